This is an optimization exercise on Yosys and OpenROAD, whose aim is small area, not a production implementation.
RTL that was checked went through simulation tests only; none was proved equivalent to the original.
Order is by start time. A run may have started before the one above it ended, and the first run may already hold edits.
The series may have gaps, and a smaller design here may also do less where the tests do not look.
Function not checked in run 8: the RTL went through the layout flow alone.
No activity file was given, so power comes from the tool's default toggle rates.

==> flow/design.v <==
module io22_core (
    input             clk,
    input             rst,           
    input             cmd_valid,
    input             cmd_edge,
    input      [63:0] cmd_word,
    output            cmd_ready,
    output reg        done,          
    output     [31:0] result,        
    output            ser_data,
    output            ser_clk,
    output            ser_latch,
    output            oe_n
);
    localparam [3:0] C_NONE     = 4'd0,
                     C_ILLEGAL  = 4'd1,
                     C_RESERVED = 4'd2,
                     C_POSITION = 4'd3,
                     C_SYMBOL   = 4'd4,
                     C_DIGITS   = 4'd5,
                     C_MESSAGE  = 4'd6,
                     C_TIMER    = 4'd7,
                     C_SELECTOR = 4'd8,
                     C_THORDER  = 4'd9;
    localparam [1:0] ST_STOPPED = 2'd0, ST_LOW = 2'd1, ST_HIGH = 2'd2;
    function [15:0] glyph(input [3:0] c);
        case (c)
            4'd0:  glyph = 16'h2010;
            4'd1:  glyph = 16'h2619;
            4'd2:  glyph = 16'h2204;
            4'd3:  glyph = 16'h2600;
            4'd4:  glyph = 16'h2409;
            4'd5:  glyph = 16'h2402;
            4'd6:  glyph = 16'h2002;
            4'd7:  glyph = 16'h2618;
            4'd8:  glyph = 16'h2000;
            4'd9:  glyph = 16'h2400;
            4'd10: glyph = 16'h261F;
            4'd11: glyph = 16'h220B;
            4'd12: glyph = 16'h200E;
            4'd13: glyph = 16'h2006;
            4'd14: glyph = 16'h220F;
            default: glyph = 16'h2617;
        endcase
    endfunction
    function [3:0] sym_code(input [4:0] s);
        if (s == 5'd11)      sym_code = 4'd0;
        else if (s > 5'd11)  sym_code = s[3:0] - 4'd1;
        else                 sym_code = s[3:0];
    endfunction
    function [3:0] msg_code(input [1:0] m, input [1:0] p);
        case ({m, p})
            4'b01_10: msg_code = 4'd0;
            4'b01_11: msg_code = 4'd11;
            4'b10_01: msg_code = 4'd0;
            4'b10_10: msg_code = 4'd12;
            4'b10_11: msg_code = 4'd12;
            4'b11_01: msg_code = 4'd13;
            4'b11_10: msg_code = 4'd14;
            4'b11_11: msg_code = 4'd14;
            default:  msg_code = 4'd10;
        endcase
    endfunction
    function [3:0] dd(input [3:0] x);
        dd = (x >= 4'd5) ? x + 4'd3 : x;
    endfunction
    wire [7:0]  op = cmd_word[63:56];
    wire [7:0]  fa = cmd_word[55:48];
    wire [7:0]  fb = cmd_word[47:40];
    wire [7:0]  fc = cmd_word[39:32];
    wire [31:0] ft = cmd_word[31:0];
    wire a0 = (fa == 8'd0);
    wire b0 = (fb == 8'd0);
    wire t0 = (ft == 32'd0);
    reg       legal;
    reg       reserved_bad;
    reg [3:0] range_cause;
    always @* begin
        legal        = 1'b1;
        reserved_bad = 1'b0;
        range_cause  = C_NONE;
        case (op)
            8'h10: begin reserved_bad = !t0;
                         if (fa >= 8'd4) range_cause = C_POSITION;
                         else if (fb >= 8'd17) range_cause = C_SYMBOL; end
            8'h11: begin reserved_bad = !b0 || (ft[31:16] != 16'd0);
                         if (fa == 8'd0 || fa > 8'd4) range_cause = C_DIGITS; end
            8'h12: begin reserved_bad = !b0 || !t0;
                         if (fa >= 8'd4) range_cause = C_MESSAGE; end
            8'h13: reserved_bad = (fa[7:1] != 7'd0) || !b0 || !t0;
            8'h14: reserved_bad = !a0 || !b0 || !t0;
            8'h15: begin reserved_bad = !b0 || !t0;
                         if (fa >= 8'd4) range_cause = C_POSITION; end
            8'h20: reserved_bad = !t0;
            8'h21: reserved_bad = (fb[7:1] != 7'd0) || !t0;
            8'h22, 8'h23, 8'h24: reserved_bad = !b0 || !t0;
            8'h25, 8'h26, 8'h30: reserved_bad = !a0 || !b0 || !t0;
            8'h40: if (fa >= 8'd8) range_cause = C_TIMER;
            8'h41, 8'h42, 8'h44: begin reserved_bad = !b0;
                         if (fa >= 8'd8) range_cause = C_TIMER; end
            8'h43, 8'h45: begin reserved_bad = !b0 || !t0;
                         if (fa >= 8'd8) range_cause = C_TIMER; end
            8'h51: reserved_bad = !a0 || !b0;
            8'h52: begin reserved_bad = !b0;
                         if (fa >= 8'd3) range_cause = C_SELECTOR; end
            8'h53: begin reserved_bad = !b0 || !t0;
                         if (fa >= 8'd7) range_cause = C_SELECTOR; end
            8'h60: reserved_bad = !a0 || !b0 || !t0;
            default: legal = 1'b0;
        endcase
        if (fc != 8'd0) reserved_bad = 1'b1;
    end
    wire [3:0] cmd_cause = !legal       ? C_ILLEGAL  :
                           reserved_bad ? C_RESERVED : range_cause;
    reg [7:0]   cnt;                  
    reg         clr;                  
    reg [63:0]  to0, to1, to2, to3;
    reg [63:0]  st0, st1, st2, st3;
    reg [63:0]  mk_l;
    reg [31:0]  last_l, acc_l;        
    reg [31:0]  thl_l, thu_l, ths_l;  
    reg [31:0]  res_l;                
    reg [7:0]   ta_l;                 
    reg [3:0]   code0, code1, code2, code3;
    reg         dp1, dp2;
    reg         colon;
    reg [7:0]   rb_l;                 
    reg         oe;
    reg [1:0]   f_state;
    reg         fault;
    reg [3:0]   cause;
    reg         busy;                 
    reg         pv;                   
    reg [1:0]   ph;                   
    reg         rdy;
    reg         exp_r;                
    reg         bw1, bw2, cy2, bw3;   
    reg         g_sil, g_lu, g_us, g_sps_lt, g_sps_gt, g_spu, g_spl;
    reg         ser_data_r, ser_clk_r, ser_latch_r;
    assign result    = res_l;
    assign ser_data  = ser_data_r;
    assign ser_clk   = ser_clk_r;
    assign ser_latch = ser_latch_r;
    assign oe_n      = oe;
    wire [4:0] bi    = cnt[4:0];
    wire [2:0] wi    = cnt[7:5];
    wire       first = (bi == 5'd0);
    wire       lastb = (bi == 5'd31);
    wire [2:0] tid    = fa[2:0];
    wire is_cmd = !cmd_edge;
    wire okc    = is_cmd && !fault && (cmd_cause == C_NONE);
    wire halted_status = is_cmd && fault && (op == 8'h60) && (fc == 8'd0) && a0 && b0 && t0;
    wire o_tcfg   = okc && (op == 8'h40);
    wire o_tstart = okc && (op == 8'h41);
    wire o_ttick  = okc && (op == 8'h42);
    wire o_tstop  = okc && (op == 8'h43);
    wire o_trem   = okc && (op == 8'h44);
    wire o_ftick  = okc && (op == 8'h51);
    wire o_refr   = okc && (op == 8'h30);
    wire o_num    = okc && (op == 8'h11);
    wire o_fset   = okc && (op == 8'h52);
    wire ex_edge  = cmd_edge && !fault;
    wire t_win = o_tcfg || o_tstart || o_ttick || o_trem;
    wire need0 = t_win || o_ftick || o_refr;
    wire [1:0] eph = (ph == 2'd0 && !need0) ? (o_tstop ? 2'd1 : 2'd2) : ph;
    wire twin = (cnt[5] == tid[0]);
    wire wok = (eph == 2'd0) ? (t_win ? twin : o_refr ? (wi == 3'd7) : 1'b1) :
               (eph == 2'd1) ? twin : 1'b1;
    wire inwin = cmd_valid && !busy && !clr && (first || pv);
    wire fire  = inwin && wok;
    wire fin   = (eph != 2'd0) || o_refr || o_trem || o_tcfg || o_tstart;
    wire accept = rdy && cmd_valid;
    assign cmd_ready = rdy;
    wire p0 = fire && (eph == 2'd0);
    wire slot = fire && twin && (bi[4:3] == tid[2:1]);
    wire p1 = slot && (eph == 2'd1 || (eph == 2'd0 && (o_tcfg || o_tstart)));
    wire p2 = fire && fin;
    wire [4:0] tidx = o_num ? {1'b0, ~bi[3:0]} : bi;
    wire tbit  = ft[tidx];
    wire bbit  = fb[cnt[2:0]];
    wire sp_i  = (bi[4:1] != 4'hF) && acc_l[2];
    reg to_t, st_t;
    always @* begin
        case (tid[2:1])
            2'd0: begin to_t = to0[0]; st_t = st0[0]; end
            2'd1: begin to_t = to1[0]; st_t = st1[0]; end
            2'd2: begin to_t = to2[0]; st_t = st2[0]; end
            default: begin to_t = to3[0]; st_t = st3[0]; end
        endcase
    end
    wire x1    = t_win ? st_t : last_l[0];
    wire bw1_e = !first && bw1;
    wire d_i   = tbit ^ x1 ^ bw1_e;
    wire bw1_n = (!tbit && x1) || (!(tbit ^ x1) && bw1_e);
    wire cy2_e = !first && cy2;
    wire s_i   = acc_l[0] ^ d_i ^ cy2_e;
    wire cy2_n = (acc_l[0] && d_i) || ((acc_l[0] ^ d_i) && cy2_e);
    wire bw3_e = !first && bw3;
    wire n_i   = s_i ^ sp_i ^ bw3_e;
    wire bw3_n = (!s_i && sp_i) || (!(s_i ^ sp_i) && bw3_e);
    wire bw2_e = !first && bw2;
    wire r_i   = to_t ^ d_i ^ bw2_e;
    wire bw2_n = (!to_t && d_i) || (!(to_t ^ d_i) && bw2_e);
    function gtn(input a, input b, input g);
        gtn = (a && !b) || ((a || !b) && g);
    endfunction
    wire nf = !first;
    wire g_sil_n    = gtn(d_i,      ths_l[0], nf && g_sil);
    wire g_lu_n     = gtn(thu_l[0], thl_l[0], nf && g_lu);
    wire g_us_n     = gtn(ths_l[0], thu_l[0], nf && g_us);
    wire g_sps_lt_n = gtn(ths_l[0], sp_i,     nf && g_sps_lt);
    wire g_sps_gt_n = gtn(sp_i,     ths_l[0], nf && g_sps_gt);
    wire g_spu_n    = gtn(sp_i,     thu_l[0], nf && g_spu);
    wire g_spl_n    = gtn(thl_l[0], sp_i,     nf && g_spl);
    reg [1:0] fsn;
    always @* begin
        fsn = f_state;
        if (g_sil_n)
            fsn = ST_STOPPED;
        else begin
            case (f_state)
                ST_STOPPED: if (g_sps_lt_n) fsn = g_spu_n ? ST_LOW : ST_HIGH;
                ST_LOW:     if (g_spl_n) fsn = ST_HIGH;
                            else if (g_sps_gt_n) fsn = ST_STOPPED;
                ST_HIGH:    if (g_sps_gt_n) fsn = ST_STOPPED;
                            else if (g_spu_n) fsn = ST_LOW;
                default:    fsn = f_state;
            endcase
        end
    end
    wire order_ok = g_lu_n && g_us_n;
    localparam [31:0] TH_L0 = 32'd10000, TH_U0 = 32'd20000, TH_S0 = 32'd500000;
    wire [1:0] psel = busy ? cnt[7:6] : fa[1:0];
    reg  [3:0] code_s;
    always @* begin
        case (psel)
            2'd0: code_s = code0;
            2'd1: code_s = code1;
            2'd2: code_s = code2;
            default: code_s = code3;
        endcase
    end
    wire [15:0] gl = glyph(code_s);
    wire dp_s = (psel == 2'd1) ? dp1 : (psel == 2'd2) ? dp2 : 1'b1;
    wire [15:0] dbv = {psel == 2'd3, psel == 2'd0, dp_s, psel == 2'd2, psel == 2'd1,
                       gl[10:9], 4'b0000, gl[4:0]};
    wire [4:0] fk   = cnt[5:1];
    wire [4:0] vidx = busy ? {fk[4:3], ~fk[2:0]} : bi;
    wire [2:0] rbi = vidx[2:0] - cnt[2:0];
    wire vbit = vidx[4] ? rb_l[rbi] : dbv[vidx[3:0]];
    wire [7:0] rmask = (fa >= 8'd1 && fa <= 8'd7) ? (8'd1 << fa[2:0]) : 8'h01;
    wire [7:0] stat  = {1'b0, colon, oe, fault, cause};
    wire lowbyte = (bi[4:3] == 2'd0);
    wire [2:0] j3 = cnt[2:0];
    wire [2:0] tai = tid - j3;
    wire act_t   = ta_l[tai];
    wire faj     = fa[j3];
    reg rbit;
    always @* begin
        rbit = 1'b0;
        if (halted_status)
            rbit = lowbyte && stat[bi[2:0]];
        else if (okc) begin
            case (op)
                8'h14: rbit = first && !colon;
                8'h15: rbit = !bi[4] && vbit;
                8'h22: rbit = lowbyte && rb_l[0] && faj;
                8'h23: rbit = first && ((rb_l & rmask) != 8'd0);
                8'h24: rbit = lowbyte && rmask[bi[2:0]];
                8'h42: rbit = first && act_t && !exp_r;
                8'h44: rbit = !act_t || r_i;
                8'h45: rbit = first && act_t;
                8'h51: rbit = (bi[4:1] == 4'd0) && f_state[bi[0]];
                8'h53: case (fa[2:0])
                           3'd0: rbit = thl_l[0];
                           3'd1: rbit = thu_l[0];
                           3'd2: rbit = ths_l[0];
                           3'd3: rbit = sp_i;
                           3'd4: rbit = acc_l[0];
                           3'd5: rbit = last_l[0];
                           default: rbit = (bi[4:1] == 4'd0) && f_state[bi[0]];
                       endcase
                8'h60: rbit = lowbyte && stat[bi[2:0]];
                default: rbit = 1'b0;
            endcase
        end
    end
    wire wr_to  = p0 && o_tcfg;
    wire wr_st  = p0 && o_tstart;
    wire wr_mk  = p1 && o_tcfg;
    wire [1:0] tq = tid[2:1];
    wire wr_acc = p2 && ex_edge;
    wire wr_th  = p2 && o_fset;
    wire wr_res = p2 && is_cmd;
    always @(posedge clk) begin
        to0    <= {clr ? 1'b0 : (wr_to && tq == 2'd0) ? tbit : to0[0], to0[63:1]};
        to1    <= {clr ? 1'b0 : (wr_to && tq == 2'd1) ? tbit : to1[0], to1[63:1]};
        to2    <= {clr ? 1'b0 : (wr_to && tq == 2'd2) ? tbit : to2[0], to2[63:1]};
        to3    <= {clr ? 1'b0 : (wr_to && tq == 2'd3) ? tbit : to3[0], to3[63:1]};
        st0    <= {(wr_st && tq == 2'd0) ? tbit : st0[0], st0[63:1]};
        st1    <= {(wr_st && tq == 2'd1) ? tbit : st1[0], st1[63:1]};
        st2    <= {(wr_st && tq == 2'd2) ? tbit : st2[0], st2[63:1]};
        st3    <= {(wr_st && tq == 2'd3) ? tbit : st3[0], st3[63:1]};
        mk_l   <= {clr ? 1'b0 : wr_mk ? bbit : mk_l[0], mk_l[63:1]};
        acc_l  <= {clr ? 1'b0 : wr_acc ? n_i : acc_l[0], acc_l[31:1]};
        last_l <= {clr ? 1'b0 : wr_acc ? tbit : last_l[0], last_l[31:1]};
        thl_l  <= {clr ? TH_L0[bi] : (wr_th && fa[1:0] == 2'd0) ? tbit : thl_l[0], thl_l[31:1]};
        thu_l  <= {clr ? TH_U0[bi] : (wr_th && fa[1:0] == 2'd1) ? tbit : thu_l[0], thu_l[31:1]};
        ths_l  <= {clr ? TH_S0[bi] : (wr_th && fa[1:0] == 2'd2) ? tbit : ths_l[0], ths_l[31:1]};
        res_l  <= {wr_res ? rbit : res_l[0], res_l[31:1]};
        bw1 <= bw1_n; cy2 <= cy2_n; bw3 <= bw3_n; bw2 <= bw2_n;
        g_sil <= g_sil_n; g_lu <= g_lu_n; g_us <= g_us_n;
        g_sps_lt <= g_sps_lt_n; g_sps_gt <= g_sps_gt_n;
        g_spu <= g_spu_n; g_spl <= g_spl_n;
    end
    wire colon_en = (op == 8'h13) ? fa[0] : !colon;
    wire [2:0] nd = fa[2:0];            
    wire dab  = p2 && o_num && bi[4];                     
    wire nclr = p2 && o_num && (bi[4:2] == 3'b011);       
    wire wdig = p2 && okc && (op == 8'h10) && (bi[4:2] == 3'b000);
    wire wmsg = p2 && okc && (op == 8'h12) && (bi[4:2] == 3'b000);
    wire [1:0] kb = ~bi[1:0];
    wire [3:0] scode = sym_code(fb[4:0]);
    wire [3:0] m0 = msg_code(fa[1:0], 2'd0), m1 = msg_code(fa[1:0], 2'd1),
               m2 = msg_code(fa[1:0], 2'd2), m3 = msg_code(fa[1:0], 2'd3);
    wire [3:0] c0 = dab ? dd(code0) : code0;
    wire [3:0] c1 = dab ? dd(code1) : code1;
    wire [3:0] c2 = dab ? dd(code2) : code2;
    wire [3:0] c3 = dab ? dd(code3) : code3;
    wire nsh = dab || nclr;
    wire sh0 = clr || (wdig && fa[1:0] == 2'd0) || wmsg || nsh;
    wire sh1 = clr || (wdig && fa[1:0] == 2'd1) || wmsg || (nsh && nd >= 3'd2);
    wire sh2 = clr || (wdig && fa[1:0] == 2'd2) || wmsg || (nsh && nd >= 3'd3);
    wire sh3 = clr || (wdig && fa[1:0] == 2'd3) || wmsg || (nsh && nd >= 3'd4);
    wire sb = clr ? !cnt[0] : wdig ? scode[kb] : 1'b0;
    wire s0 = sb || (wmsg && m0[kb]) || (dab && ((nd == 3'd1) ? tbit : c1[3]));
    wire s1 = sb || (wmsg && m1[kb]) || (dab && ((nd == 3'd2) ? tbit : c2[3]));
    wire s2 = sb || (wmsg && m2[kb]) || (dab && ((nd == 3'd3) ? tbit : c3[3]));
    wire s3 = sb || (wmsg && m3[kb]) || (dab && tbit);
    wire rmj = (fa >= 8'd1 && fa <= 8'd7) ? (fa[2:0] == j3) : (j3 == 3'd0);
    reg rb_in, ta_in;
    always @* begin
        rb_in = rb_l[0];
        if (clr)
            rb_in = 1'b0;
        else if (p2 && okc && op == 8'h20)
            rb_in = faj ? fb[j3] : rb_l[0];
        else if (p2 && okc && op == 8'h21)
            rb_in = rmj ? fb[0] : rb_l[0];
        else if (p1 && mk_l[0]) begin
            if (o_tstart) rb_in = 1'b1;
            if (o_tstop || (o_ttick && exp_r)) rb_in = 1'b0;
        end
        ta_in = ta_l[0];
        if (clr)
            ta_in = 1'b0;
        else if (p2 && j3 == tid) begin
            if (o_tcfg || o_tstop || (o_ttick && exp_r)) ta_in = 1'b0;
            if (o_tstart) ta_in = 1'b1;
        end
    end
    always @(posedge clk) begin
        rb_l <= {rb_in, rb_l[7:1]};
        ta_l <= {ta_in, ta_l[7:1]};
        if (sh0) code0 <= {c0[2:0], s0};
        if (sh1) code1 <= {c1[2:0], s1};
        if (sh2) code2 <= {c2[2:0], s2};
        if (sh3) code3 <= {c3[2:0], s3};
    end
    always @(posedge clk) begin
        if (rst) begin
            cnt      <= 8'd0;
            clr      <= 1'b1;
            dp1 <= 1'b1; dp2 <= 1'b1;
            colon    <= 1'b0;
            oe       <= 1'b1;
            f_state  <= ST_STOPPED;
            fault    <= 1'b0;
            cause    <= C_NONE;
            busy     <= 1'b0;
            pv       <= 1'b0;
            ph       <= 2'd0;
            rdy      <= 1'b0;
            done     <= 1'b0;
            ser_data_r  <= 1'b0;
            ser_clk_r   <= 1'b0;
            ser_latch_r <= 1'b1;
        end else begin
            cnt  <= cnt + 8'd1;
            if (cnt[5:0] == 6'h3F) clr <= 1'b0;
            pv   <= inwin && !accept;
            rdy  <= fire && fin && (bi == 5'd30);
            done <= (accept && is_cmd && !o_refr) || (busy && cnt == 8'hFF);
            ser_latch_r <= !(busy && cnt[5:0] < 6'd48);
            ser_clk_r   <= busy && cnt[5:0] < 6'd48 && cnt[0];
            ser_data_r  <= busy && cnt[5:0] < 6'd48 && vbit;
            if (busy && cnt == 8'hFF) busy <= 1'b0;
            if (accept)
                ph <= 2'd0;
            else if (fire && lastb && !fin)
                ph <= o_ttick ? 2'd1 : 2'd2;
            if (p0 && lastb) begin
                if (o_ttick) exp_r <= act_t && bw2_n;
                if (o_ftick) begin
                    if (order_ok) f_state <= fsn;
                    else begin fault <= 1'b1; cause <= C_THORDER; end
                end
            end
            if (accept && is_cmd) begin
                if (fault) begin
                end else if (cmd_cause != C_NONE) begin
                    fault <= 1'b1;
                    cause <= cmd_cause;
                end else begin
                    case (op)
                        8'h10: begin
                            if (fa[1:0] == 2'd1) dp1 <= 1'b1;
                            if (fa[1:0] == 2'd2) dp2 <= 1'b1;
                        end
                        8'h11: begin
                            if (nd >= 3'd2) dp1 <= 1'b1;
                            if (nd >= 3'd3) dp2 <= 1'b1;
                        end
                        8'h12: begin
                            dp1 <= 1'b1; dp2 <= 1'b1;
                        end
                        8'h13, 8'h14: begin
                            dp1   <= !colon_en;
                            dp2   <= !colon_en;
                            colon <= colon_en;
                        end
                        8'h25: oe <= 1'b0;
                        8'h26: oe <= 1'b1;
                        8'h30: busy <= 1'b1;
                        default: ;
                    endcase
                end
            end
        end
    end
endmodule
==> flow/run.sh <==
#!/bin/bash
# synth_recipe.tcl (not shown) runs the flow's synth.tcl, then flattens the netlist and writes it again
# the make line also repeats each setting of config.mk as NAME=value (left out here)
make -C /OpenROAD-flow-scripts/flow DESIGN_CONFIG=/design/flow/config.mk WORK_HOME=/design/flow/orfs CLKGATE_MAP_FILE= SYNTH_SCRIPT=/design/flow/synth_recipe.tcl finish
==> flow/config.mk <==
export PLATFORM = sky130hd
export DESIGN_NAME = io22_core
export DESIGN_NICKNAME = io22_core
export VERILOG_FILES = /design/flow/design.v
export SDC_FILE = /design/flow/constraint.sdc
export NUM_CORES = 4
export LEC_CHECK = 0
export CAP_MARGIN = 20
export CORE_MARGIN = 2
export CORE_UTILIZATION = 40
export SLEW_MARGIN = 20
==> flow/constraint.sdc <==
create_clock -name core_clock -period 20.0 [get_ports {clk}]
set_input_delay 4.0000 -clock core_clock [delete_from_list [all_inputs] [get_ports {clk}]]
set_output_delay 4.0000 -clock core_clock [all_outputs]
set_load 0.01 [all_outputs]
==> results.txt, run 1 <==
Outcome
The run finished with no timing, DRC or antenna violations.

Drt
After detailed routing, the number of remaining DRC violations is 0. The number of vias per cell is 4.83. The routed layout has 12651 vias. The final antenna-violating net count is 0.

The starting DRC count in detailed routing is 792. The number of detailed-routing iterations run before antenna repair is 5. The routed length per placed instance is 18.5 microns. The routed design has 48.6 mm of wire.

Layout
In the final design database the tool counted 1913 nets. The layout has 4974 filler cells. Of the cells placed in the final design, the portion with a size suffix greater than 1 is 0.114. The filler-free cell count of the finished design is 2620.

The area growth from synthesis to layout is 20.5%.

STA
The final count of negative-setup-slack endpoints is 0. Of the available clock period, the critical path in the final layout requires 0.474. The fmax is 105 MHz. The relative slew slack is 0.297. The final setup skew is 0.0464 ns. The final setup TNS is 0 ns. The pin slew with the least headroom to its limit is 1.02 ns. Setup repair after global routing left no endpoint under its margin. The worst path in the final design needs a cycle of 9.48 ns, including I/O delays and setup.

The hold violation total from the final report came to 0. The max-slew violation count is 0.

Synthesis
The compound-cell area share of the yosys netlist is 0.0657. The number of enable flip-flop cells after synthesis is 17. The average size of a mapped cell is 13.8 sq um. Of the total synthesized cell area, the portion taken by full adders, half adders and majority gates is 0.0282. Summing every instance area after synthesis gives 22800 sq um. The number of standard cells after synthesis is 1656. Of the total synthesized cell area, the portion taken by XOR and XNOR cells is 0.00769.

For this run, the number of Yosys warnings is 1. The library cell with the largest summed area after synthesis is sky130_fd_sc_hd__dfxtp_1. Ranked by instance count, the synthesized netlist is headed by 824 x sky130_fd_sc_hd__dfxtp_1, 75 x sky130_fd_sc_hd__nand2_1, 72 x sky130_fd_sc_hd__nor2_1. Among all flip-flop cells after synthesis, the most frequent one is sky130_fd_sc_hd__dfxtp_1. Sorting the synthesized cells by area gives the leading types as sky130_fd_sc_hd__dfxtp_1 72%, sky130_fd_sc_hd__mux4_2 2.9%, sky130_fd_sc_hd__edfxtp_1 2.2%, sky130_fd_sc_hd__ha_1 2.0%, sky130_fd_sc_hd__mux2i_1 1.5%.

Of the post-synthesis cell area, the part taken by muxes is 0.0515. Counting flops with an async set or reset pin after synthesis yields a share of 0. The most numerous cell in the Yosys netlist is sky130_fd_sc_hd__dfxtp_1. The simple-gate share of the synthesized area is 0.0832. Counting flops and latches in the post-synthesis netlist gives 841. When the netlist entered floorplanning its net count stood at 1767. The share of synthesized area occupied by flip-flops and latches is 0.746. The share of synthesized area in the top cell type comes to 0.724.

The synthesized netlist contains 86 unique library cells. By area, the combinational part of the netlist is dominated by simple AND/OR/NAND/NOR gates.

Die
The horizontal die dimension is 243 microns. The core box area is 56400 sq um. During I/O placement, the number of pins put on the boundary was 106. The row count is 87. The die is 243 microns tall. The floorplan die area is 58900 sq um. The initial standard-cell utilization of the core is 0.404.

Clocking
The clock root buffer master is sky130_fd_sc_hd__clkbuf_16. The clock tree buffer depth is 3. The number of levels the H-tree was split into is 3. The clock edge transition at the registers on the reported setup and hold paths is 0.06 ns. The cts-stage hold buffer count is 0. In this run, CTS created clock tree buffers numbering 78. For the worst-skew pair, the clock arrives at the later sink with an insertion delay of 0.62 ns. TritonCTS built the clock tree. The number of clock sinks seen by CTS is 841. After clock tree synthesis, the repair step resized 0 gates. The number of buffers inserted to repair setup after CTS is 0.

Job
Max-cap violations in this run came to 0.

Worst hold path
The hold path startpoint is to0[57]$_DFF_P_. The terminating pin of the worst hold path is to0[56]$_DFF_P_. The worst hold path was traced through 0 stages.

The min-delay analysis places its worst path in the category reg -> reg.

Global route
The via count of the first global-routing pass is 12730. The largest net degree at the start of global routing is 44. The total overflow reported by the global router is 0. For this run, the total global-route usage over all layers was measured as 0.167.

The number of antenna violations at the first check in global routing came to 1. The first global-routing pass estimated 76.3 mm of wire.

Setup path
The critical path in this run is classified as in -> reg. The internal reg-to-reg setup slack is 14.74 ns. The number of cells on the worst reg-to-reg path is 15. The endpoint identified for the worst register-to-register timing path is res_l[31]$_DFF_P_. The worst setup path is captured at a flop. Of all nets on the critical path, the largest fanout is 31. The worst reg2reg path startpoint is cnt[1]$_SDFF_PP0_. The startpoint type of the worst setup path is a primary input. The data arrival time of the critical path is 10.02 ns. At the worst endpoint, the required time is 20.53 ns.

Power and ir drop
The worst-case IR drop observed on VDD is 0.0924 mV. In this run the power density over the cells is 122 nW/um^2. The total chip power is 0.00334 W.

The leakage power summed over all cells is 10.4 nW.

Placed design
The global placer's final weighted congestion is 0.891. The number of port buffers is 105. In this run, placement finished with an instance count of 2478.

The HPWL after detailed placement is 32.2 mm.
==> sequential cells by signal, summed over array words and instances (netlist names), 8 cells and up <==
register  flops
st0          64
to3          64
to1          64
thu_l        32
mk_l         64
st1          64
rb_l          8
acc_l        32
ths_l        32
last_l       32
cnt           8
ta_l          8
to2          64
thl_l        32
st2          64
res_l        32
st3          64
to0          64
==> metrics by stage <==
step	util	cell area (sq um)	setup slack, ns	hold WS (ns)
after detailed placement	0.438	24700	9.85	0.312
after CTS	0.487	27500	10.51	0.279
after floorplan	-	22800	11.57	0.310
after global routing	0.487	27500	10.20	0.282
final	0.487	27500	10.52	0.282
after global placement	0.438	24700	9.90	0.310
==> critical path, stage by stage <==
cell and delay, ns:
sky130_fd_sc_hd__clkdlybuf4s50_1 0.95, sky130_fd_sc_hd__or4_1 0.91, sky130_fd_sc_hd__or4b_4 0.65, sky130_fd_sc_hd__o211ai_2 0.11, sky130_fd_sc_hd__or3_2 0.18, sky130_fd_sc_hd__o211ai_4 0.13
sky130_fd_sc_hd__nor4_1 0.37, sky130_fd_sc_hd__mux2_2 0.48, sky130_fd_sc_hd__inv_1 0.16, sky130_fd_sc_hd__fa_1 0.55, sky130_fd_sc_hd__inv_1 0.10, sky130_fd_sc_hd__fa_1 0.47
sky130_fd_sc_hd__nor2b_1 0.14, sky130_fd_sc_hd__nor3_1 0.30, sky130_fd_sc_hd__a41oi_1 0.08, sky130_fd_sc_hd__nand4_1 0.15, sky130_fd_sc_hd__nor4_1 0.06, sky130_fd_sc_hd__o31ai_1 0.23
==> cell families (layout without fill, tap and decap cells) <==
family	after synthesis	in the layout
flops	841	841
simple gates	349	349
compound gates	218	218
buf+inv	100	307
mux	79	79
fa+ha+maj	49	49
xor+xnor	20	20
other cells	0	1
==> report_power, final <==
group	internal (W)	switching (W)
registers	0.00169	0.00000628
logic	0.0000518	0.0000725
clock network	0.000899	0.000622
total	0.00264	0.000701
==> layer usage <==
layer  part of all wire  wire, microns  track usage  vias to the layer above
met5                  0              0            0                        -
met4              0.024           1180       0.0579                        0
met3              0.046           2240       0.0354                       81
met2               0.44          21400        0.254                      315
met1               0.49          23800        0.236                     6205
li1                   -              -            -                     6050
==> how the worst max path moves through the flow <==
stage	from	endpoint	slack, ns	cells after the start
2_1_floorplan	cmd_word[49]	res_l[31]$_DFF_P_	11.57	22
3_3_place_gp	cmd_word[57]	res_l[31]$_DFF_P_	9.90	18
3_5_place_dp	cmd_word[57]	res_l[31]$_DFF_P_	9.85	18
4_1_cts	cmd_word[57]	res_l[31]$_DFF_P_	10.51	18
5_1_grt	cmd_word[57]	res_l[31]$_DFF_P_	10.20	18
6_report	cmd_word[57]	res_l[31]$_DFF_P_	10.52	18
==> layout make-up <==
class                      instances  area (sq um)  area share
clock buffer                     109          2230      0.0813
antenna                            1          2.50   0.0000912
sequential                       841         17000       0.620
tap                              756           946      0.0345
timing repair buffer             124          1190      0.0435
inverter                          42           158     0.00574
clock inverter                    32           519      0.0189
multi-input combinational        715          5400       0.197
==> layout by cell type (no fill, tap or decap), types with 13 or more instances in the layout <==
cell type,Yosys,layout
sky130_fd_sc_hd__nor2_1,72,72
sky130_fd_sc_hd__mux2_2,15,15
sky130_fd_sc_hd__nor2b_1,18,18
sky130_fd_sc_hd__nand2b_1,15,15
sky130_fd_sc_hd__edfxtp_1,17,17
sky130_fd_sc_hd__inv_1,40,40
sky130_fd_sc_hd__buf_4,0,19
sky130_fd_sc_hd__nand4_1,16,16
sky130_fd_sc_hd__nand2_1,75,75
sky130_fd_sc_hd__o211ai_1,15,15
sky130_fd_sc_hd__ha_1,37,37
sky130_fd_sc_hd__xnor2_1,13,13
sky130_fd_sc_hd__mux4_2,29,29
sky130_fd_sc_hd__nand3_1,22,22
sky130_fd_sc_hd__clkdlybuf4s50_1,0,105
sky130_fd_sc_hd__nor4_1,23,23
sky130_fd_sc_hd__dfxtp_1,824,823
sky130_fd_sc_hd__a21oi_1,45,45
sky130_fd_sc_hd__o21ai_0,40,40
sky130_fd_sc_hd__clkbuf_16,0,80
sky130_fd_sc_hd__nor3_1,33,33
sky130_fd_sc_hd__clkbuf_1,40,17
sky130_fd_sc_hd__mux2i_1,35,35
==> run 2: changes to the inputs <==
--- a/flow/config.mk
+++ b/flow/config.mk
@@ -8,4 +8,7 @@
 export CAP_MARGIN = 20
 export CORE_MARGIN = 2
 export CORE_UTILIZATION = 40
+export CTS_BUF_LIST = sky130_fd_sc_hd__clkbuf_8
+export CTS_CLUSTER_DIAMETER = 50
+export CTS_CLUSTER_SIZE = 20
 export SLEW_MARGIN = 20
==> run 2 against run 1 <==
Effect of this change:
- largest power group unchanged
- maximum frequency up 0.56%
- die area unchanged
- register-to-register slack about the same
- sequential share of layout area up 3.4 points
- largest cell class unchanged
==> results.txt, run 2 <==
Power and ir drop
The portion of total power attributed to combinational logic is 0.045 (was 0.037). The relative contribution of sequential cells to total power is 0.619 (was 0.508). The leakage power summed over all cells is 9.79 nW (was 10.4 nW).

The power per unit of standard cell area is 105 nW/um^2 (was 122 nW/um^2). The cell internal power dissipation is 0.00211 W (was 0.00264 W). The power spent charging and discharging nets is 0.000629 W (was 0.000701 W). The clock share of power is 0.336 (was 0.455).

The switching power as a share of total power is 0.230 (was 0.210). The worst supply voltage drop on vdd is 0.0622 mV (was 0.0924 mV).

Clocking
The clock edge transition at the registers on the reported setup and hold paths is 0.12 ns (was 0.06 ns). The number of clock sinks seen by CTS is 841 (unchanged). The clock tree buffer depth is 3 (unchanged). The cts-stage hold buffer count is 0 (unchanged). The clock root buffer master is sky130_fd_sc_hd__clkbuf_8 (was sky130_fd_sc_hd__clkbuf_16). The clock latency on the worst-skew pair came to 0.70 ns (was 0.62 ns). The clock buffer count from CTS is 60 (was 78).

The TritonCTS clock tree was built (unchanged). The number of levels the H-tree was split into is 2 (was 3). The number of buffers inserted to repair setup after CTS is 0 (unchanged). The count of cells resized by post-cts repair is 0 (unchanged).

Setup path
The element type at the critical path end was a flop (unchanged). The startpoint type of the worst setup path is a primary input (unchanged). The end of the worst register-to-register path is res_l[31]$_DFF_P_ (unchanged). The classification of the worst setup path is in -> reg (unchanged). The worst path required time is 20.61 ns (was 20.53 ns). The worst reg2reg path startpoint is cnt[1]$_SDFF_PP0_ (unchanged). The internal reg-to-reg setup slack is 14.73 ns (was 14.74 ns). The data arrival time of the critical path was 10.04 ns (was 10.02 ns). The number of cells on the worst reg-to-reg path is 15 (unchanged). The largest fanout on the critical path is 31 (unchanged).

Die
The row count came to 87 (unchanged). The number of top-level design ports is 106 (unchanged). The core box area was 56400 sq um (unchanged). The height of the die was 243 microns (unchanged).

The floorplan die area was 58900 sq um (unchanged). The initial standard-cell utilization of the core is 0.404 (unchanged). The horizontal die dimension is 243 microns (unchanged).

Synthesis
The multiplexer share of the synthesized area was 0.0515 (unchanged). The simple-gate share of the synthesized area is 0.0832 (unchanged). The adder and majority gate portion of the synthesized area is 0.0282 (unchanged). The main flop type after synthesis is sky130_fd_sc_hd__dfxtp_1 (unchanged). The post-synthesis xor/xnor area fraction is 0.00769 (unchanged). The share of synthesized area occupied by flip-flops and latches is 0.746 (unchanged).

The number of synthesized register bits was 841 (unchanged). Ranking of synthesized cells by area: sky130_fd_sc_hd__dfxtp_1 72%, sky130_fd_sc_hd__mux4_2 2.9%, sky130_fd_sc_hd__edfxtp_1 2.2%, sky130_fd_sc_hd__ha_1 2.0%, sky130_fd_sc_hd__mux2i_1 1.5% (unchanged). Post-synth top cells: 824 x sky130_fd_sc_hd__dfxtp_1, 75 x sky130_fd_sc_hd__nand2_1, 72 x sky130_fd_sc_hd__nor2_1 (unchanged). The number of library cell types mapped by synthesis is 86 (unchanged).

The yosys synthesis warning count came to 1 (unchanged). The compound-cell area share of the yosys netlist is 0.0657 (unchanged). The number of standard cells after synthesis is 1656 (unchanged). The number of enable flip-flop cells after synthesis is 17 (unchanged). The net count of the mapped netlist is 1767 (unchanged). The combinational family with the most area after synthesis is simple AND/OR/NAND/NOR gates (unchanged). The most numerous cell in the Yosys netlist is sky130_fd_sc_hd__dfxtp_1 (unchanged).

The share of flip-flops with an asynchronous set or reset is 0 (unchanged). The average size of a mapped cell is 13.8 sq um (unchanged). The library cell with the largest summed area after synthesis was sky130_fd_sc_hd__dfxtp_1 (unchanged). The post-synth design cell area is 22800 sq um (unchanged). The area fraction of the dominant cell type after synthesis is 0.724 (unchanged).

Layout
The area growth from synthesis to layout was 14.2% (was 20.5%). The leading cell type in the layout, fill and taps excluded is sky130_fd_sc_hd__dfxtp_1 (unchanged). The net count of the finished layout is 1895 (was 1913). The share of layout cells above drive strength 1 is 0.0988 (was 0.114). The number of antenna cells inserted is 0 (was 1).

The total of fill cells in the finished design is 5144 (was 4974). Most frequent cells in the layout: 823 x sky130_fd_sc_hd__dfxtp_1, 105 x sky130_fd_sc_hd__clkdlybuf4s50_1, 75 x sky130_fd_sc_hd__nand2_1 (was 823 x sky130_fd_sc_hd__dfxtp_1, 105 x sky130_fd_sc_hd__clkdlybuf4s50_1, 80 x sky130_fd_sc_hd__clkbuf_16). The area taken by flip-flops and latches was 17000 sq um (unchanged). The footprint of the multi-input gates is 5400 sq um (unchanged).

STA
The minimum clock period after layout was 9.43 ns (was 9.48 ns). The relative slew slack is 0.309 (was 0.297). The final critical-path share of the clock period came to 0.472 (was 0.474). Setup repair after global routing missed its margin: no (unchanged). The worst hold slack is 0.310 ns (was 0.282 ns). The final setup skew is 0.0347 ns (was 0.0464 ns).

The fmax is 106 MHz (was 105 MHz). The hold violation total from the final report is 0 (unchanged). The final count of negative-setup-slack endpoints is 0 (unchanged).

The final setup TNS is 0 ns (unchanged). The max-slew violation count came to 0 (unchanged). The pin slew with the least headroom to its limit came to 1.01 ns (was 1.02 ns).

Global route
The wire length of the first global-routing pass is 74.9 mm (was 76.3 mm). The largest net degree at the start of global routing is 44 (unchanged). The total routing resource utilization after global routing is 0.163 (was 0.167). The via count of the first global-routing pass is 12419 (was 12730). The total overflow reported by the global router came to 0 (unchanged). The number of antenna violations at the first check in global routing is 1 (unchanged).

Drt
The routed length per placed instance was 18.5 microns (about the same). The starting DRC count in detailed routing is 791 (was 792). The remaining design rule violation count came to 0 (unchanged).

The routed wire length came to 47.7 mm (was 48.6 mm). The number of detailed-routing iterations run before antenna repair came to 5 (unchanged). The final antenna-violating net count was 0 (unchanged). The detailed-route via count came to 12446 (was 12651). The number of vias per cell came to 4.83 (about the same).

Placed design
The HPWL after detailed placement is 32.2 mm (unchanged). The number of port buffers was 105 (unchanged). The global placer's final weighted congestion came to 0.891 (unchanged).

Worst hold path
The terminating pin of the worst hold path is thl_l[5]$_DFF_P_ (was to0[56]$_DFF_P_). The hold path startpoint is thl_l[6]$_DFF_P_ (was to0[57]$_DFF_P_). The cell depth of the worst min-delay path is 0 (unchanged). The type of the worst min-delay path is reg -> reg (unchanged).

Outcome
Outcome: no timing/DRC/antenna violations (unchanged).

Job
The number of violations of the max-capacitance limit is 0 (unchanged).
==> run 2: cell types whose count changed in the layout (fill, tap and decap cells not counted) <==
cell,delta
sky130_fd_sc_hd__inv_8,+8
sky130_fd_sc_hd__clkinvlp_4,-3
sky130_fd_sc_hd__diode_2,-1
sky130_fd_sc_hd__clkbuf_8,+50
sky130_fd_sc_hd__inv_12,+3
sky130_fd_sc_hd__clkbuf_16,-80
sky130_fd_sc_hd__clkinv_16,-3
sky130_fd_sc_hd__inv_6,+5
sky130_fd_sc_hd__inv_1,+8
sky130_fd_sc_hd__clkbuf_1,-17
sky130_fd_sc_hd__bufinv_16,-4
sky130_fd_sc_hd__clkinv_8,+1
sky130_fd_sc_hd__clkinv_4,-3
sky130_fd_sc_hd__clkinv_2,-7
==> run 2: how the worst max path moves through the flow <==
stage | end | cells past startpoint | start | slack [ns]
2_1_floorplan | res_l[31]$_DFF_P_ | 22 | cmd_word[49] | 11.57
3_3_place_gp | res_l[31]$_DFF_P_ | 18 | cmd_word[57] | 9.90
3_5_place_dp | res_l[31]$_DFF_P_ | 18 | cmd_word[57] | 9.85
4_1_cts | res_l[31]$_DFF_P_ | 18 | cmd_word[57] | 10.61
5_1_grt | res_l[31]$_DFF_P_ | 18 | cmd_word[57] | 10.29
6_report | res_l[31]$_DFF_P_ | 18 | cmd_word[57] | 10.57
==> run 2: logic make-up after synthesis <==
| kind of cell | Yosys count |
|---|---|
| adders and majority gates | 49 |
| and+or+nand+nor | 349 |
| muxes | 79 |
| AOI/OAI and AO/OA | 218 |
| DFF | 841 |
| buffers and inverters | 100 |
| xor gates and xnor gates | 20 |
==> run 2: power by group through the flow <==
stage / clock (W) / sequential [W] / combinational (W)
after CTS: 0.000959 / 0.00170 / 0.000124
after floorplan: 0 / 0.00173 / 0.0000767
after global placement: 0 / 0.00173 / 0.000122
final: 0.000921 / 0.00170 / 0.000124
after global routing: 0.00103 / 0.00170 / 0.000135
after detailed placement: 0 / 0.00174 / 0.000123
==> run 2: final cells by class <==
type                    count  share of cell area
inverters                  42             0.00606
repair buffers            124              0.0459
multi-input cells         715               0.207
well taps                 756              0.0364
clock buffers              62              0.0328
flip-flops and latches    841               0.654
clock inverters            37              0.0175
==> run 2: layer usage <==
metal,global-route usage,share of wire
met5,0,0
met3,0.0304,0.051
met1,0.235,0.49
met4,0.0500,0.024
met2,0.248,0.44
==> run 2: through the flow <==
| step | std cells | power [W] | instance area [sq um] | worst slack (ns) | util |
|---|---|---|---|---|---|
| finish | 2577 | 0.00274 | 26000 | 10.57 | 0.461 |
| global route | 2577 | 0.00286 | 26000 | 10.29 | 0.461 |
| CTS | 2577 | 0.00278 | 26000 | 10.61 | 0.461 |
| detailed placement | 2478 | 0.00186 | 24700 | 9.85 | 0.438 |
| global placement | 2478 | 0.00186 | 24700 | 9.90 | 0.438 |
| floorplan | 1656 | 0.00181 | 22800 | 11.57 | - |
==> run 2: critical path, stage by stage <==
cell and delay, ns:
sky130_fd_sc_hd__clkdlybuf4s50_1 0.94, sky130_fd_sc_hd__or4_1 0.91, sky130_fd_sc_hd__or4b_4 0.65, sky130_fd_sc_hd__o211ai_2 0.11
sky130_fd_sc_hd__or3_2 0.18, sky130_fd_sc_hd__o211ai_4 0.13, sky130_fd_sc_hd__nor4_1 0.37, sky130_fd_sc_hd__mux2_2 0.48
sky130_fd_sc_hd__inv_1 0.16, sky130_fd_sc_hd__fa_1 0.55, sky130_fd_sc_hd__inv_1 0.10, sky130_fd_sc_hd__fa_1 0.47
sky130_fd_sc_hd__nor2b_1 0.14, sky130_fd_sc_hd__nor3_1 0.31, sky130_fd_sc_hd__a41oi_1 0.08, sky130_fd_sc_hd__nand4_1 0.15
sky130_fd_sc_hd__nor4_1 0.05, sky130_fd_sc_hd__o31ai_1 0.23
==> run 3: changes to the inputs <==
==> flow/flow/run.sh (new file) <==
#!/bin/bash
set -euo pipefail
export BUFFER_PORTS_ARGS="-buffer_cell sky130_fd_sc_hd__buf_1"
bash standard.sh > standard_flow.log 2>&1
==> flow/standard.sh (new file) <==
#!/bin/bash
# synth_recipe.tcl (not shown) runs the flow's synth.tcl, then flattens the netlist and writes it again
# the make line also repeats each setting of config.mk as NAME=value (left out here)
make -C /OpenROAD-flow-scripts/flow DESIGN_CONFIG=/design/flow/config.mk WORK_HOME=/design/flow/orfs CLKGATE_MAP_FILE= SYNTH_SCRIPT=/design/flow/synth_recipe.tcl "${@:-finish}"
removed: flow/run.sh
==> run 3 against run 2 <==
Effect of this change:
- still clean
- clock power is 5.1% lower
- sequential power hardly changed
- cell count is 0.54% lower
- critical path depth stayed put
- area after synthesis stayed put
- global-route usage is 0.31 points lower
- critical path type unchanged
==> results.txt, run 3 <==
Outcome
Outcome: no timing/DRC/antenna violations (unchanged).

STA
The worst hold slack is 0.322 ns (was 0.310 ns). The relative slew slack is 0.258 (was 0.309). The minimum clock period after layout was 9.24 ns (was 9.43 ns). The max-slew violation count is 0 (unchanged). The final setup skew is 0.0439 ns (was 0.0347 ns). The final setup slack of the worst path is 10.76 ns (was 10.57 ns). The fmax is 108 MHz (was 106 MHz). The hold violation total from the final report is 0 (unchanged). The final critical-path share of the clock period is 0.462 (was 0.472). The pin slew with the least headroom to its limit is 1.11 ns (was 1.01 ns).

The final count of negative-setup-slack endpoints was 0 (unchanged). The final setup TNS is 0 ns (unchanged). Setup repair after global routing missed its margin: no (unchanged).

Synthesis
The net count of the mapped netlist is 1767 (unchanged). The main flop type after synthesis is sky130_fd_sc_hd__dfxtp_1 (unchanged). Post-synth top cells: 824 x sky130_fd_sc_hd__dfxtp_1, 75 x sky130_fd_sc_hd__nand2_1, 72 x sky130_fd_sc_hd__nor2_1 (unchanged). Ranking of synthesized cells by area: sky130_fd_sc_hd__dfxtp_1 72%, sky130_fd_sc_hd__mux4_2 2.9%, sky130_fd_sc_hd__edfxtp_1 2.2%, sky130_fd_sc_hd__ha_1 2.0%, sky130_fd_sc_hd__mux2i_1 1.5% (unchanged). The yosys synthesis warning count is 1 (unchanged). The most numerous cell in the Yosys netlist is sky130_fd_sc_hd__dfxtp_1 (unchanged).

The number of synthesized register bits is 841 (unchanged). The number of library cell types mapped by synthesis came to 86 (unchanged). The post-synth design cell area is 22800 sq um (unchanged). The area fraction of the dominant cell type after synthesis came to 0.724 (unchanged). The share of synthesized area occupied by flip-flops and latches is 0.746 (unchanged). The number of enable flip-flop cells after synthesis was 17 (unchanged). The number of standard cells after synthesis is 1656 (unchanged). The average size of a mapped cell is 13.8 sq um (unchanged). The library cell with the largest summed area after synthesis is sky130_fd_sc_hd__dfxtp_1 (unchanged). The share of flip-flops with an asynchronous set or reset is 0 (unchanged).

Die
The row count is 87 (unchanged). The core box area came to 56400 sq um (unchanged). The initial standard-cell utilization of the core is 0.404 (unchanged).

The horizontal die dimension is 243 microns (unchanged). The number of top-level design ports is 106 (unchanged). The floorplan die area is 58900 sq um (unchanged). The height of the die was 243 microns (unchanged).

Setup path
The largest fanout on the critical path is 24 (was 31). The worst path required time came to 20.61 ns (about the same). The data arrival time of the critical path is 9.84 ns (was 10.04 ns). The element type at the critical path end is a flop (unchanged). The number of cells on the worst reg-to-reg path is 13 (was 15).

The internal reg-to-reg setup slack is 14.92 ns (was 14.73 ns). The startpoint type of the worst setup path is a primary input (unchanged). The classification of the worst setup path is in -> reg (unchanged).

Layout
The share of layout cells above drive strength 1 is 0.0952 (was 0.0988). Most frequent cells in the layout: 823 x sky130_fd_sc_hd__dfxtp_1, 104 x sky130_fd_sc_hd__buf_1, 75 x sky130_fd_sc_hd__nand2_1 (was 823 x sky130_fd_sc_hd__dfxtp_1, 105 x sky130_fd_sc_hd__clkdlybuf4s50_1, 75 x sky130_fd_sc_hd__nand2_1). The leading cell type in the layout, fill and taps excluded is sky130_fd_sc_hd__dfxtp_1 (unchanged). The area growth from synthesis to layout is 10.7% (was 14.2%). The net count of the finished layout was 1890 (was 1895).

Clocking
The clock edge transition at the registers on the reported setup and hold paths was 0.11 ns (was 0.12 ns). The clock buffer count from CTS is 58 (was 60). The number of clock sinks seen by CTS was 841 (unchanged). The clock tree buffer depth is 3 (unchanged). The clock latency on the worst-skew pair is 0.71 ns (was 0.70 ns). The TritonCTS clock tree is built (unchanged). The number of buffers inserted to repair setup after CTS is 0 (unchanged). The clock root buffer master is sky130_fd_sc_hd__clkbuf_8 (unchanged). The cts-stage hold buffer count is 0 (unchanged). The number of levels the H-tree was split into is 2 (unchanged). The count of cells resized by post-cts repair is 0 (unchanged).

Drt
The number of detailed-routing iterations run before antenna repair is 6 (was 5). The final antenna-violating net count is 0 (unchanged). The routed length per placed instance is 18.3 microns (was 18.5 microns). The routed wire length is 47.0 mm (was 47.7 mm).

The remaining design rule violation count is 0 (unchanged). The number of vias per cell was 4.82 (was 4.83). The starting DRC count in detailed routing came to 819 (was 791). The detailed-route via count is 12359 (was 12446).

Power and ir drop
The power per unit of standard cell area is 107 nW/um^2 (was 105 nW/um^2). The worst supply voltage drop on vdd is 0.0579 mV (was 0.0622 mV). The total chip power came to 0.00269 W (was 0.00274 W). The leakage power summed over all cells was 9.41 nW (was 9.79 nW).

Worst hold path
The cell depth of the worst min-delay path is 0 (unchanged). The type of the worst min-delay path is reg -> reg (unchanged).

Placed design
The number of port buffers is 105 (unchanged). The global placer's final weighted congestion came to 0.895 (was 0.891). The HPWL after detailed placement came to 31.8 mm (was 32.2 mm).

The setup slack at placement came to 10.15 ns (was 9.85 ns).

Global route
The total overflow reported by the global router is 0 (unchanged). The number of antenna violations at the first check in global routing was 2 (was 1). The total routing resource utilization after global routing is 0.160 (was 0.163). The via count of the first global-routing pass is 12228 (was 12419). The largest net degree at the start of global routing came to 44 (unchanged). The wire length of the first global-routing pass came to 73.3 mm (was 74.9 mm).

Job
The number of violations of the max-capacitance limit was 0 (unchanged).
-- run 3: changes by cell type in the layout (fill, tap and decap cells not counted), moves of 2 or more --
cell	before	now
sky130_fd_sc_hd__buf_4	19	16
sky130_fd_sc_hd__clkinvlp_4	1	3
sky130_fd_sc_hd__inv_8	9	3
sky130_fd_sc_hd__inv_12	3	7
sky130_fd_sc_hd__inv_1	48	42
sky130_fd_sc_hd__buf_1	0	104
sky130_fd_sc_hd__clkdlybuf4s50_1	105	0
sky130_fd_sc_hd__bufinv_16	4	2
-- run 3: per-layer routing --
layer	track usage	wire (microns)	vias to the layer above
met3	0.0290	2230	73
met5	0	0	-
met2	0.251	20900	281
met1	0.225	22800	6035
li1	-	-	5970
met4	0.0482	1080	0
-- run 3: path summary, 6_finish.rpt --
| kind | startpoint | endpoint |
|---|---|---|
| setup reg to reg | cnt[1]$_SDFF_PP0_ | res_l[31]$_DFF_P_ |
| setup / recovery | cmd_word[60] | res_l[31]$_DFF_P_ |
| hold reg to reg | to0[8]$_DFF_P_ | to0[7]$_DFF_P_ |
| hold / removal | to0[8]$_DFF_P_ | to0[7]$_DFF_P_ |
-- run 3: kinds of logic (layout without fill, tap and decap cells) --
logic type / Yosys count / count (layout) / share of synthesized area
compound gates: 218 / 218 / 0.0657
xor+xnor: 20 / 20 / 0.00769
other cells: 0 / 1 / 0
buf+inv: 100 / 250 / 0.0173
fa+ha+maj: 49 / 49 / 0.0282
simple gates: 349 / 349 / 0.0832
flops: 841 / 841 / 0.746
mux: 79 / 79 / 0.0515
-- run 3: layout make-up --
| class | instances | area (sq um) |
|---|---|---|
| Inverter | 42 | 158 |
| Clock buffer | 61 | 840 |
| Sequential cell | 841 | 17000 |
| Clock inverter | 26 | 339 |
| Timing Repair Buffer | 121 | 515 |
| Multi-Input combinational cell | 715 | 5400 |
| Antenna cell | 1 | 2.50 |
| Fill cell | 5147 | 31200 |
| Tap cell | 756 | 946 |
-- run 3: critical path: stages --
cell and delay, ns:
sky130_fd_sc_hd__buf_1 0.71, sky130_fd_sc_hd__nor4b_2 0.95, sky130_fd_sc_hd__nand2b_1 0.33, sky130_fd_sc_hd__o221ai_1 0.28, sky130_fd_sc_hd__or3_2 0.21, sky130_fd_sc_hd__o211ai_4 0.13, sky130_fd_sc_hd__or4_1 0.77, sky130_fd_sc_hd__o21ai_0 0.27
sky130_fd_sc_hd__nand2_1 0.10, sky130_fd_sc_hd__fa_1 0.50, sky130_fd_sc_hd__inv_1 0.11, sky130_fd_sc_hd__fa_1 0.48, sky130_fd_sc_hd__nor2b_1 0.13, sky130_fd_sc_hd__nor3_1 0.31, sky130_fd_sc_hd__a41oi_1 0.08, sky130_fd_sc_hd__nand4_1 0.15
sky130_fd_sc_hd__nor4_1 0.05, sky130_fd_sc_hd__o31ai_1 0.25
-- run 3: power by group --
group          leakage [nW]  switching (W)  internal (W)
logic                  2.01      0.0000718     0.0000432
clock network         0.597       0.000541      0.000333
registers              6.80     0.00000630       0.00169
total                  9.41       0.000619       0.00207
-- run 3: metrics by stage --
stage               instance area, sq um  instances  utilization
floorplan                          22800       1656            -
global placement                   24000       2475        0.426
detailed placement                 24000       2475        0.426
CTS                                25200       2562        0.447
global route                       25200       2562        0.447
finish                             25200       2563        0.447
==> run 4: changes to the inputs <==
--- a/flow/config.mk
+++ b/flow/config.mk
@@ -7,8 +7,9 @@
 export LEC_CHECK = 0
 export CAP_MARGIN = 20
 export CORE_MARGIN = 2
-export CORE_UTILIZATION = 40
-export CTS_BUF_LIST = sky130_fd_sc_hd__clkbuf_8
+export CORE_UTILIZATION = 60
+export CTS_BUF_LIST = sky130_fd_sc_hd__clkbuf_16
 export CTS_CLUSTER_DIAMETER = 50
-export CTS_CLUSTER_SIZE = 20
+export CTS_CLUSTER_SIZE = 32
+export PLACE_DENSITY = 0.7
 export SLEW_MARGIN = 20
==> run 4 against run 3 <==
Effect of this change:
- worst hold slack lost 0.0043 ns
- clock power grew 14%
- die area shrank 33%
- synthesized cell count is the same
- area after synthesis is the same
- clock skew shrank 0.0069 ns
- cell count shrank 10%
- flip-flop and latch count is the same
- count of clock-buffer cells in the layout shrank 19
- critical path type unchanged
==> results.txt, run 4 <==
Clocking
The TritonCTS clock tree is built (unchanged). The clock buffer count from CTS was 42 (was 58). The clock root buffer master is sky130_fd_sc_hd__clkbuf_16 (was sky130_fd_sc_hd__clkbuf_8). The clock edge transition at the registers on the reported setup and hold paths is 0.10 ns (was 0.11 ns). The number of clock sinks seen by CTS is 841 (unchanged). The clock tree buffer depth is 3 (unchanged). The cts-stage hold buffer count is 0 (unchanged). The count of cells resized by post-cts repair is 0 (unchanged). The number of levels the H-tree was split into is 2 (unchanged). The number of buffers inserted to repair setup after CTS is 0 (unchanged).

The clock latency on the worst-skew pair came to 0.62 ns (was 0.71 ns).

STA
The final critical-path share of the clock period is 0.446 (was 0.462). The fmax is 112 MHz (was 108 MHz). The minimum clock period after layout is 8.91 ns (was 9.24 ns). The max-slew violation count was 0 (unchanged). The final setup skew is 0.0370 ns (was 0.0439 ns).

The pin slew with the least headroom to its limit was 1.10 ns (was 1.11 ns). The final count of negative-setup-slack endpoints is 0 (unchanged). The hold violation total from the final report is 0 (unchanged). The final setup TNS came to 0 ns (unchanged). Setup repair after global routing missed its margin: no (unchanged). The relative slew slack was 0.260 (was 0.258).

Global route
The number of antenna violations at the first check in global routing was 1 (was 2). The wire length of the first global-routing pass is 76.3 mm (was 73.3 mm). The global-route track usage on met3 is 0.0424 (was 0.0290). The layer with the highest usage is met2 (unchanged).

The largest net degree at the start of global routing was 44 (unchanged). The met1 track utilization from global routing is 0.341 (was 0.225). The via count of the first global-routing pass came to 12683 (was 12228). The total routing resource utilization after global routing is 0.259 (was 0.160).

The total overflow reported by the global router is 0 (unchanged). The met2 demand-to-capacity share in global routing was 0.433 (was 0.251).

Layout
The area growth from synthesis to layout is 10.6% (was 10.7%). The leading cell type in the layout, fill and taps excluded is sky130_fd_sc_hd__dfxtp_1 (unchanged). The filler-free cell count of the finished design came to 2303 (was 2563).

The net count of the finished layout is 1876 (was 1890). The total non-filler cell area in the finished layout was 25200 sq um (about the same). The footprint of the multi-input gates is 5390 sq um (was 5400 sq um). Most frequent cells in the layout: 822 x sky130_fd_sc_hd__dfxtp_1, 104 x sky130_fd_sc_hd__buf_1, 75 x sky130_fd_sc_hd__nand2_1 (was 823 x sky130_fd_sc_hd__dfxtp_1, 104 x sky130_fd_sc_hd__buf_1, 75 x sky130_fd_sc_hd__nand2_1). The share of layout cells above drive strength 1 is 0.0887 (was 0.0952). The final core utilization was 0.672 (was 0.447).

The area taken by flip-flops and latches came to 17000 sq um (about the same). The total of fill cells in the finished design is 2486 (was 5147). The number of antenna cells inserted came to 0 (was 1).

Placed design
The count of placed standard cells including taps is 2232 (was 2475). The standard cell area after detailed placement is 23700 sq um (was 24000 sq um). The global placer's final weighted congestion is 0.919 (was 0.895). The number of port buffers is 105 (unchanged). The HPWL after detailed placement is 31.4 mm (was 31.8 mm).

Worst hold path
The cell depth of the worst min-delay path is 0 (unchanged). The type of the worst min-delay path is reg -> reg (unchanged).

Power and ir drop
The power per unit of standard cell area is 112 nW/um^2 (was 107 nW/um^2). The worst supply voltage drop on vdd was 0.101 mV (was 0.0579 mV). The leakage power summed over all cells is 9.53 nW (was 9.41 nW).

Setup path
The startpoint type of the worst setup path is a primary input (unchanged). The number of cells on the worst reg-to-reg path is 9 (was 13). The element type at the critical path end is a flop (unchanged). The worst path required time is 20.45 ns (was 20.61 ns). The largest fanout on the critical path is 24 (unchanged). The data arrival time of the critical path is 9.37 ns (was 9.84 ns). The classification of the worst setup path is in -> reg (unchanged).

Synthesis
The average size of a mapped cell is 13.8 sq um (unchanged). The number of enable flip-flop cells after synthesis is 17 (unchanged). The number of library cell types mapped by synthesis came to 86 (unchanged). The net count of the mapped netlist is 1767 (unchanged). The share of flip-flops with an asynchronous set or reset is 0 (unchanged). The share of synthesized area occupied by flip-flops and latches came to 0.746 (unchanged). The area fraction of the dominant cell type after synthesis is 0.724 (unchanged).

The most numerous cell in the Yosys netlist is sky130_fd_sc_hd__dfxtp_1 (unchanged). The library cell with the largest summed area after synthesis is sky130_fd_sc_hd__dfxtp_1 (unchanged). The yosys synthesis warning count is 1 (unchanged). The post-synth design cell area is 22800 sq um (unchanged). The main flop type after synthesis was sky130_fd_sc_hd__dfxtp_1 (unchanged). Post-synth top cells: 824 x sky130_fd_sc_hd__dfxtp_1, 75 x sky130_fd_sc_hd__nand2_1, 72 x sky130_fd_sc_hd__nor2_1 (unchanged). The number of synthesized register bits is 841 (unchanged). The number of standard cells after synthesis is 1656 (unchanged). Ranking of synthesized cells by area: sky130_fd_sc_hd__dfxtp_1 72%, sky130_fd_sc_hd__mux4_2 2.9%, sky130_fd_sc_hd__edfxtp_1 2.2%, sky130_fd_sc_hd__ha_1 2.0%, sky130_fd_sc_hd__mux2i_1 1.5% (unchanged).

Drt
The starting DRC count in detailed routing is 927 (was 819). The routed wire length was 50.2 mm (was 47.0 mm). The remaining design rule violation count is 0 (unchanged). The number of vias per cell is 5.46 (was 4.82). The routed length per placed instance is 21.8 microns (was 18.3 microns). The detailed-route via count is 12579 (was 12359). The final antenna-violating net count is 0 (unchanged). The number of detailed-routing iterations run before antenna repair is 5 (was 6).

Outcome
Outcome: no timing/DRC/antenna violations (unchanged).

Die
The number of top-level design ports is 106 (unchanged). The core box area came to 37500 sq um (was 56400 sq um). The height of the die is 199 microns (was 243 microns). The floorplan die area came to 39500 sq um (was 58900 sq um). The horizontal die dimension is 199 microns (was 243 microns). The row count is 71 (was 87). The initial standard-cell utilization of the core is 0.608 (was 0.404).

Job
The number of violations of the max-capacitance limit is 0 (unchanged).
[run 4: per-layer routing]
layer / up-vias / wire length (microns)
met1: 6161 / 21600
met3: 103 / 2600
met5: - / 0
met2: 379 / 24300
met4: 0 / 1690
li1: 5936 / -
[run 4: path summary, 6_finish.rpt]
check,start,to,slack [ns]
setup / recovery,cmd_word[58],res_l[31]$_DFF_P_,11.09
hold / removal,ths_l[19]$_DFF_P_,ths_l[18]$_DFF_P_,0.32
setup reg to reg,cnt[1]$_SDFF_PP0_,code1[0]$_DFFE_PP_,15.12
hold reg to reg,ths_l[19]$_DFF_P_,ths_l[18]$_DFF_P_,0.32
[run 4: cell type report]
class / count / area share
flip-flops and latches: 841 / 0.675
multi-input cells: 715 / 0.214
clock buffers: 42 / 0.0417
well taps: 511 / 0.0254
repair buffers: 123 / 0.0211
clock inverters: 29 / 0.0166
inverters: 42 / 0.00626
[run 4: logic make-up (layout without fill, tap and decap cells)]
| kind of cell | Yosys count | in the layout | share of synthesized area |
|---|---|---|---|
| multiplexers | 79 | 79 | 0.0515 |
| XOR/XNOR | 20 | 20 | 0.00769 |
| AND/OR/NAND/NOR | 349 | 349 | 0.0832 |
| AO/OA/AOI/OAI | 218 | 218 | 0.0657 |
| buffers and inverters | 100 | 236 | 0.0173 |
| flip-flops | 841 | 841 | 0.746 |
| adder cells (fa/ha/maj) | 49 | 49 | 0.0282 |
[run 4: power by group]
group / switching [W] / internal, W / total, W
Sequential: 0.00000660 / 0.00169 / 0.00170
Clock: 0.000570 / 0.000434 / 0.00100
Combinational: 0.0000728 / 0.0000433 / 0.000116
[run 4: worst max-delay path, cell delays in order]
cell and delay [ns]:
sky130_fd_sc_hd__buf_1 0.39, sky130_fd_sc_hd__or4_1 0.85, sky130_fd_sc_hd__or4b_4 0.64, sky130_fd_sc_hd__o211ai_2 0.10
sky130_fd_sc_hd__or3_2 0.18, sky130_fd_sc_hd__o211ai_4 0.12, sky130_fd_sc_hd__or4_1 0.76, sky130_fd_sc_hd__o21ai_0 0.28
sky130_fd_sc_hd__nand2_1 0.10, sky130_fd_sc_hd__fa_1 0.51, sky130_fd_sc_hd__inv_1 0.11, sky130_fd_sc_hd__fa_1 0.54
sky130_fd_sc_hd__nor2b_1 0.12, sky130_fd_sc_hd__nor3_1 0.06, sky130_fd_sc_hd__a41oi_1 0.17, sky130_fd_sc_hd__nand4_1 0.11
sky130_fd_sc_hd__nor4_1 0.20, sky130_fd_sc_hd__o31ai_1 0.11
[run 4: through the flow]
stage               hold slack [ns]  total power, W  setup slack (ns)
floorplan                     0.310         0.00181             11.57
global route                  0.317         0.00290             10.89
global placement              0.310         0.00185             10.57
CTS                           0.312         0.00284             11.15
finish                        0.318         0.00282             11.09
detailed placement            0.312         0.00185             10.53
==> run 5: changes to the inputs <==
--- a/flow/config.mk
+++ b/flow/config.mk
@@ -8,8 +8,8 @@
 export CAP_MARGIN = 20
 export CORE_MARGIN = 2
 export CORE_UTILIZATION = 60
-export CTS_BUF_LIST = sky130_fd_sc_hd__clkbuf_16
+export CTS_BUF_LIST = sky130_fd_sc_hd__clkbuf_8
 export CTS_CLUSTER_DIAMETER = 50
-export CTS_CLUSTER_SIZE = 32
+export CTS_CLUSTER_SIZE = 18
 export PLACE_DENSITY = 0.7
 export SLEW_MARGIN = 20
==> run 5 against run 4 <==
Effect of this change:
- maximum frequency increased by 0.80%
- global-route usage decreased by 2.4 points
- synthesized cell count unchanged
- clock power decreased by 23%
- first-iteration DRC count decreased by 15%
- clock skew decreased by 0.0019 ns
- combinational power about the same
- sequential share of layout area increased by 1.4 points
- die area unchanged
- total power decreased by 8.3%
==> results.txt, run 5 <==
Power and ir drop
The relative contribution of sequential cells to total power was 0.657 (was 0.602). The portion of total power attributed to combinational logic came to 0.045 (was 0.041). The worst supply voltage drop on vdd is 0.0923 mV (was 0.101 mV). The leakage power summed over all cells was 9.33 nW (was 9.53 nW). The power spent charging and discharging nets is 0.000569 W (was 0.000649 W). The cell internal power dissipation is 0.00201 W (was 0.00217 W). The switching power as a share of total power is 0.220 (was 0.231). The power per unit of standard cell area is 105 nW/um^2 (was 112 nW/um^2).

The clock share of power is 0.299 (was 0.356).

Placed design
The global placer's final weighted congestion is 0.919 (unchanged). The count of placed standard cells including taps is 2232 (unchanged). The number of port buffers came to 105 (unchanged). The HPWL after detailed placement is 31.4 mm (unchanged).

Setup path
The startpoint type of the worst setup path is a primary input (unchanged). The worst path required time is 20.54 ns (was 20.45 ns). The data arrival time of the critical path is 9.38 ns (was 9.37 ns). The library cell contributing the largest single delay on the critical path is sky130_fd_sc_hd__or4_1 (unchanged). The delay contributed by the slowest stage of the critical path came to 0.84 ns (was 0.85 ns). The element type at the critical path end was a flop (unchanged). CP Cell Sequence: buf_1 > or4_1 > or4b_4 > o211ai_2 > or3_2 > o211ai_4 > or4_1 > o21ai_0 > nand2_1 > fa_1 > inv_1 > fa_1 > nor2b_1 > nor3_1 > a41oi_1 > nand4_1 > nor4_1 > o31ai_1 (unchanged).

The worst reg2reg path startpoint is cnt[1]$_SDFF_PP0_ (unchanged). The classification of the worst setup path is in -> reg (unchanged). The number of cells on the worst reg-to-reg path is 9 (unchanged).

The internal reg-to-reg setup slack came to 15.10 ns (was 15.12 ns). The end of the worst register-to-register path is code1[1]$_DFFE_PP_ (was code1[0]$_DFFE_PP_). The largest fanout on the critical path was 24 (unchanged).

Die
The number of top-level design ports is 106 (unchanged). The row count is 71 (unchanged). The height of the die is 199 microns (unchanged).

The initial standard-cell utilization of the core is 0.608 (unchanged). The core box area is 37500 sq um (unchanged). The horizontal die dimension is 199 microns (unchanged). The floorplan die area is 39500 sq um (unchanged).

Clocking
The clock tree buffer depth came to 3 (unchanged). The TritonCTS clock tree is built (unchanged). The cts-stage hold buffer count is 0 (unchanged). The clock edge transition at the registers on the reported setup and hold paths is 0.10 ns (about the same). The number of clock sinks seen by CTS is 841 (unchanged).

The clock latency on the worst-skew pair is 0.68 ns (was 0.62 ns). The number of buffers inserted to repair setup after CTS was 0 (unchanged). The number of levels the H-tree was split into is 2 (unchanged). The clock buffer count from CTS was 57 (was 42). The count of cells resized by post-cts repair is 0 (unchanged).

The clock root buffer master is sky130_fd_sc_hd__clkbuf_8 (was sky130_fd_sc_hd__clkbuf_16).

Synthesis
The yosys synthesis warning count was 1 (unchanged). The net count of the mapped netlist is 1767 (unchanged). The simple-gate share of the synthesized area is 0.0832 (unchanged).

The adder and majority gate portion of the synthesized area is 0.0282 (unchanged). The number of standard cells after synthesis is 1656 (unchanged). The share of flip-flops with an asynchronous set or reset was 0 (unchanged).

The post-synthesis xor/xnor area fraction is 0.00769 (unchanged). The number of synthesized register bits is 841 (unchanged). The number of library cell types mapped by synthesis is 86 (unchanged).

The combinational family with the most area after synthesis is simple AND/OR/NAND/NOR gates (unchanged). The library cell with the largest summed area after synthesis is sky130_fd_sc_hd__dfxtp_1 (unchanged). The post-synth design cell area is 22800 sq um (unchanged). The area fraction of the dominant cell type after synthesis is 0.724 (unchanged). The average size of a mapped cell is 13.8 sq um (unchanged). Ranking of synthesized cells by area: sky130_fd_sc_hd__dfxtp_1 72%, sky130_fd_sc_hd__mux4_2 2.9%, sky130_fd_sc_hd__edfxtp_1 2.2%, sky130_fd_sc_hd__ha_1 2.0%, sky130_fd_sc_hd__mux2i_1 1.5% (unchanged).

The main flop type after synthesis is sky130_fd_sc_hd__dfxtp_1 (unchanged). The most numerous cell in the Yosys netlist is sky130_fd_sc_hd__dfxtp_1 (unchanged). The compound-cell area share of the yosys netlist is 0.0657 (unchanged).

The multiplexer share of the synthesized area is 0.0515 (unchanged). The share of synthesized area occupied by flip-flops and latches is 0.746 (unchanged). Post-synth top cells: 824 x sky130_fd_sc_hd__dfxtp_1, 75 x sky130_fd_sc_hd__nand2_1, 72 x sky130_fd_sc_hd__nor2_1 (unchanged).

The number of enable flip-flop cells after synthesis is 17 (unchanged).

Drt
The routed wire length was 46.0 mm (was 50.2 mm). The detailed-route via count is 12508 (was 12579). The final antenna-violating net count came to 0 (unchanged). The routed length per placed instance is 20.0 microns (was 21.8 microns).

The starting DRC count in detailed routing is 792 (was 927). The number of detailed-routing iterations run before antenna repair came to 5 (unchanged). The number of vias per cell is 5.42 (was 5.46). The remaining design rule violation count is 0 (unchanged).

Worst hold path
The cell depth of the worst min-delay path is 0 (unchanged). The terminating pin of the worst hold path is to3[12]$_DFF_P_ (was ths_l[18]$_DFF_P_). The hold path startpoint was to3[13]$_DFF_P_ (was ths_l[19]$_DFF_P_). The type of the worst min-delay path is reg -> reg (unchanged).

Job
The number of violations of the max-capacitance limit is 0 (unchanged).

STA
The fmax came to 113 MHz (was 112 MHz). The hold violation total from the final report is 0 (unchanged). The final setup TNS is 0 ns (unchanged).

The minimum clock period after layout came to 8.84 ns (was 8.91 ns). The pin slew with the least headroom to its limit came to 1.05 ns (was 1.10 ns). The final count of negative-setup-slack endpoints came to 0 (unchanged). The max-slew violation count is 0 (unchanged). Setup repair after global routing missed its margin: no (unchanged). The final critical-path share of the clock period came to 0.442 (was 0.446). The final setup skew is 0.0350 ns (was 0.0370 ns). The relative slew slack was 0.296 (was 0.260).

Layout
The leading cell type in the layout, fill and taps excluded is sky130_fd_sc_hd__dfxtp_1 (unchanged). The net count of the finished layout is 1891 (was 1876). The final core utilization is 0.659 (was 0.672). The share of layout cells above drive strength 1 is 0.0903 (was 0.0887). Most frequent cells in the layout: 822 x sky130_fd_sc_hd__dfxtp_1, 104 x sky130_fd_sc_hd__buf_1, 75 x sky130_fd_sc_hd__nand2_1 (unchanged). The number of antenna cells inserted is 0 (unchanged).

The area growth from synthesis to layout is 8.40% (was 10.6%). The filler-free cell count of the finished design was 2306 (was 2303).

Global route
The number of antenna violations at the first check in global routing is 1 (unchanged). The wire length of the first global-routing pass is 69.9 mm (was 76.3 mm). The total overflow reported by the global router is 0 (unchanged). The total routing resource utilization after global routing came to 0.235 (was 0.259). The largest net degree at the start of global routing is 44 (unchanged). The via count of the first global-routing pass came to 12282 (was 12683).

Outcome
Outcome: no timing/DRC/antenna violations (unchanged).
-- run 5: worst max-delay path: cells and delay by family --
kind                     cells  cell delay, ns
AND/OR/NAND/NOR              9            3.02
buffers and inverters        2            0.51
adder cells (fa/ha/maj)      2            1.05
AO/OA/AOI/OAI                5            0.80
-- run 5: stage by stage --
step	total power, W	area [sq um]	worst slack [ns]	hold WS (ns)
after floorplan	0.00181	22800	11.57	0.310
after global placement	0.00185	23700	10.57	0.310
after detailed placement	0.00185	23700	10.53	0.312
after CTS	0.00261	24700	11.27	0.315
after global routing	0.00267	24700	10.99	0.326
final	0.00258	24700	11.16	0.310
-- run 5: how the worst max path moves through the flow --
stage                             from                end  slack, ns  cells past startpoint
after floorplan           cmd_word[49]  res_l[31]$_DFF_P_      11.57                     22
after global placement    cmd_word[58]  res_l[31]$_DFF_P_      10.57                     18
after detailed placement  cmd_word[58]  res_l[31]$_DFF_P_      10.53                     18
after CTS                 cmd_word[58]  res_l[31]$_DFF_P_      11.27                     18
after global routing      cmd_word[58]  res_l[31]$_DFF_P_      10.99                     18
final                     cmd_word[58]  res_l[31]$_DFF_P_      11.16                     18
-- run 5: cell type report --
cell class                      instances  area [sq um]
Sequential cell                       841         17000
Inverter                               42           158
Tap cell                              511           639
Fill cell                            2607         12800
Multi-Input combinational cell        715          5390
Clock inverter                         15           156
Timing Repair Buffer                  123           531
Clock buffer                           59           812
-- run 5: kinds of logic (layout without fill, tap and decap cells) --
logic type,after synthesis,count (layout)
simple gates,349,349
xor+xnor,20,20
flops,841,841
mux,79,79
fa+ha+maj,49,49
compound gates,218,218
buf+inv,100,239
-- run 5: routing by layer --
layer	up-vias	routed length, microns	global-route usage
met5	-	0	0
met4	0	1680	0.100
met3	98	2570	0.0417
met2	393	21200	0.374
met1	6073	20600	0.318
li1	5944	-	-
-- run 5: power groups by stage --
stage                     Sequential (W)  Combinational, W  Clock (W)
after floorplan                  0.00173         0.0000767          0
after global placement           0.00173          0.000112          0
after detailed placement         0.00174          0.000113          0
after CTS                        0.00170          0.000114   0.000797
after global routing             0.00170          0.000124   0.000850
final                            0.00170          0.000115   0.000772
==> run 6: changes to the inputs <==
--- a/flow/config.mk
+++ b/flow/config.mk
@@ -7,9 +7,8 @@
 export LEC_CHECK = 0
 export CAP_MARGIN = 20
 export CORE_MARGIN = 2
-export CORE_UTILIZATION = 60
+export CORE_UTILIZATION = 40
 export CTS_BUF_LIST = sky130_fd_sc_hd__clkbuf_8
-export CTS_CLUSTER_DIAMETER = 50
+export CTS_CLUSTER_DIAMETER = 70
 export CTS_CLUSTER_SIZE = 18
-export PLACE_DENSITY = 0.7
 export SLEW_MARGIN = 20
==> run 6 against run 5 <==
Effect of this change:
- combinational power hardly changed
- clock skew is 0.017 ns higher
- non-clock buffer count is 2 lower
- sequential power hardly changed
- critical path type unchanged
- critical endpoint unchanged
- highest routed layer unchanged
==> results.txt, run 6 <==
Outcome
Outcome: no timing/DRC/antenna violations (unchanged).

Global route
The met1 track utilization from global routing is 0.224 (was 0.318). The via count of the first global-routing pass is 12289 (was 12282). The wire length of the first global-routing pass is 73.3 mm (was 69.9 mm). The largest net degree at the start of global routing was 44 (unchanged). The layer with the highest usage is met2 (unchanged). The total overflow reported by the global router is 0 (unchanged).

The total routing resource utilization after global routing is 0.160 (was 0.235). The global-route track usage on met3 is 0.0263 (was 0.0417). The met2 demand-to-capacity share in global routing was 0.253 (was 0.374). The number of antenna violations at the first check in global routing is 1 (unchanged).

Drt
The routed wire length is 46.8 mm (was 46.0 mm). The number of vias per cell is 4.87 (was 5.42). The detailed-route via count is 12394 (was 12508). The routed length per placed instance came to 18.4 microns (was 20.0 microns). The remaining design rule violation count is 0 (unchanged).

The final antenna-violating net count is 0 (unchanged). The starting DRC count in detailed routing is 795 (was 792). The number of detailed-routing iterations run before antenna repair is 7 (was 5).

Layout
The net count of the finished layout is 1888 (was 1891). The leading cell type in the layout, fill and taps excluded is sky130_fd_sc_hd__dfxtp_1 (unchanged). The final core utilization is 0.443 (was 0.659).

Most frequent cells in the layout: 823 x sky130_fd_sc_hd__dfxtp_1, 104 x sky130_fd_sc_hd__buf_1, 75 x sky130_fd_sc_hd__nand2_1 (was 822 x sky130_fd_sc_hd__dfxtp_1, 104 x sky130_fd_sc_hd__buf_1, 75 x sky130_fd_sc_hd__nand2_1). The share of layout cells above drive strength 1 is 0.0860 (was 0.0903). The area growth from synthesis to layout came to 9.65% (was 8.40%).

Die
The number of top-level design ports is 106 (unchanged). The height of the die is 243 microns (was 199 microns). The floorplan die area is 58900 sq um (was 39500 sq um).

The horizontal die dimension came to 243 microns (was 199 microns). The core box area is 56400 sq um (was 37500 sq um). The initial standard-cell utilization of the core came to 0.404 (was 0.608).

The row count was 87 (was 71).

Synthesis
The net count of the mapped netlist came to 1767 (unchanged). The share of synthesized area occupied by flip-flops and latches came to 0.746 (unchanged). The number of synthesized register bits was 841 (unchanged). The share of flip-flops with an asynchronous set or reset was 0 (unchanged).

The average size of a mapped cell came to 13.8 sq um (unchanged). Ranking of synthesized cells by area: sky130_fd_sc_hd__dfxtp_1 72%, sky130_fd_sc_hd__mux4_2 2.9%, sky130_fd_sc_hd__edfxtp_1 2.2%, sky130_fd_sc_hd__ha_1 2.0%, sky130_fd_sc_hd__mux2i_1 1.5% (unchanged). The number of enable flip-flop cells after synthesis is 17 (unchanged). The number of library cell types mapped by synthesis is 86 (unchanged). The most numerous cell in the Yosys netlist is sky130_fd_sc_hd__dfxtp_1 (unchanged). The yosys synthesis warning count is 1 (unchanged). The number of standard cells after synthesis is 1656 (unchanged). The area fraction of the dominant cell type after synthesis is 0.724 (unchanged).

The main flop type after synthesis is sky130_fd_sc_hd__dfxtp_1 (unchanged). Post-synth top cells: 824 x sky130_fd_sc_hd__dfxtp_1, 75 x sky130_fd_sc_hd__nand2_1, 72 x sky130_fd_sc_hd__nor2_1 (unchanged). The library cell with the largest summed area after synthesis is sky130_fd_sc_hd__dfxtp_1 (unchanged). The post-synth design cell area is 22800 sq um (unchanged).

STA
The minimum clock period after layout is 9.20 ns (was 8.84 ns). The final critical-path share of the clock period is 0.460 (was 0.442). The final count of negative-setup-slack endpoints is 0 (unchanged). The pin slew with the least headroom to its limit came to 1.23 ns (was 1.05 ns). The final setup TNS came to 0 ns (unchanged). The fmax was 109 MHz (was 113 MHz). The final setup skew is 0.0522 ns (was 0.0350 ns). The relative slew slack is 0.181 (was 0.296). The hold violation total from the final report is 0 (unchanged).

The max-slew violation count is 0 (unchanged). Setup repair after global routing missed its margin: no (unchanged). The worst hold slack was 0.289 ns (was 0.310 ns).

Setup path
The classification of the worst setup path was in -> reg (unchanged). The startpoint type of the worst setup path was a primary input (unchanged). The largest fanout on the critical path is 24 (unchanged). The worst path required time was 20.62 ns (was 20.54 ns). The element type at the critical path end is a flop (unchanged). The end of the worst register-to-register path is res_l[31]$_DFF_P_ (was code1[1]$_DFFE_PP_). The internal reg-to-reg setup slack is 14.95 ns (was 15.10 ns). The number of cells on the worst reg-to-reg path was 13 (was 9). The worst reg2reg path startpoint is cnt[1]$_SDFF_PP0_ (unchanged). The data arrival time of the critical path is 9.82 ns (was 9.38 ns).

Worst hold path
The type of the worst min-delay path is reg -> reg (unchanged). The hold path startpoint is st1[3]$_DFF_P_ (was to3[13]$_DFF_P_). The terminating pin of the worst hold path is st1[2]$_DFF_P_ (was to3[12]$_DFF_P_). The cell depth of the worst min-delay path is 0 (unchanged).

Power and ir drop
The power per unit of standard cell area is 104 nW/um^2 (was 105 nW/um^2). The leakage power summed over all cells is 9.32 nW (was 9.33 nW). The worst supply voltage drop on vdd came to 0.0525 mV (was 0.0923 mV).

Clocking
The clock buffer count from CTS is 56 (was 57). The number of clock sinks seen by CTS came to 841 (unchanged). The cts-stage hold buffer count was 0 (unchanged). The clock root buffer master is sky130_fd_sc_hd__clkbuf_8 (unchanged).

The count of cells resized by post-cts repair is 0 (unchanged). The clock edge transition at the registers on the reported setup and hold paths was 0.11 ns (was 0.10 ns). The TritonCTS clock tree is built (unchanged). The number of buffers inserted to repair setup after CTS is 0 (unchanged). The clock latency on the worst-skew pair is 0.71 ns (was 0.68 ns). The number of levels the H-tree was split into is 2 (unchanged). The clock tree buffer depth is 3 (unchanged).

Placed design
The global placer's final weighted congestion is 0.895 (was 0.919). The HPWL after detailed placement is 31.8 mm (was 31.4 mm). The number of port buffers is 105 (unchanged).

Job
The number of violations of the max-capacitance limit is 0 (unchanged).
[run 6: worst max-delay path, cell delays in order]
cell                       delay [ns]
sky130_fd_sc_hd__buf_1           0.73
sky130_fd_sc_hd__nor4b_2         0.92
sky130_fd_sc_hd__nand2b_1        0.32
sky130_fd_sc_hd__o221ai_1        0.28
sky130_fd_sc_hd__or3_2           0.21
sky130_fd_sc_hd__o211ai_4        0.13
sky130_fd_sc_hd__or4_1           0.77
sky130_fd_sc_hd__o21ai_0         0.27
sky130_fd_sc_hd__nand2_1         0.11
sky130_fd_sc_hd__fa_1            0.50
sky130_fd_sc_hd__inv_1           0.11
sky130_fd_sc_hd__fa_1            0.48
sky130_fd_sc_hd__nor2b_1         0.13
sky130_fd_sc_hd__nor3_1          0.32
sky130_fd_sc_hd__a41oi_1         0.08
sky130_fd_sc_hd__nand4_1         0.15
sky130_fd_sc_hd__nor4_1          0.05
sky130_fd_sc_hd__o31ai_1         0.23
[run 6: area by class of cell]
| cell class | instances | area (sq um) |
|---|---|---|
| fillers | 5162 | 31400 |
| flip-flops and latches | 841 | 17000 |
| multi-input cells | 715 | 5400 |
| well taps | 756 | 946 |
| clock buffers | 57 | 785 |
| repair buffers | 121 | 515 |
| clock inverters | 14 | 164 |
| inverters | 42 | 158 |
| diodes | 1 | 2.50 |
[run 6: cell families after synthesis]
family / synth area share
AO/OA/AOI/OAI: 0.0657
XOR/XNOR: 0.00769
adder cells (fa/ha/maj): 0.0282
buffers and inverters: 0.0173
flip-flops: 0.746
multiplexers: 0.0515
AND/OR/NAND/NOR: 0.0832
[run 6: power breakdown]
part           internal, W  switching (W)
logic            0.0000432      0.0000722
clock network     0.000284       0.000493
registers          0.00169     0.00000629
[run 6: stage by stage]
step | worst slack, ns | power (W) | cell area [sq um] | std cells
2_1_floorplan | 11.57 | 0.00181 | 22800 | 1656
3_3_place_gp | 10.26 | 0.00185 | 24000 | 2475
3_5_place_dp | 10.15 | 0.00185 | 24000 | 2475
4_1_cts | 10.91 | 0.00263 | 25000 | 2546
5_1_grt | 10.41 | 0.00270 | 25000 | 2546
6_report | 10.80 | 0.00259 | 25000 | 2547
[run 6: layer usage]
layer  up-vias  routed length, microns
li1       5932                       -
met1      6089                   22600
met2       302                   21100
met3        71                    2140
met4         0                     999
met5         -                       0
[run 6: how the worst max path moves through the flow]
stage          slack [ns]    startpoint  depth (start not counted)                end
3_5_place_dp        10.15  cmd_word[60]                         18  res_l[31]$_DFF_P_
6_report            10.80  cmd_word[60]                         18  res_l[31]$_DFF_P_
5_1_grt             10.41  cmd_word[60]                         18  res_l[31]$_DFF_P_
4_1_cts             10.91  cmd_word[60]                         18  res_l[31]$_DFF_P_
2_1_floorplan       11.57  cmd_word[49]                         22  res_l[31]$_DFF_P_
3_3_place_gp        10.26  cmd_word[60]                         18  res_l[31]$_DFF_P_
==> run 7: changes to the inputs <==
--- a/flow/config.mk
+++ b/flow/config.mk
@@ -5,10 +5,11 @@
 export SDC_FILE = /design/flow/constraint.sdc
 export NUM_CORES = 4
 export LEC_CHECK = 0
-export CAP_MARGIN = 20
+export CAP_MARGIN = 0
 export CORE_MARGIN = 2
 export CORE_UTILIZATION = 40
 export CTS_BUF_LIST = sky130_fd_sc_hd__clkbuf_8
 export CTS_CLUSTER_DIAMETER = 70
 export CTS_CLUSTER_SIZE = 18
-export SLEW_MARGIN = 20
+export GPL_TIMING_DRIVEN = 0
+export SLEW_MARGIN = 0
==> run 7 against run 6 <==
Effect of this change:
- combinational power rose by 4%
- still clean
- highest routed layer unchanged
- area after synthesis did not move
- synthesized cell count did not move
- critical path type unchanged
- register-to-register slack got worse by 0.90 ns
- maximum frequency fell by 13%
==> results.txt, run 7 <==
Outcome
Outcome: no timing/DRC/antenna violations (unchanged).

Setup path
The count of buffering cells on the critical path with inverters included is 7 (was 2). The dominant delay contributor by cell family on the critical path is buffers and inverters (was simple AND/OR/NAND/NOR gates). The worst path required time is 20.56 ns (was 20.62 ns). The startpoint type of the worst setup path is a primary input (unchanged). The library cell contributing the largest single delay on the critical path is sky130_fd_sc_hd__fa_1 (was sky130_fd_sc_hd__nor4b_2).

The end of the worst register-to-register path is res_l[31]$_DFF_P_ (unchanged). CP Cell Sequence: buf_1 > clkbuf_1 > inv_1 > ha_1 > clkbuf_1 > nand2b_1 > nor3_1 > o21a_1 > o22ai_2 > nor4_1 > mux2_2 > clkbuf_1 > inv_1 > fa_1 > inv_1 > fa_1 > nor2b_1 > nor3_1 > a41oi_1 > nand4_1 > nor4_1 > o31ai_1 (was buf_1 > nor4b_2 > nand2b_1 > o221ai_1 > or3_2 > o211ai_4 > or4_1 > o21ai_0 > nand2_1 > fa_1 > inv_1 > fa_1 > nor2b_1 > nor3_1 > a41oi_1 > nand4_1 > nor4_1 > o31ai_1). The classification of the worst setup path is in -> reg (unchanged). The internal reg-to-reg setup slack came to 14.05 ns (was 14.95 ns).

The largest fanout on the critical path is 10 (was 24). The number of cells on the worst reg-to-reg path is 17 (was 13). The data arrival time of the critical path is 11.11 ns (was 9.82 ns). The worst reg2reg path startpoint is cnt[1]$_SDFF_PP0_ (unchanged). The element type at the critical path end is a flop (unchanged). The delay contributed by the slowest stage of the critical path was 0.58 ns (was 0.92 ns).

Placed design
The global placer's final weighted congestion is 0.928 (was 0.895). The setup slack at placement is 8.69 ns (was 10.15 ns). The number of port buffers came to 103 (was 105).

The HPWL after detailed placement came to 33.4 mm (was 31.8 mm).

Synthesis
Post-synth top cells: 824 x sky130_fd_sc_hd__dfxtp_1, 75 x sky130_fd_sc_hd__nand2_1, 72 x sky130_fd_sc_hd__nor2_1 (unchanged). The number of synthesized register bits is 841 (unchanged). The post-synth design cell area was 22800 sq um (unchanged). The library cell with the largest summed area after synthesis is sky130_fd_sc_hd__dfxtp_1 (unchanged). The number of library cell types mapped by synthesis is 86 (unchanged). The average size of a mapped cell was 13.8 sq um (unchanged). The main flop type after synthesis was sky130_fd_sc_hd__dfxtp_1 (unchanged). Ranking of synthesized cells by area: sky130_fd_sc_hd__dfxtp_1 72%, sky130_fd_sc_hd__mux4_2 2.9%, sky130_fd_sc_hd__edfxtp_1 2.2%, sky130_fd_sc_hd__ha_1 2.0%, sky130_fd_sc_hd__mux2i_1 1.5% (unchanged). The share of synthesized area occupied by flip-flops and latches is 0.746 (unchanged). The most numerous cell in the Yosys netlist was sky130_fd_sc_hd__dfxtp_1 (unchanged). The area fraction of the dominant cell type after synthesis is 0.724 (unchanged). The share of flip-flops with an asynchronous set or reset is 0 (unchanged). The yosys synthesis warning count is 1 (unchanged). The net count of the mapped netlist came to 1767 (unchanged). The number of enable flip-flop cells after synthesis came to 17 (unchanged).

The number of standard cells after synthesis is 1656 (unchanged).

Die
The floorplan die area is 58900 sq um (unchanged). The row count was 87 (unchanged). The initial standard-cell utilization of the core is 0.404 (unchanged). The horizontal die dimension is 243 microns (unchanged). The number of top-level design ports is 106 (unchanged). The height of the die is 243 microns (unchanged). The core box area came to 56400 sq um (unchanged).

STA
The max-slew violation count is 0 (unchanged). Setup repair after global routing missed its margin: no (unchanged). The worst hold slack is 0.299 ns (was 0.289 ns). The minimum clock period after layout is 10.55 ns (was 9.20 ns). The fmax is 94.8 MHz (was 109 MHz). The final critical-path share of the clock period is 0.528 (was 0.460). The final setup slack of the worst path is 9.45 ns (was 10.80 ns). The final count of negative-setup-slack endpoints is 0 (unchanged). The final setup skew is 0.0467 ns (was 0.0522 ns). The relative slew slack was 0.150 (was 0.181). The pin slew with the least headroom to its limit was 1.27 ns (was 1.23 ns). The hold violation total from the final report was 0 (unchanged). The final setup TNS is 0 ns (unchanged).

Worst hold path
The terminating pin of the worst hold path is st0[5]$_DFF_P_ (was st1[2]$_DFF_P_). The hold path startpoint is st0[6]$_DFF_P_ (was st1[3]$_DFF_P_). The type of the worst min-delay path is reg -> reg (unchanged). The cell depth of the worst min-delay path is 0 (unchanged).

Layout
The total of fill cells in the finished design came to 5267 (was 5162). The area growth from synthesis to layout is 10.3% (was 9.65%). The final core utilization came to 0.446 (was 0.443). The share of layout cells above drive strength 1 is 0.0823 (was 0.0860).

The net count of the finished layout is 1930 (was 1888). The number of antenna cells inserted is 0 (was 1). Most frequent cells in the layout: 824 x sky130_fd_sc_hd__dfxtp_1, 111 x sky130_fd_sc_hd__buf_1, 75 x sky130_fd_sc_hd__nand2_1 (was 823 x sky130_fd_sc_hd__dfxtp_1, 104 x sky130_fd_sc_hd__buf_1, 75 x sky130_fd_sc_hd__nand2_1). The leading cell type in the layout, fill and taps excluded is sky130_fd_sc_hd__dfxtp_1 (unchanged).

Global route
The via count of the first global-routing pass is 12666 (was 12289). The total overflow reported by the global router is 0 (unchanged). The largest net degree at the start of global routing is 20 (was 44). The number of antenna violations at the first check in global routing is 2 (was 1). The total routing resource utilization after global routing is 0.163 (was 0.160). The wire length of the first global-routing pass is 74.2 mm (was 73.3 mm).

Power and ir drop
The leakage power summed over all cells came to 9.34 nW (was 9.32 nW). The worst supply voltage drop on vdd came to 0.0665 mV (was 0.0525 mV). The power per unit of standard cell area is 104 nW/um^2 (about the same).

Drt
The detailed-route via count came to 12748 (was 12394). The number of detailed-routing iterations run before antenna repair is 7 (unchanged). The number of vias per cell was 4.92 (was 4.87). The remaining design rule violation count is 0 (unchanged). The routed length per placed instance came to 18.7 microns (was 18.4 microns). The routed wire length is 48.4 mm (was 46.8 mm). The starting DRC count in detailed routing is 746 (was 795). The final antenna-violating net count is 0 (unchanged).

Job
The number of violations of the max-capacitance limit was 0 (unchanged).

Clocking
The number of levels the H-tree was split into came to 2 (unchanged). The number of buffers inserted to repair setup after CTS was 0 (unchanged). The clock buffer count from CTS came to 58 (was 56). The clock edge transition at the registers on the reported setup and hold paths is 0.09 ns (was 0.11 ns).

The clock latency on the worst-skew pair is 0.72 ns (was 0.71 ns). The cts-stage hold buffer count was 0 (unchanged). The count of cells resized by post-cts repair is 0 (unchanged). The number of clock sinks seen by CTS is 841 (unchanged).

The clock root buffer master is sky130_fd_sc_hd__clkbuf_8 (unchanged). The clock tree buffer depth came to 3 (unchanged). The TritonCTS clock tree is built (unchanged).
==> run 7: cell counts after synthesis <==
Identical to the previous run, type by type.
==> run 7: power by group <==
| group | leakage [nW] | switching, W | internal (W) | total (W) |
|---|---|---|---|---|
| clock | 0.521 | 0.000508 | 0.000298 | 0.000806 |
| sequential | 6.80 | 0.00000594 | 0.00169 | 0.00170 |
| combinational | 2.01 | 0.0000766 | 0.0000435 | 0.000120 |
| total | 9.34 | 0.000591 | 0.00203 | 0.00262 |
==> run 7: cell type report <==
type | instances | area (sq um) | area share
sequential | 841 | 17000 | 0.676
multi-input combinational | 715 | 5380 | 0.214
tap | 756 | 946 | 0.0376
clock buffer | 59 | 812 | 0.0323
timing repair buffer | 103 | 387 | 0.0154
buffer | 58 | 236 | 0.00941
clock inverter | 17 | 213 | 0.00846
inverter | 42 | 158 | 0.00627
==> run 7: stage by stage <==
step | cells | instance area [sq um] | total power [W]
3_3_place_gp | 2515 | 24100 | 0.00185
2_1_floorplan | 1656 | 22800 | 0.00181
6_report | 2591 | 25100 | 0.00262
4_1_cts | 2591 | 25100 | 0.00266
5_1_grt | 2591 | 25100 | 0.00273
3_5_place_dp | 2515 | 24100 | 0.00185
==> run 7: cell families (layout without fill, tap and decap cells) <==
family                   count (synthesis)  count (layout)  share of synthesized area
flip-flops                             841             841                      0.746
XOR/XNOR                                20              20                    0.00769
buffers and inverters                  100             279                     0.0173
multiplexers                            79              79                     0.0515
AND/OR/NAND/NOR                        349             349                     0.0832
AO/OA/AOI/OAI                          218             218                     0.0657
adder cells (fa/ha/maj)                 49              49                     0.0282
==> run 7: worst max-delay path by stage <==
stage               cells after the start  slack [ns]         start           endpoint
floorplan                              22       11.57  cmd_word[49]  res_l[31]$_DFF_P_
global placement                       22        8.68  cmd_word[48]  res_l[31]$_DFF_P_
detailed placement                     22        8.69  cmd_word[48]  res_l[31]$_DFF_P_
CTS                                    22        9.46  cmd_word[49]  res_l[31]$_DFF_P_
global route                           22        9.24  cmd_word[49]  res_l[31]$_DFF_P_
finish                                 22        9.45  cmd_word[48]  res_l[31]$_DFF_P_
==> run 7: per-layer routing <==
metal / up-vias / wire length (microns) / track usage
met3: 95 / 3000 / 0.0341
li1: 6041 / - / -
met4: 0 / 1670 / 0.0684
met5: - / 0 / 0
met1: 6207 / 22500 / 0.222
met2: 405 / 21200 / 0.254
==> run 8: changes to the inputs <==
--- a/flow/design.v
+++ b/flow/design.v
@@ -44,9 +44,15 @@
         endcase
     endfunction
     function [3:0] sym_code(input [4:0] s);
-        if (s == 5'd11)      sym_code = 4'd0;
-        else if (s > 5'd11)  sym_code = s[3:0] - 4'd1;
-        else                 sym_code = s[3:0];
+        case (s)
+            5'd11: sym_code = 4'd0;
+            5'd12: sym_code = 4'd11;
+            5'd13: sym_code = 4'd12;
+            5'd14: sym_code = 4'd13;
+            5'd15: sym_code = 4'd14;
+            5'd16: sym_code = 4'd15;
+            default: sym_code = s[3:0];
+        endcase
     endfunction
     function [3:0] msg_code(input [1:0] m, input [1:0] p);
         case ({m, p})
@@ -61,8 +67,23 @@
             default:  msg_code = 4'd10;
         endcase
     endfunction
+    function [2:0] sub3(input [2:0] a, input [2:0] b);
+        reg br0, br1;
+        begin
+            br0 = !a[0] && b[0];
+            br1 = (!a[1] && b[1]) || (!(a[1] ^ b[1]) && br0);
+            sub3 = {a[2] ^ b[2] ^ br1, a[1] ^ b[1] ^ br0, a[0] ^ b[0]};
+        end
+    endfunction
     function [3:0] dd(input [3:0] x);
-        dd = (x >= 4'd5) ? x + 4'd3 : x;
+        case (x)
+            4'd5: dd = 4'd8;
+            4'd6: dd = 4'd9;
+            4'd7: dd = 4'd10;
+            4'd8: dd = 4'd11;
+            4'd9: dd = 4'd12;
+            default: dd = x;
+        endcase
     endfunction
     wire [7:0]  op = cmd_word[63:56];
     wire [7:0]  fa = cmd_word[55:48];
@@ -72,6 +93,12 @@
     wire a0 = (fa == 8'd0);
     wire b0 = (fb == 8'd0);
     wire t0 = (ft == 32'd0);
+    wire a_ge3 = (fa[7:2] != 6'd0) || (fa[1] && fa[0]);
+    wire a_ge4 = (fa[7:2] != 6'd0);
+    wire a_ge7 = (fa[7:3] != 5'd0) || (fa[2:0] == 3'd7);
+    wire a_ge8 = (fa[7:3] != 5'd0);
+    wire b_ge17 = (fb[7:5] != 3'd0) || (fb[4] && fb[3:0] != 4'd0);
+    wire a_dig_bad = a0 || a_ge8 || (fa[2] && fa[1:0] != 2'd0);
     reg       legal;
     reg       reserved_bad;
     reg [3:0] range_cause;
@@ -81,30 +108,30 @@
         range_cause  = C_NONE;
         case (op)
             8'h10: begin reserved_bad = !t0;
-                         if (fa >= 8'd4) range_cause = C_POSITION;
-                         else if (fb >= 8'd17) range_cause = C_SYMBOL; end
+                         if (a_ge4) range_cause = C_POSITION;
+                         else if (b_ge17) range_cause = C_SYMBOL; end
             8'h11: begin reserved_bad = !b0 || (ft[31:16] != 16'd0);
-                         if (fa == 8'd0 || fa > 8'd4) range_cause = C_DIGITS; end
+                         if (a_dig_bad) range_cause = C_DIGITS; end
             8'h12: begin reserved_bad = !b0 || !t0;
-                         if (fa >= 8'd4) range_cause = C_MESSAGE; end
+                         if (a_ge4) range_cause = C_MESSAGE; end
             8'h13: reserved_bad = (fa[7:1] != 7'd0) || !b0 || !t0;
             8'h14: reserved_bad = !a0 || !b0 || !t0;
             8'h15: begin reserved_bad = !b0 || !t0;
-                         if (fa >= 8'd4) range_cause = C_POSITION; end
+                         if (a_ge4) range_cause = C_POSITION; end
             8'h20: reserved_bad = !t0;
             8'h21: reserved_bad = (fb[7:1] != 7'd0) || !t0;
             8'h22, 8'h23, 8'h24: reserved_bad = !b0 || !t0;
             8'h25, 8'h26, 8'h30: reserved_bad = !a0 || !b0 || !t0;
-            8'h40: if (fa >= 8'd8) range_cause = C_TIMER;
+            8'h40: if (a_ge8) range_cause = C_TIMER;
             8'h41, 8'h42, 8'h44: begin reserved_bad = !b0;
-                         if (fa >= 8'd8) range_cause = C_TIMER; end
+                         if (a_ge8) range_cause = C_TIMER; end
             8'h43, 8'h45: begin reserved_bad = !b0 || !t0;
-                         if (fa >= 8'd8) range_cause = C_TIMER; end
+                         if (a_ge8) range_cause = C_TIMER; end
             8'h51: reserved_bad = !a0 || !b0;
             8'h52: begin reserved_bad = !b0;
-                         if (fa >= 8'd3) range_cause = C_SELECTOR; end
+                         if (a_ge3) range_cause = C_SELECTOR; end
             8'h53: begin reserved_bad = !b0 || !t0;
-                         if (fa >= 8'd7) range_cause = C_SELECTOR; end
+                         if (a_ge7) range_cause = C_SELECTOR; end
             8'h60: reserved_bad = !a0 || !b0 || !t0;
             default: legal = 1'b0;
         endcase
@@ -149,7 +176,7 @@
     wire [2:0] tid    = fa[2:0];
     wire is_cmd = !cmd_edge;
     wire okc    = is_cmd && !fault && (cmd_cause == C_NONE);
-    wire halted_status = is_cmd && fault && (op == 8'h60) && (fc == 8'd0) && a0 && b0 && t0;
+    wire st_sel = is_cmd && (op == 8'h60) && (fc == 8'd0) && a0 && b0 && t0;
     wire o_tcfg   = okc && (op == 8'h40);
     wire o_tstart = okc && (op == 8'h41);
     wire o_ttick  = okc && (op == 8'h42);
@@ -230,6 +257,7 @@
     end
     wire order_ok = g_lu_n && g_us_n;
     localparam [31:0] TH_L0 = 32'd10000, TH_U0 = 32'd20000, TH_S0 = 32'd500000;
+    wire [2:0] rmi = a_ge8 ? 3'd0 : fa[2:0];      
     wire [1:0] psel = busy ? cnt[7:6] : fa[1:0];
     reg  [3:0] code_s;
     always @* begin
@@ -245,28 +273,27 @@
     wire [15:0] dbv = {psel == 2'd3, psel == 2'd0, dp_s, psel == 2'd2, psel == 2'd1,
                        gl[10:9], 4'b0000, gl[4:0]};
     wire [4:0] fk   = cnt[5:1];
-    wire [4:0] vidx = busy ? {fk[4:3], ~fk[2:0]} : bi;
-    wire [2:0] rbi = vidx[2:0] - cnt[2:0];
+    wire [4:0] vidx = busy ? {fk[4:3], ~fk[2:0]} : (op[0] && op[5]) ? {2'b10, rmi} : bi;
+    wire [2:0] rbi = sub3(vidx[2:0], cnt[2:0]);
     wire vbit = vidx[4] ? rb_l[rbi] : dbv[vidx[3:0]];
-    wire [7:0] rmask = (fa >= 8'd1 && fa <= 8'd7) ? (8'd1 << fa[2:0]) : 8'h01;
     wire [7:0] stat  = {1'b0, colon, oe, fault, cause};
     wire lowbyte = (bi[4:3] == 2'd0);
     wire [2:0] j3 = cnt[2:0];
-    wire [2:0] tai = tid - j3;
+    wire [2:0] tai = sub3(tid, j3);
     wire act_t   = ta_l[tai];
     wire faj     = fa[j3];
     reg rbit;
     always @* begin
         rbit = 1'b0;
-        if (halted_status)
+        if (st_sel)
             rbit = lowbyte && stat[bi[2:0]];
         else if (okc) begin
             case (op)
                 8'h14: rbit = first && !colon;
                 8'h15: rbit = !bi[4] && vbit;
                 8'h22: rbit = lowbyte && rb_l[0] && faj;
-                8'h23: rbit = first && ((rb_l & rmask) != 8'd0);
-                8'h24: rbit = lowbyte && rmask[bi[2:0]];
+                8'h23: rbit = first && vbit;
+                8'h24: rbit = lowbyte && rmj;
                 8'h42: rbit = first && act_t && !exp_r;
                 8'h44: rbit = !act_t || r_i;
                 8'h45: rbit = first && act_t;
@@ -280,7 +307,6 @@
                            3'd5: rbit = last_l[0];
                            default: rbit = (bi[4:1] == 4'd0) && f_state[bi[0]];
                        endcase
-                8'h60: rbit = lowbyte && stat[bi[2:0]];
                 default: rbit = 1'b0;
             endcase
         end
@@ -329,15 +355,15 @@
     wire [3:0] c3 = dab ? dd(code3) : code3;
     wire nsh = dab || nclr;
     wire sh0 = clr || (wdig && fa[1:0] == 2'd0) || wmsg || nsh;
-    wire sh1 = clr || (wdig && fa[1:0] == 2'd1) || wmsg || (nsh && nd >= 3'd2);
-    wire sh2 = clr || (wdig && fa[1:0] == 2'd2) || wmsg || (nsh && nd >= 3'd3);
-    wire sh3 = clr || (wdig && fa[1:0] == 2'd3) || wmsg || (nsh && nd >= 3'd4);
+    wire sh1 = clr || (wdig && fa[1:0] == 2'd1) || wmsg || (nsh && (nd[2] || nd[1]));
+    wire sh2 = clr || (wdig && fa[1:0] == 2'd2) || wmsg || (nsh && (nd[2] || (nd[1] && nd[0])));
+    wire sh3 = clr || (wdig && fa[1:0] == 2'd3) || wmsg || (nsh && nd[2]);
     wire sb = clr ? !cnt[0] : wdig ? scode[kb] : 1'b0;
-    wire s0 = sb || (wmsg && m0[kb]) || (dab && ((nd == 3'd1) ? tbit : c1[3]));
-    wire s1 = sb || (wmsg && m1[kb]) || (dab && ((nd == 3'd2) ? tbit : c2[3]));
-    wire s2 = sb || (wmsg && m2[kb]) || (dab && ((nd == 3'd3) ? tbit : c3[3]));
+    wire s0 = sb || (wmsg && m0[kb]) || (dab && ((!nd[2] && !nd[1]) ? tbit : c1[3]));
+    wire s1 = sb || (wmsg && m1[kb]) || (dab && ((nd[1] && !nd[0]) ? tbit : c2[3]));
+    wire s2 = sb || (wmsg && m2[kb]) || (dab && ((nd[1] && nd[0]) ? tbit : c3[3]));
     wire s3 = sb || (wmsg && m3[kb]) || (dab && tbit);
-    wire rmj = (fa >= 8'd1 && fa <= 8'd7) ? (fa[2:0] == j3) : (j3 == 3'd0);
+    wire rmj = (rmi == j3);
     reg rb_in, ta_in;
     always @* begin
         rb_in = rb_l[0];
@@ -391,9 +417,9 @@
             pv   <= inwin && !accept;
             rdy  <= fire && fin && (bi == 5'd30);
             done <= (accept && is_cmd && !o_refr) || (busy && cnt == 8'hFF);
-            ser_latch_r <= !(busy && cnt[5:0] < 6'd48);
-            ser_clk_r   <= busy && cnt[5:0] < 6'd48 && cnt[0];
-            ser_data_r  <= busy && cnt[5:0] < 6'd48 && vbit;
+            ser_latch_r <= !(busy && !(cnt[5] && cnt[4]));
+            ser_clk_r   <= busy && !(cnt[5] && cnt[4]) && cnt[0];
+            ser_data_r  <= busy && !(cnt[5] && cnt[4]) && vbit;
             if (busy && cnt == 8'hFF) busy <= 1'b0;
             if (accept)
                 ph <= 2'd0;
@@ -418,8 +444,8 @@
                             if (fa[1:0] == 2'd2) dp2 <= 1'b1;
                         end
                         8'h11: begin
-                            if (nd >= 3'd2) dp1 <= 1'b1;
-                            if (nd >= 3'd3) dp2 <= 1'b1;
+                            if (nd[2] || nd[1]) dp1 <= 1'b1;
+                            if (nd[2] || (nd[1] && nd[0])) dp2 <= 1'b1;
                         end
                         8'h12: begin
                             dp1 <= 1'b1; dp2 <= 1'b1;
==> flow/config.mk (replaced) <==
export PLATFORM = sky130hd
export DESIGN_NAME = io22_core
export DESIGN_NICKNAME = io22_core
export VERILOG_FILES = /design/flow/design.v
export SDC_FILE = /design/flow/constraint.sdc
export NUM_CORES = 4
export LEC_CHECK = 0
export CAP_MARGIN = 20
export CORE_MARGIN = 2
export CORE_UTILIZATION = 40
export CTS_BUF_LIST = sky130_fd_sc_hd__clkbuf_8
export CTS_CLUSTER_DIAMETER = 70
export CTS_CLUSTER_SIZE = 18
export SLEW_MARGIN = 20
==> run 8 against run 7 <==
Effect of this change:
- still clean
- via count shrank 0.17%
- non-clock buffer count shrank 38
- first-iteration DRC count grew 34%
- flip-flop and latch count unchanged
- setup slack gained 1.1 ns
- sequential power about the same
- critical path depth down 5
- count of clock-buffer cells in the layout unchanged
- clock skew fell by 0.0097 ns
- cell area decreased by 1.2%
- area after synthesis is 0.47% lower
- synthesized cell count increased by 2.2%
- critical path type unchanged
==> results.txt, run 8 <==
Outcome
Outcome: no timing/DRC/antenna violations (unchanged).

STA
The max-slew violation count is 0 (unchanged). The hold violation total from the final report is 0 (unchanged). The minimum clock period after layout is 9.49 ns (was 10.55 ns).

The final setup slack of the worst path came to 10.51 ns (was 9.45 ns). The final critical-path share of the clock period is 0.475 (was 0.528). The final count of negative-setup-slack endpoints is 0 (unchanged). The relative slew slack is 0.272 (was 0.150).

The final setup skew is 0.0370 ns (was 0.0467 ns). The fmax is 105 MHz (was 94.8 MHz). The pin slew with the least headroom to its limit is 1.09 ns (was 1.27 ns).

The final setup TNS came to 0 ns (unchanged). Setup repair after global routing missed its margin: no (unchanged).

Clocking
The clock latency on the worst-skew pair is 0.69 ns (was 0.72 ns). The number of levels the H-tree was split into is 2 (unchanged). The clock buffer count from CTS is 56 (was 58). The TritonCTS clock tree was built (unchanged). The clock tree buffer depth is 3 (unchanged). The count of cells resized by post-cts repair came to 0 (unchanged).

The clock root buffer master was sky130_fd_sc_hd__clkbuf_8 (unchanged). The number of clock sinks seen by CTS is 841 (unchanged). The number of buffers inserted to repair setup after CTS is 0 (unchanged). The cts-stage hold buffer count is 0 (unchanged). The clock edge transition at the registers on the reported setup and hold paths is 0.12 ns (was 0.09 ns).

Synthesis
The net count of the mapped netlist came to 1791 (was 1767). The library cell with the largest summed area after synthesis is sky130_fd_sc_hd__dfxtp_1 (unchanged). The area fraction of the dominant cell type after synthesis came to 0.727 (was 0.724).

The number of library cell types mapped by synthesis was 95 (was 86). The compound-cell area share of the yosys netlist is 0.0848 (was 0.0657). The number of standard cells after synthesis came to 1692 (was 1656). The average size of a mapped cell is 13.4 sq um (was 13.8 sq um). The yosys synthesis warning count was 1 (unchanged). The share of flip-flops with an asynchronous set or reset is 0 (unchanged). The most numerous cell in the Yosys netlist is sky130_fd_sc_hd__dfxtp_1 (unchanged). The share of synthesized area occupied by flip-flops and latches is 0.750 (was 0.746). The multiplexer share of the synthesized area is 0.0331 (was 0.0515).

The post-synth design cell area is 22700 sq um (was 22800 sq um). The simple-gate share of the synthesized area was 0.0865 (was 0.0832). The main flop type after synthesis is sky130_fd_sc_hd__dfxtp_1 (unchanged). The post-synthesis xor/xnor area fraction is 0.00618 (was 0.00769). The combinational family with the most area after synthesis is simple AND/OR/NAND/NOR gates (unchanged).

The adder and majority gate portion of the synthesized area is 0.0204 (was 0.0282). Post-synth top cells: 824 x sky130_fd_sc_hd__dfxtp_1, 84 x sky130_fd_sc_hd__nand2_1, 71 x sky130_fd_sc_hd__nor2_1, 71 x sky130_fd_sc_hd__o21ai_0, 53 x sky130_fd_sc_hd__a21oi_1 (was 824 x sky130_fd_sc_hd__dfxtp_1, 75 x sky130_fd_sc_hd__nand2_1, 72 x sky130_fd_sc_hd__nor2_1). The number of enable flip-flop cells after synthesis is 17 (unchanged). The number of synthesized register bits came to 841 (unchanged). Ranking of synthesized cells by area: sky130_fd_sc_hd__dfxtp_1 73%, sky130_fd_sc_hd__edfxtp_1 2.3%, sky130_fd_sc_hd__mux4_2 1.9%, sky130_fd_sc_hd__o21ai_0 1.6%, sky130_fd_sc_hd__nand2_1 1.4% (was sky130_fd_sc_hd__dfxtp_1 72%, sky130_fd_sc_hd__mux4_2 2.9%, sky130_fd_sc_hd__edfxtp_1 2.2%, sky130_fd_sc_hd__ha_1 2.0%, sky130_fd_sc_hd__mux2i_1 1.5%).

Drt
The starting DRC count in detailed routing was 1002 (was 746). The detailed-route via count was 12726 (was 12748). The remaining design rule violation count was 0 (unchanged).

The number of vias per cell was 4.93 (was 4.92). The number of detailed-routing iterations run before antenna repair is 6 (was 7). The routed length per placed instance was 17.8 microns (was 18.7 microns).

The routed wire length came to 45.9 mm (was 48.4 mm). The final antenna-violating net count is 0 (unchanged).

Power and ir drop
The worst supply voltage drop on vdd came to 0.0638 mV (was 0.0665 mV). The total chip power was 0.00258 W (was 0.00262 W). The leakage power summed over all cells is 9.33 nW (was 9.34 nW). The power per unit of standard cell area came to 104 nW/um^2 (about the same).

Placed design
The global placer's final weighted congestion is 0.905 (was 0.928). The standard cell area after detailed placement came to 23900 sq um (was 24100 sq um). The HPWL after detailed placement was 31.2 mm (was 33.4 mm). The number of port buffers came to 105 (was 103). The setup slack at placement was 9.86 ns (was 8.69 ns).

Global route
The number of antenna violations at the first check in global routing is 5 (was 2). The total overflow reported by the global router is 0 (unchanged). The total routing resource utilization after global routing is 0.156 (was 0.163). The wire length of the first global-routing pass is 72.0 mm (was 74.2 mm).

The largest net degree at the start of global routing came to 38 (was 20). The via count of the first global-routing pass is 12405 (was 12666).

Die
The initial standard-cell utilization of the core was 0.404 (about the same). The horizontal die dimension came to 242 microns (was 243 microns). The row count is 87 (unchanged). The core box area is 56200 sq um (was 56400 sq um). The height of the die is 242 microns (was 243 microns). The floorplan die area is 58600 sq um (was 58900 sq um).

The number of top-level design ports was 106 (unchanged).

Layout
The total of fill cells in the finished design is 5176 (was 5267). Most frequent cells in the layout: 824 x sky130_fd_sc_hd__dfxtp_1, 105 x sky130_fd_sc_hd__buf_1, 84 x sky130_fd_sc_hd__nand2_1 (was 824 x sky130_fd_sc_hd__dfxtp_1, 111 x sky130_fd_sc_hd__buf_1, 75 x sky130_fd_sc_hd__nand2_1). The total non-filler cell area in the finished layout was 24800 sq um (was 25100 sq um).

The net count of the finished layout was 1910 (was 1930). The number of antenna cells inserted came to 0 (unchanged). The area growth from synthesis to layout was 9.49% (was 10.3%). The leading cell type in the layout, fill and taps excluded is sky130_fd_sc_hd__dfxtp_1 (unchanged). The share of layout cells above drive strength 1 is 0.0789 (was 0.0823).

Worst hold path
The type of the worst min-delay path is reg -> reg (unchanged). The cell depth of the worst min-delay path is 0 (unchanged). The terminating pin of the worst hold path is ths_l[19]$_DFF_P_ (was st0[5]$_DFF_P_). The hold path startpoint was ths_l[20]$_DFF_P_ (was st0[6]$_DFF_P_).

Setup path
The worst reg2reg path startpoint is cnt[0]$_SDFF_PP0_ (was cnt[1]$_SDFF_PP0_). The classification of the worst setup path is in -> reg (unchanged). The data arrival time of the critical path is 10.05 ns (was 11.11 ns).

The element type at the critical path end is a flop (unchanged). The number of cells on the worst reg-to-reg path is 13 (was 17). The delay contributed by the slowest stage of the critical path is 0.83 ns (was 0.58 ns). The end of the worst register-to-register path is code3[0]$_DFFE_PP_ (was res_l[31]$_DFF_P_). CP Cell Sequence: buf_1 > or4b_2 > nor2_1 > nand4b_1 > nor3_2 > mux2_2 > o221a_2 > o31ai_4 > fa_1 > inv_1 > fa_1 > nand2_1 > a2bb2oi_1 > nor2_1 > nor4b_1 > and3_1 > o21ai_0 (was buf_1 > clkbuf_1 > inv_1 > ha_1 > clkbuf_1 > nand2b_1 > nor3_1 > o21a_1 > o22ai_2 > nor4_1 > mux2_2 > clkbuf_1 > inv_1 > fa_1 > inv_1 > fa_1 > nor2b_1 > nor3_1 > a41oi_1 > nand4_1 > nor4_1 > o31ai_1). The worst path required time is 20.56 ns (about the same).

The internal reg-to-reg setup slack is 14.93 ns (was 14.05 ns). The startpoint type of the worst setup path is a primary input (unchanged). The library cell contributing the largest single delay on the critical path is sky130_fd_sc_hd__or4b_2 (was sky130_fd_sc_hd__fa_1). The largest fanout on the critical path is 18 (was 10).

Job
The number of violations of the max-capacitance limit came to 0 (unchanged).
## run 8: cell count changes after synthesis, moves of 6 or more
| cell | before | now |
|---|---|---|
| sky130_fd_sc_hd__a21oi_1 | 45 | 53 |
| sky130_fd_sc_hd__ha_1 | 37 | 25 |
| sky130_fd_sc_hd__mux2_2 | 15 | 9 |
| sky130_fd_sc_hd__o21ai_0 | 40 | 71 |
| sky130_fd_sc_hd__nand3_1 | 22 | 28 |
| sky130_fd_sc_hd__nand2_1 | 75 | 84 |
| sky130_fd_sc_hd__mux4_2 | 29 | 19 |
| sky130_fd_sc_hd__mux2i_1 | 35 | 22 |
| sky130_fd_sc_hd__nand4b_1 | 0 | 6 |
## run 8: report_power, final
part           total [W]  leakage [nW]  switching [W]  internal (W)
combinational   0.000113          2.05      0.0000728     0.0000399
sequential       0.00170          6.80     0.00000665       0.00169
clock           0.000771         0.490       0.000493      0.000278
## run 8: worst max-delay path by stage
| stage | startpoint | endpoint | slack [ns] |
|---|---|---|---|
| floorplan | cmd_word[48] | res_l[31]$_DFF_P_ | 11.26 |
| global placement | cmd_word[60] | res_l[31]$_DFF_P_ | 9.99 |
| detailed placement | cmd_word[60] | res_l[31]$_DFF_P_ | 9.86 |
| CTS | cmd_word[60] | f_state[0]$_SDFFE_PP0P_ | 10.61 |
| global route | cmd_word[60] | res_l[31]$_DFF_P_ | 10.03 |
| finish | cmd_word[60] | res_l[31]$_DFF_P_ | 10.51 |
## run 8: metrics by stage
step | hold slack [ns] | cells | util
after floorplan | 0.310 | 1692 | -
after global placement | 0.309 | 2509 | 0.425
after detailed placement | 0.312 | 2509 | 0.425
after CTS | 0.324 | 2580 | 0.442
after global routing | 0.321 | 2580 | 0.442
final | 0.314 | 2580 | 0.442
## run 8: cell type report
cell class	count	area (sq um)	share of cell area
clock buffers	59	812	0.0327
well taps	756	946	0.0381
flip-flops and latches	841	17000	0.685
inverters	46	173	0.00695
clock inverters	12	125	0.00504
repair buffers	123	529	0.0213
multi-input cells	743	5240	0.211
## run 8: logic make-up (layout without fill, tap and decap cells)
family          Yosys count  after routing
buf+inv                 108            240
flops                   841            841
simple gates            366            366
compound gates          277            277
mux                      50             50
fa+ha+maj                34             34
xor+xnor                 16             16
## run 8: critical path, delay by kind of cell
kind	cells	cell delay, ns
AO/OA/AOI/OAI	4	1.06
multiplexers	1	0.43
AND/OR/NAND/NOR	8	3.02
adder cells (fa/ha/maj)	2	0.85
buffers and inverters	2	0.66
## run 8: routing by layer
layer  up-vias  GRT usage  wire length, microns
met2       365      0.226                 19300
met1      6210      0.232                 22600
met3        72     0.0310                  2920
li1       6075          -                     -
met4         4     0.0499                   974
met5         -          0                    23
==> run 9: changes to the inputs <==
==> flow/design.v: back to that of run 1 <==
--- a/flow/config.mk
+++ b/flow/config.mk
@@ -8,7 +8,7 @@
 export CAP_MARGIN = 20
 export CORE_MARGIN = 2
 export CORE_UTILIZATION = 40
-export CTS_BUF_LIST = sky130_fd_sc_hd__clkbuf_8
-export CTS_CLUSTER_DIAMETER = 70
-export CTS_CLUSTER_SIZE = 18
+export CTS_BUF_LIST = sky130_fd_sc_hd__clkbuf_4
+export CTS_CLUSTER_DIAMETER = 45
+export CTS_CLUSTER_SIZE = 10
 export SLEW_MARGIN = 20
==> run 9 against run 8 <==
Effect of this change:
- critical path depth rose by 1
- cell area rose by 0.65%
- clock power rose by 0.5%
- global-route usage rose by 0.71 points
- utilization rose by 0.12 points
- clock skew rose by 0.038 ns
- sequential share of layout area fell by 0.44 points
- maximum frequency rose by 5.1%
- wire length rose by 3.2%
==> results.txt, run 9 <==
Clocking
The number of clock sinks seen by CTS is 841 (unchanged). The clock edge transition at the registers on the reported setup and hold paths is 0.11 ns (was 0.12 ns). The clock latency on the worst-skew pair is 0.88 ns (was 0.69 ns). The count of cells resized by post-cts repair was 0 (unchanged).

The number of buffers inserted to repair setup after CTS is 0 (unchanged). The number of levels the H-tree was split into came to 3 (was 2). The cts-stage hold buffer count is 0 (unchanged). The clock tree buffer depth is 3 (unchanged). The clock buffer count from CTS is 98 (was 56). The clock root buffer master is sky130_fd_sc_hd__clkbuf_4 (was sky130_fd_sc_hd__clkbuf_8). The TritonCTS clock tree is built (unchanged).

Drt
The routed length per placed instance is 18.2 microns (was 17.8 microns). The number of detailed-routing iterations run before antenna repair is 5 (was 6). The remaining design rule violation count is 0 (unchanged). The routed wire length was 47.3 mm (was 45.9 mm). The final antenna-violating net count came to 0 (unchanged). The number of vias per cell came to 4.83 (was 4.93). The detailed-route via count came to 12563 (was 12726). The starting DRC count in detailed routing is 766 (was 1002).

Placed design
The number of port buffers is 105 (unchanged). The HPWL after detailed placement was 31.8 mm (was 31.2 mm). The global placer's final weighted congestion was 0.895 (was 0.905).

Synthesis
The library cell with the largest summed area after synthesis was sky130_fd_sc_hd__dfxtp_1 (unchanged). Ranking of synthesized cells by area: sky130_fd_sc_hd__dfxtp_1 72%, sky130_fd_sc_hd__mux4_2 2.9%, sky130_fd_sc_hd__edfxtp_1 2.2%, sky130_fd_sc_hd__ha_1 2.0%, sky130_fd_sc_hd__mux2i_1 1.5% (was sky130_fd_sc_hd__dfxtp_1 73%, sky130_fd_sc_hd__edfxtp_1 2.3%, sky130_fd_sc_hd__mux4_2 1.9%, sky130_fd_sc_hd__o21ai_0 1.6%, sky130_fd_sc_hd__nand2_1 1.4%). The main flop type after synthesis is sky130_fd_sc_hd__dfxtp_1 (unchanged). The number of standard cells after synthesis is 1656 (was 1692). The average size of a mapped cell is 13.8 sq um (was 13.4 sq um).

The most numerous cell in the Yosys netlist is sky130_fd_sc_hd__dfxtp_1 (unchanged). The combinational family with the most area after synthesis is simple AND/OR/NAND/NOR gates (unchanged). The simple-gate share of the synthesized area is 0.0832 (was 0.0865). The multiplexer share of the synthesized area came to 0.0515 (was 0.0331). The post-synthesis xor/xnor area fraction is 0.00769 (was 0.00618). The share of synthesized area occupied by flip-flops and latches is 0.746 (was 0.750). The number of library cell types mapped by synthesis is 86 (was 95).

The share of flip-flops with an asynchronous set or reset came to 0 (unchanged). The yosys synthesis warning count is 1 (unchanged). The number of enable flip-flop cells after synthesis came to 17 (unchanged). The adder and majority gate portion of the synthesized area is 0.0282 (was 0.0204).

The area fraction of the dominant cell type after synthesis is 0.724 (was 0.727). The compound-cell area share of the yosys netlist is 0.0657 (was 0.0848). Post-synth top cells: 824 x sky130_fd_sc_hd__dfxtp_1, 75 x sky130_fd_sc_hd__nand2_1, 72 x sky130_fd_sc_hd__nor2_1 (was 824 x sky130_fd_sc_hd__dfxtp_1, 84 x sky130_fd_sc_hd__nand2_1, 71 x sky130_fd_sc_hd__nor2_1, 71 x sky130_fd_sc_hd__o21ai_0, 53 x sky130_fd_sc_hd__a21oi_1). The net count of the mapped netlist is 1767 (was 1791). The number of synthesized register bits was 841 (unchanged). The post-synth design cell area came to 22800 sq um (was 22700 sq um).

Setup path
The delay contributed by the slowest stage of the critical path was 0.94 ns (was 0.83 ns). The data arrival time of the critical path is 9.84 ns (was 10.05 ns). CP Cell Sequence: buf_1 > nor4b_2 > nand2b_1 > o221ai_1 > or3_2 > o211ai_4 > nor4_1 > mux2_2 > inv_1 > fa_1 > inv_1 > fa_1 > nor2b_1 > nor3_1 > a41oi_1 > nand4_1 > nor4_1 > o31ai_1 (was buf_1 > or4b_2 > nor2_1 > nand4b_1 > nor3_2 > mux2_2 > o221a_2 > o31ai_4 > fa_1 > inv_1 > fa_1 > nand2_1 > a2bb2oi_1 > nor2_1 > nor4b_1 > and3_1 > o21ai_0).

The count of buffering cells on the critical path with inverters included is 3 (was 2). The worst path required time is 20.80 ns (was 20.56 ns). The largest fanout on the critical path is 24 (was 18). The classification of the worst setup path was in -> reg (unchanged).

The element type at the critical path end is a flop (unchanged). The logic depth of the worst setup path including buffers is 18 (was 17). The dominant delay contributor by cell family on the critical path was simple AND/OR/NAND/NOR gates (unchanged). The library cell contributing the largest single delay on the critical path is sky130_fd_sc_hd__nor4b_2 (was sky130_fd_sc_hd__or4b_2).

The number of cells on the worst reg-to-reg path is 13 (unchanged). The startpoint type of the worst setup path is a primary input (unchanged).

Job
The number of violations of the max-capacitance limit is 0 (unchanged).

Die
The height of the die is 243 microns (was 242 microns). The initial standard-cell utilization of the core was 0.404 (about the same). The number of top-level design ports is 106 (unchanged). The horizontal die dimension was 243 microns (was 242 microns). The floorplan die area was 58900 sq um (was 58600 sq um). The row count is 87 (unchanged). The core box area is 56400 sq um (was 56200 sq um).

Layout
The net count of the finished layout is 1930 (was 1910). The area growth from synthesis to layout is 9.69% (was 9.49%). The share of layout cells above drive strength 1 is 0.112 (was 0.0789).

The leading cell type in the layout, fill and taps excluded is sky130_fd_sc_hd__dfxtp_1 (unchanged). Most frequent cells in the layout: 823 x sky130_fd_sc_hd__dfxtp_1, 104 x sky130_fd_sc_hd__buf_1, 103 x sky130_fd_sc_hd__clkbuf_4 (was 824 x sky130_fd_sc_hd__dfxtp_1, 105 x sky130_fd_sc_hd__buf_1, 84 x sky130_fd_sc_hd__nand2_1).

Outcome
Outcome: no timing/DRC/antenna violations (unchanged).

Power and ir drop
The leakage power summed over all cells came to 9.37 nW (was 9.33 nW). The worst supply voltage drop on vdd came to 0.0491 mV (was 0.0638 mV). The power per unit of standard cell area is 103 nW/um^2 (was 104 nW/um^2). The total chip power came to 0.00259 W (was 0.00258 W).

STA
The max-slew violation count is 0 (unchanged). The pin slew with the least headroom to its limit came to 1.04 ns (was 1.09 ns). The fmax is 111 MHz (was 105 MHz). The minimum clock period after layout is 9.03 ns (was 9.49 ns). The hold violation total from the final report came to 0 (unchanged). The final count of negative-setup-slack endpoints is 0 (unchanged). The final critical-path share of the clock period is 0.452 (was 0.475).

Setup repair after global routing missed its margin: no (unchanged). The final setup skew is 0.0751 ns (was 0.0370 ns). The relative slew slack is 0.304 (was 0.272).

The final setup TNS is 0 ns (unchanged).

Global route
The largest net degree at the start of global routing is 44 (was 38). The via count of the first global-routing pass is 12640 (was 12405). The wire length of the first global-routing pass was 74.4 mm (was 72.0 mm). The number of antenna violations at the first check in global routing was 2 (was 5). The total overflow reported by the global router is 0 (unchanged). The total routing resource utilization after global routing came to 0.163 (was 0.156).

Worst hold path
The cell depth of the worst min-delay path is 0 (unchanged). The type of the worst min-delay path is reg -> reg (unchanged).
run 9: cell types whose count changed in the layout (fill, tap and decap cells not counted), sizes merged, moves of 8 or more:
cell    previous run  this run
o21ai             75        44
nand2             84        75
mux4              19        29
inv               54        45
ha                25        37
clkbuf            59       104
a21oi             53        45
clkinv             3        11
mux2i             22        35
run 9: path summary, 6_finish.rpt:
path / from / to / slack [ns]
setup / recovery: cmd_word[60] / res_l[31]$_DFF_P_ / 10.97
hold / removal: to3[10]$_DFF_P_ / to3[9]$_DFF_P_ / 0.28
setup reg to reg: cnt[1]$_SDFF_PP0_ / res_l[31]$_DFF_P_ / 14.96
hold reg to reg: to3[10]$_DFF_P_ / to3[9]$_DFF_P_ / 0.28
run 9: power by group:
part           switching, W  total [W]  internal (W)  leakage [nW]
Sequential       0.00000627    0.00170       0.00169          6.80
Clock              0.000502   0.000775      0.000273         0.555
Combinational     0.0000720   0.000115     0.0000432          2.01
run 9: per-layer routing:
layer / wire length, microns / share of wire / vias to the layer above / global-route usage
li1: - / - / 6083 / -
met1: 22700 / 0.48 / 6098 / 0.224
met2: 21100 / 0.45 / 303 / 0.254
met3: 2290 / 0.048 / 79 / 0.0351
met4: 1180 / 0.025 / 0 / 0.0594
met5: 0 / 0 / - / 0
run 9: cell families (layout without fill, tap and decap cells):
family	after synthesis	count (layout)
AO/OA/AOI/OAI	218	218
XOR/XNOR	20	20
adder cells (fa/ha/maj)	49	49
buffers and inverters	100	286
flip-flops	841	841
multiplexers	79	79
other	0	2
AND/OR/NAND/NOR	349	349
run 9: layout make-up:
cell class                      count  area [sq um]
Clock inverter                     20           181
Tap cell                          756           946
Multi-Input combinational cell    715          5400
Fill cell                        5217         31400
Sequential cell                   841         17000
Inverter                           42           158
Clock buffer                      103           773
Timing Repair Buffer              121           515
Antenna cell                        2          5.00
run 9: per-stage QoR:
step / setup slack [ns] / hold WS [ns] / area [sq um] / cells / util
after floorplan: 11.57 / 0.310 / 22800 / 1656 / -
after global placement: 10.26 / 0.310 / 24000 / 2475 / 0.426
after detailed placement: 10.15 / 0.312 / 24000 / 2475 / 0.426
after CTS: 11.15 / 0.293 / 25000 / 2598 / 0.443
after global routing: 10.63 / 0.320 / 25000 / 2600 / 0.443
final: 10.97 / 0.284 / 25000 / 2600 / 0.443
run 9: worst reg2reg max path, stage by stage (launching register included):
cell and delay [ns]:
sky130_fd_sc_hd__dfxtp_1 0.89, sky130_fd_sc_hd__clkinv_1 0.82, sky130_fd_sc_hd__ha_1 0.61, sky130_fd_sc_hd__or4b_2 0.47
sky130_fd_sc_hd__and2_1 0.19, sky130_fd_sc_hd__fa_1 0.40, sky130_fd_sc_hd__inv_1 0.19, sky130_fd_sc_hd__fa_1 0.42
sky130_fd_sc_hd__nor2b_1 0.13, sky130_fd_sc_hd__nor3_1 0.31, sky130_fd_sc_hd__a41oi_1 0.09, sky130_fd_sc_hd__nand4_1 0.16
sky130_fd_sc_hd__nor4_1 0.06, sky130_fd_sc_hd__o31ai_1 0.23
==> run 10: changes to the inputs <==
--- a/flow/design.v
+++ b/flow/design.v
@@ -23,30 +23,16 @@
                      C_SELECTOR = 4'd8,
                      C_THORDER  = 4'd9;
     localparam [1:0] ST_STOPPED = 2'd0, ST_LOW = 2'd1, ST_HIGH = 2'd2;
-    function [15:0] glyph(input [3:0] c);
-        case (c)
-            4'd0:  glyph = 16'h2010;
-            4'd1:  glyph = 16'h2619;
-            4'd2:  glyph = 16'h2204;
-            4'd3:  glyph = 16'h2600;
-            4'd4:  glyph = 16'h2409;
-            4'd5:  glyph = 16'h2402;
-            4'd6:  glyph = 16'h2002;
-            4'd7:  glyph = 16'h2618;
-            4'd8:  glyph = 16'h2000;
-            4'd9:  glyph = 16'h2400;
-            4'd10: glyph = 16'h261F;
-            4'd11: glyph = 16'h220B;
-            4'd12: glyph = 16'h200E;
-            4'd13: glyph = 16'h2006;
-            4'd14: glyph = 16'h220F;
-            default: glyph = 16'h2617;
-        endcase
-    endfunction
     function [3:0] sym_code(input [4:0] s);
-        if (s == 5'd11)      sym_code = 4'd0;
-        else if (s > 5'd11)  sym_code = s[3:0] - 4'd1;
-        else                 sym_code = s[3:0];
+        case (s)
+            5'd11: sym_code = 4'd0;
+            5'd12: sym_code = 4'd11;
+            5'd13: sym_code = 4'd12;
+            5'd14: sym_code = 4'd13;
+            5'd15: sym_code = 4'd14;
+            5'd16: sym_code = 4'd15;
+            default: sym_code = s[3:0];
+        endcase
     endfunction
     function [3:0] msg_code(input [1:0] m, input [1:0] p);
         case ({m, p})
@@ -61,8 +47,23 @@
             default:  msg_code = 4'd10;
         endcase
     endfunction
+    function [2:0] sub3(input [2:0] a, input [2:0] b);
+        reg br0, br1;
+        begin
+            br0 = !a[0] && b[0];
+            br1 = (!a[1] && b[1]) || (!(a[1] ^ b[1]) && br0);
+            sub3 = {a[2] ^ b[2] ^ br1, a[1] ^ b[1] ^ br0, a[0] ^ b[0]};
+        end
+    endfunction
     function [3:0] dd(input [3:0] x);
-        dd = (x >= 4'd5) ? x + 4'd3 : x;
+        case (x)
+            4'd5: dd = 4'd8;
+            4'd6: dd = 4'd9;
+            4'd7: dd = 4'd10;
+            4'd8: dd = 4'd11;
+            4'd9: dd = 4'd12;
+            default: dd = x;
+        endcase
     endfunction
     wire [7:0]  op = cmd_word[63:56];
     wire [7:0]  fa = cmd_word[55:48];
@@ -72,6 +73,12 @@
     wire a0 = (fa == 8'd0);
     wire b0 = (fb == 8'd0);
     wire t0 = (ft == 32'd0);
+    wire a_ge3 = (fa[7:2] != 6'd0) || (fa[1] && fa[0]);
+    wire a_ge4 = (fa[7:2] != 6'd0);
+    wire a_ge7 = (fa[7:3] != 5'd0) || (fa[2:0] == 3'd7);
+    wire a_ge8 = (fa[7:3] != 5'd0);
+    wire b_ge17 = (fb[7:5] != 3'd0) || (fb[4] && fb[3:0] != 4'd0);
+    wire a_dig_bad = a0 || a_ge8 || (fa[2] && fa[1:0] != 2'd0);
     reg       legal;
     reg       reserved_bad;
     reg [3:0] range_cause;
@@ -81,30 +88,30 @@
         range_cause  = C_NONE;
         case (op)
             8'h10: begin reserved_bad = !t0;
-                         if (fa >= 8'd4) range_cause = C_POSITION;
-                         else if (fb >= 8'd17) range_cause = C_SYMBOL; end
+                         if (a_ge4) range_cause = C_POSITION;
+                         else if (b_ge17) range_cause = C_SYMBOL; end
             8'h11: begin reserved_bad = !b0 || (ft[31:16] != 16'd0);
-                         if (fa == 8'd0 || fa > 8'd4) range_cause = C_DIGITS; end
+                         if (a_dig_bad) range_cause = C_DIGITS; end
             8'h12: begin reserved_bad = !b0 || !t0;
-                         if (fa >= 8'd4) range_cause = C_MESSAGE; end
+                         if (a_ge4) range_cause = C_MESSAGE; end
             8'h13: reserved_bad = (fa[7:1] != 7'd0) || !b0 || !t0;
             8'h14: reserved_bad = !a0 || !b0 || !t0;
             8'h15: begin reserved_bad = !b0 || !t0;
-                         if (fa >= 8'd4) range_cause = C_POSITION; end
+                         if (a_ge4) range_cause = C_POSITION; end
             8'h20: reserved_bad = !t0;
             8'h21: reserved_bad = (fb[7:1] != 7'd0) || !t0;
             8'h22, 8'h23, 8'h24: reserved_bad = !b0 || !t0;
             8'h25, 8'h26, 8'h30: reserved_bad = !a0 || !b0 || !t0;
-            8'h40: if (fa >= 8'd8) range_cause = C_TIMER;
+            8'h40: if (a_ge8) range_cause = C_TIMER;
             8'h41, 8'h42, 8'h44: begin reserved_bad = !b0;
-                         if (fa >= 8'd8) range_cause = C_TIMER; end
+                         if (a_ge8) range_cause = C_TIMER; end
             8'h43, 8'h45: begin reserved_bad = !b0 || !t0;
-                         if (fa >= 8'd8) range_cause = C_TIMER; end
+                         if (a_ge8) range_cause = C_TIMER; end
             8'h51: reserved_bad = !a0 || !b0;
             8'h52: begin reserved_bad = !b0;
-                         if (fa >= 8'd3) range_cause = C_SELECTOR; end
+                         if (a_ge3) range_cause = C_SELECTOR; end
             8'h53: begin reserved_bad = !b0 || !t0;
-                         if (fa >= 8'd7) range_cause = C_SELECTOR; end
+                         if (a_ge7) range_cause = C_SELECTOR; end
             8'h60: reserved_bad = !a0 || !b0 || !t0;
             default: legal = 1'b0;
         endcase
@@ -121,7 +128,9 @@
     reg [31:0]  thl_l, thu_l, ths_l;  
     reg [31:0]  res_l;                
     reg [7:0]   ta_l;                 
-    reg [3:0]   code0, code1, code2, code3;
+    reg [15:0]  dl;
+    reg [3:0]   cc;                   
+    reg         dd_f, dd_c, dd_q;     
     reg         dp1, dp2;
     reg         colon;
     reg [7:0]   rb_l;                 
@@ -149,7 +158,7 @@
     wire [2:0] tid    = fa[2:0];
     wire is_cmd = !cmd_edge;
     wire okc    = is_cmd && !fault && (cmd_cause == C_NONE);
-    wire halted_status = is_cmd && fault && (op == 8'h60) && (fc == 8'd0) && a0 && b0 && t0;
+    wire st_sel = is_cmd && (op == 8'h60) && (fc == 8'd0) && a0 && b0 && t0;
     wire o_tcfg   = okc && (op == 8'h40);
     wire o_tstart = okc && (op == 8'h41);
     wire o_ttick  = okc && (op == 8'h42);
@@ -161,21 +170,22 @@
     wire o_fset   = okc && (op == 8'h52);
     wire ex_edge  = cmd_edge && !fault;
     wire t_win = o_tcfg || o_tstart || o_ttick || o_trem;
-    wire need0 = t_win || o_ftick || o_refr;
+    wire o_dbrd   = okc && (op == 8'h15);
+    wire need0 = t_win || o_ftick || o_refr || o_dbrd;
     wire [1:0] eph = (ph == 2'd0 && !need0) ? (o_tstop ? 2'd1 : 2'd2) : ph;
     wire twin = (cnt[5] == tid[0]);
     wire wok = (eph == 2'd0) ? (t_win ? twin : o_refr ? (wi == 3'd7) : 1'b1) :
                (eph == 2'd1) ? twin : 1'b1;
-    wire inwin = cmd_valid && !busy && !clr && (first || pv);
+    wire inwin = cmd_valid && !busy && !clr && ((o_num ? (cnt == 8'd0) : first) || pv);
     wire fire  = inwin && wok;
-    wire fin   = (eph != 2'd0) || o_refr || o_trem || o_tcfg || o_tstart;
+    wire fin   = ((eph != 2'd0) && !(o_num && wi != 3'd7)) || o_refr || o_trem || o_tcfg || o_tstart;
     wire accept = rdy && cmd_valid;
     assign cmd_ready = rdy;
     wire p0 = fire && (eph == 2'd0);
     wire slot = fire && twin && (bi[4:3] == tid[2:1]);
     wire p1 = slot && (eph == 2'd1 || (eph == 2'd0 && (o_tcfg || o_tstart)));
     wire p2 = fire && fin;
-    wire [4:0] tidx = o_num ? {1'b0, ~bi[3:0]} : bi;
+    wire [4:0] tidx = o_num ? {1'b0, ~cnt[7:4]} : bi;
     wire tbit  = ft[tidx];
     wire bbit  = fb[cnt[2:0]];
     wire sp_i  = (bi[4:1] != 4'hF) && acc_l[2];
@@ -230,43 +240,36 @@
     end
     wire order_ok = g_lu_n && g_us_n;
     localparam [31:0] TH_L0 = 32'd10000, TH_U0 = 32'd20000, TH_S0 = 32'd500000;
+    wire [2:0] rmi = a_ge8 ? 3'd0 : fa[2:0];      
     wire [1:0] psel = busy ? cnt[7:6] : fa[1:0];
-    reg  [3:0] code_s;
-    always @* begin
-        case (psel)
-            2'd0: code_s = code0;
-            2'd1: code_s = code1;
-            2'd2: code_s = code2;
-            default: code_s = code3;
-        endcase
-    end
-    wire [15:0] gl = glyph(code_s);
+    localparam [15:0] G0 = 16'hCC12, G1 = 16'hFC60, G2 = 16'hF404, G3 = 16'h5C92,
+                      G4 = 16'h8483, G9 = 16'hCC8E, G10 = 16'h86BA;
+    wire [15:0] gl = {5'b00100, G10[cc], G9[cc], 4'b0000, G4[cc], G3[cc], G2[cc], G1[cc], G0[cc]};
     wire dp_s = (psel == 2'd1) ? dp1 : (psel == 2'd2) ? dp2 : 1'b1;
     wire [15:0] dbv = {psel == 2'd3, psel == 2'd0, dp_s, psel == 2'd2, psel == 2'd1,
                        gl[10:9], 4'b0000, gl[4:0]};
     wire [4:0] fk   = cnt[5:1];
-    wire [4:0] vidx = busy ? {fk[4:3], ~fk[2:0]} : bi;
-    wire [2:0] rbi = vidx[2:0] - cnt[2:0];
+    wire [4:0] vidx = busy ? {fk[4:3], ~fk[2:0]} : (op[0] && op[5]) ? {2'b10, rmi} : bi;
+    wire [2:0] rbi = sub3(vidx[2:0], cnt[2:0]);
     wire vbit = vidx[4] ? rb_l[rbi] : dbv[vidx[3:0]];
-    wire [7:0] rmask = (fa >= 8'd1 && fa <= 8'd7) ? (8'd1 << fa[2:0]) : 8'h01;
     wire [7:0] stat  = {1'b0, colon, oe, fault, cause};
     wire lowbyte = (bi[4:3] == 2'd0);
     wire [2:0] j3 = cnt[2:0];
-    wire [2:0] tai = tid - j3;
+    wire [2:0] tai = sub3(tid, j3);
     wire act_t   = ta_l[tai];
     wire faj     = fa[j3];
     reg rbit;
     always @* begin
         rbit = 1'b0;
-        if (halted_status)
+        if (st_sel)
             rbit = lowbyte && stat[bi[2:0]];
         else if (okc) begin
             case (op)
                 8'h14: rbit = first && !colon;
                 8'h15: rbit = !bi[4] && vbit;
                 8'h22: rbit = lowbyte && rb_l[0] && faj;
-                8'h23: rbit = first && ((rb_l & rmask) != 8'd0);
-                8'h24: rbit = lowbyte && rmask[bi[2:0]];
+                8'h23: rbit = first && vbit;
+                8'h24: rbit = lowbyte && rmj;
                 8'h42: rbit = first && act_t && !exp_r;
                 8'h44: rbit = !act_t || r_i;
                 8'h45: rbit = first && act_t;
@@ -280,7 +283,6 @@
                            3'd5: rbit = last_l[0];
                            default: rbit = (bi[4:1] == 4'd0) && f_state[bi[0]];
                        endcase
-                8'h60: rbit = lowbyte && stat[bi[2:0]];
                 default: rbit = 1'b0;
             endcase
         end
@@ -315,29 +317,27 @@
     end
     wire colon_en = (op == 8'h13) ? fa[0] : !colon;
     wire [2:0] nd = fa[2:0];            
-    wire dab  = p2 && o_num && bi[4];                     
-    wire nclr = p2 && o_num && (bi[4:2] == 3'b011);       
-    wire wdig = p2 && okc && (op == 8'h10) && (bi[4:2] == 3'b000);
-    wire wmsg = p2 && okc && (op == 8'h12) && (bi[4:2] == 3'b000);
-    wire [1:0] kb = ~bi[1:0];
+    wire [1:0] dj = cnt[1:0];                  
+    wire [1:0] dp = ~cnt[3:2];                 
     wire [3:0] scode = sym_code(fb[4:0]);
-    wire [3:0] m0 = msg_code(fa[1:0], 2'd0), m1 = msg_code(fa[1:0], 2'd1),
-               m2 = msg_code(fa[1:0], 2'd2), m3 = msg_code(fa[1:0], 2'd3);
-    wire [3:0] c0 = dab ? dd(code0) : code0;
-    wire [3:0] c1 = dab ? dd(code1) : code1;
-    wire [3:0] c2 = dab ? dd(code2) : code2;
-    wire [3:0] c3 = dab ? dd(code3) : code3;
-    wire nsh = dab || nclr;
-    wire sh0 = clr || (wdig && fa[1:0] == 2'd0) || wmsg || nsh;
-    wire sh1 = clr || (wdig && fa[1:0] == 2'd1) || wmsg || (nsh && nd >= 3'd2);
-    wire sh2 = clr || (wdig && fa[1:0] == 2'd2) || wmsg || (nsh && nd >= 3'd3);
-    wire sh3 = clr || (wdig && fa[1:0] == 2'd3) || wmsg || (nsh && nd >= 3'd4);
-    wire sb = clr ? !cnt[0] : wdig ? scode[kb] : 1'b0;
-    wire s0 = sb || (wmsg && m0[kb]) || (dab && ((nd == 3'd1) ? tbit : c1[3]));
-    wire s1 = sb || (wmsg && m1[kb]) || (dab && ((nd == 3'd2) ? tbit : c2[3]));
-    wire s2 = sb || (wmsg && m2[kb]) || (dab && ((nd == 3'd3) ? tbit : c3[3]));
-    wire s3 = sb || (wmsg && m3[kb]) || (dab && tbit);
-    wire rmj = (fa >= 8'd1 && fa <= 8'd7) ? (fa[2:0] == j3) : (j3 == 3'd0);
+    wire [3:0] mcode = msg_code(fa[1:0], dp);
+    wire inch = nd[2] || (nd[1] && nd[0] && dp != 2'd3) || (nd[1] && !nd[0] && !dp[1]) ||
+                (!nd[1] && nd[0] && dp == 2'd0);
+    wire [1:0] ndm1 = {nd[2] || (nd[1] && nd[0]), nd[2] || (nd[1] && !nd[0])};
+    wire isp  = (dp == ndm1) && (dj == 2'd0);
+    wire ge5  = dl[3] || (dl[2] && (dl[1] || dl[0]));
+    wire ddf  = (dj == 2'd0) ? ge5 : dd_f;
+    wire dda  = ddf && !dj[1];
+    wire ddc  = (dj != 2'd0) && dd_c;
+    wire dds  = dl[0] ^ dda ^ ddc;
+    wire ddco = (dl[0] && dda) || ((dl[0] || dda) && ddc);
+    wire nnew = isp ? tbit : (cnt[7:4] == 4'd0) ? 1'b0 : dd_q;
+    wire wnum = fire && o_num && inch;
+    wire wdig = p2 && okc && (op == 8'h10) && (dp == fa[1:0]);
+    wire wmsg = p2 && okc && (op == 8'h12);
+    wire dl_in = clr ? cnt[0] : wnum ? nnew : wdig ? scode[dj] : wmsg ? mcode[dj] : dl[0];
+    wire [1:0] pl = (busy || o_refr) ? (cnt[7:6] + {1'b0, cnt[5] && cnt[4]}) : fa[1:0];
+    wire rmj = (rmi == j3);
     reg rb_in, ta_in;
     always @* begin
         rb_in = rb_l[0];
@@ -362,10 +362,11 @@
     always @(posedge clk) begin
         rb_l <= {rb_in, rb_l[7:1]};
         ta_l <= {ta_in, ta_l[7:1]};
-        if (sh0) code0 <= {c0[2:0], s0};
-        if (sh1) code1 <= {c1[2:0], s1};
-        if (sh2) code2 <= {c2[2:0], s2};
-        if (sh3) code3 <= {c3[2:0], s3};
+        dl   <= {dl_in, dl[15:1]};
+        dd_f <= ddf;
+        dd_c <= ddco;
+        dd_q <= dds;
+        if (cnt[3:0] == {~pl, 2'b00}) cc <= dl[3:0];
     end
     always @(posedge clk) begin
         if (rst) begin
@@ -391,9 +392,9 @@
             pv   <= inwin && !accept;
             rdy  <= fire && fin && (bi == 5'd30);
             done <= (accept && is_cmd && !o_refr) || (busy && cnt == 8'hFF);
-            ser_latch_r <= !(busy && cnt[5:0] < 6'd48);
-            ser_clk_r   <= busy && cnt[5:0] < 6'd48 && cnt[0];
-            ser_data_r  <= busy && cnt[5:0] < 6'd48 && vbit;
+            ser_latch_r <= !(busy && !(cnt[5] && cnt[4]));
+            ser_clk_r   <= busy && !(cnt[5] && cnt[4]) && cnt[0];
+            ser_data_r  <= busy && !(cnt[5] && cnt[4]) && vbit;
             if (busy && cnt == 8'hFF) busy <= 1'b0;
             if (accept)
                 ph <= 2'd0;
@@ -418,8 +419,8 @@
                             if (fa[1:0] == 2'd2) dp2 <= 1'b1;
                         end
                         8'h11: begin
-                            if (nd >= 3'd2) dp1 <= 1'b1;
-                            if (nd >= 3'd3) dp2 <= 1'b1;
+                            if (nd[2] || nd[1]) dp1 <= 1'b1;
+                            if (nd[2] || (nd[1] && nd[0])) dp2 <= 1'b1;
                         end
                         8'h12: begin
                             dp1 <= 1'b1; dp2 <= 1'b1;
--- a/flow/config.mk
+++ b/flow/config.mk
@@ -8,7 +8,7 @@
 export CAP_MARGIN = 20
 export CORE_MARGIN = 2
 export CORE_UTILIZATION = 40
-export CTS_BUF_LIST = sky130_fd_sc_hd__clkbuf_4
-export CTS_CLUSTER_DIAMETER = 45
-export CTS_CLUSTER_SIZE = 10
+export CTS_BUF_LIST = sky130_fd_sc_hd__clkbuf_8
+export CTS_CLUSTER_DIAMETER = 70
+export CTS_CLUSTER_SIZE = 18
 export SLEW_MARGIN = 20
==> run 10 against run 9 <==
Effect of this change:
- still clean on timing, DRC and antenna
- worst hold slack improved by 0.026 ns
- utilization increased by 0.073 points
- clock power decreased by 3.1%
- maximum frequency decreased by 12%
- cell count decreased by 2.5%
- largest cell class unchanged
- largest power group unchanged
==> results.txt, run 10 <==
Clocking
The count of cells resized by post-cts repair is 0 (unchanged). The number of clock sinks seen by CTS is 848 (was 841). The clock root buffer master is sky130_fd_sc_hd__clkbuf_8 (was sky130_fd_sc_hd__clkbuf_4). The clock latency on the worst-skew pair is 0.67 ns (was 0.88 ns).

The TritonCTS clock tree is built (unchanged). The clock tree buffer depth came to 3 (unchanged). The number of levels the H-tree was split into was 2 (was 3).

The number of buffers inserted to repair setup after CTS is 0 (unchanged). The cts-stage hold buffer count came to 0 (unchanged). The clock edge transition at the registers on the reported setup and hold paths is 0.11 ns (about the same). The clock buffer count from CTS is 56 (was 98).

Global route
The met2 demand-to-capacity share in global routing is 0.227 (was 0.254). The met1 track utilization from global routing came to 0.241 (was 0.224). The via count of the first global-routing pass was 11950 (was 12640). The total overflow reported by the global router was 0 (unchanged). The layer with the highest usage is met1 (was met2).

The global-route track usage on met3 is 0.0373 (was 0.0351). The largest net degree at the start of global routing came to 33 (was 44). The wire length of the first global-routing pass is 70.7 mm (was 74.4 mm).

The total routing resource utilization after global routing came to 0.161 (was 0.163). The number of antenna violations at the first check in global routing is 1 (was 2).

Layout
The share of layout cells above drive strength 1 is 0.0761 (was 0.112). The filler-free cell count of the finished design is 2534 (was 2600). Most frequent cells in the layout: 843 x sky130_fd_sc_hd__dfxtp_1, 105 x sky130_fd_sc_hd__buf_1, 91 x sky130_fd_sc_hd__nor2_1 (was 823 x sky130_fd_sc_hd__dfxtp_1, 104 x sky130_fd_sc_hd__buf_1, 103 x sky130_fd_sc_hd__clkbuf_4). The leading cell type in the layout, fill and taps excluded is sky130_fd_sc_hd__dfxtp_1 (unchanged). The net count of the finished layout was 1871 (was 1930).

The area growth from synthesis to layout came to 9.54% (was 9.69%). The total of fill cells in the finished design is 5084 (was 5217). The number of antenna cells inserted is 0 (was 2).

Power and ir drop
The cell internal power dissipation came to 0.00201 W (about the same). The power spent charging and discharging nets came to 0.000553 W (was 0.000580 W). The worst supply voltage drop on vdd is 0.0715 mV (was 0.0491 mV).

The clock share of power is 0.293 (was 0.300). The relative contribution of sequential cells to total power came to 0.666 (was 0.656). The portion of total power attributed to combinational logic is 0.040 (was 0.045). The power per unit of standard cell area is 105 nW/um^2 (was 103 nW/um^2).

The switching power as a share of total power was 0.216 (was 0.224). The leakage power summed over all cells is 9.24 nW (was 9.37 nW).

Synthesis
The main flop type after synthesis is sky130_fd_sc_hd__dfxtp_1 (unchanged). The number of library cell types mapped by synthesis came to 97 (was 86). The library cell with the largest summed area after synthesis is sky130_fd_sc_hd__dfxtp_1 (unchanged). The post-synth design cell area was 22300 sq um (was 22800 sq um). The share of flip-flops with an asynchronous set or reset is 0 (unchanged). The number of synthesized register bits was 848 (was 841). Ranking of synthesized cells by area: sky130_fd_sc_hd__dfxtp_1 76%, sky130_fd_sc_hd__nor2_1 1.5%, sky130_fd_sc_hd__nand2_1 1.2%, sky130_fd_sc_hd__mux4_2 1.1%, sky130_fd_sc_hd__ha_1 1.1% (was sky130_fd_sc_hd__dfxtp_1 72%, sky130_fd_sc_hd__mux4_2 2.9%, sky130_fd_sc_hd__edfxtp_1 2.2%, sky130_fd_sc_hd__ha_1 2.0%, sky130_fd_sc_hd__mux2i_1 1.5%). Post-synth top cells: 843 x sky130_fd_sc_hd__dfxtp_1, 91 x sky130_fd_sc_hd__nor2_1, 70 x sky130_fd_sc_hd__nand2_1 (was 824 x sky130_fd_sc_hd__dfxtp_1, 75 x sky130_fd_sc_hd__nand2_1, 72 x sky130_fd_sc_hd__nor2_1).

The number of enable flip-flop cells after synthesis is 5 (was 17). The area fraction of the dominant cell type after synthesis is 0.756 (was 0.724). The net count of the mapped netlist came to 1750 (was 1767). The average size of a mapped cell is 13.5 sq um (was 13.8 sq um). The number of standard cells after synthesis is 1656 (unchanged). The share of synthesized area occupied by flip-flops and latches is 0.763 (was 0.746).

The most numerous cell in the Yosys netlist is sky130_fd_sc_hd__dfxtp_1 (unchanged). The yosys synthesis warning count came to 1 (unchanged).

STA
The final critical-path share of the clock period is 0.513 (was 0.452). The max-slew violation count is 0 (unchanged). The relative slew slack is 0.256 (was 0.304).

The hold violation total from the final report is 0 (unchanged). The minimum clock period after layout came to 10.25 ns (was 9.03 ns). Setup repair after global routing missed its margin: no (unchanged). The final setup TNS is 0 ns (unchanged). The fmax was 97.5 MHz (was 111 MHz). The final count of negative-setup-slack endpoints is 0 (unchanged).

The pin slew with the least headroom to its limit was 1.11 ns (was 1.04 ns). The final setup skew came to 0.0324 ns (was 0.0751 ns).

Worst hold path
The hold path startpoint is to1[49]$_DFF_P_ (was to3[10]$_DFF_P_). The type of the worst min-delay path was reg -> reg (unchanged).

Die
The initial standard-cell utilization of the core is 0.405 (was 0.404). The core box area was 55100 sq um (was 56400 sq um). The row count is 86 (was 87). The height of the die came to 240 microns (was 243 microns). The number of top-level design ports is 106 (unchanged). The floorplan die area is 57700 sq um (was 58900 sq um). The horizontal die dimension was 240 microns (was 243 microns).

Drt
The routed length per placed instance is 18.0 microns (was 18.2 microns). The routed wire length came to 45.7 mm (was 47.3 mm). The starting DRC count in detailed routing is 716 (was 766). The final antenna-violating net count is 0 (unchanged). The detailed-route via count is 12197 (was 12563). The number of detailed-routing iterations run before antenna repair was 5 (unchanged). The remaining design rule violation count is 0 (unchanged). The number of vias per cell is 4.81 (was 4.83).

Setup path
The worst path required time was 20.57 ns (was 20.80 ns). The data arrival time of the critical path came to 10.82 ns (was 9.84 ns). The largest fanout on the critical path is 20 (was 24). The worst reg2reg path startpoint was cnt[0]$_SDFF_PP0_ (was cnt[1]$_SDFF_PP0_). The element type at the critical path end is a flop (unchanged). The startpoint type of the worst setup path is a primary input (unchanged). The internal reg-to-reg setup slack is 14.23 ns (was 14.96 ns). The classification of the worst setup path is in -> reg (unchanged). The start point of the critical path is cmd_word[61] (was cmd_word[60]).

Outcome
Outcome: no timing/DRC/antenna violations (unchanged).

Job
The number of violations of the max-capacitance limit was 0 (unchanged).

Placed design
The HPWL after detailed placement came to 31.3 mm (was 31.8 mm). The global placer's final weighted congestion is 0.886 (was 0.895). The count of placed standard cells including taps was 2467 (was 2475). The number of port buffers is 105 (unchanged).
run 10: area by class of cell:
cell class	instances	area, sq um	share of cell area
Clock buffer	58	798	0.0326
Clock inverter	9	101	0.00414
Inverter	47	176	0.00721
Multi-Input combinational cell	699	4870	0.199
Sequential cell	848	17000	0.696
Tap cell	748	936	0.0383
Timing Repair Buffer	125	544	0.0223
run 10: logic make-up (layout without fill, tap and decap cells):
| kind of cell | after synthesis | in the layout | share of synthesized area |
|---|---|---|---|
| adder cells (fa/ha/maj) | 29 | 29 | 0.0183 |
| flip-flops | 848 | 848 | 0.763 |
| AND/OR/NAND/NOR | 368 | 368 | 0.0873 |
| multiplexers | 45 | 45 | 0.0278 |
| AO/OA/AOI/OAI | 234 | 234 | 0.0759 |
| XOR/XNOR | 23 | 23 | 0.00902 |
| buffers and inverters | 109 | 239 | 0.0192 |
run 10: critical path, cell delays in order:
cell and delay, ns:
sky130_fd_sc_hd__buf_1 0.64, sky130_fd_sc_hd__or4b_1 0.66, sky130_fd_sc_hd__nor2_1 0.23, sky130_fd_sc_hd__a2bb2oi_1 0.17, sky130_fd_sc_hd__nand3_1 0.45, sky130_fd_sc_hd__o2111a_1 0.65
sky130_fd_sc_hd__mux2i_1 0.28, sky130_fd_sc_hd__a2111oi_1 0.09, sky130_fd_sc_hd__or4_4 0.55, sky130_fd_sc_hd__a211oi_4 0.47, sky130_fd_sc_hd__nand2_4 0.17, sky130_fd_sc_hd__a2111o_1 0.42
sky130_fd_sc_hd__fa_1 0.58, sky130_fd_sc_hd__inv_1 0.12, sky130_fd_sc_hd__fa_1 0.56, sky130_fd_sc_hd__a21oi_1 0.06, sky130_fd_sc_hd__o21ai_0 0.15, sky130_fd_sc_hd__o2111ai_1 0.13
sky130_fd_sc_hd__o2bb2ai_1 0.14, sky130_fd_sc_hd__mux2_2 0.26
run 10: routing by layer:
layer | vias up | part of all wire
met5 | - | 0.00024
met4 | 2 | 0.026
met3 | 78 | 0.058
met2 | 320 | 0.41
met1 | 5927 | 0.50
li1 | 5870 | -
run 10: power by group through the flow:
stage | combinational (W) | clock [W] | sequential, W
2_1_floorplan | 0.0000651 | 0 | 0.00174
3_3_place_gp | 0.000101 | 0 | 0.00175
3_5_place_dp | 0.000102 | 0 | 0.00175
4_1_cts | 0.000103 | 0.000796 | 0.00171
5_1_grt | 0.000113 | 0.000852 | 0.00171
6_report | 0.000104 | 0.000751 | 0.00171
run 10: worst paths after layout:
kind,end,cells past startpoint
hold / removal,to1[48]$_DFF_P_,0
setup / recovery,res_l[31]$_DFF_P_,20
setup reg to reg,res_l[31]$_DFF_P_,17
hold reg to reg,to1[48]$_DFF_P_,0
run 10: metrics by stage:
step | instance area (sq um) | hold WS (ns) | power [W] | setup slack, ns | utilization
3_5_place_dp | 23600 | 0.312 | 0.00185 | 9.09 | 0.428
5_1_grt | 24500 | 0.313 | 0.00267 | 9.45 | 0.444
4_1_cts | 24500 | 0.308 | 0.00261 | 9.87 | 0.444
6_report | 24500 | 0.310 | 0.00256 | 9.75 | 0.444
2_1_floorplan | 22300 | 0.310 | 0.00181 | 10.46 | -
3_3_place_gp | 23600 | 0.310 | 0.00185 | 9.31 | 0.428
==> run 11: changes to the inputs <==
--- a/flow/design.v
+++ b/flow/design.v
@@ -24,26 +24,18 @@
                      C_THORDER  = 4'd9;
     localparam [1:0] ST_STOPPED = 2'd0, ST_LOW = 2'd1, ST_HIGH = 2'd2;
     function [3:0] sym_code(input [4:0] s);
-        case (s)
-            5'd11: sym_code = 4'd0;
-            5'd12: sym_code = 4'd11;
-            5'd13: sym_code = 4'd12;
-            5'd14: sym_code = 4'd13;
-            5'd15: sym_code = 4'd14;
-            5'd16: sym_code = 4'd15;
-            default: sym_code = s[3:0];
-        endcase
+        sym_code = (s == 5'd11) ? 4'd0 : (s[3:0] | {s[4], 1'b0, s[4], s[4]});
     endfunction
     function [3:0] msg_code(input [1:0] m, input [1:0] p);
         case ({m, p})
             4'b01_10: msg_code = 4'd0;
-            4'b01_11: msg_code = 4'd11;
+            4'b01_11: msg_code = 4'd12;
             4'b10_01: msg_code = 4'd0;
-            4'b10_10: msg_code = 4'd12;
-            4'b10_11: msg_code = 4'd12;
-            4'b11_01: msg_code = 4'd13;
-            4'b11_10: msg_code = 4'd14;
-            4'b11_11: msg_code = 4'd14;
+            4'b10_10: msg_code = 4'd13;
+            4'b10_11: msg_code = 4'd13;
+            4'b11_01: msg_code = 4'd14;
+            4'b11_10: msg_code = 4'd15;
+            4'b11_11: msg_code = 4'd15;
             default:  msg_code = 4'd10;
         endcase
     endfunction
@@ -242,8 +234,8 @@
     localparam [31:0] TH_L0 = 32'd10000, TH_U0 = 32'd20000, TH_S0 = 32'd500000;
     wire [2:0] rmi = a_ge8 ? 3'd0 : fa[2:0];      
     wire [1:0] psel = busy ? cnt[7:6] : fa[1:0];
-    localparam [15:0] G0 = 16'hCC12, G1 = 16'hFC60, G2 = 16'hF404, G3 = 16'h5C92,
-                      G4 = 16'h8483, G9 = 16'hCC8E, G10 = 16'h86BA;
+    localparam [15:0] G0 = 16'h9C12, G1 = 16'hFC60, G2 = 16'hEC04, G3 = 16'hB492,
+                      G4 = 16'h0C83, G9 = 16'h9C8E, G10 = 16'h0EBA;
     wire [15:0] gl = {5'b00100, G10[cc], G9[cc], 4'b0000, G4[cc], G3[cc], G2[cc], G1[cc], G0[cc]};
     wire dp_s = (psel == 2'd1) ? dp1 : (psel == 2'd2) ? dp2 : 1'b1;
     wire [15:0] dbv = {psel == 2'd3, psel == 2'd0, dp_s, psel == 2'd2, psel == 2'd1,
==> run 11 against run 10 <==
Effect of this change:
- register-to-register slack better by 0.55 ns
- flip-flop and latch count did not move
- wire length decreased by 4.6%
- total power increased by 0.57%
- sequential power about the same
- utilization shrank 0.32 points
- critical endpoint is now acc_l[31]$_SDFF_PP0_
==> results.txt, run 11 <==
Outcome
Outcome: no timing/DRC/antenna violations (unchanged).

Placed design
The number of port buffers is 105 (unchanged). The setup slack at placement is 9.92 ns (was 9.09 ns). The global placer's final weighted congestion was 0.904 (was 0.886).

The HPWL after detailed placement is 29.1 mm (was 31.3 mm).

Die
The core box area is 54800 sq um (was 55100 sq um). The horizontal die dimension was 239 microns (was 240 microns). The number of top-level design ports is 106 (unchanged). The floorplan die area is 57100 sq um (was 57700 sq um). The initial standard-cell utilization of the core is 0.403 (was 0.405). The height of the die is 239 microns (was 240 microns).

The row count is 86 (unchanged).

STA
The hold violation total from the final report came to 0 (unchanged). The final setup slack of the worst path was 10.64 ns (was 9.75 ns). The final setup skew is 0.0199 ns (was 0.0324 ns).

The pin slew with the least headroom to its limit is 1.02 ns (was 1.11 ns). Setup repair after global routing missed its margin: no (unchanged). The relative slew slack is 0.311 (was 0.256). The max-slew violation count is 0 (unchanged).

The final setup TNS is 0 ns (unchanged). The final count of negative-setup-slack endpoints is 0 (unchanged). The final critical-path share of the clock period is 0.468 (was 0.513). The minimum clock period after layout is 9.36 ns (was 10.25 ns). The worst hold slack is 0.318 ns (was 0.310 ns). The fmax came to 107 MHz (was 97.5 MHz).

Global route
The largest net degree at the start of global routing is 30 (was 33). The total routing resource utilization after global routing is 0.154 (was 0.161). The via count of the first global-routing pass is 11966 (was 11950). The number of antenna violations at the first check in global routing is 0 (was 1). The total overflow reported by the global router is 0 (unchanged). The wire length of the first global-routing pass is 67.8 mm (was 70.7 mm).

Synthesis
The yosys synthesis warning count came to 1 (unchanged). The most numerous cell in the Yosys netlist was sky130_fd_sc_hd__dfxtp_1 (unchanged). The post-synth design cell area is 22100 sq um (was 22300 sq um).

The library cell with the largest summed area after synthesis is sky130_fd_sc_hd__dfxtp_1 (unchanged). The area fraction of the dominant cell type after synthesis is 0.765 (was 0.756). The number of standard cells after synthesis is 1608 (was 1656). Ranking of synthesized cells by area: sky130_fd_sc_hd__dfxtp_1 76%, sky130_fd_sc_hd__nand2_1 1.4%, sky130_fd_sc_hd__nor2_1 1.3%, sky130_fd_sc_hd__a21oi_1 1.2%, sky130_fd_sc_hd__mux4_2 1.2% (was sky130_fd_sc_hd__dfxtp_1 76%, sky130_fd_sc_hd__nor2_1 1.5%, sky130_fd_sc_hd__nand2_1 1.2%, sky130_fd_sc_hd__mux4_2 1.1%, sky130_fd_sc_hd__ha_1 1.1%). The main flop type after synthesis is sky130_fd_sc_hd__dfxtp_1 (unchanged). The number of enable flip-flop cells after synthesis was 5 (unchanged). The number of synthesized register bits is 848 (unchanged).

The net count of the mapped netlist is 1703 (was 1750). The share of synthesized area occupied by flip-flops and latches is 0.772 (was 0.763). The share of flip-flops with an asynchronous set or reset is 0 (unchanged). The average size of a mapped cell came to 13.7 sq um (was 13.5 sq um). Post-synth top cells: 843 x sky130_fd_sc_hd__dfxtp_1, 84 x sky130_fd_sc_hd__nand2_1, 74 x sky130_fd_sc_hd__nor2_1 (was 843 x sky130_fd_sc_hd__dfxtp_1, 91 x sky130_fd_sc_hd__nor2_1, 70 x sky130_fd_sc_hd__nand2_1). The number of library cell types mapped by synthesis was 97 (unchanged).

Setup path
The library cell appearing most often on the critical path is sky130_fd_sc_hd__fa_1 (unchanged). The startpoint type of the worst setup path was a primary input (unchanged). The worst path required time is 20.62 ns (was 20.57 ns). The data arrival time of the critical path is 9.97 ns (was 10.82 ns). The largest fanout on the critical path is 14 (was 20). The delay contributed by the slowest stage of the critical path is 0.88 ns (was 0.66 ns). The element type at the critical path end is a flop (unchanged).

The number of cells on the worst reg-to-reg path came to 14 (was 17). The classification of the worst setup path is in -> reg (unchanged). CP Cell Sequence: buf_1 > nor4_1 > a221oi_1 > a311o_1 > a22o_1 > nor4_2 > or2_1 > mux2i_1 > mux2i_1 > o211a_1 > and4b_1 > fa_1 > inv_1 > fa_1 > fa_1 > nand2_1 > a21oi_1 (was buf_1 > or4b_1 > nor2_1 > a2bb2oi_1 > nand3_1 > o2111a_1 > mux2i_1 > a2111oi_1 > or4_4 > a211oi_4 > nand2_4 > a2111o_1 > fa_1 > inv_1 > fa_1 > a21oi_1 > o21ai_0 > o2111ai_1 > o2bb2ai_1 > mux2_2). The library cell contributing the largest single delay on the critical path is sky130_fd_sc_hd__nor4_1 (was sky130_fd_sc_hd__or4b_1).

Worst hold path
The cell depth of the worst min-delay path is 0 (unchanged). The type of the worst min-delay path is reg -> reg (unchanged).

Layout
The net count of the finished layout is 1829 (was 1871). Most frequent cells in the layout: 843 x sky130_fd_sc_hd__dfxtp_1, 105 x sky130_fd_sc_hd__buf_1, 84 x sky130_fd_sc_hd__nand2_1 (was 843 x sky130_fd_sc_hd__dfxtp_1, 105 x sky130_fd_sc_hd__buf_1, 91 x sky130_fd_sc_hd__nor2_1). The final core utilization is 0.441 (was 0.444).

The leading cell type in the layout, fill and taps excluded is sky130_fd_sc_hd__dfxtp_1 (unchanged). The area growth from synthesis to layout was 9.40% (was 9.54%). The share of layout cells above drive strength 1 is 0.0773 (was 0.0761). The number of antenna cells inserted was 0 (unchanged).

Drt
The routed length per placed instance is 17.8 microns (was 18.0 microns). The final antenna-violating net count is 0 (unchanged). The routed wire length was 43.6 mm (was 45.7 mm). The number of detailed-routing iterations run before antenna repair was 6 (was 5). The number of vias per cell was 4.86 (was 4.81). The detailed-route via count is 11903 (was 12197). The starting DRC count in detailed routing is 792 (was 716). The remaining design rule violation count is 0 (unchanged).

Power and ir drop
The worst supply voltage drop on vdd is 0.0674 mV (was 0.0715 mV). The power per unit of standard cell area is 107 nW/um^2 (was 105 nW/um^2). The leakage power summed over all cells is 9.21 nW (was 9.24 nW).

Job
The number of violations of the max-capacitance limit is 0 (unchanged).

Clocking
The clock latency on the worst-skew pair is 0.68 ns (was 0.67 ns). The clock edge transition at the registers on the reported setup and hold paths is 0.10 ns (was 0.11 ns). The clock tree buffer depth is 3 (unchanged). The cts-stage hold buffer count is 0 (unchanged). The TritonCTS clock tree is built (unchanged). The clock root buffer master is sky130_fd_sc_hd__clkbuf_8 (unchanged). The number of buffers inserted to repair setup after CTS came to 0 (unchanged).

The number of clock sinks seen by CTS is 848 (unchanged). The number of levels the H-tree was split into was 2 (unchanged). The count of cells resized by post-cts repair is 0 (unchanged). The clock buffer count from CTS is 57 (was 56).
==> run 11: cell count changes after synthesis, moves of 9 or more <==
cell,before,now
sky130_fd_sc_hd__nor2_1,91,74
sky130_fd_sc_hd__nand2_1,70,84
sky130_fd_sc_hd__a21oi_1,42,55
sky130_fd_sc_hd__buf_1,13,2
sky130_fd_sc_hd__nand2b_1,16,5
sky130_fd_sc_hd__nor3_1,29,18
sky130_fd_sc_hd__mux2_2,10,1
==> run 11: metrics by stage <==
stage / cell area (sq um) / total power, W / cells
global placement: 23200 / 0.00184 / 2379
floorplan: 22100 / 0.00181 / 1608
finish: 24100 / 0.00258 / 2450
global route: 24100 / 0.00269 / 2450
detailed placement: 23200 / 0.00184 / 2379
CTS: 24100 / 0.00261 / 2450
==> run 11: area by class of cell <==
type,instances,area (sq um)
clock buffer,58,798
clock inverter,13,151
fill,4986,30600
inverter,49,184
multi-input combinational,656,4580
sequential,848,17000
tap,704,881
timing repair buffer,122,522
==> run 11: cells by family after synthesis <==
group,count (synthesis),synth area share
AO/OA/AOI/OAI,227,0.0700
XOR/XNOR,18,0.00714
adder cells (fa/ha/maj),30,0.0191
buffers and inverters,104,0.0212
flip-flops,848,0.772
multiplexers,39,0.0249
AND/OR/NAND/NOR,342,0.0861
==> run 11: worst max-delay path: cells and delay by family <==
kind            cells  cell delay (ns)
compound gates      5             1.17
mux                 2             0.33
buf+inv             2             0.24
fa+ha+maj           3             1.52
simple gates        5             2.69
==> run 11: where the power goes <==
| group | internal, W | leakage, nW | total (W) | switching, W |
|---|---|---|---|---|
| Sequential | 0.00170 | 6.86 | 0.00171 | 0.00000476 |
| Clock | 0.000276 | 0.488 | 0.000775 | 0.000499 |
| Combinational | 0.0000320 | 1.87 | 0.0000946 | 0.0000626 |
| Total | 0.00201 | 9.21 | 0.00258 | 0.000566 |
==> run 11: layer usage <==
layer	up-vias	routed length (microns)	global-route usage
met4	0	1660	0.0680
met1	5799	20100	0.203
li1	5692	-	-
met5	-	0	0
met3	100	1950	0.0252
met2	312	19900	0.248
==> run 11: final timing paths <==
kind | endpoint | slack [ns] | startpoint
setup / recovery | acc_l[31]$_SDFF_PP0_ | 10.64 | cmd_word[52]
hold / removal | to3[5]$_DFF_P_ | 0.32 | to3[6]$_DFF_P_
setup reg to reg | acc_l[31]$_SDFF_PP0_ | 14.78 | cnt[1]$_SDFF_PP0_
hold reg to reg | to3[5]$_DFF_P_ | 0.32 | to3[6]$_DFF_P_
==> run 12: changes to the inputs <==
--- a/flow/config.mk
+++ b/flow/config.mk
@@ -9,6 +9,6 @@
 export CORE_MARGIN = 2
 export CORE_UTILIZATION = 40
 export CTS_BUF_LIST = sky130_fd_sc_hd__clkbuf_8
-export CTS_CLUSTER_DIAMETER = 70
-export CTS_CLUSTER_SIZE = 18
+export CTS_CLUSTER_DIAMETER = 80
+export CTS_CLUSTER_SIZE = 20
 export SLEW_MARGIN = 20
==> run 12 against run 11 <==
Effect of this change:
- still clean
- clock power down 5.5%
- sequential power about the same
- first-iteration DRC count down 5.2%
- maximum frequency about the same
- clock skew up 0.019 ns
- combinational power about the same
- largest power group unchanged
==> results.txt, run 12 <==
Outcome
Outcome: no timing/DRC/antenna violations (unchanged).

Synthesis
The post-synth design cell area was 22100 sq um (unchanged). The yosys synthesis warning count is 1 (unchanged). The number of standard cells after synthesis is 1608 (unchanged). The main flop type after synthesis was sky130_fd_sc_hd__dfxtp_1 (unchanged).

The most numerous cell in the Yosys netlist is sky130_fd_sc_hd__dfxtp_1 (unchanged). The average size of a mapped cell is 13.7 sq um (unchanged). Ranking of synthesized cells by area: sky130_fd_sc_hd__dfxtp_1 76%, sky130_fd_sc_hd__nand2_1 1.4%, sky130_fd_sc_hd__nor2_1 1.3%, sky130_fd_sc_hd__a21oi_1 1.2%, sky130_fd_sc_hd__mux4_2 1.2% (unchanged). The library cell with the largest summed area after synthesis is sky130_fd_sc_hd__dfxtp_1 (unchanged). The net count of the mapped netlist came to 1703 (unchanged). The number of enable flip-flop cells after synthesis is 5 (unchanged). The number of synthesized register bits is 848 (unchanged). The number of library cell types mapped by synthesis was 97 (unchanged). The area fraction of the dominant cell type after synthesis is 0.765 (unchanged).

The share of flip-flops with an asynchronous set or reset is 0 (unchanged). The share of synthesized area occupied by flip-flops and latches is 0.772 (unchanged). Post-synth top cells: 843 x sky130_fd_sc_hd__dfxtp_1, 84 x sky130_fd_sc_hd__nand2_1, 74 x sky130_fd_sc_hd__nor2_1 (unchanged).

Global route
The total routing resource utilization after global routing is 0.153 (was 0.154). The total overflow reported by the global router is 0 (unchanged). The number of antenna violations at the first check in global routing was 0 (unchanged). The met2 demand-to-capacity share in global routing came to 0.247 (was 0.248). The global-route track usage on met3 is 0.0249 (was 0.0252). The layer with the highest usage is met2 (unchanged). The largest net degree at the start of global routing is 30 (unchanged). The via count of the first global-routing pass was 11771 (was 11966).

The wire length of the first global-routing pass came to 67.3 mm (was 67.8 mm). The met1 track utilization from global routing is 0.203 (about the same).

Drt
The detailed-route via count is 11783 (was 11903). The final antenna-violating net count was 0 (unchanged). The starting DRC count in detailed routing was 751 (was 792). The number of detailed-routing iterations run before antenna repair is 7 (was 6). The number of vias per cell is 4.83 (was 4.86). The routed length per placed instance is 17.8 microns (about the same). The remaining design rule violation count is 0 (unchanged).

The routed wire length came to 43.5 mm (was 43.6 mm).

Clocking
The TritonCTS clock tree was built (unchanged). The clock tree buffer depth is 3 (unchanged). The clock root buffer master is sky130_fd_sc_hd__clkbuf_8 (unchanged).

The number of clock sinks seen by CTS is 848 (unchanged). The clock latency on the worst-skew pair is 0.68 ns (about the same). The cts-stage hold buffer count is 0 (unchanged).

The number of levels the H-tree was split into is 2 (unchanged). The number of buffers inserted to repair setup after CTS is 0 (unchanged). The count of cells resized by post-cts repair is 0 (unchanged).

The clock edge transition at the registers on the reported setup and hold paths was 0.12 ns (was 0.10 ns). The clock buffer count from CTS is 50 (was 57).

STA
The relative slew slack is 0.331 (was 0.311). The final count of negative-setup-slack endpoints is 0 (unchanged). The minimum clock period after layout is 9.36 ns (about the same).

The fmax is 107 MHz (about the same). The hold violation total from the final report is 0 (unchanged). Setup repair after global routing missed its margin: no (unchanged). The final setup skew came to 0.0392 ns (was 0.0199 ns). The max-slew violation count was 0 (unchanged). The worst hold slack is 0.319 ns (was 0.318 ns). The final setup TNS is 0 ns (unchanged). The pin slew with the least headroom to its limit is 0.995 ns (was 1.02 ns).

The final critical-path share of the clock period is 0.468 (about the same).

Setup path
The worst path required time was 20.60 ns (was 20.62 ns). The count of buffering cells on the critical path with inverters included was 2 (unchanged). The delay contributed by the slowest stage of the critical path is 0.86 ns (was 0.88 ns). The largest fanout on the critical path is 14 (unchanged). The dominant delay contributor by cell family on the critical path is simple AND/OR/NAND/NOR gates (unchanged). CP Cell Sequence: buf_1 > nor4_1 > a221oi_1 > a311o_1 > a22o_1 > nor4_2 > or2_1 > mux2i_1 > mux2i_1 > o211a_1 > and4b_1 > fa_1 > inv_1 > fa_1 > a21oi_1 > a31oi_1 > o211ai_1 > o221ai_1 > a21oi_1 (was buf_1 > nor4_1 > a221oi_1 > a311o_1 > a22o_1 > nor4_2 > or2_1 > mux2i_1 > mux2i_1 > o211a_1 > and4b_1 > fa_1 > inv_1 > fa_1 > fa_1 > nand2_1 > a21oi_1). The library cell contributing the largest single delay on the critical path is sky130_fd_sc_hd__nor4_1 (unchanged). The element type at the critical path end is a flop (unchanged). The classification of the worst setup path is in -> reg (unchanged). The startpoint type of the worst setup path is a primary input (unchanged). The data arrival time of the critical path is 9.96 ns (was 9.97 ns).

Layout
The net count of the finished layout is 1822 (was 1829). The total of fill cells in the finished design is 4984 (was 4986). The leading cell type in the layout, fill and taps excluded is sky130_fd_sc_hd__dfxtp_1 (unchanged). The area taken by flip-flops and latches is 17000 sq um (unchanged).

The footprint of the multi-input gates is 4580 sq um (unchanged). The area growth from synthesis to layout is 8.79% (was 9.40%). The share of layout cells above drive strength 1 was 0.0715 (was 0.0773). The number of antenna cells inserted was 0 (unchanged).

Most frequent cells in the layout: 843 x sky130_fd_sc_hd__dfxtp_1, 105 x sky130_fd_sc_hd__buf_1, 84 x sky130_fd_sc_hd__nand2_1 (unchanged).

Die
The initial standard-cell utilization of the core was 0.403 (unchanged). The floorplan die area is 57100 sq um (unchanged). The row count is 86 (unchanged). The number of top-level design ports is 106 (unchanged). The core box area was 54800 sq um (unchanged).

The horizontal die dimension is 239 microns (unchanged). The height of the die is 239 microns (unchanged).

Worst hold path
The type of the worst min-delay path is reg -> reg (unchanged).

Placed design
The number of port buffers came to 105 (unchanged). The global placer's final weighted congestion came to 0.904 (unchanged). The HPWL after detailed placement came to 29.1 mm (unchanged).

Power and ir drop
The leakage power summed over all cells came to 9.14 nW (was 9.21 nW). The worst supply voltage drop on vdd is 0.0606 mV (was 0.0674 mV). The power per unit of standard cell area is 106 nW/um^2 (was 107 nW/um^2).

Job
The number of violations of the max-capacitance limit is 0 (unchanged).
-- run 12: cell counts after synthesis --
Identical to the previous run, type by type.
-- run 12: worst paths after layout --
check	startpoint	end	slack, ns	cells past startpoint
max	cmd_word[52]	res_l[31]$_DFF_P_	10.64	19
max reg2reg	cnt[1]$_SDFF_PP0_	res_l[31]$_DFF_P_	14.74	16
min reg2reg	acc_l[21]$_DFF_P_	acc_l[20]$_DFF_P_	0.32	0
min	acc_l[21]$_DFF_P_	acc_l[20]$_DFF_P_	0.32	0
-- run 12: routing by layer --
metal  vias to the layer above  part of all wire  wire [microns]
li1                       5666                 -               -
met1                      5720              0.47           20400
met2                       307              0.45           19700
met3                        90             0.040            1730
met4                         0             0.037            1620
met5                         -                 0               0
-- run 12: cell families (layout without fill, tap and decap cells) --
group	count (synthesis)	after routing	share of synthesized area
XOR/XNOR	18	18	0.00714
multiplexers	39	39	0.0249
buffers and inverters	104	230	0.0212
AO/OA/AOI/OAI	227	227	0.0700
flip-flops	848	848	0.772
AND/OR/NAND/NOR	342	342	0.0861
adder cells (fa/ha/maj)	30	30	0.0191
-- run 12: area by class of cell --
class                      count  area share
timing repair buffer         122      0.0217
multi-input combinational    656       0.191
inverter                      49     0.00766
clock buffer                  51      0.0292
tap                          704      0.0367
clock inverter                 8     0.00474
sequential                   848       0.709
-- run 12: power by group --
group          switching [W]  internal, W
logic              0.0000628    0.0000320
clock network       0.000479     0.000253
registers         0.00000471      0.00170
-- run 12: stage by stage --
stage               utilization  std cells  worst slack (ns)  area, sq um  power (W)
floorplan                     -       1608             11.59        22100    0.00181
CTS                       0.438       2438             10.69        24000    0.00257
global route              0.438       2438             10.30        24000    0.00264
finish                    0.438       2438             10.64        24000    0.00253
detailed placement        0.423       2379              9.92        23200    0.00184
global placement          0.423       2379              9.98        23200    0.00184

==> port drivers added, routing unchanged <==
The results above use ideal ports. As a check the final layouts listed here were re-extracted and re-timed, cells and wires unchanged.
Step 1 (the two cells are an assumption about what drives the block):
set clk [get_ports {clk}]
set_driving_cell -lib_cell sky130_fd_sc_hd__clkbuf_16 $clk
set_driving_cell -lib_cell sky130_fd_sc_hd__buf_2 [delete_from_list [all_inputs] $clk]
Step 2 adds t to the input delays and takes it off the output delays; t is the mean of the earliest and latest rising clock arrival at the registers after step 1. Input paths then give back, and output paths get back, about the clock's delay inside the block.
a / b / c = no drivers / after step 1 / after step 2; a / b = the first two.
run	t (ns)	slack for setup (ns)	slew at the worst register clock pin (ns)
run 1	0.653	10.515 / 10.547 / 9.894	0.07 / 0.07
run 2	0.733	10.568 / 10.598 / 9.865	0.12 / 0.12
run 3	0.738	10.763 / 10.782 / 10.044	0.12 / 0.12
run 4	0.663	11.086 / 11.125 / 10.462	0.11 / 0.11
run 5	0.718	11.157 / 11.190 / 10.472	0.11 / 0.11
run 6	0.734	10.798 / 10.815 / 10.081	0.11 / 0.11
run 7	0.744	9.450 / 9.473 / 8.729	0.11 / 0.11
run 8	0.722	10.510 / 10.490 / 9.768	0.12 / 0.12
run 9	0.895	10.967 / 10.981 / 10.086	0.11 / 0.11
run 10	0.714	9.748 / 9.779 / 9.065	0.11 / 0.11
run 11	0.722	10.643 / 10.674 / 9.952	0.11 / 0.11
run 12	0.705	10.643 / 10.669 / 9.965	0.13 / 0.13
After both steps setup and hold are still met in every run listed. The setup slack of run 9, which loses most, moves by +0.014 ns with the drivers and by -0.881 ns with both steps.
